This is an optimization exercise on Yosys and OpenROAD, whose aim is small area, a short achievable clock period and few clock cycles per item, not a production implementation.
Only simulation tests tie the RTL to the original design; equivalence was not proved.
Runs are listed by start time; runs that overlapped did not see each other's results, and the first one shown may already differ from the original design.
Some runs may be left out. An edit can pass the tests and still lose a function that they never use.
No activity file was given, so power comes from the tool's default toggle rates.

==> design/flow/design.v <==
module bac_encoder (
    input  wire       clk,
    input  wire       rst,
    input  wire       in_valid,
    output wire       in_ready,
    input  wire [1:0] in_kind,
    input  wire [7:0] in_byte,
    output reg        out_valid,
    input  wire       out_ready,
    output reg  [7:0] out_byte
);
    localparam [16:0] MAX_CODE      = 17'h1FFFF;
    localparam [16:0] ONE_FOURTH    = 17'h08000;
    localparam [16:0] ONE_HALF      = 17'h10000;
    localparam [16:0] THREE_FOURTHS = 17'h18000;
    localparam [14:0] FREQ_CAP      = 15'd32767;
    localparam [3:0] S_IDLE   = 4'd0,
                     S_MULHI  = 4'd1,
                     S_DIVHI  = 4'd2,
                     S_MULLO  = 4'd3,
                     S_DIVLO  = 4'd4,
                     S_NARROW = 4'd5,
                     S_RENORM = 4'd6,
                     S_FOLLOW = 4'd7,
                     S_FIN    = 4'd8,
                     S_FLUSH  = 4'd9,
                     S_INIT   = 4'd10;
    reg [3:0] state;
    reg [14:0] cum [1:257];
    reg        frozen;
    wire [8:0] sym = in_kind[0] ? 9'd256 : {1'b0, in_byte};
    reg  [8:0] sym_r;
    wire [8:0]  rd_idx = (state == S_IDLE) ? sym + 9'd1 : sym_r;
    wire [14:0] rd_val = (rd_idx == 9'd0) ? 15'd0 : cum[rd_idx];
    wire [14:0] total  = cum[257];
    reg [16:0] low, high;
    reg [31:0] pending;
    reg [17:0] range_r;    
    reg [14:0] c_hi, c_tot;
    reg [16:0] q_hi;
    reg [31:0] dividend;
    reg [16:0] quot;
    reg [15:0] rem;
    reg [5:0]  div_cnt;
    wire [16:0] rem_sh  = {rem, dividend[31]};
    wire [15:0] rem_sub = rem_sh[15:0] - {1'b0, c_tot};
    wire        rem_ge  = (rem_sh >= {2'b00, c_tot});
    reg [6:0] obuf;
    reg [2:0] ocnt;
    reg       fbit;        
    reg       ret_fin;     
    wire can_put = (ocnt != 3'd7) || !out_valid || out_ready;
    wire e1 = (high < ONE_HALF);
    wire e2 = !e1 && (low >= ONE_HALF);
    wire e3 = !e1 && !e2 && (low >= ONE_FOURTH) && (high < THREE_FOURTHS);
    assign in_ready = (state == S_IDLE);
    integer i;
    always @(posedge clk) begin
        if (rst) begin
            state     <= S_INIT;
            out_valid <= 1'b0;
            out_byte  <= 8'd0;
            obuf      <= 7'd0;
            ocnt      <= 3'd0;
            low       <= 17'd0;
            high      <= MAX_CODE;
            pending   <= 32'd0;
            frozen    <= 1'b0;
            fbit      <= 1'b0;
            ret_fin   <= 1'b0;
            for (i = 1; i <= 257; i = i + 1)
                cum[i] <= i[14:0];
        end else begin
            if (out_valid && out_ready)
                out_valid <= 1'b0;
            case (state)
            S_IDLE: begin
                if (in_valid) begin
                    if (in_kind[1]) begin
                        state <= S_FIN;
                    end else begin
                        sym_r   <= sym;
                        c_hi    <= rd_val;
                        c_tot   <= total;
                        range_r <= {1'b0, high} - {1'b0, low} + 18'd1;
                        if (!frozen) begin
                            for (i = 1; i <= 257; i = i + 1)
                                if (i > sym)
                                    cum[i] <= cum[i] + 15'd1;
                            if (total + 15'd1 >= FREQ_CAP)
                                frozen <= 1'b1;
                        end
                        state <= S_MULHI;
                    end
                end
            end
            S_MULHI: begin
                dividend <= range_r * c_hi;
                quot     <= 17'd0;
                rem      <= 16'd0;
                div_cnt  <= 6'd0;
                state    <= S_DIVHI;
            end
            S_DIVHI, S_DIVLO: begin
                rem      <= rem_ge ? rem_sub : rem_sh[15:0];
                quot     <= {quot[15:0], rem_ge};
                dividend <= {dividend[30:0], 1'b0};
                div_cnt  <= div_cnt + 6'd1;
                if (div_cnt == 6'd31)
                    state <= (state == S_DIVHI) ? S_MULLO : S_NARROW;
            end
            S_MULLO: begin
                q_hi     <= quot;
                dividend <= range_r * rd_val;    
                quot     <= 17'd0;
                rem      <= 16'd0;
                div_cnt  <= 6'd0;
                state    <= S_DIVLO;
            end
            S_NARROW: begin
                high  <= low + q_hi - 17'd1;
                low   <= low + quot;
                state <= S_RENORM;
            end
            S_RENORM: begin
                if (e1 || e2) begin
                    if (can_put) begin
                        obuf <= {obuf[5:0], e2};
                        ocnt <= ocnt + 3'd1;
                        if (ocnt == 3'd7) begin
                            out_byte  <= {obuf, e2};
                            out_valid <= 1'b1;
                        end
                        low  <= {low[15:0], 1'b0};
                        high <= {high[15:0], 1'b1};
                        fbit    <= ~e2;
                        ret_fin <= 1'b0;
                        if (pending != 32'd0)
                            state <= S_FOLLOW;
                    end
                end else if (e3) begin
                    pending <= pending + 32'd1;
                    low     <= {low[15:0] - ONE_FOURTH[15:0], 1'b0};
                    high    <= {high[15:0] - ONE_FOURTH[15:0], 1'b1};
                end else begin
                    state <= S_IDLE;
                end
            end
            S_FOLLOW: begin
                if (pending == 32'd0) begin
                    state <= ret_fin ? S_FLUSH : S_RENORM;
                end else if (can_put) begin
                    obuf    <= {obuf[5:0], fbit};
                    ocnt    <= ocnt + 3'd1;
                    if (ocnt == 3'd7) begin
                        out_byte  <= {obuf, fbit};
                        out_valid <= 1'b1;
                    end
                    pending <= pending - 32'd1;
                end
            end
            S_FIN: begin
                if (can_put) begin
                    obuf    <= {obuf[5:0], (low >= ONE_FOURTH)};
                    ocnt    <= ocnt + 3'd1;
                    if (ocnt == 3'd7) begin
                        out_byte  <= {obuf, (low >= ONE_FOURTH)};
                        out_valid <= 1'b1;
                    end
                    fbit    <= (low < ONE_FOURTH);
                    pending <= pending + 32'd1;
                    ret_fin <= 1'b1;
                    state   <= S_FOLLOW;
                end
            end
            S_FLUSH: begin
                if (ocnt == 3'd0) begin
                    state <= S_INIT;
                end else if (!out_valid || out_ready) begin
                    out_byte  <= {obuf, 1'b0} << (3'd7 - ocnt);
                    out_valid <= 1'b1;
                    ocnt      <= 3'd0;
                    state     <= S_INIT;
                end
            end
            S_INIT: begin
                for (i = 1; i <= 257; i = i + 1)
                    cum[i] <= i[14:0];
                frozen  <= 1'b0;
                low     <= 17'd0;
                high    <= MAX_CODE;
                pending <= 32'd0;
                obuf    <= 7'd0;
                ocnt    <= 3'd0;
                state   <= S_IDLE;
            end
            default: state <= S_INIT;
            endcase
        end
    end
endmodule
==> design/flow/run.sh <==
#!/bin/bash
# synth_recipe.tcl (not shown) runs the flow's synth.tcl, then flattens the netlist and writes it again
# the make line also repeats each setting of config.mk as NAME=value (left out here)
make -C /OpenROAD-flow-scripts/flow DESIGN_CONFIG=/design/flow/config.mk WORK_HOME=/design/flow/orfs CLKGATE_MAP_FILE= SYNTH_SCRIPT=/design/flow/synth_recipe.tcl finish
==> design/flow/config.mk <==
export PLATFORM = sky130hd
export DESIGN_NAME = bac_encoder
export DESIGN_NICKNAME = bac_encoder
export VERILOG_FILES = /design/flow/design.v
export SDC_FILE = /design/flow/constraint.sdc
export NUM_CORES = 8
export LEC_CHECK = 0
export CAP_MARGIN = 40
export CELL_PAD_IN_SITES_DETAIL_PLACEMENT = 1
export CELL_PAD_IN_SITES_GLOBAL_PLACEMENT = 2
export CORE_MARGIN = 2
export CORE_UTILIZATION = 15
export GPL_ROUTABILITY_DRIVEN = 1
export PLACE_DENSITY = 0.3
export SETUP_SLACK_MARGIN = 0.5
export SLEW_MARGIN = 20
==> design/flow/constraint.sdc <==
create_clock -name core_clock -period 16.0 [get_ports {clk}]
set_input_delay 3.2000 -clock core_clock [delete_from_list [all_inputs] [get_ports {clk}]]
set_output_delay 3.2000 -clock core_clock [all_outputs]
set_load 0.01 [all_outputs]
==> summary.txt, run 1 <==
fraction of layout cells with a size suffix above 1 19.7%; Max stage delay cell, worst path fa_1; area of the die 1460000 um^2; CP max stage delay 580 ps; Setup Total Neg Slack 0 ps; placed cells 48200; RSZ-0062 raised after global routing no; most frequent cells in the layout 3840 x dfxtp_1, 3227 x nor2_1, 2811 x buf_4; GR Util All Layers 40.5%; Worst R2R End dividend[30]; count of max-cap constraint violations 0; vias in the first global route 233000; Hold Path Class flip-flop to flip-flop; drt first-iter violations 41300; largest net degree at the start of global routing 131; Placer Congestion 1.16; Mapped Area 218000 um^2; kind of critical path primary input to flip-flop; first-pass GRT wire length 3620 mm; Mapped Cells 26000; later-pin clock latency in the skew report 1330 ps; Worst EP arrival 16610 ps; clock tree from TritonCTS done; hold_buf cts 0; hold_sp quot[16]; Slew headroom 4.63%; syn avg cell area 8.39 um^2; htree depth 6; R2R Setup Slk 1350 ps; most used cell, CP buf_4; Final nets 30600; Buffers on Ports 23; Top FF cell, synth dfxtp_1; Num CTS Buffers 634; maximum clock frequency 64.4 MHz; vias 265000; Worst Max-Slew Pin Slew 1430 ps; drt first pass iters 9; Hold Crit Depth 0; commonest non-fill, non-tap cell in the layout dfxtp_1; Yosys Warn Count 17; DRC errors left 0; vias per cell 5.24; setup-violating endpoint count in the final report 0; root buffer cell clkbuf_16; Final Cycle Share 97.1%; Min Clock Period, post-route 15540 ps; DIE WIDTH 1.21 mm; status no timing/DRC/antenna violations; Post-synth ARST share 0%; DP HPWL 2690 mm; Hold EP q_hi[16]; WL/cell 61.2 um; final hold vios 0; Core Region 1450000 um^2; post-synthesis register bit count 4092; leakage power 112 nW; crit path from in_byte[4]; Synth top area share 36.2%; clock sinks 4092; largest cells by area after synthesis dfxtp_1 36%, xor2_1 9.0%, nor2_1 6.1%; Initial Util 15.0%; I/O pin total 24; CP required 17080 ps; Post-synth EDFFs 145; Area growth, synth to finish 42.0%; Yosys cell types 106; cells on worst reg2reg path 47; final WL 3090 mm; leading area contributor after synthesis dfxtp_1; CP Capture Type flip-flop; FP Rows 443; Slew Limit Fails 0; clk slew on worst S/H paths 60 ps; Reg-to-Reg Start state[3]; CP startpoint kind primary input; Die Y-Extent 1.21 mm; post-synthesis sequential area ratio 38.2%; initial antenna violation count 956; Non-Filler Instances 50600; worst-case clock buffer depth 5; Overflow after GRT 0; Post-DRT Antenna Nets 0; CP Max Fanout 13; clk_skew 124 ps; Power Dens Cells 150 nW/um^2; Peak VDD IR 0.203 mV
-- layout make-up --
cell class	count	area (um^2)
multi-input combinational	20100	131000
tap	19400	24200
timing repair buffer	4098	44800
fill	168000	1140000
inverter	694	2610
clock buffer	1019	19200
clock inverter	107	1480
sequential	4092	83500
antenna	1137	2850
-- Yosys cell counts, types with 93 or more instances --
| cell type | n |
|---|---|
| and3_1 | 821 |
| inv_1 | 688 |
| mux2i_1 | 206 |
| a222oi_1 | 127 |
| nand4_1 | 1102 |
| nand2_1 | 2808 |
| edfxtp_1 | 145 |
| fa_1 | 415 |
| or3_1 | 555 |
| and2_1 | 206 |
| a21oi_1 | 1195 |
| and4_1 | 128 |
| dfxtp_1 | 3947 |
| o22ai_1 | 162 |
| o21ai_0 | 1000 |
| a221oi_1 | 244 |
| nor3_1 | 243 |
| a22oi_1 | 1160 |
| buf_2 | 152 |
| buf_1 | 103 |
| nand3_1 | 1315 |
| nor2_1 | 3518 |
| ha_1 | 575 |
| xor2_1 | 2235 |
| xnor2_1 | 758 |
| nor4_1 | 137 |
| or2_2 | 93 |
| a22o_1 | 183 |
| nand2b_1 | 115 |
| clkbuf_1 | 825 |
-- metal layers --
| layer | vias to the layer above | part of all wire [%] | GRT usage, % |
|---|---|---|---|
| li1 | 101000 | - | - |
| met1 | 141000 | 42 | 51.3 |
| met2 | 18100 | 37 | 52.9 |
| met3 | 5009 | 10 | 15.7 |
| met4 | 72 | 10 | 34.5 |
| met5 | - | 0.016 | 0.552 |
-- state kept, by name (all words and copies together), names as in the netlist, 16 cells and up --
| register | cells |
|---|---|
| rem | 16 |
| high | 17 |
| quot | 17 |
| pending | 32 |
| low | 17 |
| q_hi | 17 |
| cum | 3855 |
| range_r | 18 |
| dividend | 32 |
-- logic make-up after synthesis --
| family | synth area share (%) |
|---|---|
| AO/OA/AOI/OAI | 14.0 |
| XOR/XNOR | 12.0 |
| adder cells (fa/ha/maj) | 7.11 |
| buffers and inverters | 3.33 |
| flip-flops | 38.2 |
| multiplexers | 0.987 |
| AND/OR/NAND/NOR | 24.3 |
-- worst max-delay path, delay by kind of cell --
family,cells,cell delay [ps]
muxes,1,180
adders and majority gates,7,3560
and+or+nand+nor,12,2990
AOI/OAI and AO/OA,11,3260
buffers and inverters,17,3270
-- worst max path at each step --
stage,cells past startpoint,slack (ps),end
2_1_floorplan,45,2690,dividend[31]
3_3_place_gp,46,-2540,dividend[31]
3_5_place_dp,51,-1770,dividend[31]
4_1_cts,49,510,dividend[31]
5_1_grt,49,540,dividend[31]
6_report,48,460,dividend[30]
-- repair_timing --
item	in CTS	in global routing
pin swaps	6	2
setup buffers	4	0
gates resized for setup	22	14
endpoints found under the setup margin	17	8
-- power breakdown --
group | internal [W] | switching, W
sequential | 0.0110 | 0.00184
clock | 0.00834 | 0.00638
combinational | 0.00583 | 0.0132
total | 0.0252 | 0.0214
-- per-stage QoR --
step / total power, W / area, um^2 / worst slack (ps) / util, % / hold slack, ps
global placement: 0.0313 / 274000 / -2540 / 18.9 / 463
global route: 0.0480 / 308000 / 544 / 21.2 / 475
floorplan: 0.0197 / 218000 / 2690 / - / 442
detailed placement: 0.0317 / 285000 / -1770 / 19.6 / 460
finish: 0.0465 / 310000 / 462 / 21.3 / 460
CTS: 0.0467 / 306000 / 512 / 21.1 / 469
Testbench counts, summed over its fixed seeds: cycles 820,369, symbols 10,794.
--- run 2: outline of the changes from run 1 ---
design/flow/design.v: 201 -> 2880 lines; modules unchanged: 0
  bac_encoder: edited, 201 -> 48 lines
  bac_table: new, 92 lines
  bac_div: new, 83 lines
  bac_ks: new, 26 lines
  bac_coder: new, 185 lines
  bac_mac_lo: new, 1219 lines, not shown
  bac_mac_hi: new, 1227 lines, shown in part
==> module bac_encoder as of run 2 <==
module bac_encoder (
    input  wire       clk,
    input  wire       rst,
    input  wire       in_valid,
    output wire       in_ready,
    input  wire [1:0] in_kind,
    input  wire [7:0] in_byte,
    output wire       out_valid,
    input  wire       out_ready,
    output wire [7:0] out_byte
);
    wire adv;
    reg  [9:0] fq0, fq1;
    reg  [1:0] fcount;
    assign in_ready = (fcount != 2'd2);
    wire push = in_valid && in_ready;
    wire pop  = adv && (fcount != 2'd0);
    always @(posedge clk) begin
        if (rst) begin
            fcount <= 2'd0;
        end else begin
            fcount <= fcount + {1'b0, push} - {1'b0, pop};
            if (pop) begin
                fq0 <= (fcount == 2'd2) ? fq1 : {in_kind, in_byte};
                if (push) fq1 <= {in_kind, in_byte};
            end else if (push) begin
                if (fcount == 2'd0) fq0 <= {in_kind, in_byte};
                else fq1 <= {in_kind, in_byte};
            end
        end
    end
    wire       c_fin = fq0[9];
    wire [8:0] sym   = fq0[8] ? 9'd256 : {1'b0, fq0[7:0]};
    wire        tv, tfin;
    wire [14:0] tlo, thi, tt;
    bac_table u_table (
        .clk(clk), .rst(rst), .adv(adv), .pop(pop), .c_fin(c_fin), .sym(sym),
        .tv(tv), .tfin(tfin), .tlo(tlo), .thi(thi), .tt(tt));
    wire        cv, cfin;
    wire [32:0] qL, qH;
    bac_div u_div (
        .clk(clk), .rst(rst), .adv(adv),
        .tv(tv), .tfin(tfin), .tlo(tlo), .thi(thi), .tt(tt),
        .cv(cv), .cfin(cfin), .qL(qL), .qH(qH));
    bac_coder u_coder (
        .clk(clk), .rst(rst), .cv(cv), .cfin(cfin), .qL(qL), .qH(qH), .adv(adv),
        .out_valid(out_valid), .out_ready(out_ready), .out_byte(out_byte));
endmodule
==> module bac_table as of run 2 <==
module bac_table (
    input  wire        clk,
    input  wire        rst,
    input  wire        adv,
    input  wire        pop,
    input  wire        c_fin,
    input  wire [8:0]  sym,
    output reg         tv,
    output reg         tfin,
    output reg  [14:0] tlo,
    output reg  [14:0] thi,
    output reg  [14:0] tt
);
    reg [14:0] L [0:15][1:15];
    reg [14:0] B [1:16];
    reg [14:0] T;
    reg        frozen;
    wire        eof     = sym[8];
    wire [3:0]  kb      = sym[7:4];
    wire [3:0]  jb      = sym[3:0];
    wire        do_init = rst || (adv && pop && c_fin);
    wire        do_inc  = adv && pop && !c_fin && !frozen;
    reg  [14:0] R [1:15];
    integer k, j;
    always @(*) begin
        for (j = 1; j <= 15; j = j + 1) begin
            R[j] = 15'd0;
            for (k = 0; k < 16; k = k + 1)
                R[j] = R[j] | ({15{kb == k}} & L[k][j]);
        end
    end
    wire [14:0] W [1:15];
    genvar g, h;
    generate
        for (g = 1; g <= 15; g = g + 1) begin : wb
            wire [14:0] jv = g;
            assign W[g] = do_init ? jv : (R[g] + {14'd0, (jb < g)});
        end
        for (h = 0; h < 16; h = h + 1) begin : blk
            wire we = do_init || (do_inc && !eof && (kb == h));
            for (g = 1; g <= 15; g = g + 1) begin : ent
                always @(posedge clk)
                    if (we) L[h][g] <= W[g];
            end
        end
        for (h = 1; h <= 16; h = h + 1) begin : bas
            wire [14:0] iv = 16 * h;
            wire [15:0] cy;
            assign cy[0] = do_inc && (eof ? 1'b0 : (kb < h));
            assign cy[15:1] = cy[14:0] & B[h];
            always @(posedge clk)
                B[h] <= do_init ? iv : (B[h] ^ cy[14:0]);
        end
    endgenerate
    always @(posedge clk)
        T <= do_init ? 15'd257 : (T + {14'd0, do_inc});
    reg  [14:0] bk, bk1, llo, lhi;
    always @(*) begin
        bk  = 15'd0;
        bk1 = 15'd0;
        for (k = 1; k <= 16; k = k + 1) begin
            bk  = bk  | ({15{{eof, kb} == k}} & B[k]);
            bk1 = bk1 | ({15{{eof, kb} == k - 1}} & B[k]);
        end
        llo = 15'd0;
        lhi = 15'd0;
        for (j = 1; j <= 15; j = j + 1) begin
            llo = llo | ({15{jb == j}} & R[j]);
            lhi = lhi | ({15{jb == j - 1}} & R[j]);
        end
    end
    wire [14:0] lo_v = bk + llo;
    wire [14:0] hi_v = eof ? T : ((jb == 4'd15) ? bk1 : (bk + lhi));
    always @(posedge clk) begin
        if (rst) begin
            tv     <= 1'b0;
            frozen <= 1'b0;
        end else if (adv) begin
            tv   <= pop;
            tfin <= c_fin;
            tlo  <= lo_v;
            thi  <= hi_v;
            tt   <= T;
            if (pop) begin
                if (c_fin)
                    frozen <= 1'b0;
                else if (!frozen && T == 15'd32766)
                    frozen <= 1'b1;
            end
        end
    end
endmodule
==> module bac_div as of run 2 <==
module bac_div #(parameter integer ROWS = 4) (
    input  wire        clk,
    input  wire        rst,
    input  wire        adv,
    input  wire        tv,
    input  wire        tfin,
    input  wire [14:0] tlo,
    input  wire [14:0] thi,
    input  wire [14:0] tt,
    output wire        cv,
    output wire        cfin,
    output wire [32:0] qL,
    output wire [32:0] qH
);
    localparam integer NST = (33 + ROWS - 1) / ROWS;
    reg        dv   [0:NST];
    reg        dfin [0:NST];
    reg [14:0] dt   [0:NST];
    reg [15:0] dremL[0:NST];
    reg [15:0] dremH[0:NST];
    reg [32:0] dqL  [0:NST];
    reg [32:0] dqH  [0:NST];
    always @(*) begin
        dv[0]    = tv;
        dfin[0]  = tfin;
        dt[0]    = tt;
        dremL[0] = {1'b0, tlo};
        dremH[0] = {1'b0, thi};
        dqL[0]   = 33'd0;
        dqH[0]   = 33'd0;
    end
    genvar g;
    generate
        for (g = 0; g < NST; g = g + 1) begin : dstage
            reg [15:0] rl, rh;
            reg [32:0] ql, qh;
            reg [16:0] sl, sh;
            integer b;
            always @(*) begin
                rl = dremL[g];
                rh = dremH[g];
                ql = dqL[g];
                qh = dqH[g];
                sl = 17'd0;
                sh = 17'd0;
                for (b = 0; b < ROWS; b = b + 1) begin
                    if (g * ROWS + b == 0) begin
                        sl = {1'b0, rl} - {2'b00, dt[g]};
                        sh = {1'b0, rh} - {2'b00, dt[g]};
                        ql = {ql[31:0], ~sl[16]};
                        qh = {qh[31:0], ~sh[16]};
                        if (!sl[16]) rl = sl[15:0];
                        if (!sh[16]) rh = sh[15:0];
                    end else if (g * ROWS + b <= 32) begin
                        sl = {rl, 1'b0} - {2'b00, dt[g]};
                        sh = {rh, 1'b0} - {2'b00, dt[g]};
                        ql = {ql[31:0], ~sl[16]};
                        qh = {qh[31:0], ~sh[16]};
                        rl = sl[16] ? {rl[14:0], 1'b0} : sl[15:0];
                        rh = sh[16] ? {rh[14:0], 1'b0} : sh[15:0];
                    end
                end
            end
            always @(posedge clk) begin
                if (rst) begin
                    dv[g+1] <= 1'b0;
                end else if (adv) begin
                    dv[g+1]    <= dv[g];
                    dfin[g+1]  <= dfin[g];
                    dt[g+1]    <= dt[g];
                    dremL[g+1] <= rl;
                    dremH[g+1] <= rh;
                    dqL[g+1]   <= ql;
                    dqH[g+1]   <= qh;
                end
            end
        end
    endgenerate
    assign cv   = dv[NST];
    assign cfin = dfin[NST];
    assign qL   = dqL[NST];
    assign qH   = dqH[NST];
endmodule
==> module bac_ks as of run 2 <==
module bac_ks #(parameter integer N = 49, parameter integer LV = 6) (
    input  wire [N-1:0] a,
    input  wire [N-1:0] b,
    input  wire         ci,
    output wire [N-1:0] s
);
    wire [N:0] g [0:LV];
    wire [N:0] p [0:LV];
    assign g[0] = {a & b, ci};
    assign p[0] = {a ^ b, 1'b0};
    genvar l, i;
    generate
        for (l = 0; l < LV; l = l + 1) begin : lev
            for (i = 0; i <= N; i = i + 1) begin : bt
                if (i >= (1 << l)) begin : cmb
                    assign g[l+1][i] = g[l][i] | (p[l][i] & g[l][i-(1<<l)]);
                    assign p[l+1][i] = p[l][i] & p[l][i-(1<<l)];
                end else begin : pas
                    assign g[l+1][i] = g[l][i];
                    assign p[l+1][i] = p[l][i];
                end
            end
        end
    endgenerate
    assign s = p[0][N:1] ^ g[LV][N-1:0];
endmodule
==> module bac_coder as of run 2 <==
module bac_coder (
    input  wire        clk,
    input  wire        rst,
    input  wire        cv,
    input  wire        cfin,
    input  wire [32:0] qL,
    input  wire [32:0] qH,
    output wire        adv,
    output reg         out_valid,
    input  wire        out_ready,
    output reg  [7:0]  out_byte
);
    localparam integer ACCW = 48;
    integer i;
    reg  [16:0] low;
    reg  [17:0] rng;       
    wire [18:0] rx = {rng, 1'b0};
    wire [7:0]  ng;
    wire [8:0]  onen, twon;
    genvar g;
    generate
        for (g = 0; g < 8; g = g + 1) begin : be
            wire b2 = rx[2*g+2], b1 = rx[2*g+1], b0 = rx[2*g];
            assign ng[g]   = b2 & ~(b1 & b0);
            assign onen[g] = ~(b1 ^ b0);
            assign twon[g] = ~((b2 & ~b1 & ~b0) | (~b2 & b1 & b0));
        end
    endgenerate
    assign onen[8] = ~(rng[16] ^ rng[15]);
    assign twon[8] = ~((rng[16] & rng[15]) | rng[17]);
    wire [33:0] ppl [0:8];
    wire [33:0] pph [0:8];
    generate
        for (g = 0; g < 9; g = g + 1) begin : pp
            wire        n   = (g < 8) ? ng[g] : 1'b0;
            wire [33:0] ynl = ~({1'b0, qL} ^ {34{n}});
            wire [33:0] ynh = ~({1'b0, qH} ^ {34{n}});
            wire [33:0] ysl = {ynl[32:0], ~n};
            wire [33:0] ysh = {ynh[32:0], ~n};
            assign ppl[g] = ~(({34{onen[g]}} | ynl) & ({34{twon[g]}} | ysl));
            assign pph[g] = ~(({34{onen[g]}} | ynh) & ({34{twon[g]}} | ysh));
        end
    endgenerate
    wire [48:0] sal, sbl, sah, sbh;
    bac_mac_lo u_ml (.ng(ng), .nn(~ng), .pp0(ppl[0]), .pp1(ppl[1]), .pp2(ppl[2]),
        .pp3(ppl[3]), .pp4(ppl[4]), .pp5(ppl[5]), .pp6(ppl[6]), .pp7(ppl[7]),
        .pp8(ppl[8]), .low(low), .rr(rng), .ra(sal), .rb(sbl));
    bac_mac_hi u_mh (.ng(ng), .nn(~ng), .pp0(pph[0]), .pp1(pph[1]), .pp2(pph[2]),
        .pp3(pph[3]), .pp4(pph[4]), .pp5(pph[5]), .pp6(pph[6]), .pp7(pph[7]),
        .pp8(pph[8]), .low(low), .rr(rng), .ra(sah), .rb(sbh));
    wire [48:0] suml, sumh;
    bac_ks #(.N(49)) u_cl (.a(sal), .b(sbl), .ci(1'b0), .s(suml));
    bac_ks #(.N(49)) u_ch (.a(sah), .b(sbh), .ci(1'b0), .s(sumh));
    wire [16:0] lowp  = suml[48:32];
    wire [16:0] highp = sumh[48:32];
    wire [17:0] ra_ = {1'b0, highp} ^ {1'b1, ~lowp} ^ 18'd2;
    wire [17:0] rb_ = {(({1'b0, highp} & {1'b1, ~lowp}) | (({1'b0, highp} | {1'b1, ~lowp}) & 18'd2)), 1'b0};
    wire [17:0] rpre;
    bac_ks #(.N(18), .LV(5)) u_cr (.a(ra_), .b(rb_[17:0]), .ci(1'b0), .s(rpre));
    wire [16:0] x  = lowp ^ highp;
    wire [16:0] e3 = lowp & ~highp;
    wire [16:0] v;
    generate
        for (g = 1; g < 17; g = g + 1) begin : ww
            assign v[g] = e3[g-1] | ~|x[16:g];
        end
    endgenerate
    assign v[0] = ~|x;
    reg [4:0] nsh, n1;
    always @(*) begin
        nsh = 5'd17;
        for (i = 0; i < 17; i = i + 1)
            if (!v[i]) nsh = 5'd16 - i[4:0];
        n1 = 5'd17;
        for (i = 0; i < 17; i = i + 1)
            if (x[i]) n1 = 5'd16 - i[4:0];
    end
    wire [4:0]  kk    = nsh - n1;
    wire [33:0] lowsh = {17'd0, lowp} << nsh;
    wire [35:0] rsh   = {18'd0, rpre} << nsh;
    reg  [31:0] pacc;
    reg  [4:0]  padd;
    reg         prst;
    wire [31:0] peff = (prst ? 32'd0 : pacc) + {27'd0, padd};
    reg  [1:0]  qcnt;
    reg         q0hb, q0b0, q0pad, q1hb, q1b0, q1pad;
    reg  [31:0] q0fc, q1fc;
    reg  [15:0] q0rest, q1rest;
    reg  [4:0]  q0rl, q1rl;
    assign adv = !cv || (qcnt != 2'd2);
    wire go = cv && (qcnt != 2'd2);
    wire        nd_v    = go && (cfin || (n1 != 5'd0));
    wire        nd_b0   = cfin ? (low[16] | low[15]) : lowp[16];
    wire [31:0] nd_fc   = cfin ? (peff + 32'd1) : peff;
    wire [15:0] nd_rest = cfin ? 16'd0 : (lowp[15:0] & ~(16'hFFFF >> (n1 - 5'd1)));
    wire [4:0]  nd_rl   = cfin ? 5'd0 : (n1 - 5'd1);
    wire        nd_pad  = cfin;
    reg  [ACCW-1:0] acc;
    reg  [6:0]      cnt;
    wire        dsv      = (qcnt != 2'd0);
    wire        fast     = (q0fc[31:4] == 28'd0);
    wire [5:0]  hlen     = fast ? ({5'd0, q0hb} + {1'b0, q0fc[4:0]}) : ({5'd0, q0hb} + 6'd16);
    wire [6:0]  clen     = {1'b0, hlen} + (fast ? {2'b0, q0rl} : 7'd0);
    wire        space_ok = ({1'b0, cnt} + {1'b0, clen}) <= ACCW;
    wire        ins      = dsv && space_ok;
    wire        consume  = ins && fast;
    wire [31:0] hmask = ~(32'hFFFFFFFF >> hlen);
    wire [31:0] hbits = (q0hb ? {q0b0, {31{~q0b0}}} : {32{~q0b0}}) & hmask;
    wire [31:0] rbits = fast ? ({q0rest, 16'd0} >> hlen) : 32'd0;
    wire [31:0] chunk = hbits | rbits;
    wire [ACCW-1:0] acc_i = ins ? (acc | ({chunk, {(ACCW-32){1'b0}}} >> cnt)) : acc;
    wire [6:0]      cnt_a = ins ? cnt + clen : cnt;
    wire [6:0]      cnt_i = (consume && q0pad) ? ((cnt_a + 7'd7) & 7'h78) : cnt_a;
    wire            mv    = (!out_valid || out_ready) && (cnt_i >= 7'd8);
    always @(posedge clk) begin
        if (rst) begin
            low       <= 17'd0;
            rng       <= 18'h20000;
            pacc      <= 32'd0;
            padd      <= 5'd0;
            prst      <= 1'b1;
            qcnt      <= 2'd0;
            acc       <= {ACCW{1'b0}};
            cnt       <= 7'd0;
            out_valid <= 1'b0;
            out_byte  <= 8'd0;
        end else begin
            if (mv) begin
                out_byte  <= acc_i[ACCW-1:ACCW-8];
                out_valid <= 1'b1;
                acc       <= acc_i << 8;
                cnt       <= cnt_i - 7'd8;
            end else begin
                if (out_ready) out_valid <= 1'b0;
                acc <= acc_i;
                cnt <= cnt_i;
            end
            qcnt <= qcnt + {1'b0, nd_v} - {1'b0, consume};
            if (consume) begin
                q0hb <= (qcnt == 2'd2) ? q1hb : 1'b1;
                q0b0 <= (qcnt == 2'd2) ? q1b0 : nd_b0;
                q0fc <= (qcnt == 2'd2) ? q1fc : nd_fc;
                q0rest <= (qcnt == 2'd2) ? q1rest : nd_rest;
                q0rl <= (qcnt == 2'd2) ? q1rl : nd_rl;
                q0pad <= (qcnt == 2'd2) ? q1pad : nd_pad;
                if (nd_v) begin
                    q1hb <= 1'b1; q1b0 <= nd_b0; q1fc <= nd_fc;
                    q1rest <= nd_rest; q1rl <= nd_rl; q1pad <= nd_pad;
                end
            end else begin
                if (ins && !fast) begin
                    q0hb <= 1'b0;
                    q0fc <= q0fc - 32'd16;
                end
                if (nd_v) begin
                    if (qcnt == 2'd0) begin
                        q0hb <= 1'b1; q0b0 <= nd_b0; q0fc <= nd_fc;
                        q0rest <= nd_rest; q0rl <= nd_rl; q0pad <= nd_pad;
                    end else begin
                        q1hb <= 1'b1; q1b0 <= nd_b0; q1fc <= nd_fc;
                        q1rest <= nd_rest; q1rl <= nd_rl; q1pad <= nd_pad;
                    end
                end
            end
            if (go) begin
                if (cfin) begin
                    low  <= 17'd0;
                    rng  <= 18'h20000;
                    prst <= 1'b1;
                    padd <= 5'd0;
                end else begin
                    low  <= {1'b0, lowsh[15:0]};
                    rng  <= rsh[17:0];
                    padd <= kk;
                    if (n1 != 5'd0) begin
                        prst <= 1'b1;
                    end else begin
                        prst <= 1'b0;
                        pacc <= peff;
                    end
                end
            end
        end
    end
endmodule
==> module bac_mac_hi as of run 2, first 119 of 1227 lines <==
module bac_mac_hi (
    input  wire [7:0]  ng, nn,
    input  wire [33:0] pp0, pp1, pp2, pp3, pp4, pp5, pp6, pp7, pp8,
    input  wire [16:0] low,
    input  wire [17:0] rr,
    output wire [48:0] ra,
    output wire [48:0] rb
);
    wire s1;
    wire c2;
    wire s3;
    wire c4;
    wire s5;
    wire c6;
    wire s7;
    wire c8;
    wire s9;
    wire c10;
    wire s11;
    wire c12;
    wire s13;
    wire c14;
    wire s15;
    wire c16;
    wire s17;
    wire c18;
    wire s19;
    wire c20;
    wire s21;
    wire c22;
    wire s23;
    wire c24;
    wire s25;
    wire c26;
    wire s27;
    wire c28;
    wire s29;
    wire c30;
    wire s31;
    wire c32;
    wire s33;
    wire c34;
    wire s35;
    wire c36;
    wire s37;
    wire c38;
    wire s39;
    wire c40;
    wire s41;
    wire c42;
    wire s43;
    wire c44;
    wire s45;
    wire c46;
    wire s47;
    wire c48;
    wire s49;
    wire c50;
    wire s51;
    wire c52;
    wire s53;
    wire c54;
    wire s55;
    wire c56;
    wire s57;
    wire c58;
    wire s59;
    wire c60;
    wire s61;
    wire c62;
    wire s63;
    wire c64;
    wire s65;
    wire c66;
    wire s67;
    wire c68;
    wire s69;
    wire c70;
    wire s71;
    wire c72;
    wire s73;
    wire c74;
    wire s75;
    wire c76;
    wire s77;
    wire c78;
    wire s79;
    wire c80;
    wire s81;
    wire c82;
    wire s83;
    wire c84;
    wire s85;
    wire c86;
    wire s87;
    wire c88;
    wire s89;
    wire c90;
    wire s91;
    wire c92;
    wire s93;
    wire c94;
    wire s95;
    wire c96;
    wire s97;
    wire c98;
    wire s99;
    wire c100;
    wire s101;
    wire c102;
    wire s103;
    wire c104;
    wire s105;
    wire c106;
    wire s107;
    wire c108;
    wire s109;
    wire c110;
    wire s111;
==> design/flow/config.mk (replaced) <==
export PLATFORM = sky130hd
export DESIGN_NAME = bac_encoder
export DESIGN_NICKNAME = bac_encoder
export VERILOG_FILES = /design/flow/design.v
export SDC_FILE = /design/flow/constraint.sdc
export NUM_CORES = 8
export LEC_CHECK = 0
export CAP_MARGIN = 20
export CORE_MARGIN = 2
export CORE_UTILIZATION = 45
export GPL_ROUTABILITY_DRIVEN = 1
export GPL_TIMING_DRIVEN = 1
export PLACE_DENSITY = 0.6
export SETUP_SLACK_MARGIN = 5
export SLEW_MARGIN = 20
export TNS_END_PERCENT = 100
==> summary.txt, run 2 <==
status no timing/DRC/antenna violations (unchanged); placed cells 31400 (was 48200); Initial Util 45.1% (was 15.0%); clock sinks 4922 (was 4092); maximum clock frequency 90.5 MHz (was 64.4 MHz); Overflow after GRT 0 (unchanged); CP max stage delay 480 ps (was 580 ps); Synth top area share 49.3% (was 36.2%); htree depth 6 (unchanged); initial antenna violation count 13 (was 956); Non-Filler Instances 33300 (was 50600); final hold vios 0 (unchanged); DIE WIDTH 786 um (was 1.21 mm); WL/cell 27.4 um (was 61.2 um); Hold Slack 393 ps (was 460 ps); Max stage delay cell, worst path edfxtp_1 (was fa_1); worst-case clock buffer depth 4 (was 5); FP Rows 287 (was 443); Mapped Area 275000 um^2 (was 218000 um^2); later-pin clock latency in the skew report 1140 ps (was 1330 ps); pre-CTS WS 2200 ps (was -1770 ps); CP startpoint kind flip-flop (was primary input); Slew Limit Fails 0 (unchanged); Post-synth ARST share 0% (unchanged); most frequent cells in the layout 4516 x edfxtp_1, 1973 x nor2_1, 1336 x ha_1 (was 3840 x dfxtp_1, 3227 x nor2_1, 2811 x buf_4); DRC errors left 0 (unchanged); Most flops, register u_table.L (was cum); first-pass GRT wire length 1310 mm (was 3620 mm); leading area contributor after synthesis edfxtp_1 (was dfxtp_1); syn avg cell area 11.6 um^2 (was 8.39 um^2); R2R Setup Slk 4950 ps (was 1350 ps); setup ws final 4950 ps (was 462 ps); Core Region 610000 um^2 (was 1450000 um^2); drt first-iter violations 22800 (was 41300); Yosys cell types 124 (was 106); Area growth, synth to finish 16.1% (was 42.0%); Worst Max-Slew Pin Slew 1400 ps (was 1430 ps); vias in the first global route 198000 (was 233000); Placer Congestion 0.904 (was 1.16); most used cell, CP a21o_1 (was buf_4); Hold Crit Depth 0 (unchanged); Post-DRT Antenna Nets 0 (unchanged); Setup Total Neg Slack 0 ps (unchanged); Mapped Cells 23800 (was 26000); clk_skew 110 ps (was 124 ps); area of the die 617000 um^2 (was 1460000 um^2); Buffers on Ports 23 (unchanged); commonest non-fill, non-tap cell in the layout edfxtp_1 (was dfxtp_1); Hold Path Class flip-flop to flip-flop (unchanged); CP Capture Type flip-flop (unchanged); I/O pin total 24 (unchanged); GR Util All Layers 28.1% (was 40.5%); Final Cycle Share 69.1% (was 97.1%); final WL 912 mm (was 3090 mm); RSZ-0062 raised after global routing yes (was no); Post-synth EDFFs 4516 (was 145); Num CTS Buffers 532 (was 634); Slew headroom 6.09% (was 4.63%); largest net degree at the start of global routing 228 (was 131); Reg-to-Reg Start u_div.dt[5][2] (was state[3]); count of max-cap constraint violations 0 (unchanged); clock tree from TritonCTS done (unchanged); largest cells by area after synthesis edfxtp_1 49%, ha_1 6.7%, xnor2_1 4.2% (was dfxtp_1 36%, xor2_1 9.0%, nor2_1 6.1%); Hold EP u_div.dqL[9][17] (was q_hi[16]); vias 206000 (was 265000); Final nets 26800 (was 30600); CP required 16790 ps (was 17080 ps); drt first pass iters 12 (was 9); setup-violating endpoint count in the final report 0 (unchanged); post-synthesis register bit count 4922 (was 4092); list of most frequent post-synthesis cells 4516 x edfxtp_1, 2052 x nor2_1, 1483 x ha_1 (was 3947 x dfxtp_1, 3518 x nor2_1, 2808 x nand2_1); Min Clock Period, post-route 11050 ps (was 15540 ps); hold_buf cts 0 (unchanged); Die Y-Extent 786 um (was 1.21 mm); Largest regs u_table.L x3600, u_table.B x240 (was cum x3855, dividend x32, pending x32); root buffer cell clkbuf_16 (unchanged); Yosys Warn Count 16 (was 17); Worst EP arrival 11840 ps (was 16610 ps); vias per cell 6.20 (was 5.24); kind of critical path flip-flop to flip-flop (was primary input to flip-flop); DP HPWL 560 mm (was 2690 mm); Worst R2R End u_div.dremH[6][2] (was dividend[30]); CP Max Fanout 8 (was 13); hold_sp u_div.dqL[8][16] (was quot[16]); fraction of layout cells with a size suffix above 1 15.5% (was 19.7%); Largest register FFs 3600 (was 3855); cells on worst reg2reg path 52 (was 47); most frequent cell after synthesis edfxtp_1 (was dfxtp_1); Top FF cell, synth edfxtp_1 (was dfxtp_1); post-synthesis sequential area ratio 52.3% (was 38.2%); clk slew on worst S/H paths 60 ps (about the same)
[run 2: logic make-up after synthesis]
kind of cell / synth area share [%]
buf+inv: 3.26
simple gates: 10.1
compound gates: 16.2
flops: 52.3
mux: 2.13
fa+ha+maj: 10.6
xor+xnor: 5.46
[run 2: worst max-delay path by stage]
stage,from,endpoint,slack [ps],cells past startpoint
6_report,u_div.dt[5][2],u_div.dremH[6][2],4950,52
5_1_grt,u_div.dt[5][2],u_div.dremH[6][2],4430,53
4_1_cts,u_div.dt[5][3],u_div.dremL[6][14],4910,52
3_5_place_dp,u_div.dt[3][1],u_div.dremH[4][1],2200,49
3_3_place_gp,u_div.dt[2][0],u_div.dremL[3][6],2410,50
2_1_floorplan,rst,u_div.dfin[1],360,4
[run 2: what timing repair did]
item | 4_1_cts | 5_1_grt
pin swaps | 189 | 496
setup buffers | 453 | 447
setup endpoints to repair | 501 | 457
resized for setup | 621 | 937
gates cloned | 51 | 23
[run 2: cell type report]
| type | count | area (um^2) |
|---|---|---|
| fill | 52300 | 290000 |
| sequential | 4922 | 144000 |
| multi-input combinational | 16500 | 129000 |
| clock buffer | 675 | 14100 |
| timing repair buffer | 1596 | 13900 |
| tap | 8092 | 10100 |
| inverter | 1218 | 4950 |
| clock inverter | 266 | 2980 |
| timing repair inverter | 6 | 45.0 |
| antenna | 10 | 25.0 |
[run 2: through the flow]
step | cell area [um^2] | utilization (%)
finish | 319000 | 52.4
global route | 319000 | 52.4
global placement | 287000 | 47.1
detailed placement | 287000 | 47.1
CTS | 311000 | 51.0
floorplan | 276000 | -
[run 2: routing by layer]
| layer | track usage (%) | vias up | wire [um] |
|---|---|---|---|
| met5 | 0 | - | 91 |
| met2 | 46.0 | 9342 | 422000 |
| li1 | - | 92100 | - |
| met4 | 12.5 | 12 | 48600 |
| met1 | 37.2 | 103000 | 367000 |
| met3 | 4.24 | 2090 | 74400 |
[run 2: worst max-delay path: cells and delay by family (launching register included)]
kind / cells / cell delay [ps]
AND/OR/NAND/NOR: 8 / 1210
XOR/XNOR: 4 / 800
AO/OA/AOI/OAI: 27 / 5320
adder cells (fa/ha/maj): 4 / 980
buffers and inverters: 6 / 900
multiplexers: 3 / 1010
flip-flops: 1 / 480
Testbench counts for the RTL of run 2, summed over its fixed seeds: cycles 10,938, symbols 10,794.
Power of run 2 is left out: the tool's default activity adds up to more than one toggle a clock period on the data nets, which glitch-free logic cannot reach.
==> inputs of run 3 (changes only) <==
--- a/design/flow/design.v
+++ b/design/flow/design.v
@@ -138,7 +138,7 @@
         end
     end
 endmodule
-module bac_div #(parameter integer ROWS = 4) (
+module bac_div #(parameter integer ROWS = 3) (
     input  wire        clk,
     input  wire        rst,
     input  wire        adv,
@@ -263,40 +263,21 @@
     integer i;
     reg  [16:0] low;
     reg  [17:0] rng;       
-    wire [18:0] rx = {rng, 1'b0};
-    wire [7:0]  ng;
-    wire [8:0]  onen, twon;
-    genvar g;
-    generate
-        for (g = 0; g < 8; g = g + 1) begin : be
-            wire b2 = rx[2*g+2], b1 = rx[2*g+1], b0 = rx[2*g];
-            assign ng[g]   = b2 & ~(b1 & b0);
-            assign onen[g] = ~(b1 ^ b0);
-            assign twon[g] = ~((b2 & ~b1 & ~b0) | (~b2 & b1 & b0));
-        end
-    endgenerate
-    assign onen[8] = ~(rng[16] ^ rng[15]);
-    assign twon[8] = ~((rng[16] & rng[15]) | rng[17]);
+    reg  [17:0] rngh;      
     wire [33:0] ppl [0:8];
     wire [33:0] pph [0:8];
-    generate
-        for (g = 0; g < 9; g = g + 1) begin : pp
-            wire        n   = (g < 8) ? ng[g] : 1'b0;
-            wire [33:0] ynl = ~({1'b0, qL} ^ {34{n}});
-            wire [33:0] ynh = ~({1'b0, qH} ^ {34{n}});
-            wire [33:0] ysl = {ynl[32:0], ~n};
-            wire [33:0] ysh = {ynh[32:0], ~n};
-            assign ppl[g] = ~(({34{onen[g]}} | ynl) & ({34{twon[g]}} | ysl));
-            assign pph[g] = ~(({34{onen[g]}} | ynh) & ({34{twon[g]}} | ysh));
-        end
-    endgenerate
+    wire [7:0]  ngl, ngh;
+    bac_booth u_bl (.r(rng),  .q(qL), .ng(ngl), .pp0(ppl[0]), .pp1(ppl[1]), .pp2(ppl[2]),
+        .pp3(ppl[3]), .pp4(ppl[4]), .pp5(ppl[5]), .pp6(ppl[6]), .pp7(ppl[7]), .pp8(ppl[8]));
+    bac_booth u_bh (.r(rngh), .q(qH), .ng(ngh), .pp0(pph[0]), .pp1(pph[1]), .pp2(pph[2]),
+        .pp3(pph[3]), .pp4(pph[4]), .pp5(pph[5]), .pp6(pph[6]), .pp7(pph[7]), .pp8(pph[8]));
     wire [48:0] sal, sbl, sah, sbh;
-    bac_mac_lo u_ml (.ng(ng), .nn(~ng), .pp0(ppl[0]), .pp1(ppl[1]), .pp2(ppl[2]),
+    bac_mac_lo u_ml (.ng(ngl), .nn(~ngl), .pp0(ppl[0]), .pp1(ppl[1]), .pp2(ppl[2]),
         .pp3(ppl[3]), .pp4(ppl[4]), .pp5(ppl[5]), .pp6(ppl[6]), .pp7(ppl[7]),
         .pp8(ppl[8]), .low(low), .rr(rng), .ra(sal), .rb(sbl));
-    bac_mac_hi u_mh (.ng(ng), .nn(~ng), .pp0(pph[0]), .pp1(pph[1]), .pp2(pph[2]),
+    bac_mac_hi u_mh (.ng(ngh), .nn(~ngh), .pp0(pph[0]), .pp1(pph[1]), .pp2(pph[2]),
         .pp3(pph[3]), .pp4(pph[4]), .pp5(pph[5]), .pp6(pph[6]), .pp7(pph[7]),
-        .pp8(pph[8]), .low(low), .rr(rng), .ra(sah), .rb(sbh));
+        .pp8(pph[8]), .low(low), .rr(rngh), .ra(sah), .rb(sbh));
     wire [48:0] suml, sumh;
     bac_ks #(.N(49)) u_cl (.a(sal), .b(sbl), .ci(1'b0), .s(suml));
     bac_ks #(.N(49)) u_ch (.a(sah), .b(sbh), .ci(1'b0), .s(sumh));
@@ -306,6 +287,7 @@
     wire [17:0] rb_ = {(({1'b0, highp} & {1'b1, ~lowp}) | (({1'b0, highp} | {1'b1, ~lowp}) & 18'd2)), 1'b0};
     wire [17:0] rpre;
     bac_ks #(.N(18), .LV(5)) u_cr (.a(ra_), .b(rb_[17:0]), .ci(1'b0), .s(rpre));
+    genvar g;
     wire [16:0] x  = lowp ^ highp;
     wire [16:0] e3 = lowp & ~highp;
     wire [16:0] v;
@@ -315,18 +297,36 @@
         end
     endgenerate
     assign v[0] = ~|x;
-    reg [4:0] nsh, n1;
+    wire [17:0] tm;
+    wire [17:0] sel;
+    assign tm[17] = 1'b1;
+    generate
+        for (g = 0; g < 17; g = g + 1) begin : tmg
+            assign tm[g] = &v[16:g];
+        end
+        for (g = 0; g < 17; g = g + 1) begin : slg
+            assign sel[g] = tm[17-g] & ~tm[16-g];
+        end
+    endgenerate
+    assign sel[17] = tm[0];
+    reg [15:0] lowsh;
+    reg [17:0] rsh;
+    reg [4:0]  nsh, n1;
     always @(*) begin
-        nsh = 5'd17;
-        for (i = 0; i < 17; i = i + 1)
-            if (!v[i]) nsh = 5'd16 - i[4:0];
+        lowsh = 16'd0;
+        rsh   = 18'd0;
+        for (i = 0; i < 18; i = i + 1) begin
+            lowsh = lowsh | ({16{sel[i]}} & (lowp[15:0] << i));
+            rsh   = rsh   | ({18{sel[i]}} & (rpre << i));
+        end
+        nsh = 5'd0;
+        for (i = 0; i < 18; i = i + 1)
+            if (sel[i]) nsh = i[4:0];
         n1 = 5'd17;
         for (i = 0; i < 17; i = i + 1)
             if (x[i]) n1 = 5'd16 - i[4:0];
     end
     wire [4:0]  kk    = nsh - n1;
-    wire [33:0] lowsh = {17'd0, lowp} << nsh;
-    wire [35:0] rsh   = {18'd0, rpre} << nsh;
     reg  [31:0] pacc;
     reg  [4:0]  padd;
     reg         prst;
@@ -365,6 +365,7 @@
         if (rst) begin
             low       <= 17'd0;
             rng       <= 18'h20000;
+            rngh      <= 18'h20000;
             pacc      <= 32'd0;
             padd      <= 5'd0;
             prst      <= 1'b1;
@@ -415,11 +416,13 @@
                 if (cfin) begin
                     low  <= 17'd0;
                     rng  <= 18'h20000;
+                    rngh <= 18'h20000;
                     prst <= 1'b1;
                     padd <= 5'd0;
                 end else begin
-                    low  <= {1'b0, lowsh[15:0]};
-                    rng  <= rsh[17:0];
+                    low  <= {1'b0, lowsh};
+                    rng  <= rsh;
+                    rngh <= rsh;
                     padd <= kk;
                     if (n1 != 5'd0) begin
                         prst <= 1'b1;
@@ -432,6 +435,38 @@
         end
     end
 endmodule
+module bac_booth (
+    input  wire [17:0] r,
+    input  wire [32:0] q,
+    output wire [7:0]  ng,
+    output wire [33:0] pp0, pp1, pp2, pp3, pp4, pp5, pp6, pp7, pp8
+);
+    wire [18:0] rx = {r, 1'b0};
+    wire [8:0]  onen, twon;
+    wire [33:0] pp [0:8];
+    genvar g;
+    generate
+        for (g = 0; g < 8; g = g + 1) begin : be
+            wire b2 = rx[2*g+2], b1 = rx[2*g+1], b0 = rx[2*g];
+            assign ng[g]   = b2 & ~(b1 & b0);
+            assign onen[g] = ~(b1 ^ b0);
+            assign twon[g] = ~((b2 & ~b1 & ~b0) | (~b2 & b1 & b0));
+        end
+    endgenerate
+    assign onen[8] = ~(r[16] ^ r[15]);
+    assign twon[8] = ~((r[16] & r[15]) | r[17]);
+    generate
+        for (g = 0; g < 9; g = g + 1) begin : pg
+            wire        n  = (g < 8) ? ng[g] : 1'b0;
+            wire [33:0] yn = ~({1'b0, q} ^ {34{n}});
+            wire [33:0] ys = {yn[32:0], ~n};
+            assign pp[g] = ~(({34{onen[g]}} | yn) & ({34{twon[g]}} | ys));
+        end
+    endgenerate
+    assign pp0 = pp[0]; assign pp1 = pp[1]; assign pp2 = pp[2];
+    assign pp3 = pp[3]; assign pp4 = pp[4]; assign pp5 = pp[5];
+    assign pp6 = pp[6]; assign pp7 = pp[7]; assign pp8 = pp[8];
+endmodule
 module bac_mac_lo (
     input  wire [7:0]  ng, nn,
     input  wire [33:0] pp0, pp1, pp2, pp3, pp4, pp5, pp6, pp7, pp8,
==> design/flow/flow/run.sh (new file) <==
#!/bin/bash
set -euo pipefail
MARGIN=${MARGIN:-8}
bash standard.sh synth > flow_synth.log 2>&1
if grep -q 'SETUP_SLACK_MARGIN=' standard.sh; then
  sed "s/SETUP_SLACK_MARGIN=[^ ']*/SETUP_SLACK_MARGIN=${MARGIN}/" standard.sh > standard_tight.sh
else
  sed "s/CLKGATE_MAP_FILE= /CLKGATE_MAP_FILE= SETUP_SLACK_MARGIN=${MARGIN} /" standard.sh > standard_tight.sh
fi
bash standard_tight.sh finish > flow_layout.log 2>&1
test -f out/final.def
==> design/flow/standard.sh (new file) <==
#!/bin/bash
# synth_recipe.tcl (not shown) runs the flow's synth.tcl, then flattens the netlist and writes it again
# the make line also repeats each setting of config.mk as NAME=value (left out here)
make -C /OpenROAD-flow-scripts/flow DESIGN_CONFIG=/design/flow/config.mk WORK_HOME=/design/flow/orfs CLKGATE_MAP_FILE= SYNTH_SCRIPT=/design/flow/synth_recipe.tcl "${@:-finish}"
removed: design/flow/run.sh
==> summary.txt, run 3 <==
status no timing/DRC/antenna violations (unchanged); most frequent cells in the layout 4654 x edfxtp_1, 1434 x nor2_1, 1335 x ha_1 (was 4516 x edfxtp_1, 1973 x nor2_1, 1336 x ha_1); maximum clock frequency 101 MHz (was 90.5 MHz); FP Rows 289 (was 287); commonest non-fill, non-tap cell in the layout edfxtp_1 (unchanged); drt first-iter violations 25100 (was 22800); Slew Limit Fails 0 (unchanged); Post-synth EDFFs 4654 (was 4516); I/O pin total 24 (unchanged); Worst Max-Slew Pin Slew 1270 ps (was 1400 ps); CP max stage delay 560 ps (was 480 ps); Mapped Area 280000 um^2 (was 275000 um^2); Mapped Cells 23900 (was 23800); syn avg cell area 11.7 um^2 (was 11.6 um^2); Post-DRT Antenna Nets 0 (unchanged); CP Max Fanout 33 (was 8); Hold Slack 370 ps (was 393 ps); CP Capture Type flip-flop (unchanged); largest net degree at the start of global routing 197 (was 228); setup-violating endpoint count in the final report 0 (unchanged); Worst R2R End u_coder.padd[4] (was u_div.dremH[6][2]); fraction of layout cells with a size suffix above 1 18.1% (was 15.5%); crit path from u_coder.rng[9] (was u_div.dt[5][2]); Post-synth ARST share 0% (unchanged); most frequent cell after synthesis edfxtp_1 (unchanged); Core Region 620000 um^2 (was 610000 um^2); CP required 16930 ps (was 16790 ps); Die Y-Extent 793 um (was 786 um); post-synthesis register bit count 5062 (was 4922); placed cells 31600 (was 31400); Hold Path Class flip-flop to flip-flop (unchanged); post-synthesis sequential area ratio 52.8% (was 52.3%); Yosys Warn Count 17 (was 16); Min Clock Period, post-route 9910 ps (was 11050 ps); clk_skew 106 ps (was 110 ps); final WL 959 mm (was 912 mm); RSZ-0062 raised after global routing yes (unchanged); clock tree from TritonCTS done (unchanged); Synth top area share 49.9% (was 49.3%); Largest register FFs 3600 (unchanged); Most flops, register u_table.L (unchanged); drt first pass iters 9 (was 12); Largest regs u_table.L x3600, u_table.B x240 (unchanged); final hold vios 0 (unchanged); largest cells by area after synthesis edfxtp_1 50%, ha_1 6.6%, xnor2_1 4.0% (was edfxtp_1 49%, ha_1 6.7%, xnor2_1 4.2%); list of most frequent post-synthesis cells 4654 x edfxtp_1, 1509 x nor2_1, 1482 x ha_1 (was 4516 x edfxtp_1, 2052 x nor2_1, 1483 x ha_1); leading area contributor after synthesis edfxtp_1 (unchanged); hold_buf cts 0 (unchanged); Max stage delay cell, worst path fa_1 (was edfxtp_1); final core area utilization 53.7% (was 52.4%); Top FF cell, synth edfxtp_1 (unchanged); Yosys cell types 109 (was 124); vias 212000 (was 206000); Final Cycle Share 61.9% (was 69.1%); Num CTS Buffers 549 (was 532); DRC errors left 0 (unchanged); Final nets 27200 (was 26800); CP endpoint u_coder.padd[4] (was u_div.dremH[6][2]); Placer Congestion 0.939 (was 0.904); clk slew on worst S/H paths 60 ps (about the same); later-pin clock latency in the skew report 1120 ps (was 1140 ps); cells on worst reg2reg path 45 (was 52); kind of critical path flip-flop to flip-flop (unchanged); Slew headroom 14.3% (was 6.09%); GR Util All Layers 29.0% (was 28.1%); Post-DP Area 292000 um^2 (was 287000 um^2); initial antenna violation count 21 (was 13); vias per cell 6.25 (was 6.20); Non-Filler Instances 33900 (was 33300); first-pass GRT wire length 1380 mm (was 1310 mm); Initial Util 45.2% (was 45.1%); count of max-cap constraint violations 0 (unchanged); R2R Setup Slk 6090 ps (was 4950 ps); vias in the first global route 203000 (was 198000); worst-case clock buffer depth 4 (unchanged); Overflow after GRT 0 (unchanged); htree depth 6 (unchanged); DIE WIDTH 793 um (was 786 um); Worst EP arrival 10840 ps (was 11840 ps); Area growth, synth to finish 18.8% (was 16.1%); Buffers on Ports 23 (unchanged); DP HPWL 575 mm (was 560 mm); WL/cell 28.3 um (was 27.4 um); Reg-to-Reg Start u_coder.rng[9] (was u_div.dt[5][2]); most used cell, CP fa_1 (was a21o_1); Design Area, Final 333000 um^2 (was 319000 um^2); CP startpoint kind flip-flop (unchanged); area of the die 629000 um^2 (was 617000 um^2); root buffer cell clkbuf_16 (unchanged); clock sinks 5062 (was 4922)
[run 3: changes by cell type in the layout (fill, tap and decap cells not counted), moves of 77 or more]
| cell | change |
|---|---|
| a221oi_1 | -77 |
| mux2_4 | +197 |
| o21ai_1 | +97 |
| nand3_1 | +87 |
| nand2_1 | +123 |
| a21oi_1 | -136 |
| edfxtp_1 | +138 |
| nor2_1 | -539 |
| buf_6 | +120 |
[run 3: cell families (layout without fill, tap and decap cells)]
group / Yosys count / count (layout) / synth area share (%)
xor gates and xnor gates: 1666 / 1668 / 5.22
other: 0 / 14 / 0
muxes: 580 / 580 / 2.36
DFF: 5062 / 5062 / 52.8
buffers and inverters: 2417 / 4016 / 3.29
adders and majority gates: 2021 / 2021 / 10.5
and+or+nand+nor: 5793 / 5806 / 10.1
AOI/OAI and AO/OA: 6394 / 6402 / 15.8
[run 3: cell type report]
type | instances | area [um^2]
Clock buffer | 664 | 14200
Fill cell | 52600 | 287000
Antenna cell | 14 | 35.0
Multi-Input combinational cell | 16500 | 133000
Sequential cell | 5062 | 148000
Clock inverter | 309 | 3660
Tap cell | 8293 | 10400
Timing Repair inverter | 5 | 48.8
Timing Repair Buffer | 1843 | 18500
Inverter | 1195 | 4790
[run 3: per-layer routing]
| metal | wire, um | GRT usage (%) |
|---|---|---|
| met1 | 385000 | 38.9 |
| met2 | 443000 | 47.2 |
| met3 | 82200 | 4.35 |
| met4 | 48900 | 12.2 |
| met5 | 87 | 0 |
[run 3: how the worst min path moves through the flow]
stage | start | endpoint | slack (ps) | cells after the start
after global routing | u_div.dqL[3][1] | u_div.dqL[4][4] | 380 | 0
final | u_div.dqL[3][1] | u_div.dqL[4][4] | 370 | 0
after detailed placement | u_table.tfin | u_div.dfin[1] | 400 | 0
after global placement | u_div.dqL[8][9] | u_div.dqL[9][12] | 400 | 0
after floorplan | u_div.dfin[9] | u_div.dfin[10] | 400 | 0
after CTS | u_div.dqL[3][1] | u_div.dqL[4][4] | 370 | 0
[run 3: per-stage QoR]
step / TNS, ps / setup slack (ps)
5_1_grt: 0 / 5690
3_3_place_gp: 0 / 2930
2_1_floorplan: -1544600 / -1670
3_5_place_dp: 0 / 2770
6_report: 0 / 6090
4_1_cts: 0 / 6300
[run 3: critical path, delay by kind of cell (launching register included)]
kind	cells	cell delay (ps)
compound gates	16	3210
xor+xnor	3	380
flops	1	500
buf+inv	8	1120
fa+ha+maj	8	2800
simple gates	10	1760
[run 3: timing repair]
action,CTS,global route
setup buffers,759,389
cloned,94,30
pin swaps,602,562
endpoints found under the hold margin,0,0
endpoints found under the setup margin,1137,791
gates resized for setup,1612,1090
Testbench counts for the RTL of run 3, summed over its fixed seeds: cycles 10,950, symbols 10,794.
Power of run 3 is left out for the same reason.
==> inputs of run 4 (changes only) <==
--- a/design/flow/design.v
+++ b/design/flow/design.v
@@ -311,39 +311,42 @@
     assign sel[17] = tm[0];
     reg [15:0] lowsh;
     reg [17:0] rsh;
-    reg [4:0]  nsh, n1;
+    reg [4:0]  nsh;
     always @(*) begin
         lowsh = 16'd0;
         rsh   = 18'd0;
+        nsh   = 5'd0;
         for (i = 0; i < 18; i = i + 1) begin
             lowsh = lowsh | ({16{sel[i]}} & (lowp[15:0] << i));
             rsh   = rsh   | ({18{sel[i]}} & (rpre << i));
+            nsh   = nsh   | ({5{sel[i]}} & i[4:0]);
         end
-        nsh = 5'd0;
-        for (i = 0; i < 18; i = i + 1)
-            if (sel[i]) nsh = i[4:0];
+    end
+    reg         sd_v, sd_fin, sd_fb;
+    reg  [16:0] sd_low, sd_x;
+    reg  [4:0]  sd_n;
+    reg  [4:0]  n1;
+    always @(*) begin
         n1 = 5'd17;
         for (i = 0; i < 17; i = i + 1)
-            if (x[i]) n1 = 5'd16 - i[4:0];
+            if (sd_x[i]) n1 = 5'd16 - i[4:0];
     end
-    wire [4:0]  kk    = nsh - n1;
+    wire [4:0]  kk      = sd_n - n1;
+    wire        sd_push = sd_fin || !sd_x[16];
     reg  [31:0] pacc;
     reg  [4:0]  padd;
     reg         prst;
     wire [31:0] peff = (prst ? 32'd0 : pacc) + {27'd0, padd};
+    wire        nd_b0   = sd_fin ? sd_fb : sd_low[16];
+    wire [31:0] nd_fc   = sd_fin ? (peff + 32'd1) : peff;
+    wire [15:0] nd_rest = sd_fin ? 16'd0 : (sd_low[15:0] & ~(16'hFFFF >> (n1 - 5'd1)));
+    wire [4:0]  nd_rl   = sd_fin ? 5'd0 : (n1 - 5'd1);
+    wire        nd_pad  = sd_fin;
     reg  [1:0]  qcnt;
     reg         q0hb, q0b0, q0pad, q1hb, q1b0, q1pad;
     reg  [31:0] q0fc, q1fc;
     reg  [15:0] q0rest, q1rest;
     reg  [4:0]  q0rl, q1rl;
-    assign adv = !cv || (qcnt != 2'd2);
-    wire go = cv && (qcnt != 2'd2);
-    wire        nd_v    = go && (cfin || (n1 != 5'd0));
-    wire        nd_b0   = cfin ? (low[16] | low[15]) : lowp[16];
-    wire [31:0] nd_fc   = cfin ? (peff + 32'd1) : peff;
-    wire [15:0] nd_rest = cfin ? 16'd0 : (lowp[15:0] & ~(16'hFFFF >> (n1 - 5'd1)));
-    wire [4:0]  nd_rl   = cfin ? 5'd0 : (n1 - 5'd1);
-    wire        nd_pad  = cfin;
     reg  [ACCW-1:0] acc;
     reg  [6:0]      cnt;
     wire        dsv      = (qcnt != 2'd0);
@@ -358,14 +361,20 @@
     wire [31:0] rbits = fast ? ({q0rest, 16'd0} >> hlen) : 32'd0;
     wire [31:0] chunk = hbits | rbits;
     wire [ACCW-1:0] acc_i = ins ? (acc | ({chunk, {(ACCW-32){1'b0}}} >> cnt)) : acc;
-    wire [6:0]      cnt_a = ins ? cnt + clen : cnt;
-    wire [6:0]      cnt_i = (consume && q0pad) ? ((cnt_a + 7'd7) & 7'h78) : cnt_a;
+    wire [6:0]      cnt_i0 = ins ? cnt + clen : cnt;
+    wire [6:0]      cnt_i = (consume && q0pad) ? ((cnt_i0 + 7'd7) & 7'h78) : cnt_i0;
     wire            mv    = (!out_valid || out_ready) && (cnt_i >= 7'd8);
+    wire stall_d = sd_v && sd_push && (qcnt == 2'd2) && !consume;
+    wire fire_d  = sd_v && !stall_d;
+    wire push    = fire_d && sd_push;
+    assign adv = !cv || !stall_d;
+    wire go = cv && !stall_d;
     always @(posedge clk) begin
         if (rst) begin
             low       <= 17'd0;
             rng       <= 18'h20000;
             rngh      <= 18'h20000;
+            sd_v      <= 1'b0;
             pacc      <= 32'd0;
             padd      <= 5'd0;
             prst      <= 1'b1;
@@ -385,15 +394,15 @@
                 acc <= acc_i;
                 cnt <= cnt_i;
             end
-            qcnt <= qcnt + {1'b0, nd_v} - {1'b0, consume};
+            qcnt <= qcnt + {1'b0, push} - {1'b0, consume};
             if (consume) begin
-                q0hb <= (qcnt == 2'd2) ? q1hb : 1'b1;
-                q0b0 <= (qcnt == 2'd2) ? q1b0 : nd_b0;
-                q0fc <= (qcnt == 2'd2) ? q1fc : nd_fc;
+                q0hb   <= (qcnt == 2'd2) ? q1hb   : 1'b1;
+                q0b0   <= (qcnt == 2'd2) ? q1b0   : nd_b0;
+                q0fc   <= (qcnt == 2'd2) ? q1fc   : nd_fc;
                 q0rest <= (qcnt == 2'd2) ? q1rest : nd_rest;
-                q0rl <= (qcnt == 2'd2) ? q1rl : nd_rl;
-                q0pad <= (qcnt == 2'd2) ? q1pad : nd_pad;
-                if (nd_v) begin
+                q0rl   <= (qcnt == 2'd2) ? q1rl   : nd_rl;
+                q0pad  <= (qcnt == 2'd2) ? q1pad  : nd_pad;
+                if (push) begin
                     q1hb <= 1'b1; q1b0 <= nd_b0; q1fc <= nd_fc;
                     q1rest <= nd_rest; q1rl <= nd_rl; q1pad <= nd_pad;
                 end
@@ -402,7 +411,7 @@
                     q0hb <= 1'b0;
                     q0fc <= q0fc - 32'd16;
                 end
-                if (nd_v) begin
+                if (push) begin
                     if (qcnt == 2'd0) begin
                         q0hb <= 1'b1; q0b0 <= nd_b0; q0fc <= nd_fc;
                         q0rest <= nd_rest; q0rl <= nd_rl; q0pad <= nd_pad;
@@ -412,19 +421,13 @@
                     end
                 end
             end
-            if (go) begin
-                if (cfin) begin
-                    low  <= 17'd0;
-                    rng  <= 18'h20000;
-                    rngh <= 18'h20000;
+            if (fire_d) begin
+                if (sd_fin) begin
                     prst <= 1'b1;
                     padd <= 5'd0;
                 end else begin
-                    low  <= {1'b0, lowsh};
-                    rng  <= rsh;
-                    rngh <= rsh;
                     padd <= kk;
-                    if (n1 != 5'd0) begin
+                    if (!sd_x[16]) begin
                         prst <= 1'b1;
                     end else begin
                         prst <= 1'b0;
@@ -432,6 +435,25 @@
                     end
                 end
             end
+            if (!stall_d) begin
+                sd_v   <= go;
+                sd_fin <= cfin;
+                sd_fb  <= low[16] | low[15];
+                sd_low <= lowp;
+                sd_x   <= x;
+                sd_n   <= nsh;
+            end
+            if (go) begin
+                if (cfin) begin
+                    low  <= 17'd0;
+                    rng  <= 18'h20000;
+                    rngh <= 18'h20000;
+                end else begin
+                    low  <= {1'b0, lowsh};
+                    rng  <= rsh;
+                    rngh <= rsh;
+                end
+            end
         end
     end
 endmodule
==> summary.txt, run 4 <==
Yosys cell types 122 (was 109); Area growth, synth to finish 21.7% (was 18.8%); met3 Use GR 5.28% (was 4.35%); Buffers on Ports 23 (unchanged); Most flops, register u_table.L (unchanged); Die Y-Extent 798 um (was 793 um); Final Cycle Share 60.9% (was 61.9%); Top FF cell, synth edfxtp_1 (unchanged); Slew headroom 11.5% (was 14.3%); Non-Filler Instances 35000 (was 33900); hold_buf cts 0 (unchanged); fraction of layout cells with a size suffix above 1 21.7% (was 18.1%); leading area contributor after synthesis edfxtp_1 (unchanged); Final nets 28200 (was 27200); status no timing/DRC/antenna violations (unchanged); Yosys Warn Count 17 (unchanged); CP Max Fanout 6 (was 33); clock sinks 5104 (was 5062); Placer Congestion 0.938 (was 0.939); htree depth 6 (unchanged); final hold vios 0 (unchanged); met1 usage 39.2% (was 38.9%); Mapped Cells 24500 (was 23900); maximum clock frequency 103 MHz (was 101 MHz); Post-synth EDFFs 4695 (was 4654); CP Capture Type flip-flop (unchanged); count of max-cap constraint violations 0 (unchanged); later-pin clock latency in the skew report 1130 ps (was 1120 ps); Min Clock Period, post-route 9740 ps (was 9910 ps); commonest non-fill, non-tap cell in the layout edfxtp_1 (unchanged); clock tree from TritonCTS done (unchanged); DRC errors left 0 (unchanged); Mapped Area 284000 um^2 (was 280000 um^2); placed cells 32300 (was 31600); CP max stage delay 540 ps (was 560 ps); first-pass GRT wire length 1430 mm (was 1380 mm); clk_skew 110 ps (was 106 ps); DP HPWL 593 mm (was 575 mm); post-synthesis register bit count 5104 (was 5062); Overflow after GRT 0 (unchanged); Largest regs u_table.L x3600, u_table.B x240 (unchanged); Num CTS Buffers 558 (was 549); I/O pin total 24 (unchanged); Largest register FFs 3600 (unchanged); xor/xnor share of the synthesized area 4.95% (was 5.22%); RSZ-0062 raised after global routing yes (unchanged); vias 220000 (was 212000); simple-gate area share of the yosys netlist 10.6% (was 10.1%); drt first-iter violations 27200 (was 25100); CP startpoint kind flip-flop (unchanged); largest cells by area after synthesis edfxtp_1 50%, ha_1 6.5%, a22oi_1 4.4% (was edfxtp_1 50%, ha_1 6.6%, xnor2_1 4.0%); initial antenna violation count 35 (was 21); root buffer cell clkbuf_16 (unchanged); met2 usage 48.3% (was 47.2%); clk slew on worst S/H paths 70 ps (was 60 ps); busiest grt layer met2 (unchanged); final WL 1010 mm (was 959 mm); final core area utilization 55.0% (was 53.7%); worst-case clock buffer depth 4 (unchanged); most frequent cells in the layout 4695 x edfxtp_1, 1676 x buf_4, 1659 x a22oi_1 (was 4654 x edfxtp_1, 1434 x nor2_1, 1335 x ha_1); Hold Path Class flip-flop to flip-flop (unchanged); Synth top area share 49.7% (was 49.9%); mux cell area share after synthesis 2.56% (was 2.36%); area of the die 637000 um^2 (was 629000 um^2); WL/cell 28.9 um (was 28.3 um); Worst EP arrival 10730 ps (was 10840 ps); kind of critical path flip-flop to flip-flop (unchanged); Worst Max-Slew Pin Slew 1330 ps (was 1270 ps); Compound-Gate Fraction of Synth Area 15.5% (was 15.8%); Post-synth ARST share 0% (unchanged); setup-violating endpoint count in the final report 0 (unchanged); vias per cell 6.29 (was 6.25); Setup Total Neg Slack 0 ps (unchanged); DIE WIDTH 798 um (was 793 um); adder-cell share of the synthesized area 10.4% (was 10.5%); syn avg cell area 11.6 um^2 (was 11.7 um^2); GR Util All Layers 30.0% (was 29.0%); Core Region 628000 um^2 (was 620000 um^2); Slew Limit Fails 0 (unchanged); main combinational cell family by area after synthesis compound AO/OA/AOI/OAI gates (unchanged); largest net degree at the start of global routing 158 (was 197); drt first pass iters 8 (was 9); post-synthesis sequential area ratio 52.6% (was 52.8%); list of most frequent post-synthesis cells 4695 x edfxtp_1, 1669 x a22oi_1, 1648 x nand2_1 (was 4654 x edfxtp_1, 1509 x nor2_1, 1482 x ha_1); Max stage delay cell, worst path fa_2 (was fa_1); Post-DRT Antenna Nets 0 (unchanged); most frequent cell after synthesis edfxtp_1 (unchanged); Initial Util 45.2% (about the same); CP required 16990 ps (was 16930 ps); FP Rows 291 (was 289); vias in the first global route 211000 (was 203000)
run 4: cell count changes in the layout (fill, tap and decap cells not counted), sizes merged, moves of 56 or more:
cell / change
a22oi: +352
inv: +76
a21o: -128
a21oi: -83
a22o: -203
o31ai: +56
nand2: +370
o21ai: +67
buf: +433
a221oi: -218
nor3: +105
nand3: -61
run 4: critical path: cells and delay by family (launching register included):
family / cells / cell delay, ps
compound gates: 15 / 2940
fa+ha+maj: 8 / 2850
simple gates: 7 / 1760
buf+inv: 9 / 1160
xor+xnor: 2 / 580
flops: 1 / 360
run 4: cell type report:
class	instances	area, um^2
well taps	8350	10400
repair inverters	16	113
clock buffers	694	14600
inverters	1310	5460
clock inverters	313	3250
multi-input cells	16900	140000
diodes	27	67.6
fillers	52000	283000
flip-flops and latches	5104	149000
repair buffers	2269	22100
run 4: final timing paths:
path | to | slack (ps) | depth (start not counted) | startpoint
worst max-delay path | u_coder.low[15] | 6260 | 41 | u_coder.rng[1]
worst min-delay path | u_div.dqH[7][11] | 400 | 0 | u_div.dqH[6][8]
worst max register to register | u_coder.low[15] | 6260 | 41 | u_coder.rng[1]
worst min register to register | u_div.dqH[7][11] | 400 | 0 | u_div.dqH[6][8]
run 4: metrics by stage:
stage                     area (um^2)  hold slack, ps  setup slack (ps)
after global routing           345000             409              5910
after floorplan                284000             400             -2890
after CTS                      335000             386              6390
final                          345000             396              6260
after global placement         296000             401              2780
after detailed placement       296000             405              2670
run 4: kinds of logic (layout without fill, tap and decap cells):
logic type / Yosys count / count (layout)
buffers and inverters: 2542 / 4602
DFF: 5104 / 5104
other: 0 / 27
AOI/OAI and AO/OA: 6397 / 6416
muxes: 638 / 638
xor gates and xnor gates: 1590 / 1598
and+or+nand+nor: 6228 / 6242
adders and majority gates: 2022 / 2022
run 4: what timing repair did:
action                     in CTS  in global routing
pin swaps                     626                770
setup endpoints to repair    8672               4074
setup buffers                1039                503
hold endpoints to repair        0                  0
resized for setup            2292               1363
gates cloned                  119                 24
run 4: routing by layer:
| layer | wire [um] | part of all wire [%] |
|---|---|---|
| met1 | 390000 | 39 |
| met3 | 96700 | 9.6 |
| met4 | 62500 | 6.2 |
| met5 | 196 | 0.019 |
| met2 | 461000 | 46 |
Testbench counts for the RTL of run 4, summed over its fixed seeds: cycles 10,951, symbols 10,794.
Power of run 4 is left out for the same reason.
==> inputs of run 5 (changes only) <==
--- a/design/flow/design.v
+++ b/design/flow/design.v
@@ -259,7 +259,7 @@
     input  wire        out_ready,
     output reg  [7:0]  out_byte
 );
-    localparam integer ACCW = 48;
+    localparam integer ACCW = 40;
     integer i;
     reg  [16:0] low;
     reg  [17:0] rng;       
@@ -336,9 +336,9 @@
     reg  [31:0] pacc;
     reg  [4:0]  padd;
     reg         prst;
-    wire [31:0] peff = (prst ? 32'd0 : pacc) + {27'd0, padd};
+    wire [31:0] peff = (prst ? 32'd0 : pacc) + {27'd0, padd} + {31'd0, sd_fin};
     wire        nd_b0   = sd_fin ? sd_fb : sd_low[16];
-    wire [31:0] nd_fc   = sd_fin ? (peff + 32'd1) : peff;
+    wire [31:0] nd_fc   = peff;
     wire [15:0] nd_rest = sd_fin ? 16'd0 : (sd_low[15:0] & ~(16'hFFFF >> (n1 - 5'd1)));
     wire [4:0]  nd_rl   = sd_fin ? 5'd0 : (n1 - 5'd1);
     wire        nd_pad  = sd_fin;
--- a/design/flow/flow/run.sh
+++ b/design/flow/flow/run.sh
@@ -1,6 +1,6 @@
 #!/bin/bash
 set -euo pipefail
-MARGIN=${MARGIN:-8}
+MARGIN=${MARGIN:-6.5}
 bash standard.sh synth > flow_synth.log 2>&1
 if grep -q 'SETUP_SLACK_MARGIN=' standard.sh; then
   sed "s/SETUP_SLACK_MARGIN=[^ ']*/SETUP_SLACK_MARGIN=${MARGIN}/" standard.sh > standard_tight.sh
--- a/design/flow/config.mk
+++ b/design/flow/config.mk
@@ -7,10 +7,10 @@
 export LEC_CHECK = 0
 export CAP_MARGIN = 20
 export CORE_MARGIN = 2
-export CORE_UTILIZATION = 45
+export CORE_UTILIZATION = 60
 export GPL_ROUTABILITY_DRIVEN = 1
 export GPL_TIMING_DRIVEN = 1
-export PLACE_DENSITY = 0.6
+export PLACE_DENSITY = 0.75
 export SETUP_SLACK_MARGIN = 5
 export SLEW_MARGIN = 20
 export TNS_END_PERCENT = 100
==> summary.txt, run 5 <==
kind of critical path flip-flop to flip-flop (unchanged); Top FF cell, synth edfxtp_1 (unchanged); Overflow after GRT 0 (unchanged); setup-violating endpoint count in the final report 0 (unchanged); Max stage delay cell, worst path fa_1 (was fa_2); commonest non-fill, non-tap cell in the layout edfxtp_1 (unchanged); RSZ-0062 raised after global routing yes (unchanged); Slew headroom 12.8% (was 11.5%); list of most frequent post-synthesis cells 4695 x edfxtp_1, 1587 x nor2_1, 1479 x ha_1 (was 4695 x edfxtp_1, 1669 x a22oi_1, 1648 x nand2_1); met3 Use GR 6.59% (was 5.28%); FP Rows 250 (was 291); most used cell, CP fa_1; largest cells by area after synthesis edfxtp_1 50%, ha_1 6.6%, xnor2_1 4.0% (was edfxtp_1 50%, ha_1 6.5%, a22oi_1 4.4%); drt first-iter violations 27600 (was 27200); Placer Congestion 0.963 (was 0.938); status no timing/DRC/antenna violations (unchanged); Core Region 464000 um^2 (was 628000 um^2); initial antenna violation count 23 (was 35); clk slew on worst S/H paths 70 ps (about the same); Die Y-Extent 687 um (was 798 um); Post-synth ARST share 0% (unchanged); leading area contributor after synthesis edfxtp_1 (unchanged); final WL 867 mm (was 1010 mm); I/O pin total 24 (unchanged); setup ws final 6450 ps (was 6260 ps); CP required 16910 ps (was 16990 ps); Worst Max-Slew Pin Slew 1300 ps (was 1330 ps); DRC errors left 0 (unchanged); GR Util All Layers 35.4% (was 30.0%); later-pin clock latency in the skew report 1130 ps (about the same); DIE WIDTH 687 um (was 798 um); mux cell area share after synthesis 2.55% (was 2.56%); Post-DRT Antenna Nets 0 (unchanged); Initial Util 60.3% (was 45.2%); post-synthesis sequential area ratio 53.3% (was 52.6%); WL/cell 28.2 um (was 28.9 um); CP max stage delay 550 ps (was 540 ps); clk_skew 117 ps (was 110 ps); DP HPWL 530 mm (was 593 mm); adder-cell share of the synthesized area 10.5% (was 10.4%); clock sinks 5096 (was 5104); Post-synth EDFFs 4695 (unchanged); Num CTS Buffers 525 (was 558); met1 usage 44.9% (was 39.2%); Final Cycle Share 59.7% (was 60.9%); simple-gate area share of the yosys netlist 9.70% (was 10.6%); busiest grt layer met2 (unchanged); Area growth, synth to finish 12.7% (was 21.7%); syn avg cell area 11.8 um^2 (was 11.6 um^2); worst-case clock buffer depth 4 (unchanged); Design Area, Final 315000 um^2 (was 345000 um^2); most frequent cell after synthesis edfxtp_1 (unchanged); vias in the first global route 201000 (was 211000); htree depth 6 (unchanged); most frequent cells in the layout 4695 x edfxtp_1, 1567 x nor2_1, 1436 x ha_1 (was 4695 x edfxtp_1, 1676 x buf_4, 1659 x a22oi_1); met2 usage 57.1% (was 48.3%); Final nets 26100 (was 28200); final hold vios 0 (unchanged); clock tree from TritonCTS done (unchanged); Worst EP arrival 10460 ps (was 10730 ps); CP startpoint kind flip-flop (unchanged); hold_buf cts 0 (unchanged); post-synthesis register bit count 5096 (was 5104); fraction of layout cells with a size suffix above 1 13.1% (was 21.7%); Largest regs u_table.L x3600, u_table.B x240 (unchanged); count of max-cap constraint violations 0 (unchanged); largest net degree at the start of global routing 207 (was 158); Buffers on Ports 23 (unchanged); vias 209000 (was 220000); first-pass GRT wire length 1270 mm (was 1430 mm); Compound-Gate Fraction of Synth Area 15.5% (about the same); root buffer cell clkbuf_16 (unchanged); Slew Limit Fails 0 (unchanged); vias per cell 6.81 (was 6.29); maximum clock frequency 105 MHz (was 103 MHz); Min Clock Period, post-route 9550 ps (was 9740 ps); Mapped Cells 23700 (was 24500); main combinational cell family by area after synthesis compound AO/OA/AOI/OAI gates (unchanged); Yosys cell types 105 (was 122); Hold Path Class flip-flop to flip-flop (unchanged); xor/xnor share of the synthesized area 5.28% (was 4.95%); Largest register FFs 3600 (unchanged); Synth top area share 50.4% (was 49.7%); Mapped Area 280000 um^2 (was 284000 um^2); drt first pass iters 10 (was 8); Most flops, register u_table.L (unchanged); pre-CTS WS 3560 ps (was 2670 ps); CP Max Fanout 12 (was 6); Yosys Warn Count 17 (unchanged); area of the die 472000 um^2 (was 637000 um^2); Post-DP Area 288000 um^2 (was 296000 um^2); CP Capture Type flip-flop (unchanged)
## run 5: worst paths after layout
check,from,end,slack (ps),cells after the start
worst max register to register,u_coder.rng[1],u_coder.low[14],6450,43
worst max-delay path,u_coder.rng[1],u_coder.low[14],6450,43
worst min register to register,u_div.dqH[10][10],u_div.dqH[11][13],390,0
worst min-delay path,u_div.dqH[10][10],u_div.dqH[11][13],390,0
## run 5: cell type report
cell class / count / area (um^2)
Multi-Input combinational cell: 16200 / 127000
Sequential cell: 5096 / 149000
Fill cell: 32400 / 149000
Timing Repair Buffer: 1059 / 9620
Clock inverter: 277 / 3360
Antenna cell: 14 / 35.0
Timing Repair inverter: 7 / 61.3
Tap cell: 6174 / 7720
Inverter: 1219 / 4890
Clock buffer: 659 / 13900
## run 5: timing repair
item,4_1_cts,5_1_grt
setup buffers,198,291
pin swaps,95,216
cloned,17,31
endpoints found under the setup margin,1267,819
gates resized for setup,480,565
## run 5: logic make-up (layout without fill, tap and decap cells)
| kind of cell | Yosys count | after routing |
|---|---|---|
| adders and majority gates | 2019 | 2019 |
| AOI/OAI and AO/OA | 6176 | 6179 |
| and+or+nand+nor | 5673 | 5676 |
| other | 0 | 14 |
| muxes | 638 | 638 |
| xor gates and xnor gates | 1682 | 1684 |
| DFF | 5096 | 5096 |
| buffers and inverters | 2377 | 3221 |
## run 5: worst max-delay path: cells and delay by family, from the launching register on
family,cells,cell delay [ps]
compound gates,15,2880
xor+xnor,2,360
fa+ha+maj,8,3020
buf+inv,6,750
flops,1,380
simple gates,12,1960
## run 5: per-stage QoR
step            TNS, ps  hold WS [ps]  utilization [%]  cells
6_report              0           388             67.9  30700
5_1_grt               0           403             67.9  30700
4_1_cts               0           395             66.8  30400
3_5_place_dp          0           405             62.2  29200
3_3_place_gp          0           400             62.1  29200
2_1_floorplan  -3657500           400                -  23700
## run 5: metal layers
layer / up-vias / routed length (um)
met4: 24 / 59900
met1: 102000 / 313000
met2: 13400 / 401000
met3: 3167 / 92800
met5: - / 158
li1: 91000 / -
Testbench counts for the RTL of run 5, summed over its fixed seeds: cycles 10,956, symbols 10,794.
Power of run 5 is not shown: the default activity estimate is doubtful for this run.
--- run 6: outline of the changes from run 5 ---
design/flow/design.v: 2937 -> 2662 lines; modules unchanged: 4
  bac_div: edited, 83 -> 83 lines
  bac_coder: edited, 210 -> 197 lines
  bac_mac_lo: edited, 1219 -> 1090 lines, not shown
  bac_mac_hi: edited, 1227 -> 1094 lines, shown in part
==> module bac_div, changes in run 6 <==
@@ -35,6 +35,7 @@
             reg [15:0] rl, rh;
             reg [32:0] ql, qh;
             reg [16:0] sl, sh;
+            reg        tb;
             integer b;
             always @(*) begin
                 rl = dremL[g];
@@ -45,19 +46,18 @@
                 sh = 17'd0;
                 for (b = 0; b < ROWS; b = b + 1) begin
                     if (g * ROWS + b == 0) begin
-                        sl = {1'b0, rl} - {2'b00, dt[g]};
-                        sh = {1'b0, rh} - {2'b00, dt[g]};
+                        ql = {ql[31:0], rl[14:0] == dt[g]};
+                        qh = {qh[31:0], rh[14:0] == dt[g]};
+                        if (rl[14:0] == dt[g]) rl = 16'd0;
+                        if (rh[14:0] == dt[g]) rh = 16'd0;
+                    end else if (g * ROWS + b <= 32) begin
+                        tb = (g * ROWS + b >= 18) ? dt[g][32 - (g * ROWS + b)] : 1'b0;
+                        sl = {rl, tb} - {2'b00, dt[g]};
+                        sh = {rh, tb} - {2'b00, dt[g]};
                         ql = {ql[31:0], ~sl[16]};
                         qh = {qh[31:0], ~sh[16]};
-                        if (!sl[16]) rl = sl[15:0];
-                        if (!sh[16]) rh = sh[15:0];
-                    end else if (g * ROWS + b <= 32) begin
-                        sl = {rl, 1'b0} - {2'b00, dt[g]};
-                        sh = {rh, 1'b0} - {2'b00, dt[g]};
-                        ql = {ql[31:0], ~sl[16]};
-                        qh = {qh[31:0], ~sh[16]};
-                        rl = sl[16] ? {rl[14:0], 1'b0} : sl[15:0];
-                        rh = sh[16] ? {rh[14:0], 1'b0} : sh[15:0];
+                        rl = sl[16] ? {rl[14:0], tb} : sl[15:0];
+                        rh = sh[16] ? {rh[14:0], tb} : sh[15:0];
                     end
                 end
             end
==> module bac_coder, changes in run 6 <==
@@ -25,10 +25,10 @@
     wire [48:0] sal, sbl, sah, sbh;
     bac_mac_lo u_ml (.ng(ngl), .nn(~ngl), .pp0(ppl[0]), .pp1(ppl[1]), .pp2(ppl[2]),
         .pp3(ppl[3]), .pp4(ppl[4]), .pp5(ppl[5]), .pp6(ppl[6]), .pp7(ppl[7]),
-        .pp8(ppl[8]), .low(low), .rr(rng), .ra(sal), .rb(sbl));
+        .pp8(ppl[8]), .low(low), .ra(sal), .rb(sbl));
     bac_mac_hi u_mh (.ng(ngh), .nn(~ngh), .pp0(pph[0]), .pp1(pph[1]), .pp2(pph[2]),
         .pp3(pph[3]), .pp4(pph[4]), .pp5(pph[5]), .pp6(pph[6]), .pp7(pph[7]),
-        .pp8(pph[8]), .low(low), .rr(rngh), .ra(sah), .rb(sbh));
+        .pp8(pph[8]), .low(low), .ra(sah), .rb(sbh));
     wire [48:0] suml, sumh;
     bac_ks #(.N(49)) u_cl (.a(sal), .b(sbl), .ci(1'b0), .s(suml));
     bac_ks #(.N(49)) u_ch (.a(sah), .b(sbh), .ci(1'b0), .s(sumh));
@@ -93,14 +93,14 @@
     wire [15:0] nd_rest = sd_fin ? 16'd0 : (sd_low[15:0] & ~(16'hFFFF >> (n1 - 5'd1)));
     wire [4:0]  nd_rl   = sd_fin ? 5'd0 : (n1 - 5'd1);
     wire        nd_pad  = sd_fin;
-    reg  [1:0]  qcnt;
-    reg         q0hb, q0b0, q0pad, q1hb, q1b0, q1pad;
-    reg  [31:0] q0fc, q1fc;
-    reg  [15:0] q0rest, q1rest;
-    reg  [4:0]  q0rl, q1rl;
+    reg         q0v;
+    reg         q0hb, q0b0, q0pad;
+    reg  [31:0] q0fc;
+    reg  [15:0] q0rest;
+    reg  [4:0]  q0rl;
     reg  [ACCW-1:0] acc;
     reg  [6:0]      cnt;
-    wire        dsv      = (qcnt != 2'd0);
+    wire        dsv      = q0v;
     wire        fast     = (q0fc[31:4] == 28'd0);
     wire [5:0]  hlen     = fast ? ({5'd0, q0hb} + {1'b0, q0fc[4:0]}) : ({5'd0, q0hb} + 6'd16);
     wire [6:0]  clen     = {1'b0, hlen} + (fast ? {2'b0, q0rl} : 7'd0);
@@ -115,7 +115,7 @@
     wire [6:0]      cnt_i0 = ins ? cnt + clen : cnt;
     wire [6:0]      cnt_i = (consume && q0pad) ? ((cnt_i0 + 7'd7) & 7'h78) : cnt_i0;
     wire            mv    = (!out_valid || out_ready) && (cnt_i >= 7'd8);
-    wire stall_d = sd_v && sd_push && (qcnt == 2'd2) && !consume;
+    wire stall_d = sd_v && sd_push && q0v && !consume;
     wire fire_d  = sd_v && !stall_d;
     wire push    = fire_d && sd_push;
     assign adv = !cv || !stall_d;
@@ -129,7 +129,7 @@
             pacc      <= 32'd0;
             padd      <= 5'd0;
             prst      <= 1'b1;
-            qcnt      <= 2'd0;
+            q0v       <= 1'b0;
             acc       <= {ACCW{1'b0}};
             cnt       <= 7'd0;
             out_valid <= 1'b0;
@@ -145,32 +145,19 @@
                 acc <= acc_i;
                 cnt <= cnt_i;
             end
-            qcnt <= qcnt + {1'b0, push} - {1'b0, consume};
-            if (consume) begin
-                q0hb   <= (qcnt == 2'd2) ? q1hb   : 1'b1;
-                q0b0   <= (qcnt == 2'd2) ? q1b0   : nd_b0;
-                q0fc   <= (qcnt == 2'd2) ? q1fc   : nd_fc;
-                q0rest <= (qcnt == 2'd2) ? q1rest : nd_rest;
-                q0rl   <= (qcnt == 2'd2) ? q1rl   : nd_rl;
-                q0pad  <= (qcnt == 2'd2) ? q1pad  : nd_pad;
-                if (push) begin
-                    q1hb <= 1'b1; q1b0 <= nd_b0; q1fc <= nd_fc;
-                    q1rest <= nd_rest; q1rl <= nd_rl; q1pad <= nd_pad;
-                end
-            end else begin
-                if (ins && !fast) begin
-                    q0hb <= 1'b0;
-                    q0fc <= q0fc - 32'd16;
-                end
-                if (push) begin
-                    if (qcnt == 2'd0) begin
-                        q0hb <= 1'b1; q0b0 <= nd_b0; q0fc <= nd_fc;
-                        q0rest <= nd_rest; q0rl <= nd_rl; q0pad <= nd_pad;
-                    end else begin
-                        q1hb <= 1'b1; q1b0 <= nd_b0; q1fc <= nd_fc;
-                        q1rest <= nd_rest; q1rl <= nd_rl; q1pad <= nd_pad;
-                    end
-                end
+            if (push) begin
+                q0v    <= 1'b1;
+                q0hb   <= 1'b1;
+                q0b0   <= nd_b0;
+                q0fc   <= nd_fc;
+                q0rest <= nd_rest;
+                q0rl   <= nd_rl;
+                q0pad  <= nd_pad;
+            end else if (consume) begin
+                q0v    <= 1'b0;
+            end else if (ins && !fast) begin
+                q0hb   <= 1'b0;
+                q0fc   <= q0fc - 32'd16;
             end
             if (fire_d) begin
                 if (sd_fin) begin
==> module bac_mac_hi as of run 6, first 120 of 1094 lines <==
module bac_mac_hi (
    input  wire [7:0]  ng, nn,
    input  wire [33:0] pp0, pp1, pp2, pp3, pp4, pp5, pp6, pp7, pp8,
    input  wire [16:0] low,
    output wire [48:0] ra,
    output wire [48:0] rb
);
    wire s1;
    wire c2;
    wire s3;
    wire c4;
    wire s5;
    wire c6;
    wire s7;
    wire c8;
    wire s9;
    wire c10;
    wire s11;
    wire c12;
    wire s13;
    wire c14;
    wire s15;
    wire c16;
    wire s17;
    wire c18;
    wire s19;
    wire c20;
    wire s21;
    wire c22;
    wire s23;
    wire c24;
    wire s25;
    wire c26;
    wire s27;
    wire c28;
    wire s29;
    wire c30;
    wire s31;
    wire c32;
    wire s33;
    wire c34;
    wire s35;
    wire c36;
    wire s37;
    wire c38;
    wire s39;
    wire c40;
    wire s41;
    wire c42;
    wire s43;
    wire c44;
    wire s45;
    wire c46;
    wire s47;
    wire c48;
    wire s49;
    wire c50;
    wire s51;
    wire c52;
    wire s53;
    wire c54;
    wire s55;
    wire c56;
    wire s57;
    wire c58;
    wire s59;
    wire c60;
    wire s61;
    wire c62;
    wire s63;
    wire c64;
    wire s65;
    wire c66;
    wire s67;
    wire c68;
    wire s69;
    wire c70;
    wire s71;
    wire c72;
    wire s73;
    wire c74;
    wire s75;
    wire c76;
    wire s77;
    wire c78;
    wire s79;
    wire c80;
    wire s81;
    wire c82;
    wire s83;
    wire c84;
    wire s85;
    wire c86;
    wire s87;
    wire c88;
    wire s89;
    wire c90;
    wire s91;
    wire c92;
    wire s93;
    wire c94;
    wire s95;
    wire c96;
    wire s97;
    wire c98;
    wire s99;
    wire c100;
    wire s101;
    wire c102;
    wire s103;
    wire c104;
    wire s105;
    wire c106;
    wire s107;
    wire c108;
    wire s109;
    wire c110;
    wire s111;
    wire c112;
    wire s113;
==> summary.txt, run 6 <==
Buffers on Ports 23 (unchanged); Max stage delay cell, worst path a211oi_1 (was fa_1); Most flops, register u_table.L (unchanged); CP required 16960 ps (was 16910 ps); htree depth 6 (unchanged); Setup Total Neg Slack 0 ps (unchanged); list of most frequent post-synthesis cells 4640 x edfxtp_1, 2005 x a22oi_1, 1749 x nand2_1 (was 4695 x edfxtp_1, 1587 x nor2_1, 1479 x ha_1); fraction of layout cells with a size suffix above 1 13.2% (was 13.1%); Core Region 456000 um^2 (was 464000 um^2); final WL 856 mm (was 867 mm); Mapped Cells 23300 (was 23700); Design Area, Final 311000 um^2 (was 315000 um^2); Area growth, synth to finish 13.0% (was 12.7%); clock tree from TritonCTS done (unchanged); drt first-iter violations 28400 (was 27600); Initial Util 60.3% (about the same); setup-violating endpoint count in the final report 0 (unchanged); vias 205000 (was 209000); Synth top area share 50.7% (was 50.4%); Placer Congestion 0.945 (was 0.963); most frequent cell after synthesis edfxtp_1 (unchanged); Overflow after GRT 0 (unchanged); final hold vios 0 (unchanged); Top FF cell, synth edfxtp_1 (unchanged); maximum clock frequency 104 MHz (was 105 MHz); Final nets 25700 (was 26100); worst-case clock buffer depth 4 (unchanged); count of max-cap constraint violations 0 (unchanged); CP Capture Type flip-flop (unchanged); Slew Limit Fails 0 (unchanged); CP startpoint kind flip-flop (unchanged); status no timing/DRC/antenna violations (unchanged); Yosys Warn Count 17 (unchanged); most frequent cells in the layout 4640 x edfxtp_1, 1979 x a22oi_1, 1735 x nand2_1 (was 4695 x edfxtp_1, 1567 x nor2_1, 1436 x ha_1); CP Max Fanout 11 (was 12); WL/cell 28.2 um (about the same); Post-DRT Antenna Nets 0 (unchanged); Num CTS Buffers 521 (was 525); vias per cell 6.76 (was 6.81); largest cells by area after synthesis edfxtp_1 51%, ha_1 6.5%, a22oi_1 5.5% (was edfxtp_1 50%, ha_1 6.6%, xnor2_1 4.0%); Yosys cell types 115 (was 105); Hold Crit Depth 0 (unchanged); clk_skew 108 ps (was 117 ps); RSZ-0062 raised after global routing yes (unchanged); Non-Filler Instances 30300 (was 30700); cells on worst reg2reg path 36 (was 43); Die Y-Extent 681 um (was 687 um); leading area contributor after synthesis edfxtp_1 (unchanged); syn avg cell area 11.8 um^2 (about the same); Mapped Area 275000 um^2 (was 280000 um^2); Final Cycle Share 60.1% (was 59.7%); drt first pass iters 13 (was 10); Min Clock Period, post-route 9620 ps (was 9550 ps); post-synthesis sequential area ratio 53.6% (was 53.3%); area of the die 464000 um^2 (was 472000 um^2); Largest regs u_table.L x3600, u_table.B x240 (unchanged); clk slew on worst S/H paths 60 ps (was 70 ps); Worst Max-Slew Pin Slew 1290 ps (was 1300 ps); placed cells 28900 (was 29200); DRC errors left 0 (unchanged); Slew headroom 13.4% (was 12.8%); Worst EP arrival 10580 ps (was 10460 ps); initial antenna violation count 25 (was 23); largest net degree at the start of global routing 178 (was 207); Layout fillers 31900 (was 32400); vias in the first global route 196000 (was 201000); Post-synth EDFFs 4640 (was 4695); Largest register FFs 3600 (unchanged); commonest non-fill, non-tap cell in the layout edfxtp_1 (unchanged); DIE WIDTH 681 um (was 687 um); Post-DP Area 284000 um^2 (was 288000 um^2); Post-synth ARST share 0% (unchanged); area of the multi-input gates 124000 um^2 (was 127000 um^2); later-pin clock latency in the skew report 1110 ps (was 1130 ps); I/O pin total 24 (unchanged); CP max stage delay 1020 ps (was 550 ps); root buffer cell clkbuf_16 (unchanged); FF/Latch Area 147000 um^2 (was 149000 um^2); FP Rows 248 (was 250); kind of critical path flip-flop to flip-flop (unchanged); first-pass GRT wire length 1240 mm (was 1270 mm); DP HPWL 521 mm (was 530 mm); most used cell, CP fa_1 (unchanged); GR Util All Layers 35.3% (was 35.4%); post-synthesis register bit count 5040 (was 5096); clock sinks 5040 (was 5096); Hold Path Class flip-flop to flip-flop (unchanged)
[run 6: area by class of cell]
| type | instances | area share, % |
|---|---|---|
| Sequential cell | 5040 | 47.4 |
| Multi-Input combinational cell | 15900 | 39.8 |
| Clock buffer | 669 | 4.48 |
| Timing Repair Buffer | 1056 | 3.27 |
| Tap cell | 6125 | 2.47 |
| Inverter | 1189 | 1.52 |
| Clock inverter | 270 | 0.979 |
| Timing Repair inverter | 5 | 0.0181 |
| Antenna cell | 17 | 0.0137 |
[run 6: logic make-up (layout without fill, tap and decap cells)]
logic type | count (synthesis) | after routing | share of synthesized area (%)
xor gates and xnor gates | 1675 | 1678 | 5.35
muxes | 640 | 640 | 2.61
AOI/OAI and AO/OA | 6054 | 6056 | 15.1
adders and majority gates | 1953 | 1953 | 10.3
DFF | 5040 | 5040 | 53.6
other | 0 | 17 | 0
buffers and inverters | 2347 | 3189 | 3.30
and+or+nand+nor | 5598 | 5602 | 9.72
[run 6: per-layer routing]
layer / up-vias / global-route usage [%] / share of wire [%]
met5: - / 0.104 / 0.027
met4: 26 / 19.4 / 6.7
met1: 99600 / 45.0 / 36
met2: 13300 / 57.0 / 46
li1: 89100 / - / -
met3: 2930 / 6.91 / 11
[run 6: critical path: cells and delay by family, from the launching register on]
family | cells | cell delay, ps
AO/OA/AOI/OAI | 11 | 3030
XOR/XNOR | 2 | 260
adder cells (fa/ha/maj) | 8 | 3320
buffers and inverters | 7 | 850
flip-flops | 1 | 360
AND/OR/NAND/NOR | 8 | 1670
[run 6: final timing paths]
check | endpoint | slack (ps) | startpoint
worst max-delay path | u_coder.rng[4] | 6380 | u_coder.rng[3]
worst max register to register | u_coder.rng[4] | 6380 | u_coder.rng[3]
worst min-delay path | u_div.dqH[11][16] | 380 | u_div.dqH[10][13]
worst min register to register | u_div.dqH[11][16] | 380 | u_div.dqH[10][13]
[run 6: per-stage QoR]
stage / utilization [%] / setup slack [ps] / hold slack [ps]
2_1_floorplan: - / -2540 / 400
3_3_place_gp: 62.3 / 2750 / 400
3_5_place_dp: 62.3 / 2750 / 405
4_1_cts: 66.8 / 6470 / 382
5_1_grt: 68.1 / 6220 / 401
6_report: 68.1 / 6380 / 380
[run 6: what timing repair did]
item | CTS | global route
setup buffers | 144 | 297
gates resized for setup | 419 | 584
pin swaps | 74 | 227
setup endpoints to repair | 2035 | 1434
cloned | 23 | 26
hold buffers | 0 | 0
Testbench counts for the RTL of run 6, summed over its fixed seeds: cycles 10,962, symbols 10,794.
Power of run 6 is not shown: the default activity estimate is doubtful for this run.
==> inputs of run 7 (changes only) <==
--- a/design/flow/flow/run.sh
+++ b/design/flow/flow/run.sh
@@ -1,7 +1,36 @@
 #!/bin/bash
+# Own layout flow.
+#  1. the standard synthesis, unchanged (standard.sh synth).
+#  2. The coder's logic in that netlist is mapped again (flow/regions.py,
+#     flow/remap.sh): the cells feeding the coder's interval registers, and
+#     then the rest of the coder, are each handed to ABC (ORFS's speed
+#     script) on their own, so that each is mapped against its own critical
+#     path rather than the whole design's.  Registers (names, cell types),
+#     full/half adder cells and tie cells stay as they are; the divider, the
+#     table and the rest keep the standard mapping.
+#  3. The rest of the standard flow (standard.sh finish) with
+#     SETUP_SLACK_MARGIN raised, so that repair_timing works on every path
+#     longer than (clock period - margin).  Clock period and constraints are
+#     the standard flow's.
+# Each tool's output goes to a log file of its own in this folder.
 set -euo pipefail
-MARGIN=${MARGIN:-6.5}
+MARGIN=${MARGIN:-7}
 bash standard.sh synth > flow_synth.log 2>&1
+
+R=orfs/results/${FLOW_PLATFORM:-sky130hd}/bac_encoder/base
+LIB=$FLOW_HOME/platforms/sky130hd/lib/sky130_fd_sc_hd__tt_025C_1v80.lib
+YOSYS=$FLOW_HOME/../tools/install/yosys/bin/yosys
+[[ -x $YOSYS ]] || YOSYS=yosys
+TOP=${FLOW_TOP:-bac_encoder}
+cp $R/1_2_yosys.v $R/1_2_yosys_standard.v
+mkdir -p regions
+printf 'set_driving_cell sky130_fd_sc_hd__buf_1\nset_load 5\n' > regions/abc.constr
+python3 flow/regions.py $LIB $R/1_2_yosys_standard.v $TOP regions \
+  "$(cat flow/region0.txt)" '^\\u_coder\.' '^\\u_div\.' '^\\u_table\.' > flow_regions.log 2>&1
+bash flow/remap.sh $LIB $YOSYS regions $TOP "" $FLOW_HOME/scripts/abc_speed.script \
+  $PWD/regions/abc.constr flow/dont_use.txt $R/1_2_yosys.v "2 3 4" > flow_remap.log 2>&1
+rm -f $R/1_synth.odb $R/1_synth.sdc
+
 if grep -q 'SETUP_SLACK_MARGIN=' standard.sh; then
   sed "s/SETUP_SLACK_MARGIN=[^ ']*/SETUP_SLACK_MARGIN=${MARGIN}/" standard.sh > standard_tight.sh
 else
==> design/flow/flow/dont_use.txt (new file) <==
sky130_fd_sc_hd__lpflow_bleeder_1 sky130_fd_sc_hd__lpflow_clkbufkapwr_1 sky130_fd_sc_hd__lpflow_clkbufkapwr_16 sky130_fd_sc_hd__lpflow_clkbufkapwr_2 sky130_fd_sc_hd__lpflow_clkbufkapwr_4 sky130_fd_sc_hd__lpflow_clkbufkapwr_8 sky130_fd_sc_hd__lpflow_clkinvkapwr_1 sky130_fd_sc_hd__lpflow_clkinvkapwr_16 sky130_fd_sc_hd__lpflow_clkinvkapwr_2 sky130_fd_sc_hd__lpflow_clkinvkapwr_4 sky130_fd_sc_hd__lpflow_clkinvkapwr_8 sky130_fd_sc_hd__lpflow_decapkapwr_12 sky130_fd_sc_hd__lpflow_decapkapwr_3 sky130_fd_sc_hd__lpflow_decapkapwr_4 sky130_fd_sc_hd__lpflow_decapkapwr_6 sky130_fd_sc_hd__lpflow_decapkapwr_8 sky130_fd_sc_hd__lpflow_inputiso0n_1 sky130_fd_sc_hd__lpflow_inputiso0p_1 sky130_fd_sc_hd__lpflow_inputiso1n_1 sky130_fd_sc_hd__lpflow_inputiso1p_1 sky130_fd_sc_hd__lpflow_inputisolatch_1 sky130_fd_sc_hd__lpflow_isobufsrc_1 sky130_fd_sc_hd__lpflow_isobufsrc_16 sky130_fd_sc_hd__lpflow_isobufsrc_2 sky130_fd_sc_hd__lpflow_isobufsrc_4 sky130_fd_sc_hd__lpflow_isobufsrc_8 sky130_fd_sc_hd__lpflow_isobufsrckapwr_16 sky130_fd_sc_hd__lpflow_lsbuf_lh_hl_isowell_tap_1 sky130_fd_sc_hd__lpflow_lsbuf_lh_hl_isowell_tap_2 sky130_fd_sc_hd__lpflow_lsbuf_lh_hl_isowell_tap_4 sky130_fd_sc_hd__lpflow_lsbuf_lh_isowell_4 sky130_fd_sc_hd__lpflow_lsbuf_lh_isowell_tap_1 sky130_fd_sc_hd__lpflow_lsbuf_lh_isowell_tap_2 sky130_fd_sc_hd__lpflow_lsbuf_lh_isowell_tap_4 sky130_fd_sc_hd__probe_p_8 sky130_fd_sc_hd__probec_p_8 
==> design/flow/flow/region0.txt (new file) <==
^\\u_coder\.(rng|rngh|low|sd_)
==> design/flow/flow/regions.py (new file) <==
#!/usr/bin/env python3
"""Split a flat gate-level netlist (yosys write_verilog style) into the
combinational fan-in cone of selected registers and the rest.

usage: regions.py LIB NETLIST TOP OUTDIR REGEX...
  Each REGEX (on register instance names) defines a region: the
  combinational cells reachable backwards from those registers' data/enable
  inputs that no earlier region took, stopping at registers, ports and tie
  cells.  The combinational cells left over form a last region.
Writes OUTDIR/r<i>.v (module <TOP>_r<i>) for each region and OUTDIR/top.v
(module TOP with registers, tie cells and one instance u_r<i> per region)."""
import re, sys

lib, netf, top, outdir = sys.argv[1:5]
rxs = [re.compile(r) for r in sys.argv[5:]]

# --- liberty: pin directions, sequential cells
pindir = {}
seq = set()
cur = None; curpin = None; depth = 0
cell_re = re.compile(r'^\s*cell\s*\(\s*"?([\w]+)"?\s*\)')
pin_re = re.compile(r'^\s*pin\s*\(\s*"?([\w]+)"?\s*\)')
dir_re = re.compile(r'^\s*direction\s*:\s*"?(\w+)"?')
for line in open(lib):
    m = cell_re.match(line)
    if m:
        cur = m.group(1); pindir[cur] = {}; curpin = None; continue
    if cur is None: continue
    m = pin_re.match(line)
    if m:
        curpin = m.group(1); continue
    m = dir_re.match(line)
    if m and curpin is not None:
        pindir[cur][curpin] = m.group(1); curpin = None; continue
    if re.match(r'^\s*(ff|latch|ff_bank|latch_bank)\s*\(', line):
        seq.add(cur)

# --- netlist
text = open(netf).read()
mstart = text.index('module ' + top)
mend = text.index('endmodule', mstart)
body = text[mstart:mend]
head_end = body.index(';') + 1
decls = []       # (kind, width, name)
insts = []       # (type, name, [(pin, net)])
ident = r'(\\\S+\s|[A-Za-z_][\w$]*)'
stmts = body[head_end:].split(';')
inst_re = re.compile(r'^\s*([\w$]+)\s+(\\\S+\s|[\w$]+)\s*\((.*)\)\s*$', re.S)
conn_re = re.compile(r'\.(\w+)\s*\(\s*(.*?)\s*\)\s*(?:,|$)', re.S)
for st in stmts:
    s = st.strip()
    if not s: continue
    if re.match(r'^(input|output|inout|wire)\b', s):
        decls.append(s); continue
    if s.startswith('assign'):
        raise SystemExit('assign statements are not supported: ' + s[:80])
    m = inst_re.match(s)
    if not m:
        raise SystemExit('cannot parse: ' + s[:120])
    ctype, iname, conns = m.group(1), m.group(2).strip(), m.group(3)
    pins = []
    for cm in re.finditer(r'\.(\w+)\s*\(\s*((?:\\\S+\s)|[^()]*?)\s*\)', conns):
        pins.append((cm.group(1), cm.group(2).strip()))
    insts.append((ctype, iname, pins))

def is_const(n): return re.match(r"^\d+'[bh]", n) is not None or n == ''

driver = {}
loads = {}
for idx, (ct, nm, pins) in enumerate(insts):
    for p, n in pins:
        if is_const(n): continue
        d = pindir.get(ct, {}).get(p)
        if d is None: raise SystemExit(f'unknown pin {ct}.{p}')
        if d == 'output': driver[n] = idx
        else: loads.setdefault(n, []).append(idx)

def sequential(ct): return ct in seq
def tie(ct): return 'conb' in ct

# --- regions
owner = {}
def grow(rx, rid):
    start = []; nseed = 0
    for idx, (ct, nm, pins) in enumerate(insts):
        if sequential(ct) and rx.search(nm):
            nseed += 1
            for p, n in pins:
                if pindir[ct][p] == 'input' and p not in ('CLK', 'CLK_N', 'GATE', 'GATE_N') and not is_const(n):
                    start.append(n)
    stack = list(start); seen = set(); cnt = 0
    while stack:
        n = stack.pop()
        if n in seen: continue
        seen.add(n)
        d = driver.get(n)
        if d is None: continue
        ct = insts[d][0]
        if sequential(ct) or tie(ct): continue
        if d in owner: continue
        owner[d] = rid; cnt += 1
        for p, m in insts[d][2]:
            if pindir[ct][p] == 'input' and not is_const(m):
                stack.append(m)
    return nseed, cnt
nreg = len(rxs) + 1
for i, rx in enumerate(rxs):
    ns, nc = grow(rx, i)
    sys.stderr.write(f'region {i}: seed registers {ns}, cells {nc}\n')
left = 0
for idx, (ct, nm, pins) in enumerate(insts):
    if not sequential(ct) and not tie(ct) and idx not in owner:
        owner[idx] = len(rxs); left += 1
sys.stderr.write(f'region {len(rxs)} (rest): cells {left}\n')

port_nets = set()
hdr = body[:head_end]
for dcl in decls:
    m = re.match(r'^(input|output)\s*(\[\d+:\d+\])?\s*(.*)$', dcl)
    if m:
        nm = m.group(3).strip()
        if m.group(2):
            hi, lo = map(int, m.group(2)[1:-1].split(':'))
            for b in range(lo, hi + 1): port_nets.add(f'{nm}[{b}]')
        else:
            port_nets.add(nm)

def esc(n): return n + ' ' if n.startswith('\\') else n
insts_of = [[] for _ in range(nreg)]
for idx, r in owner.items(): insts_of[r].append(idx)
top_conns = []
for r in range(nreg):
    cells = set(insts_of[r])
    cin = []; cout = []; sin = set(); sout = set()
    for idx in sorted(cells):
        ct, nm, pins = insts[idx]
        for p, n in pins:
            if is_const(n): continue
            if pindir[ct][p] == 'input':
                d = driver.get(n)
                if (d is None or d not in cells) and n not in sin:
                    sin.add(n); cin.append(n)
            else:
                outside = [l for l in loads.get(n, []) if l not in cells]
                if (outside or n in port_nets) and n not in sout:
                    sout.add(n); cout.append(n)
    pname = {}
    for i, n in enumerate(cin): pname[n] = f'ci{i}'
    for i, n in enumerate(cout): pname[n] = f'co{i}'
    def inner(n):
        if is_const(n): return n
        if n in pname: return pname[n]
        return 'w_' + re.sub(r'[^\w]', '_', n.strip('\\ '))
    with open(f'{outdir}/r{r}.v', 'w') as f:
        ports = [pname[n] for n in cin] + [pname[n] for n in cout]
        f.write(f'module {top}_r{r}({", ".join(ports)});\n')
        for n in cin: f.write(f'  input {pname[n]};\n')
        for n in cout: f.write(f'  output {pname[n]};\n')
        internal = set()
        for idx in cells:
            for p, n in insts[idx][2]:
                if not is_const(n) and n not in pname: internal.add(inner(n))
        for w in sorted(internal): f.write(f'  wire {w};\n')
        for idx in sorted(cells):
            ct, nm, pins = insts[idx]
            cs = ', '.join(f'.{p}({inner(n)})' for p, n in pins)
            f.write(f'  {ct} {esc(nm)} ({cs});\n')
        f.write('endmodule\n')
    top_conns.append(', '.join(f'.{pname[n]}({esc(n)})' for n in cin + cout))
    sys.stderr.write(f'region {r}: inputs {len(cin)}, outputs {len(cout)}\n')

with open(f'{outdir}/top.v', 'w') as f:
    f.write(hdr + '\n')
    for dcl in decls: f.write('  ' + dcl + ' ;\n')
    for idx, (ct, nm, pins) in enumerate(insts):
        if idx in owner: continue
        cs = ', '.join(f'.{p}({esc(n)})' for p, n in pins)
        f.write(f'  {ct} {esc(nm)} ({cs});\n')
    for r in range(nreg):
        f.write(f'  {top}_r{r} u_r{r} ({top_conns[r]});\n')
    f.write('endmodule\n')
==> design/flow/flow/remap.sh (new file) <==
#!/bin/bash
# usage: remap.sh LIB YOSYS DIR TOP FLATFA_REGIONS ABC_SCRIPT CONSTR DONT_USE_FILE OUT [KEEP_REGIONS]
# Re-maps each region module DIR/r<i>.v with ABC on its own, then merges them
# with DIR/top.v into OUT.  Regions listed in FLATFA_REGIONS (e.g. "0 1") have
# their full/half adder cells turned into logic before mapping too.
set -euo pipefail
LIB=$1; YOSYS=$2; DIR=$3; TOP=$4; FLATFA=$5; SCRIPT=$6; CONSTR=$7; DUF=$8; OUT=$9; KEEPR=${10:-}
DU=""; for c in $(cat $DUF); do DU="$DU -dont_use $c"; done
FAHA="sky130_fd_sc_hd__fa_1 sky130_fd_sc_hd__fa_2 sky130_fd_sc_hd__fa_4 sky130_fd_sc_hd__ha_1 sky130_fd_sc_hd__ha_2 sky130_fd_sc_hd__ha_4"
MODS=""
for f in $DIR/r*.v; do
  r=$(basename $f .v); r=${r#r}
  case " $KEEPR " in *" $r "*) cp $f $DIR/opt_r$r.v; MODS="$MODS $DIR/opt_r$r.v"; continue;; esac
  case " $FLATFA " in *" $r "*) BB="";; *) BB="blackbox $FAHA";; esac
  cat > $DIR/opt_r$r.ys <<EOT
read_liberty -ignore_miss_func $LIB
$BB
read_verilog $f
hierarchy -top ${TOP}_r$r
flatten
opt_clean
abc -script $SCRIPT -liberty $LIB $DU -constr $CONSTR
opt_clean -purge
hilomap -singleton -hicell sky130_fd_sc_hd__conb_1 HI -locell sky130_fd_sc_hd__conb_1 LO
tee -q -o $DIR/opt_r$r.stat stat -liberty $LIB
write_verilog -noattr -noexpr -nohex -nodec $DIR/opt_r$r.v
EOT
  $YOSYS -q -l $DIR/opt_r$r.log -s $DIR/opt_r$r.ys > /dev/null 2>&1 &
  MODS="$MODS $DIR/opt_r$r.v"
done
wait
cat > $DIR/merge.ys <<EOT
read_liberty -lib $LIB
read_verilog $DIR/top.v $MODS
hierarchy -top $TOP
flatten
opt_clean -purge
insbuf -buf sky130_fd_sc_hd__buf_4 A X
tee -q -o $DIR/merge.stat stat -liberty $LIB
write_verilog -noattr -noexpr -nohex -nodec $OUT
EOT
$YOSYS -q -l $DIR/merge.log -s $DIR/merge.ys > /dev/null 2>&1
grep "Chip area" $DIR/merge.stat
--- a/design/flow/config.mk
+++ b/design/flow/config.mk
@@ -8,6 +8,8 @@
 export CAP_MARGIN = 20
 export CORE_MARGIN = 2
 export CORE_UTILIZATION = 60
+export CTS_CLUSTER_DIAMETER = 100
+export CTS_CLUSTER_SIZE = 20
 export GPL_ROUTABILITY_DRIVEN = 1
 export GPL_TIMING_DRIVEN = 1
 export PLACE_DENSITY = 0.75
==> summary.txt, run 7 <==
status no timing/DRC/antenna violations (unchanged); WL/cell 29.1 um (was 28.2 um); final WL 880 mm (was 856 mm); worst-case clock buffer depth 4 (unchanged); Mapped Cells 23500 (was 23300); Largest register FFs 3600 (unchanged); Worst Max-Slew Pin Slew 1410 ps (was 1290 ps); root buffer cell clkbuf_16 (unchanged); CP Capture Type flip-flop (unchanged); Placer Congestion 0.972 (was 0.945); Mapped Area 276000 um^2 (was 275000 um^2); Reg-to-Reg Start u_coder.rng[1] (was u_coder.rng[3]); CP startpoint kind flip-flop (unchanged); Yosys Warn Count 17 (unchanged); Layout fillers 32400 (was 31900); clock tree from TritonCTS done (unchanged); Area growth, synth to finish 12.1% (was 13.0%); Slew Limit Fails 0 (unchanged); Core Region 459000 um^2 (was 456000 um^2); Final Cycle Share 59.0% (was 60.1%); CP Max Fanout 11 (unchanged); clk slew on worst S/H paths 90 ps (was 60 ps); DP HPWL 531 mm (was 521 mm); hold_buf cts 0 (unchanged); area of the multi-input gates 127000 um^2 (was 124000 um^2); Slew headroom 5.60% (was 13.4%); crit path from u_coder.rng[1] (was u_coder.rng[3]); largest net degree at the start of global routing 178 (unchanged); htree depth 5 (was 6); first-pass GRT wire length 1260 mm (was 1240 mm); later-pin clock latency in the skew report 1020 ps (was 1110 ps); Worst EP arrival 10350 ps (was 10580 ps); FF/Latch Area 147000 um^2 (unchanged); Overflow after GRT 0 (unchanged); Min Clock Period, post-route 9450 ps (was 9620 ps); area of the die 465000 um^2 (was 464000 um^2); CP required 16910 ps (was 16960 ps); GR Util All Layers 35.8% (was 35.3%); Largest regs u_table.L x3600, u_table.B x240 (unchanged); most used cell, CP buf_4 (was fa_1); Die Y-Extent 682 um (was 681 um); most frequent cells in the layout 4640 x edfxtp_1, 1931 x a22oi_1, 1791 x nand2_1 (was 4640 x edfxtp_1, 1979 x a22oi_1, 1735 x nand2_1); count of max-cap constraint violations 0 (unchanged); clk_skew 105 ps (was 108 ps); RSZ-0062 raised after global routing yes (unchanged); drt first-iter violations 29700 (was 28400); setup-violating endpoint count in the final report 0 (unchanged); Post-DRT Antenna Nets 0 (unchanged); vias per cell 6.88 (was 6.76); initial antenna violation count 30 (was 25); fraction of layout cells with a size suffix above 1 15.0% (was 13.2%); syn avg cell area 11.8 um^2 (about the same); Final nets 26000 (was 25700); drt first pass iters 13 (unchanged); Design Area, Final 309000 um^2 (was 311000 um^2); Num CTS Buffers 302 (was 521); Post-DP Area 285000 um^2 (was 284000 um^2); commonest non-fill, non-tap cell in the layout edfxtp_1 (unchanged); Hold Path Class flip-flop to flip-flop (unchanged); Max stage delay cell, worst path fa_2 (was a211oi_1); maximum clock frequency 106 MHz (was 104 MHz); hold_sp u_div.dqH[9][1] (was u_div.dqH[10][13]); kind of critical path flip-flop to flip-flop (unchanged); DIE WIDTH 682 um (was 681 um); Buffers on Ports 23 (unchanged); clock sinks 5040 (unchanged); Initial Util 60.1% (was 60.3%); vias 208000 (was 205000); DRC errors left 0 (unchanged); critical path's top delay family compound AO/OA/AOI/OAI gates (was adder cells); FP Rows 249 (was 248); Most flops, register u_table.L (unchanged); CP Buf/Inv Count 7 (unchanged); CP max stage delay 590 ps (was 1020 ps); vias in the first global route 198000 (was 196000); final hold vios 0 (unchanged); I/O pin total 24 (unchanged)
run 7: final timing paths:
path	slack (ps)	endpoint	depth (start not counted)
setup reg to reg	6550	u_coder.rng[15]	38
hold / removal	390	u_div.dqH[10][4]	0
setup / recovery	6550	u_coder.rng[15]	38
hold reg to reg	390	u_div.dqH[10][4]	0
run 7: repair_timing:
item | 4_1_cts | 5_1_grt
endpoints found under the setup margin | 5134 | 530
pin swaps | 240 | 520
resized for setup | 851 | 861
setup buffers | 369 | 404
gates cloned | 51 | 26
run 7: area by class of cell:
class                   instances  area share [%]
well taps                    6149            2.49
repair inverters                7          0.0231
diodes                         11         0.00890
repair buffers               1396            4.30
clock buffers                 336            2.52
multi-input cells           16100            41.2
inverters                    1214            1.57
clock inverters                54           0.238
flip-flops and latches       5040            47.7
run 7: worst register-to-register path, delay by kind of cell, from the launching register on:
| family | cells | cell delay, ps |
|---|---|---|
| AO/OA/AOI/OAI | 15 | 3250 |
| XOR/XNOR | 2 | 450 |
| adder cells (fa/ha/maj) | 7 | 2770 |
| buffers and inverters | 7 | 960 |
| flip-flops | 1 | 400 |
| AND/OR/NAND/NOR | 7 | 1620 |
run 7: metrics by stage:
stage / setup slack, ps / hold slack, ps / util [%] / cells / setup TNS (ps)
floorplan: -2540 / 400 / - / 23500 / -2340330
global placement: 4570 / 400 / 62.1 / 29000 / 0
detailed placement: 4350 / 405 / 62.1 / 29000 / 0
CTS: 6960 / 395 / 65.7 / 29800 / 0
global route: 6310 / 400 / 67.4 / 30300 / 0
finish: 6550 / 394 / 67.4 / 30300 / 0
run 7: routing by layer:
metal / GRT usage, % / up-vias / wire length [um]
met5: 0 / - / 266
li1: - / 89600 / -
met2: 57.9 / 13800 / 406000
met1: 45.8 / 102000 / 320000
met4: 19.9 / 32 / 58600
met3: 6.53 / 2938 / 95500
Power of run 7 is left out: the tool's default activity adds up to more than one toggle a clock period on the data nets, which glitch-free logic cannot reach.
==> inputs of run 8 (changes only) <==
--- a/design/flow/design.v
+++ b/design/flow/design.v
@@ -350,10 +350,20 @@
     reg  [ACCW-1:0] acc;
     reg  [6:0]      cnt;
     wire        dsv      = q0v;
-    wire        fast     = (q0fc[31:4] == 28'd0);
-    wire [5:0]  hlen     = fast ? ({5'd0, q0hb} + {1'b0, q0fc[4:0]}) : ({5'd0, q0hb} + 6'd16);
-    wire [6:0]  clen     = {1'b0, hlen} + (fast ? {2'b0, q0rl} : 7'd0);
+    reg         q0fast;
+    reg  [5:0]  q0hlen;
+    reg  [6:0]  q0clen;
+    wire        fast     = q0fast;
+    wire [5:0]  hlen     = q0hlen;
+    wire [6:0]  clen     = q0clen;
     wire        space_ok = ({1'b0, cnt} + {1'b0, clen}) <= ACCW;
+    wire        n_fast = (nd_fc[31:4] == 28'd0);
+    wire [5:0]  n_hlen = n_fast ? (6'd1 + {1'b0, nd_fc[4:0]}) : 6'd17;
+    wire [6:0]  n_clen = {1'b0, n_hlen} + (n_fast ? {2'b0, nd_rl} : 7'd0);
+    wire [31:0] s_fc   = q0fc - 32'd16;
+    wire        s_fast = (s_fc[31:4] == 28'd0);
+    wire [5:0]  s_hlen = s_fast ? {1'b0, s_fc[4:0]} : 6'd16;
+    wire [6:0]  s_clen = {1'b0, s_hlen} + (s_fast ? {2'b0, q0rl} : 7'd0);
     wire        ins      = dsv && space_ok;
     wire        consume  = ins && fast;
     wire [31:0] hmask = ~(32'hFFFFFFFF >> hlen);
@@ -402,11 +412,17 @@
                 q0rest <= nd_rest;
                 q0rl   <= nd_rl;
                 q0pad  <= nd_pad;
+                q0fast <= n_fast;
+                q0hlen <= n_hlen;
+                q0clen <= n_clen;
             end else if (consume) begin
                 q0v    <= 1'b0;
             end else if (ins && !fast) begin
                 q0hb   <= 1'b0;
-                q0fc   <= q0fc - 32'd16;
+                q0fc   <= s_fc;
+                q0fast <= s_fast;
+                q0hlen <= s_hlen;
+                q0clen <= s_clen;
             end
             if (fire_d) begin
                 if (sd_fin) begin
--- a/design/flow/flow/run.sh
+++ b/design/flow/flow/run.sh
@@ -5,9 +5,9 @@
 #     flow/remap.sh): the cells feeding the coder's interval registers, and
 #     then the rest of the coder, are each handed to ABC (ORFS's speed
 #     script) on their own, so that each is mapped against its own critical
-#     path rather than the whole design's.  Registers (names, cell types),
-#     full/half adder cells and tie cells stay as they are; the divider, the
-#     table and the rest keep the standard mapping.
+#     path rather than the whole design's; so is the divider.  Registers
+#     (names, cell types), full/half adder cells and tie cells stay as they
+#     are; the table and the rest keep the standard mapping.
 #  3. The rest of the standard flow (standard.sh finish) with
 #     SETUP_SLACK_MARGIN raised, so that repair_timing works on every path
 #     longer than (clock period - margin).  Clock period and constraints are
@@ -28,7 +28,7 @@
 python3 flow/regions.py $LIB $R/1_2_yosys_standard.v $TOP regions \
   "$(cat flow/region0.txt)" '^\\u_coder\.' '^\\u_div\.' '^\\u_table\.' > flow_regions.log 2>&1
 bash flow/remap.sh $LIB $YOSYS regions $TOP "" $FLOW_HOME/scripts/abc_speed.script \
-  $PWD/regions/abc.constr flow/dont_use.txt $R/1_2_yosys.v "2 3 4" > flow_remap.log 2>&1
+  $PWD/regions/abc.constr flow/dont_use.txt $R/1_2_yosys.v "3 4" > flow_remap.log 2>&1
 rm -f $R/1_synth.odb $R/1_synth.sdc
 
 if grep -q 'SETUP_SLACK_MARGIN=' standard.sh; then
==> summary.txt, run 8 <==
status no timing/DRC/antenna violations (unchanged); Largest regs u_table.L x3600, u_table.B x240 (unchanged); Buffers on Ports 23 (unchanged); RSZ-0062 raised after global routing yes (unchanged); initial antenna violation count 23 (was 30); clk slew on worst S/H paths 90 ps (about the same); syn avg cell area 12.0 um^2 (was 11.8 um^2); final core area utilization 65.8% (was 67.4%); Slew headroom 11.9% (was 5.60%); Post-DRT Antenna Nets 0 (unchanged); root buffer cell clkbuf_16 (unchanged); Slew Limit Fails 0 (unchanged); CP required 16920 ps (was 16910 ps); clk_skew 145 ps (was 105 ps); DP HPWL 518 mm (was 531 mm); final WL 843 mm (was 880 mm); Die Y-Extent 683 um (was 682 um); area of the multi-input gates 124000 um^2 (was 127000 um^2); most used cell, CP fa_1 (was buf_4); worst-case clock buffer depth 4 (unchanged); Largest register FFs 3600 (unchanged); Mapped Cells 23000 (was 23500); Initial Util 60.2% (was 60.1%); CP Max Fanout 8 (was 11); Max stage delay cell, worst path fa_1 (was fa_2); Setup Total Neg Slack 0 ps (unchanged); htree depth 5 (unchanged); Final nets 25100 (was 26000); fraction of layout cells with a size suffix above 1 11.7% (was 15.0%); final hold vios 0 (unchanged); most frequent cells in the layout 4654 x edfxtp_1, 1567 x nor2_1, 1373 x ha_1 (was 4640 x edfxtp_1, 1931 x a22oi_1, 1791 x nand2_1); placed cells 28500 (was 29000); CP Capture Type flip-flop (unchanged); count of max-cap constraint violations 0 (unchanged); Layout fillers 33400 (was 32400); first-pass GRT wire length 1220 mm (was 1260 mm); Num CTS Buffers 305 (was 302); clock tree from TritonCTS done (unchanged); hold_buf cts 0 (unchanged); vias 203000 (was 208000); Worst Max-Slew Pin Slew 1310 ps (was 1410 ps); Most flops, register u_table.L (unchanged); Final Cycle Share 56.7% (was 59.0%); Non-Filler Instances 29400 (was 30300); Min Clock Period, post-route 9080 ps (was 9450 ps); GR Util All Layers 34.6% (was 35.8%); CP max stage delay 570 ps (was 590 ps); later-pin clock latency in the skew report 1090 ps (was 1020 ps); kind of critical path flip-flop to flip-flop (unchanged); largest net degree at the start of global routing 185 (was 178); Hold Path Class flip-flop to flip-flop (unchanged); commonest non-fill, non-tap cell in the layout edfxtp_1 (unchanged); Placer Congestion 0.984 (was 0.972); Area growth, synth to finish 9.31% (was 12.1%); Overflow after GRT 0 (unchanged); Core Region 460000 um^2 (was 459000 um^2); vias in the first global route 193000 (was 198000); DIE WIDTH 683 um (was 682 um); CP startpoint kind flip-flop (unchanged); R2R Setup Slk 6920 ps (was 6550 ps); maximum clock frequency 110 MHz (was 106 MHz); vias per cell 6.88 (about the same); FF/Latch Area 148000 um^2 (was 147000 um^2); setup-violating endpoint count in the final report 0 (unchanged); FP Rows 249 (unchanged); drt first-iter violations 27300 (was 29700); WL/cell 28.6 um (was 29.1 um); DRC errors left 0 (unchanged); drt first pass iters 22 (was 13); Mapped Area 277000 um^2 (was 276000 um^2); clock sinks 5054 (was 5040); I/O pin total 24 (unchanged); Yosys Warn Count 17 (unchanged); area of the die 466000 um^2 (was 465000 um^2); Worst EP arrival 10000 ps (was 10350 ps)
==> run 8: area by class of cell <==
class	count	area share, %
flip-flops and latches	5054	48.9
multi-input cells	15700	41.1
repair buffers	951	3.00
clock buffers	349	2.59
well taps	6149	2.55
inverters	1150	1.50
clock inverters	61	0.341
repair inverters	5	0.0157
diodes	18	0.0149
==> run 8: metal layers <==
metal | track usage [%] | up-vias | share of wire (%) | routed length (um)
li1 | - | 87800 | - | -
met1 | 43.8 | 98800 | 36 | 304000
met2 | 56.6 | 13100 | 46 | 391000
met3 | 6.71 | 2897 | 11 | 94500
met4 | 18.0 | 10 | 6.4 | 53500
met5 | 0.0825 | - | 0.0070 | 59
==> run 8: per-stage QoR <==
step                      worst slack (ps)  hold WS [ps]  area [um^2]
after floorplan                      -1230           400       277000
after global placement                4030           401       284000
after detailed placement              3990           405       284000
after CTS                             6980           403       297000
after global routing                  6730           417       302000
final                                 6920           399       302000
==> run 8: path summary, 6_finish.rpt <==
| kind | cells past startpoint | start | end |
|---|---|---|---|
| setup / recovery | 40 | u_coder.rng[3] | u_coder.low[15] |
| hold / removal | 0 | u_div.dqH[10][27] | u_div.dqH[11][30] |
| setup reg to reg | 40 | u_coder.rng[3] | u_coder.low[15] |
| hold reg to reg | 0 | u_div.dqH[10][27] | u_div.dqH[11][30] |
==> run 8: what timing repair did <==
item | CTS | global route
pin swaps | 77 | 216
cloned | 30 | 18
setup buffers | 169 | 250
gates resized for setup | 427 | 558
setup endpoints to repair | 324 | 346
==> run 8: worst max-delay path: cells and delay by family (launching register included) <==
kind / cells / cell delay (ps)
AOI/OAI and AO/OA: 17 / 3300
xor gates and xnor gates: 2 / 260
adders and majority gates: 7 / 2950
buffers and inverters: 8 / 880
DFF: 1 / 370
and+or+nand+nor: 6 / 1230
Testbench counts for the RTL of run 8, summed over its fixed seeds: cycles 10,962, symbols 10,794.
Power of run 8 is not shown: the default activity estimate is doubtful for this run.
==> inputs of run 9 (changes only) <==
--- a/design/flow/design.v
+++ b/design/flow/design.v
@@ -78,7 +78,7 @@
         end
     end
     wire [14:0] W [1:15];
-    genvar g, h;
+    genvar g, h, i;
     generate
         for (g = 1; g <= 15; g = g + 1) begin : wb
             wire [14:0] jv = g;
@@ -93,11 +93,14 @@
         end
         for (h = 1; h <= 16; h = h + 1) begin : bas
             wire [14:0] iv = 16 * h;
-            wire [15:0] cy;
-            assign cy[0] = do_inc && (eof ? 1'b0 : (kb < h));
-            assign cy[15:1] = cy[14:0] & B[h];
+            wire        inc = do_inc && !eof && (kb < h);
+            wire [14:0] ones;
+            assign ones[0] = 1'b1;
+            for (i = 1; i < 15; i = i + 1) begin : on
+                assign ones[i] = &B[h][i-1:0];
+            end
             always @(posedge clk)
-                B[h] <= do_init ? iv : (B[h] ^ cy[14:0]);
+                B[h] <= do_init ? iv : (B[h] ^ ({15{inc}} & ones));
         end
     endgenerate
     always @(posedge clk)
==> design/flow/flow/run.sh (replaced) <==
#!/bin/bash
# Own layout flow.
#  1. the standard synthesis, unchanged (standard.sh synth).
#  2. The combinational logic of that netlist is mapped again, region by
#     region (flow/regions.py, flow/remap.sh): the cells feeding the coder's
#     interval registers, the rest of the coder, the divider and the table
#     are each handed to ABC on their own, cells (full/half adders too)
#     turned into their logic functions, with a delay-driven script
#     (flow/resyn.abc: structural choices, then mapping against a 5 ns
#     target with the library's load-dependent delays, buffering and
#     sizing).  The registers keep their instance names and cell types, as
#     do the tie cells.
#  3. The rest of the standard flow (standard.sh finish) with
#     SETUP_SLACK_MARGIN raised, so that repair_timing works on every path
#     longer than (clock period - margin).  Clock period and constraints are
#     the standard flow's.
# Each tool's output goes to a log file of its own in this folder.
set -euo pipefail
MARGIN=${MARGIN:-9.5}
bash standard.sh synth > flow_synth.log 2>&1

R=orfs/results/${FLOW_PLATFORM:-sky130hd}/bac_encoder/base
LIB=$FLOW_HOME/platforms/sky130hd/lib/sky130_fd_sc_hd__tt_025C_1v80.lib
YOSYS=$FLOW_HOME/../tools/install/yosys/bin/yosys
[[ -x $YOSYS ]] || YOSYS=yosys
TOP=${FLOW_TOP:-bac_encoder}
cp $R/1_2_yosys.v $R/1_2_yosys_standard.v
mkdir -p regions
printf 'set_driving_cell sky130_fd_sc_hd__buf_1\nset_load 5\n' > regions/abc.constr
python3 flow/regions.py $LIB $R/1_2_yosys_standard.v $TOP regions \
  "$(cat flow/region0.txt)" '^\\u_coder\.' '^\\u_div\.' '^\\u_table\.' > flow_regions.log 2>&1
bash flow/remap.sh $LIB $YOSYS regions $TOP "0 1 2 3" $PWD/flow/resyn.abc \
  $PWD/regions/abc.constr flow/dont_use.txt $R/1_2_yosys.v "4" > flow_remap.log 2>&1
rm -f $R/1_synth.odb $R/1_synth.sdc

if grep -q 'SETUP_SLACK_MARGIN=' standard.sh; then
  sed "s/SETUP_SLACK_MARGIN=[^ ']*/SETUP_SLACK_MARGIN=${MARGIN}/" standard.sh > standard_tight.sh
else
  sed "s/CLKGATE_MAP_FILE= /CLKGATE_MAP_FILE= SETUP_SLACK_MARGIN=${MARGIN} /" standard.sh > standard_tight.sh
fi
bash standard_tight.sh finish > flow_layout.log 2>&1
test -f out/final.def
==> design/flow/flow/resyn.abc (new file) <==
strash
dch -f
map -D 5000
topo
buffer -c -N 6
upsize -D 5000
dnsize -D 5000
stime -p
==> summary.txt, run 9 <==
Overflow after GRT 387; Buffers on Ports 23 (unchanged); DP HPWL 603 mm (was 518 mm); Log Error [ERROR GRT-0232] Routing congestion too high. Check the congestion heatmap in the GUI.; Placer Congestion 0.995 (was 0.984); Worst EP post-GRT repair u_div.dremL[4][1]$_DFFE_PP_/D; hold_buf cts 0 (unchanged); syn avg cell area 9.03 um^2 (was 12.0 um^2); Post-DP Area 283000 um^2 (was 284000 um^2); root buffer cell clkbuf_16 (unchanged); DIE WIDTH 686 um (was 683 um); Yosys Warn Count 17 (unchanged); Num CTS Buffers 304 (was 305); failing step global routing (5_1_grt); FP Rows 250 (was 249); Initial Util 60.3% (was 60.2%); worst endpoint type register input; htree depth 5 (unchanged); worst-case clock buffer depth 4 (unchanged); I/O pin total 24 (unchanged); status aborted with a tool error (was no timing/DRC/antenna violations); Mapped Cells 30900 (was 23000); largest net degree at the start of global routing 176; GR Util All Layers 56.3%; Mapped Area 279000 um^2 (was 277000 um^2); initial antenna violation count 132; Die Y-Extent 686 um (was 683 um)
-- run 9: how the worst min path moves through the flow --
stage	start	end	slack [ps]	cells after the start
CTS	u_div.dqL[9][15]	u_div.dqL[10][18]	400	0
detailed placement	u_div.dqH[9][8]	u_div.dqH[10][11]	400	0
global placement	u_div.dqL[8][1]	u_div.dqL[9][4]	400	0
floorplan	u_div.dfin[9]	u_div.dfin[10]	400	0
-- run 9: stage by stage --
stage / instances / hold WS (ps) / setup WS (ps)
after floorplan: 30900 / 400 / -1230
after global placement: 35400 / 401 / 5560
after detailed placement: 35400 / 405 / 5560
after CTS: 38300 / 404 / 8540
-- run 9: repair_timing --
| action | CTS |
|---|---|
| gates cloned | 207 |
| setup buffers | 2367 |
| gates resized for setup | 3573 |
| pin swaps | 1060 |
| setup endpoints to repair | 5197 |
-- run 9: routing by layer --
| metal | GRT overflow | global-route usage (%) |
|---|---|---|
| met1 | 33 | 63.0 |
| met2 | 194 | 76.2 |
| met3 | 57 | 32.2 |
| met4 | 98 | 44.8 |
| met5 | 5 | 17.6 |
Testbench counts for the RTL of run 9, summed over its fixed seeds: cycles 10,962, symbols 10,794.
==> inputs of run 10 (changes only) <==
--- a/design/flow/flow/run.sh
+++ b/design/flow/flow/run.sh
@@ -16,7 +16,7 @@
 #     the standard flow's.
 # Each tool's output goes to a log file of its own in this folder.
 set -euo pipefail
-MARGIN=${MARGIN:-9.5}
+MARGIN=${MARGIN:-7.5}
 bash standard.sh synth > flow_synth.log 2>&1
 
 R=orfs/results/${FLOW_PLATFORM:-sky130hd}/bac_encoder/base
--- a/design/flow/config.mk
+++ b/design/flow/config.mk
@@ -7,12 +7,12 @@
 export LEC_CHECK = 0
 export CAP_MARGIN = 20
 export CORE_MARGIN = 2
-export CORE_UTILIZATION = 60
+export CORE_UTILIZATION = 55
 export CTS_CLUSTER_DIAMETER = 100
 export CTS_CLUSTER_SIZE = 20
 export GPL_ROUTABILITY_DRIVEN = 1
 export GPL_TIMING_DRIVEN = 1
-export PLACE_DENSITY = 0.75
+export PLACE_DENSITY = 0.7
 export SETUP_SLACK_MARGIN = 5
 export SLEW_MARGIN = 20
 export TNS_END_PERCENT = 100
==> summary.txt, run 10 <==
drt first pass iters 10; Largest regs u_table.L x3600, u_table.B x240; root buffer cell clkbuf_16 (unchanged); GR Util All Layers 34.9%; Post-DRT Antenna Nets 0; commonest non-fill, non-tap cell in the layout nand2_1; largest net degree at the start of global routing 190; DIE WIDTH 717 um (was 686 um); setup-violating endpoint count in the final report 0; DRC errors left 0; CP startpoint kind flip-flop; Worst EP arrival 9460 ps; vias 234000; FP Rows 261 (was 250); count of max-cap constraint violations 0; first-pass GRT wire length 1360 mm; clock tree from TritonCTS done; status no timing/DRC/antenna violations (was aborted with a tool error); vias per cell 6.36; clk slew on worst S/H paths 90 ps; Buffers on Ports 23 (unchanged); Slew Limit Fails 0; area of the multi-input gates 113000 um^2; clock sinks 5054; Mapped Area 279000 um^2 (unchanged); syn avg cell area 9.03 um^2 (unchanged); final hold vios 0; htree depth 5 (unchanged); most frequent cells in the layout 5238 x nand2_1, 4654 x edfxtp_1, 3894 x nor2_1; Core Region 506000 um^2; Area growth, synth to finish 6.96%; Layout fillers 42700; Yosys Warn Count 17 (unchanged); Die Y-Extent 717 um (was 686 um); worst-case clock buffer depth 4 (unchanged); Placer Congestion 0.979 (was 0.995); fraction of layout cells with a size suffix above 1 8.18%; hold_buf cts 0 (unchanged); CP Max Fanout 49; Largest register FFs 3600; DP HPWL 597 mm (was 603 mm); CP Capture Type flip-flop; Setup Total Neg Slack 0 ps; CP required 16670 ps; Final Cycle Share 54.9%; area of the die 514000 um^2; I/O pin total 24 (unchanged); Num CTS Buffers 305 (was 304); RSZ-0062 raised after global routing yes; later-pin clock latency in the skew report 1040 ps; WL/cell 25.8 um; Hold Path Class flip-flop to flip-flop; Slew headroom 9.69%; vias in the first global route 212000; Min Clock Period, post-route 8780 ps; final WL 947 mm; Final nets 29900; FF/Latch Area 148000 um^2; Hold Slack 383 ps; Most flops, register u_table.L; kind of critical path flip-flop to flip-flop; maximum clock frequency 114 MHz; drt first-iter violations 33500; Overflow after GRT 0; Mapped Cells 30900 (unchanged); initial antenna violation count 39; clk_skew 129 ps; Worst Max-Slew Pin Slew 1350 ps; Initial Util 55.3% (was 60.3%)
==> run 10: final cells by class <==
type | instances | area share [%]
timing repair buffer | 840 | 2.66
clock inverter | 48 | 0.246
tap | 6706 | 2.81
timing repair inverter | 3 | 0.00586
sequential | 5054 | 49.5
multi-input combinational | 20400 | 38.0
inverter | 3234 | 4.12
antenna | 36 | 0.0301
clock buffer | 367 | 2.69
==> run 10: final timing paths <==
kind / end / slack (ps) / cells past startpoint / startpoint
max: u_table.L[124][14] / 7220 / 26 / fq0[5]
min: u_div.dfin[2] / 380 / 0 / u_div.dfin[1]
max reg2reg: u_table.L[124][14] / 7220 / 26 / fq0[5]
min reg2reg: u_div.dfin[2] / 380 / 0 / u_div.dfin[1]
==> run 10: stage by stage <==
step                      std cells  util, %  setup WS, ps  area (um^2)
after detailed placement      35900     56.1          4670       283000
after CTS                     36400     58.1          7500       294000
after global placement        35900     56.1          4480       283000
final                         36700     59.1          7220       299000
after floorplan               30900        -         -1230       279000
after global routing          36700     59.1          7330       299000
==> run 10: per-layer routing <==
| metal | GRT usage, % | wire length [um] | part of all wire, % | vias up |
|---|---|---|---|---|
| met2 | 56.3 | 428000 | 45 | 14500 |
| met4 | 18.8 | 62900 | 6.6 | 16 |
| met1 | 44.7 | 350000 | 37 | 111000 |
| li1 | - | - | - | 105000 |
| met3 | 6.69 | 106000 | 11 | 3063 |
| met5 | 0 | 104 | 0.011 | - |
==> run 10: timing repair <==
action                                  4_1_cts  5_1_grt
pin swaps                                    23       86
cloned                                       13       27
resized for setup                           196      528
endpoints found under the setup margin     1112      941
setup buffers                                75      265
==> run 10: worst max-delay path, stage by stage (launching register included) <==
cell and delay (ps):
edfxtp_1 340, buf_4 280, inv_1 330, nor2_4 150
buf_4 560, inv_1 240, nor2_4 820, buf_6 660
a32o_1 220, nor4_1 70, nand4_1 190, nand2_1 120
nor2_1 280, inv_1 200, nor3_1 660, nand2_1 120
inv_1 190, nand2_1 80, inv_1 180, nand2_1 120
nor2_1 470, nand2_1 320, nor2_1 530, nand2_1 290
nor2_1 490, a21oi_1 130, o21a_1 340
Power of run 10 is not shown: the default activity estimate is doubtful for this run.
==> inputs of run 11 (changes only) <==
==> design/flow/flow/run.sh (replaced) <==
#!/bin/bash
# Own layout flow.
#  1. the standard synthesis, unchanged (standard.sh synth).
#  2. The netlist's combinational logic is mapped again, region by region
#     (flow/regions.py, flow/remap.sh), each region handed to ABC on its own
#     so that it is mapped against its own critical path rather than the
#     whole design's:
#       - the cells feeding the coder's interval registers, the rest of the
#         coder, and the divider: cells (full/half adders too) turned into
#         their logic functions and mapped with a delay-driven script
#         (flow/resyn.abc: structural choices, mapping against a 5 ns target
#         with the library's load-dependent delays, buffering and sizing);
#       - the table and the rest keep the standard mapping.
#     The registers keep their instance names and cell types, as do the tie
#     cells.
#  3. The rest of the standard flow (standard.sh finish) with
#     SETUP_SLACK_MARGIN raised, so that repair_timing works on every path
#     longer than (clock period - margin).  Clock period and constraints are
#     the standard flow's.
# Each tool's output goes to a log file of its own in this folder.
set -euo pipefail
MARGIN=${MARGIN:-7.5}
bash standard.sh synth > flow_synth.log 2>&1

R=orfs/results/${FLOW_PLATFORM:-sky130hd}/bac_encoder/base
LIB=$FLOW_HOME/platforms/sky130hd/lib/sky130_fd_sc_hd__tt_025C_1v80.lib
YOSYS=$FLOW_HOME/../tools/install/yosys/bin/yosys
[[ -x $YOSYS ]] || YOSYS=yosys
TOP=${FLOW_TOP:-bac_encoder}
cp $R/1_2_yosys.v $R/1_2_yosys_standard.v
mkdir -p regions
printf 'set_driving_cell sky130_fd_sc_hd__buf_1\nset_load 5\n' > regions/abc.constr
python3 flow/regions.py $LIB $R/1_2_yosys_standard.v $TOP regions \
  "$(cat flow/region0.txt)" '^\\u_coder\.' '^\\u_div\.' '^\\u_table\.' > flow_regions.log 2>&1
bash flow/remap.sh $LIB $YOSYS regions $TOP "0 1 2" \
  $PWD/flow/resyn.abc $PWD/regions/abc.constr flow/dont_use.txt \
  $R/1_2_yosys.v "3 4" > flow_remap.log 2>&1
rm -f $R/1_synth.odb $R/1_synth.sdc

if grep -q 'SETUP_SLACK_MARGIN=' standard.sh; then
  sed "s/SETUP_SLACK_MARGIN=[^ ']*/SETUP_SLACK_MARGIN=${MARGIN}/" standard.sh > standard_tight.sh
else
  sed "s/CLKGATE_MAP_FILE= /CLKGATE_MAP_FILE= SETUP_SLACK_MARGIN=${MARGIN} /" standard.sh > standard_tight.sh
fi
bash standard_tight.sh finish > flow_layout.log 2>&1
test -f out/final.def
--- a/design/flow/flow/remap.sh
+++ b/design/flow/flow/remap.sh
@@ -12,6 +12,7 @@
   r=$(basename $f .v); r=${r#r}
   case " $KEEPR " in *" $r "*) cp $f $DIR/opt_r$r.v; MODS="$MODS $DIR/opt_r$r.v"; continue;; esac
   case " $FLATFA " in *" $r "*) BB="";; *) BB="blackbox $FAHA";; esac
+  SC=$SCRIPT; SV=SCRIPT_r$r; [[ -n "${!SV:-}" ]] && SC=${!SV}
   cat > $DIR/opt_r$r.ys <<EOT
 read_liberty -ignore_miss_func $LIB
 $BB
@@ -19,7 +20,7 @@
 hierarchy -top ${TOP}_r$r
 flatten
 opt_clean
-abc -script $SCRIPT -liberty $LIB $DU -constr $CONSTR
+abc -script $SC -liberty $LIB $DU -constr $CONSTR
 opt_clean -purge
 hilomap -singleton -hicell sky130_fd_sc_hd__conb_1 HI -locell sky130_fd_sc_hd__conb_1 LO
 tee -q -o $DIR/opt_r$r.stat stat -liberty $LIB
--- a/design/flow/config.mk
+++ b/design/flow/config.mk
@@ -7,12 +7,12 @@
 export LEC_CHECK = 0
 export CAP_MARGIN = 20
 export CORE_MARGIN = 2
-export CORE_UTILIZATION = 55
+export CORE_UTILIZATION = 60
 export CTS_CLUSTER_DIAMETER = 100
 export CTS_CLUSTER_SIZE = 20
 export GPL_ROUTABILITY_DRIVEN = 1
 export GPL_TIMING_DRIVEN = 1
-export PLACE_DENSITY = 0.7
+export PLACE_DENSITY = 0.75
 export SETUP_SLACK_MARGIN = 5
 export SLEW_MARGIN = 20
 export TNS_END_PERCENT = 100
==> summary.txt, run 11 <==
status no timing/DRC/antenna violations (unchanged); Layout fillers 36700 (was 42700); CP Capture Type flip-flop (unchanged); CP max stage delay 780 ps (was 820 ps); DRC errors left 0 (unchanged); root buffer cell clkbuf_16 (unchanged); I/O pin total 24 (unchanged); Hold Path Class flip-flop to flip-flop (unchanged); GR Util All Layers 36.5% (was 34.9%); Die Y-Extent 685 um (was 717 um); FP Rows 250 (was 261); commonest non-fill, non-tap cell in the layout nand2_1 (unchanged); final hold vios 0 (unchanged); count of max-cap constraint violations 0 (unchanged); fraction of layout cells with a size suffix above 1 8.19% (was 8.18%); kind of critical path flip-flop to flip-flop (unchanged); Final nets 29300 (was 29900); area of the die 470000 um^2 (was 514000 um^2); Initial Util 60.1% (was 55.3%); Num CTS Buffers 304 (was 305); Placer Congestion 0.989 (was 0.979); drt first pass iters 8 (was 10); Yosys Warn Count 17 (unchanged); Worst EP arrival 9190 ps (was 9460 ps); setup-violating endpoint count in the final report 0 (unchanged); Most flops, register u_table.L (unchanged); Post-DRT Antenna Nets 0 (unchanged); drt first-iter violations 32100 (was 33500); worst-case clock buffer depth 4 (unchanged); most frequent cells in the layout 4838 x nand2_1, 4654 x edfxtp_1, 3847 x nor2_1 (was 5238 x nand2_1, 4654 x edfxtp_1, 3894 x nor2_1); Largest regs u_table.L x3600, u_table.B x240 (unchanged); CP Max Fanout 44 (was 49); clk slew on worst S/H paths 80 ps (was 90 ps); clock tree from TritonCTS done (unchanged); critical path's top delay family simple AND/OR/NAND/NOR gates (unchanged); vias 230000 (was 234000); Slew Limit Fails 0 (unchanged); Final Cycle Share 53.4% (was 54.9%); Max stage delay cell, worst path and2_4 (was nor2_4); Hold Slack 408 ps (was 383 ps); maximum clock frequency 117 MHz (was 114 MHz); critical path cell sequence nor2_1, and2_4, buf_4, buf_4, buf_4, buf_4, a22o_1, a221oi_1, and4_1, nor3_1, nor2b_1, o21ai_0, or2_2, nor3_1, xor2_1, nor2_1; initial antenna violation count 20 (was 39); Area growth, synth to finish 6.97% (was 6.96%); Largest register FFs 3600 (unchanged); Buffers on Ports 23 (unchanged); DIE WIDTH 685 um (was 717 um); later-pin clock latency in the skew report 1020 ps (was 1040 ps); CP startpoint kind flip-flop (unchanged); CP Buf/Inv Count 4 (was 8); htree depth 5 (unchanged); CP required 16650 ps (was 16670 ps); Min Clock Period, post-route 8540 ps (was 8780 ps); Slew headroom 10.6% (was 9.69%); clock sinks 5054 (unchanged); Mapped Cells 29800 (was 30900); DP HPWL 577 mm (was 597 mm); setup ws final 7460 ps (was 7220 ps); Overflow after GRT 0 (unchanged); vias per cell 6.47 (was 6.36); syn avg cell area 9.34 um^2 (was 9.03 um^2); final WL 904 mm (was 947 mm); WL/cell 25.5 um (was 25.8 um); Worst Max-Slew Pin Slew 1340 ps (was 1350 ps); clk_skew 80.2 ps (was 129 ps); largest net degree at the start of global routing 169 (was 190); RSZ-0062 raised after global routing yes (unchanged); Mapped Area 278000 um^2 (was 279000 um^2); Core Region 463000 um^2 (was 506000 um^2); first-pass GRT wire length 1310 mm (was 1360 mm); vias in the first global route 211000 (was 212000); most used cell, CP buf_4 (was nand2_1); pre-CTS WS 5210 ps (was 4670 ps)
-- run 11: final timing paths --
check / startpoint / end / slack [ps] / cells past startpoint
max: fq0[5] / u_table.L[107][14] / 7460 / 16
min: u_div.dqH[1][2] / u_div.dqH[2][5] / 410 / 0
max reg2reg: fq0[5] / u_table.L[107][14] / 7460 / 16
min reg2reg: u_div.dqH[1][2] / u_div.dqH[2][5] / 410 / 0
-- run 11: stage by stage --
| step | cell area, um^2 | util (%) | setup TNS (ps) | std cells |
|---|---|---|---|---|
| 4_1_cts | 293000 | 63.2 | 0 | 35100 |
| 3_5_place_dp | 282000 | 61.0 | 0 | 34600 |
| 3_3_place_gp | 282000 | 61.0 | 0 | 34600 |
| 5_1_grt | 298000 | 64.3 | 0 | 35500 |
| 2_1_floorplan | 278000 | - | -1138290 | 29800 |
| 6_report | 298000 | 64.3 | 0 | 35500 |
-- run 11: worst register-to-register path, stage by stage, from the launching register on --
cell,delay [ps]
edfxtp_1,700
nor2_1,380
and2_4,780
buf_4,670
buf_4,640
buf_4,750
buf_4,570
a22o_1,210
a221oi_1,50
and4_1,320
nor3_1,490
nor2b_1,260
o21ai_0,230
or2_2,420
nor3_1,700
xor2_1,230
nor2_1,760
-- run 11: repair_timing --
action | CTS | global route
gates resized for setup | 214 | 516
hold buffers | 0 | 0
gates cloned | 7 | 30
setup buffers | 70 | 316
endpoints found under the setup margin | 259 | 495
pin swaps | 17 | 92
-- run 11: final cells by class --
| type | instances | area (um^2) | area share (%) |
|---|---|---|---|
| diodes | 11 | 27.5 | 0.00924 |
| clock buffers | 370 | 7980 | 2.68 |
| clock inverters | 51 | 668 | 0.224 |
| inverters | 2687 | 10300 | 3.47 |
| multi-input cells | 20300 | 116000 | 38.8 |
| flip-flops and latches | 5054 | 148000 | 49.6 |
| well taps | 6174 | 7720 | 2.59 |
| repair buffers | 846 | 7750 | 2.60 |
| repair inverters | 3 | 17.5 | 0.00588 |
-- run 11: layer usage --
| metal | GRT usage (%) | vias up | part of all wire, % |
|---|---|---|---|
| met5 | 0 | - | 0.011 |
| met4 | 21.4 | 14 | 7.2 |
| met1 | 46.1 | 109000 | 36 |
| met2 | 59.3 | 14600 | 46 |
| met3 | 6.59 | 3066 | 11 |
| li1 | - | 103000 | - |
Power of run 11 is not shown: the default activity estimate is doubtful for this run.
==> inputs of run 12 (changes only) <==
--- a/design/flow/flow/run.sh
+++ b/design/flow/flow/run.sh
@@ -9,7 +9,8 @@
 #         coder, and the divider: cells (full/half adders too) turned into
 #         their logic functions and mapped with a delay-driven script
 #         (flow/resyn.abc: structural choices, mapping against a 5 ns target
-#         with the library's load-dependent delays, buffering and sizing);
+#         with the library's load-dependent delays, buffering and sizing;
+#         flow/resyn_loop.abc, a 4.5 ns target, for the interval registers);
 #       - the table and the rest keep the standard mapping.
 #     The registers keep their instance names and cell types, as do the tie
 #     cells.
@@ -19,7 +20,7 @@
 #     the standard flow's.
 # Each tool's output goes to a log file of its own in this folder.
 set -euo pipefail
-MARGIN=${MARGIN:-7.5}
+MARGIN=${MARGIN:-8}
 bash standard.sh synth > flow_synth.log 2>&1
 
 R=orfs/results/${FLOW_PLATFORM:-sky130hd}/bac_encoder/base
@@ -32,7 +33,7 @@
 printf 'set_driving_cell sky130_fd_sc_hd__buf_1\nset_load 5\n' > regions/abc.constr
 python3 flow/regions.py $LIB $R/1_2_yosys_standard.v $TOP regions \
   "$(cat flow/region0.txt)" '^\\u_coder\.' '^\\u_div\.' '^\\u_table\.' > flow_regions.log 2>&1
-bash flow/remap.sh $LIB $YOSYS regions $TOP "0 1 2" \
+SCRIPT_r0=$PWD/flow/resyn_loop.abc bash flow/remap.sh $LIB $YOSYS regions $TOP "0 1 2" \
   $PWD/flow/resyn.abc $PWD/regions/abc.constr flow/dont_use.txt \
   $R/1_2_yosys.v "3 4" > flow_remap.log 2>&1
 rm -f $R/1_synth.odb $R/1_synth.sdc
==> design/flow/flow/resyn_loop.abc (new file) <==
strash
dch -f
map -D 4500
topo
buffer -c -N 6
upsize -D 4500
dnsize -D 4500
stime -p
==> summary.txt, run 12 <==
Die Y-Extent 686 um (was 685 um); Largest register FFs 3600 (unchanged); Slew Limit Fails 0 (unchanged); final WL 935 mm (was 904 mm); Reg-to-Reg Start u_div.dt[9][0] (was fq0[5]); Num CTS Buffers 304 (unchanged); Overflow after GRT 0 (unchanged); fraction of layout cells with a size suffix above 1 10.2% (was 8.19%); Most flops, register u_table.L (unchanged); critical path's top delay family simple AND/OR/NAND/NOR gates (unchanged); DIE WIDTH 686 um (was 685 um); CP startpoint kind flip-flop (unchanged); clock sinks 5054 (unchanged); FF/Latch Area 148000 um^2 (about the same); highest routed layer met5 (unchanged); most frequent cells in the layout 5014 x nand2_1, 4654 x edfxtp_1, 3699 x nor2_1 (was 4838 x nand2_1, 4654 x edfxtp_1, 3847 x nor2_1); Hold Slack 402 ps (was 408 ps); CP Max Fanout 16 (was 44); later-pin clock latency in the skew report 1020 ps (about the same); largest net degree at the start of global routing 208 (was 169); Largest regs u_table.L x3600, u_table.B x240 (unchanged); drt first pass iters 13 (was 8); R2R Setup Slk 7950 ps (was 7460 ps); met3 WL 106 mm (was 103 mm); Mapped Area 279000 um^2 (was 278000 um^2); Min Clock Period, post-route 8050 ps (was 8540 ps); GR Util All Layers 37.1% (was 36.5%); vias in the first global route 213000 (was 211000); FP Rows 250 (unchanged); initial antenna violation count 18 (was 20); Max stage delay cell, worst path edfxtp_1 (was and2_4); CP max stage delay 490 ps (was 780 ps); Hold Crit Depth 0 (unchanged); Placer Congestion 1.01 (was 0.989); DP HPWL 589 mm (was 577 mm); cells on worst reg2reg path 45 (was 16); Hold EP u_div.dqH[8][13] (was u_div.dqH[2][5]); vias 235000 (was 230000); Post-DRT Antenna Nets 0 (unchanged); Worst EP arrival 8820 ps (was 9190 ps); Area growth, synth to finish 8.78% (was 6.97%); most used cell, CP nand2_2 (was buf_4); I/O pin total 24 (unchanged); drt first-iter violations 33100 (was 32100); area of the multi-input gates 120000 um^2 (was 116000 um^2); Yosys Warn Count 17 (unchanged); vias per cell 6.54 (was 6.47); CP Capture Type flip-flop (unchanged); htree depth 5 (unchanged); Final Cycle Share 50.3% (was 53.4%); Core Region 464000 um^2 (was 463000 um^2); CP required 16770 ps (was 16650 ps); Mapped Cells 29900 (was 29800); CP Buf/Inv Count 4 (unchanged); setup-violating endpoint count in the final report 0 (unchanged); RSZ-0062 raised after global routing yes (unchanged); Worst R2R End u_div.dremH[10][15] (was u_table.L[107][14]); Hold Path Class flip-flop to flip-flop (unchanged); DRC errors left 0 (unchanged); syn avg cell area 9.33 um^2 (was 9.34 um^2); Worst Max-Slew Pin Slew 1380 ps (was 1340 ps); cell depth of the worst setup path 45 (was 16); Initial Util 60.2% (was 60.1%); commonest non-fill, non-tap cell in the layout nand2_1 (unchanged); Layout fillers 36100 (was 36700); status no timing/DRC/antenna violations (unchanged); Final nets 29700 (was 29300); clk_skew 86.6 ps (was 80.2 ps); area of the die 471000 um^2 (was 470000 um^2); Slew headroom 7.15% (was 10.6%); kind of critical path flip-flop to flip-flop (unchanged); hold_sp u_div.dqH[7][10] (was u_div.dqH[1][2]); WL/cell 26.0 um (was 25.5 um); worst-case clock buffer depth 4 (unchanged); root buffer cell clkbuf_16 (unchanged); clock tree from TritonCTS done (unchanged); first-pass GRT wire length 1330 mm (was 1310 mm); count of max-cap constraint violations 0 (unchanged); maximum clock frequency 124 MHz (was 117 MHz); final hold vios 0 (unchanged); hold_buf cts 0 (unchanged); Buffers on Ports 23 (unchanged); clk slew on worst S/H paths 80 ps (about the same); Met2 Routed Length 427 mm (was 413 mm); wl on met1 332 mm (was 324 mm)
[run 12: worst max path at each step]
stage	from	to	slack [ps]
floorplan	rst	u_div.dfin[10]	-1230
global placement	u_coder.rng[9]	u_coder.rng[7]	5290
detailed placement	u_coder.rng[9]	u_coder.rng[7]	5540
CTS	u_div.dt[9][0]	u_div.dremH[10][11]	7980
global route	u_div.dt[9][0]	u_div.dremH[10][10]	7680
finish	u_div.dt[9][0]	u_div.dremH[10][15]	7950
[run 12: what timing repair did]
action / CTS / global route
setup endpoints to repair: 401 / 632
pin swaps: 44 / 284
resized for setup: 402 / 928
gates cloned: 20 / 68
setup buffers: 131 / 500
[run 12: area by class of cell]
class	count	share of cell area, %
flip-flops and latches	5054	48.7
multi-input cells	20600	39.4
repair buffers	1121	3.34
inverters	2557	3.26
clock buffers	370	2.63
well taps	6174	2.54
clock inverters	46	0.201
diodes	12	0.00989
repair inverters	3	0.00659
[run 12: per-stage QoR]
| step | utilization, % | worst slack [ps] | TNS [ps] | area [um^2] | instances |
|---|---|---|---|---|---|
| 2_1_floorplan | - | -1230 | -1138290 | 279000 | 29900 |
| 3_3_place_gp | 61.1 | 5290 | 0 | 283000 | 34800 |
| 3_5_place_dp | 61.1 | 5540 | 0 | 283000 | 34800 |
| 4_1_cts | 63.6 | 7980 | 0 | 295000 | 35300 |
| 5_1_grt | 65.5 | 7680 | 0 | 304000 | 35900 |
| 6_report | 65.5 | 7950 | 0 | 304000 | 35900 |
[run 12: per-layer routing]
metal  vias to the layer above  global-route usage, %
li1                     104000                      -
met5                         -                      0
met3                      3382                   6.73
met2                     15500                   60.5
met4                        16                   22.0
met1                    112000                   46.5
Power of run 12 is not shown: the default activity estimate is doubtful for this run.
==> inputs of run 13 (changes only) <==
--- a/design/flow/config.mk
+++ b/design/flow/config.mk
@@ -7,12 +7,12 @@
 export LEC_CHECK = 0
 export CAP_MARGIN = 20
 export CORE_MARGIN = 2
-export CORE_UTILIZATION = 60
+export CORE_UTILIZATION = 65
 export CTS_CLUSTER_DIAMETER = 100
 export CTS_CLUSTER_SIZE = 20
 export GPL_ROUTABILITY_DRIVEN = 1
 export GPL_TIMING_DRIVEN = 1
-export PLACE_DENSITY = 0.75
+export PLACE_DENSITY = 0.8
 export SETUP_SLACK_MARGIN = 5
 export SLEW_MARGIN = 20
 export TNS_END_PERCENT = 100
==> summary.txt, run 13 <==
status no timing/DRC/antenna violations (unchanged); most frequent cells in the layout 4990 x nand2_1, 4654 x edfxtp_1, 3686 x nor2_1 (was 5014 x nand2_1, 4654 x edfxtp_1, 3699 x nor2_1); initial antenna violation count 31 (was 18); clk slew on worst S/H paths 90 ps (was 80 ps); Non-Filler Instances 35400 (was 35900); critical path cell sequence nand2b_1, nor3_2, buf_4, buf_4, buf_4, buf_4, buf_4, a22o_1, a221oi_1, nand3_1, nor2_1, buf_4, o22ai_1, nor3_1, nand3_1, ha_1, o21ai_0, a21oi_1, o41ai_1, o21ai_0, xnor2_1, o22ai_1, o21ai_1; drt first-iter violations 37000 (was 33100); Area growth, synth to finish 8.85% (was 8.78%); Most flops, register u_table.L (unchanged); I/O pin total 24 (unchanged); pre-CTS WS 5410 ps (was 5540 ps); Hold Path Class flip-flop to flip-flop (unchanged); Num CTS Buffers 302 (was 304); Post-DP Area 282000 um^2 (was 283000 um^2); Slew headroom 8.12% (was 7.15%); hold_buf cts 0 (unchanged); final WL 931 mm (was 935 mm); Min Clock Period, post-route 8010 ps (was 8050 ps); CP Capture Type flip-flop (unchanged); Placer Congestion 1.01 (about the same); first-pass GRT wire length 1320 mm (was 1330 mm); placed cells 34200 (was 34800); Mapped Area 279000 um^2 (unchanged); Largest register FFs 3600 (unchanged); Slew Limit Fails 0 (unchanged); area of the die 435000 um^2 (was 471000 um^2); Largest regs u_table.L x3600, u_table.B x240 (unchanged); drt first pass iters 17 (was 13); Die Y-Extent 659 um (was 686 um); largest net degree at the start of global routing 170 (was 208); Design Area, Final 304000 um^2 (about the same); RSZ-0062 raised after global routing yes (unchanged); vias 239000 (was 235000); setup-violating endpoint count in the final report 0 (unchanged); area of the multi-input gates 120000 um^2 (about the same); Worst EP arrival 8820 ps (about the same); vias in the first global route 217000 (was 213000); Worst Max-Slew Pin Slew 1360 ps (was 1380 ps); CP max stage delay 800 ps (was 490 ps); clk_skew 89.2 ps (was 86.6 ps); Final nets 29700 (about the same); DP HPWL 571 mm (was 589 mm); count of max-cap constraint violations 0 (unchanged); GR Util All Layers 39.9% (was 37.1%); Initial Util 65.3% (was 60.2%); Post-DRT Antenna Nets 0 (unchanged); CP required 16800 ps (was 16770 ps); Max stage delay cell, worst path edfxtp_1 (unchanged); FF/Latch Area 148000 um^2 (about the same); later-pin clock latency in the skew report 1020 ps (about the same); CP startpoint kind flip-flop (unchanged); vias per cell 6.75 (was 6.54); CP Max Fanout 43 (was 16); htree depth 5 (unchanged); most used cell, CP buf_4 (was nand2_2); final hold vios 0 (unchanged); DIE WIDTH 659 um (was 686 um); Buffers on Ports 23 (unchanged); Layout fillers 30400 (was 36100); met3 Use GR 8.91% (was 6.73%); met1 usage 49.0% (was 46.5%); clock tree from TritonCTS done (unchanged); fraction of layout cells with a size suffix above 1 10.3% (was 10.2%); Final Cycle Share 50.1% (was 50.3%); root buffer cell clkbuf_16 (unchanged); Core Region 428000 um^2 (was 464000 um^2); kind of critical path flip-flop to flip-flop (unchanged); DRC errors left 0 (unchanged); setup ws final 7990 ps (was 7950 ps); busiest grt layer met2 (unchanged); syn avg cell area 9.33 um^2 (unchanged); clock sinks 5054 (unchanged); WL/cell 26.3 um (was 26.0 um); maximum clock frequency 125 MHz (was 124 MHz); worst-case clock buffer depth 4 (unchanged); FP Rows 240 (was 250); Mapped Cells 29900 (unchanged); met2 usage 63.5% (was 60.5%); commonest non-fill, non-tap cell in the layout nand2_1 (unchanged); Overflow after GRT 0 (unchanged); Yosys Warn Count 17 (unchanged)
run 13: changes by cell type in the layout (fill, tap and decap cells not counted), moves of 13 or more:
cell | previous run | this run
nand3_2 | 90 | 103
buf_4 | 935 | 882
o21ai_0 | 1117 | 1100
clkinvlp_4 | 50 | 32
nand2_2 | 161 | 183
buf_12 | 71 | 85
nand2_1 | 5014 | 4990
buf_6 | 37 | 50
nand3_1 | 1244 | 1219
nor2_1 | 3699 | 3686
run 13: routing by layer:
| metal | up-vias | routed length (um) |
|---|---|---|
| li1 | 104000 | - |
| met1 | 112000 | 316000 |
| met2 | 18200 | 415000 |
| met3 | 4461 | 121000 |
| met4 | 21 | 79100 |
| met5 | - | 266 |
run 13: area by class of cell:
cell class                 count  share of cell area (%)
antenna                       24                  0.0198
clock buffer                 366                    2.62
clock inverter                50                   0.234
inverter                    2557                    3.22
multi-input combinational  20600                    39.5
sequential                  5054                    48.6
tap                         5687                    2.34
timing repair buffer        1103                    3.45
timing repair inverter         3                 0.00659
run 13: path summary, 6_finish.rpt:
| kind | start | endpoint | slack, ps | cells after the start |
|---|---|---|---|---|
| max reg2reg | fq0[4] | u_table.thi[14] | 7990 | 23 |
| max | fq0[4] | u_table.thi[14] | 7990 | 23 |
| min reg2reg | u_div.dqL[3][0] | u_div.dqL[4][3] | 400 | 0 |
| min | u_div.dqL[3][0] | u_div.dqL[4][3] | 400 | 0 |
run 13: critical path, delay by kind of cell (launching register included):
family                     cells  cell delay, ps
xor gates and xnor gates       1             350
and+or+nand+nor                6            1110
adders and majority gates      1             380
AOI/OAI and AO/OA              9            1740
buffers and inverters          6            3300
DFF                            1             800
run 13: repair_timing:
| item | 4_1_cts | 5_1_grt |
|---|---|---|
| cloned | 25 | 77 |
| resized for setup | 411 | 1024 |
| endpoints found under the setup margin | 422 | 1676 |
| pin swaps | 50 | 343 |
| setup buffers | 150 | 491 |
run 13: per-stage QoR:
| step | setup TNS [ps] | util (%) | hold slack, ps |
|---|---|---|---|
| after global routing | 0 | 71.1 | 418 |
| after floorplan | -1138290 | - | 400 |
| final | 0 | 71.1 | 403 |
| after detailed placement | 0 | 66.1 | 405 |
| after CTS | 0 | 68.9 | 398 |
| after global placement | 0 | 66.0 | 400 |
Power of run 13 is not shown: the default activity estimate is doubtful for this run.
==> inputs of run 14 (changes only) <==
--- a/design/flow/flow/run.sh
+++ b/design/flow/flow/run.sh
@@ -8,9 +8,9 @@
 #       - the cells feeding the coder's interval registers, the rest of the
 #         coder, and the divider: cells (full/half adders too) turned into
 #         their logic functions and mapped with a delay-driven script
-#         (flow/resyn.abc: structural choices, mapping against a 5 ns target
+#         (flow/resyn.abc: structural choices, mapping against a 4.5 ns target
 #         with the library's load-dependent delays, buffering and sizing;
-#         flow/resyn_loop.abc, a 4.5 ns target, for the interval registers);
+#         flow/resyn_loop.abc, the same, for the interval registers);
 #       - the table and the rest keep the standard mapping.
 #     The registers keep their instance names and cell types, as do the tie
 #     cells.
@@ -20,7 +20,7 @@
 #     the standard flow's.
 # Each tool's output goes to a log file of its own in this folder.
 set -euo pipefail
-MARGIN=${MARGIN:-8}
+MARGIN=${MARGIN:-8.5}
 bash standard.sh synth > flow_synth.log 2>&1
 
 R=orfs/results/${FLOW_PLATFORM:-sky130hd}/bac_encoder/base
==> design/flow/flow/resyn.abc (replaced) <==
strash
dch -f
map -D 4500
topo
buffer -c -N 6
upsize -D 4500
dnsize -D 4500
stime -p
--- a/design/flow/config.mk
+++ b/design/flow/config.mk
@@ -7,12 +7,12 @@
 export LEC_CHECK = 0
 export CAP_MARGIN = 20
 export CORE_MARGIN = 2
-export CORE_UTILIZATION = 65
+export CORE_UTILIZATION = 60
 export CTS_CLUSTER_DIAMETER = 100
 export CTS_CLUSTER_SIZE = 20
 export GPL_ROUTABILITY_DRIVEN = 1
 export GPL_TIMING_DRIVEN = 1
-export PLACE_DENSITY = 0.8
+export PLACE_DENSITY = 0.75
 export SETUP_SLACK_MARGIN = 5
 export SLEW_MARGIN = 20
 export TNS_END_PERCENT = 100
==> summary.txt, run 14 <==
FF/Latch Area 148000 um^2 (about the same); Mapped Cells 30300 (was 29900); Area growth, synth to finish 11.6% (was 8.85%); Largest regs u_table.L x3600, u_table.B x240 (unchanged); first-pass GRT wire length 1360 mm (was 1320 mm); Slew headroom 10.1% (was 8.12%); GR Util All Layers 37.8% (was 39.9%); Num CTS Buffers 303 (was 302); most used cell, CP nand2_1 (was buf_4); final hold vios 0 (unchanged); CP Max Fanout 13 (was 43); Slew Limit Fails 0 (unchanged); maximum clock frequency 124 MHz (was 125 MHz); I/O pin total 24 (unchanged); later-pin clock latency in the skew report 1030 ps (was 1020 ps); root buffer cell clkbuf_16 (unchanged); vias in the first global route 217000 (about the same); Final Cycle Share 50.5% (was 50.1%); DP HPWL 588 mm (was 571 mm); Placer Congestion 0.993 (was 1.01); kind of critical path flip-flop to flip-flop (unchanged); Hold Path Class flip-flop to flip-flop (unchanged); Final nets 30400 (was 29700); Core Region 466000 um^2 (was 428000 um^2); Hold Slack 396 ps (was 403 ps); Max stage delay cell, worst path a22oi_1 (was edfxtp_1); Mapped Area 281000 um^2 (was 279000 um^2); CP startpoint kind flip-flop (unchanged); Initial Util 60.2% (was 65.3%); WL/cell 27.0 um (was 26.3 um); initial antenna violation count 40 (was 31); DRC errors left 0 (unchanged); area of the multi-input gates 125000 um^2 (was 120000 um^2); drt first pass iters 35 (was 17); clock sinks 5054 (unchanged); clk slew on worst S/H paths 80 ps (was 90 ps); CP required 16910 ps (was 16800 ps); worst-case clock buffer depth 4 (unchanged); final WL 990 mm (was 931 mm); Layout fillers 35200 (was 30400); CP max stage delay 970 ps (was 800 ps); status no timing/DRC/antenna violations (unchanged); vias 244000 (was 239000); htree depth 5 (unchanged); FP Rows 251 (was 240); vias per cell 6.67 (was 6.75); RSZ-0062 raised after global routing yes (unchanged); syn avg cell area 9.27 um^2 (was 9.33 um^2); clock tree from TritonCTS done (unchanged); fraction of layout cells with a size suffix above 1 12.9% (was 10.3%); count of max-cap constraint violations 0 (unchanged); Largest register FFs 3600 (unchanged); Post-DRT Antenna Nets 0 (unchanged); Die Y-Extent 688 um (was 659 um); CP Capture Type flip-flop (unchanged); setup-violating endpoint count in the final report 0 (unchanged); most frequent cells in the layout 5199 x nand2_1, 4654 x edfxtp_1, 3450 x nor2_1 (was 4990 x nand2_1, 4654 x edfxtp_1, 3686 x nor2_1); largest net degree at the start of global routing 179 (was 170); Yosys Warn Count 17 (unchanged); Worst Max-Slew Pin Slew 1330 ps (was 1360 ps); drt first-iter violations 38900 (was 37000); area of the die 473000 um^2 (was 435000 um^2); Worst EP arrival 9000 ps (was 8820 ps); Overflow after GRT 0 (unchanged); commonest non-fill, non-tap cell in the layout nand2_1 (unchanged); Min Clock Period, post-route 8090 ps (was 8010 ps); clk_skew 78.8 ps (was 89.2 ps); DIE WIDTH 688 um (was 659 um); Most flops, register u_table.L (unchanged); final core area utilization 67.1% (was 71.1%); Buffers on Ports 23 (unchanged)
==> run 14: final cells by class <==
cell class                      count  area share [%]
Antenna cell                       34          0.0272
Sequential cell                  5054            47.2
Clock inverter                     51           0.224
Clock buffer                      352            2.53
Timing Repair Buffer             1480            4.54
Timing Repair inverter              3         0.00799
Tap cell                         6198            2.48
Multi-Input combinational cell  20900            39.8
Inverter                         2518            3.15
==> run 14: repair_timing <==
action	CTS	global route
setup buffers	219	746
endpoints found under the hold margin	0	0
hold buffers	0	0
endpoints found under the setup margin	1014	1484
pin swaps	82	530
cloned	29	123
gates resized for setup	605	1653
==> run 14: path summary, 6_finish.rpt <==
kind,cells after the start,start,slack [ps],end
min,0,u_div.dqL[8][6],400,u_div.dqL[9][9]
max reg2reg,42,u_coder.rng[15],7910,u_coder.low[13]
max,42,u_coder.rng[15],7910,u_coder.low[13]
min reg2reg,0,u_div.dqL[8][6],400,u_div.dqL[9][9]
==> run 14: critical path, delay by kind of cell (launching register included) <==
kind                   cells  cell delay (ps)
AO/OA/AOI/OAI              8             2360
XOR/XNOR                   2              480
buffers and inverters      7             1210
flip-flops                 1              430
AND/OR/NAND/NOR           25             3470
==> run 14: layer usage <==
metal  vias to the layer above  global-route usage [%]  wire [um]
met3                      4416                    7.27     124000
met1                    116000                    47.4     344000
li1                     106000                       -          -
met4                        30                    22.6      79300
met2                     17800                    61.1     442000
met5                         -                   0.112        491
==> run 14: per-stage QoR <==
step	setup TNS, ps	std cells	worst slack (ps)	area [um^2]
after global routing	0	36600	7850	313000
after detailed placement	0	35100	5780	285000
after floorplan	-1138290	30300	-1230	281000
after global placement	0	35100	5810	284000
after CTS	0	35700	8460	298000
final	0	36600	7910	313000
Power of run 14 is not shown: the default activity estimate is doubtful for this run.
==> inputs of run 15 (changes only) <==
--- a/design/flow/design.v
+++ b/design/flow/design.v
@@ -10,11 +10,13 @@
     output wire [7:0] out_byte
 );
     wire adv;
-    reg  [9:0] fq0, fq1;
-    reg  [1:0] fcount;
+    reg  [9:0]  fq0, fq1;
+    reg  [15:0] fb0, fb1;
+    reg  [1:0]  fcount;
     assign in_ready = (fcount != 2'd2);
     wire push = in_valid && in_ready;
     wire pop  = adv && (fcount != 2'd0);
+    wire [15:0] in_blk = in_kind[0] ? 16'd0 : (16'd1 << in_byte[7:4]);
     always @(posedge clk) begin
         if (rst) begin
             fcount <= 2'd0;
@@ -22,10 +24,19 @@
             fcount <= fcount + {1'b0, push} - {1'b0, pop};
             if (pop) begin
                 fq0 <= (fcount == 2'd2) ? fq1 : {in_kind, in_byte};
-                if (push) fq1 <= {in_kind, in_byte};
+                fb0 <= (fcount == 2'd2) ? fb1 : in_blk;
+                if (push) begin
+                    fq1 <= {in_kind, in_byte};
+                    fb1 <= in_blk;
+                end
             end else if (push) begin
-                if (fcount == 2'd0) fq0 <= {in_kind, in_byte};
-                else fq1 <= {in_kind, in_byte};
+                if (fcount == 2'd0) begin
+                    fq0 <= {in_kind, in_byte};
+                    fb0 <= in_blk;
+                end else begin
+                    fq1 <= {in_kind, in_byte};
+                    fb1 <= in_blk;
+                end
             end
         end
     end
@@ -34,7 +45,7 @@
     wire        tv, tfin;
     wire [14:0] tlo, thi, tt;
     bac_table u_table (
-        .clk(clk), .rst(rst), .adv(adv), .pop(pop), .c_fin(c_fin), .sym(sym),
+        .clk(clk), .rst(rst), .adv(adv), .pop(pop), .c_fin(c_fin), .sym(sym), .bsel(fb0),
         .tv(tv), .tfin(tfin), .tlo(tlo), .thi(thi), .tt(tt));
     wire        cv, cfin;
     wire [32:0] qL, qH;
@@ -53,6 +64,7 @@
     input  wire        pop,
     input  wire        c_fin,
     input  wire [8:0]  sym,
+    input  wire [15:0] bsel,      
     output reg         tv,
     output reg         tfin,
     output reg  [14:0] tlo,
@@ -74,7 +86,7 @@
         for (j = 1; j <= 15; j = j + 1) begin
             R[j] = 15'd0;
             for (k = 0; k < 16; k = k + 1)
-                R[j] = R[j] | ({15{kb == k}} & L[k][j]);
+                R[j] = R[j] | ({15{bsel[k]}} & L[k][j]);
         end
     end
     wire [14:0] W [1:15];
@@ -85,7 +97,7 @@
             assign W[g] = do_init ? jv : (R[g] + {14'd0, (jb < g)});
         end
         for (h = 0; h < 16; h = h + 1) begin : blk
-            wire we = do_init || (do_inc && !eof && (kb == h));
+            wire we = do_init || (do_inc && bsel[h]);
             for (g = 1; g <= 15; g = g + 1) begin : ent
                 always @(posedge clk)
                     if (we) L[h][g] <= W[g];
--- a/design/flow/flow/run.sh
+++ b/design/flow/flow/run.sh
@@ -8,9 +8,9 @@
 #       - the cells feeding the coder's interval registers, the rest of the
 #         coder, and the divider: cells (full/half adders too) turned into
 #         their logic functions and mapped with a delay-driven script
-#         (flow/resyn.abc: structural choices, mapping against a 4.5 ns target
+#         (flow/resyn.abc: structural choices, mapping against a 5 ns target
 #         with the library's load-dependent delays, buffering and sizing;
-#         flow/resyn_loop.abc, the same, for the interval registers);
+#         flow/resyn_loop.abc, a 4.5 ns target, for the interval registers);
 #       - the table and the rest keep the standard mapping.
 #     The registers keep their instance names and cell types, as do the tie
 #     cells.
@@ -20,7 +20,7 @@
 #     the standard flow's.
 # Each tool's output goes to a log file of its own in this folder.
 set -euo pipefail
-MARGIN=${MARGIN:-8.5}
+MARGIN=${MARGIN:-8}
 bash standard.sh synth > flow_synth.log 2>&1
 
 R=orfs/results/${FLOW_PLATFORM:-sky130hd}/bac_encoder/base
==> design/flow/flow/resyn.abc (replaced) <==
strash
dch -f
map -D 5000
topo
buffer -c -N 6
upsize -D 5000
dnsize -D 5000
stime -p
==> summary.txt, run 15 <==
status no timing/DRC/antenna violations (unchanged); crit path from u_div.dt[2][1] (was u_coder.rng[15]); setup-violating endpoint count in the final report 0 (unchanged); clk_skew 130 ps (was 78.8 ps); Post-DRT Antenna Nets 0 (unchanged); fraction of layout cells with a size suffix above 1 11.2% (was 12.9%); count of max-cap constraint violations 0 (unchanged); Largest regs u_table.L x3600, u_table.B x240 (unchanged); DRC errors left 0 (unchanged); vias 240000 (was 244000); RSZ-0062 raised after global routing yes (unchanged); most frequent cells in the layout 4934 x nand2_1, 4686 x edfxtp_1, 3787 x nor2_1 (was 5199 x nand2_1, 4654 x edfxtp_1, 3450 x nor2_1); Final nets 30100 (was 30400); initial antenna violation count 29 (was 40); root buffer cell clkbuf_16 (unchanged); Slew headroom 6.53% (was 10.1%); FP Rows 251 (unchanged); Slew Limit Fails 0 (unchanged); most used cell, CP nand3_2 (was nand2_1); Mapped Area 282000 um^2 (was 281000 um^2); Die Y-Extent 689 um (was 688 um); Most flops, register u_table.L (unchanged); Mapped Cells 30200 (was 30300); Num CTS Buffers 307 (was 303); CP startpoint kind flip-flop (unchanged); cells on worst reg2reg path 50 (was 42); DIE WIDTH 689 um (was 688 um); largest net degree at the start of global routing 172 (was 179); worst-case clock buffer depth 4 (unchanged); Hold EP u_div.dqH[11][7] (was u_div.dqL[9][9]); Yosys Warn Count 17 (unchanged); later-pin clock latency in the skew report 1050 ps (was 1030 ps); clock sinks 5086 (was 5054); vias per cell 6.60 (was 6.67); kind of critical path flip-flop to flip-flop (unchanged); R2R Setup Slk 7870 ps (was 7910 ps); Worst EP arrival 8820 ps (was 9000 ps); Largest register FFs 3600 (unchanged); syn avg cell area 9.31 um^2 (was 9.27 um^2); Design Area, Final 310000 um^2 (was 313000 um^2); Final Cycle Share 50.8% (was 50.5%); Area growth, synth to finish 10.1% (was 11.6%); clock tree from TritonCTS done (unchanged); maximum clock frequency 123 MHz (was 124 MHz); CP max stage delay 460 ps (was 970 ps); Placer Congestion 0.994 (was 0.993); clk slew on worst S/H paths 80 ps (about the same); Hold Path Class flip-flop to flip-flop (unchanged); final hold vios 0 (unchanged); final core area utilization 66.3% (was 67.1%); Max stage delay cell, worst path edfxtp_1 (was a22oi_1); CP required 16690 ps (was 16910 ps); I/O pin total 24 (unchanged); Buffers on Ports 23 (unchanged); Min Clock Period, post-route 8130 ps (was 8090 ps); drt first pass iters 17 (was 35); hold_buf cts 0 (unchanged); WL/cell 26.3 um (was 27.0 um); Worst Max-Slew Pin Slew 1390 ps (was 1330 ps); hold_sp u_div.dqH[10][4] (was u_div.dqL[8][6]); Post-DP Area 286000 um^2 (was 285000 um^2); CP Capture Type flip-flop (unchanged); htree depth 5 (unchanged); commonest non-fill, non-tap cell in the layout nand2_1 (unchanged); area of the die 475000 um^2 (was 473000 um^2); GR Util All Layers 37.5% (was 37.8%); Hold Crit Depth 0 (unchanged); final WL 957 mm (was 990 mm); Core Region 467000 um^2 (was 466000 um^2); DP HPWL 599 mm (was 588 mm); Overflow after GRT 0 (unchanged); Reg-to-Reg Start u_div.dt[2][1] (was u_coder.rng[15]); Initial Util 60.2% (about the same); Worst R2R End u_div.dremL[3][8] (was u_coder.low[13]); vias in the first global route 217000 (about the same); drt first-iter violations 36900 (was 38900); first-pass GRT wire length 1350 mm (was 1360 mm); CP Max Fanout 8 (was 13)
==> run 15: per-stage QoR <==
| step | hold WS (ps) | TNS [ps] | std cells | worst slack, ps |
|---|---|---|---|---|
| after CTS | 340 | 0 | 35700 | 8000 |
| after global placement | 400 | 0 | 35100 | 5360 |
| final | 343 | 0 | 36400 | 7870 |
| after detailed placement | 405 | 0 | 35100 | 5310 |
| after global routing | 350 | 0 | 36300 | 7630 |
| after floorplan | 400 | -1134520 | 30200 | -1230 |
==> run 15: area by class of cell <==
cell class / instances / area, um^2
clock buffers: 348 / 7940
fillers: 35900 / 157000
repair inverters: 8 / 50.0
inverters: 2535 / 9800
clock inverters: 56 / 1040
diodes: 18 / 45.0
repair buffers: 1279 / 12100
flip-flops and latches: 5086 / 149000
multi-input cells: 20800 / 122000
well taps: 6198 / 7750
==> run 15: routing by layer <==
layer,global-route usage [%],share of wire (%),vias up
li1,-,-,106000
met1,48.7,36,114000
met2,60.0,45,16300
met3,7.39,12,3462
met4,19.5,6.7,16
met5,0.163,0.019,-
==> run 15: how the worst max path moves through the flow <==
| stage | to | depth (start not counted) |
|---|---|---|
| finish | u_div.dremL[3][8] | 50 |
| global route | u_div.dremL[3][8] | 48 |
| CTS | u_div.dremH[10][11] | 52 |
| detailed placement | u_coder.rng[16] | 36 |
| global placement | u_coder.rng[16] | 40 |
| floorplan | u_div.dfin[10] | 1 |
==> run 15: timing repair <==
item	4_1_cts	5_1_grt
setup buffers	210	543
gates resized for setup	448	1198
pin swaps	68	384
setup endpoints to repair	384	382
cloned	26	86
==> run 15: critical path, delay by kind of cell (launching register included) <==
family | cells | cell delay, ps
buf+inv | 6 | 890
simple gates | 30 | 4100
flops | 1 | 460
compound gates | 14 | 2360
Testbench counts for the RTL of run 15, summed over its fixed seeds: cycles 10,962, symbols 10,794.
Power of run 15 is not shown: the default activity estimate is doubtful for this run.
==> inputs of run 16 (changes only) <==
==> design/flow/design.v: back to that of run 9 <==
--- a/design/flow/config.mk
+++ b/design/flow/config.mk
@@ -5,7 +5,7 @@
 export SDC_FILE = /design/flow/constraint.sdc
 export NUM_CORES = 8
 export LEC_CHECK = 0
-export CAP_MARGIN = 20
+export CAP_MARGIN = 10
 export CORE_MARGIN = 2
 export CORE_UTILIZATION = 60
 export CTS_CLUSTER_DIAMETER = 100
@@ -14,5 +14,5 @@
 export GPL_TIMING_DRIVEN = 1
 export PLACE_DENSITY = 0.75
 export SETUP_SLACK_MARGIN = 5
-export SLEW_MARGIN = 20
+export SLEW_MARGIN = 10
 export TNS_END_PERCENT = 100
==> summary.txt, run 16 <==
status no timing/DRC/antenna violations (unchanged); Yosys Warn Count 17 (unchanged); DRC errors left 0 (unchanged); RSZ-0062 raised after global routing yes (unchanged); Hold Crit Depth 0 (unchanged); worst-case clock buffer depth 4 (unchanged); Slew Limit Fails 0 (unchanged); largest net degree at the start of global routing 208 (was 172); Met2 Routed Length 427 mm (was 432 mm); setup-violating endpoint count in the final report 0 (unchanged); FF/Latch Area 148000 um^2 (was 149000 um^2); area of the multi-input gates 120000 um^2 (was 122000 um^2); Mapped Cells 29900 (was 30200); Largest register FFs 3600 (unchanged); Mapped Area 279000 um^2 (was 282000 um^2); Non-Filler Instances 36000 (was 36400); GR Util All Layers 37.1% (was 37.5%); vias in the first global route 212000 (was 217000); Die Y-Extent 686 um (was 689 um); vias per cell 6.55 (was 6.60); Final Cycle Share 51.3% (was 50.8%); Most flops, register u_table.L (unchanged); area of the die 471000 um^2 (was 475000 um^2); syn avg cell area 9.33 um^2 (was 9.31 um^2); most used cell, CP nand2_2 (was nand3_2); Hold Path Class flip-flop to flip-flop (unchanged); Layout fillers 35900 (about the same); Num CTS Buffers 304 (was 307); drt first-iter violations 34200 (was 36900); Setup Total Neg Slack 0 ps (unchanged); clk slew on worst S/H paths 80 ps (about the same); Overflow after GRT 0 (unchanged); Largest regs u_table.L x3600, u_table.B x240 (unchanged); Slew headroom 10.1% (was 6.53%); first-pass GRT wire length 1330 mm (was 1350 mm); R2R Setup Slk 7790 ps (was 7870 ps); Worst EP arrival 8960 ps (was 8820 ps); CP Max Fanout 16 (was 8); CP max stage delay 510 ps (was 460 ps); count of max-cap constraint violations 0 (unchanged); Core Region 464000 um^2 (was 467000 um^2); final hold vios 0 (unchanged); Placer Congestion 1.01 (was 0.994); vias 236000 (was 240000); Final nets 29800 (was 30100); I/O pin total 24 (unchanged); cells on worst reg2reg path 46 (was 50); Buffers on Ports 23 (unchanged); initial antenna violation count 28 (was 29); placed cells 34800 (was 35100); CP required 16750 ps (was 16690 ps); highest routed layer met5 (unchanged); Initial Util 60.2% (about the same); kind of critical path flip-flop to flip-flop (unchanged); wl on met1 333 mm (was 347 mm); most frequent cells in the layout 5004 x nand2_1, 4654 x edfxtp_1, 3689 x nor2_1 (was 4934 x nand2_1, 4686 x edfxtp_1, 3787 x nor2_1); Hold EP u_div.dqH[11][29] (was u_div.dqH[11][7]); DIE WIDTH 686 um (was 689 um); clock sinks 5054 (was 5086); fraction of layout cells with a size suffix above 1 10.4% (was 11.2%); final WL 936 mm (was 957 mm); DP HPWL 589 mm (was 599 mm); Max stage delay cell, worst path edfxtp_1 (unchanged); Reg-to-Reg Start u_div.dt[9][1] (was u_div.dt[2][1]); Worst R2R End u_div.dremH[10][15] (was u_div.dremL[3][8]); Min Clock Period, post-route 8210 ps (was 8130 ps); root buffer cell clkbuf_16 (unchanged); CP startpoint kind flip-flop (unchanged); commonest non-fill, non-tap cell in the layout nand2_1 (unchanged); later-pin clock latency in the skew report 1000 ps (was 1050 ps); hold_sp u_div.dqH[10][26] (was u_div.dqH[10][4]); CP Capture Type flip-flop (unchanged); Area growth, synth to finish 9.09% (was 10.1%); htree depth 5 (unchanged); WL/cell 26.0 um (was 26.3 um); Worst Max-Slew Pin Slew 1340 ps (was 1390 ps); maximum clock frequency 122 MHz (was 123 MHz); Post-DRT Antenna Nets 0 (unchanged); crit path from u_div.dt[9][1] (was u_div.dt[2][1]); met3 WL 108 mm (was 114 mm); FP Rows 250 (was 251); clk_skew 87.8 ps (was 130 ps); clock tree from TritonCTS done (unchanged); drt first pass iters 16 (was 17)
==> run 16: final cells by class <==
type	instances	area share, %
clock inverters	51	0.244
diodes	17	0.0140
inverters	2557	3.25
multi-input cells	20600	39.3
repair inverters	4	0.00822
clock buffers	371	2.62
flip-flops and latches	5054	48.5
well taps	6174	2.54
repair buffers	1160	3.51
==> run 16: worst max path at each step <==
stage / end
floorplan: u_div.dfin[10]
global route: u_div.dremH[10][15]
CTS: u_coder.rng[6]
detailed placement: u_coder.rng[6]
finish: u_div.dremH[10][15]
global placement: u_coder.rng[7]
==> run 16: metal layers <==
layer	GRT usage, %	vias up
met1	46.7	112000
met4	21.5	18
met3	6.79	3515
li1	-	104000
met2	60.4	16100
met5	0	-
==> run 16: timing repair <==
action,CTS,global route
setup buffers,145,519
endpoints found under the hold margin,0,0
gates resized for setup,409,985
hold buffers,0,0
cloned,24,73
endpoints found under the setup margin,402,641
pin swaps,43,329
==> run 16: critical path, delay by kind of cell (launching register included) <==
family                 cells  cell delay [ps]
AO/OA/AOI/OAI             16             2910
buffers and inverters      4              560
flip-flops                 1              510
AND/OR/NAND/NOR           26             4000
==> run 16: stage by stage <==
stage | utilization [%] | cell area (um^2) | setup slack [ps] | hold WS (ps)
floorplan | - | 279000 | -1230 | 400
global placement | 61.1 | 283000 | 5290 | 400
detailed placement | 61.1 | 283000 | 5530 | 405
CTS | 63.7 | 295000 | 7980 | 410
global route | 65.7 | 305000 | 7460 | 418
finish | 65.7 | 305000 | 7790 | 407
Testbench counts for the RTL of run 16, summed over its fixed seeds: cycles 10,962, symbols 10,794.
Power of run 16 is not shown: the default activity estimate is doubtful for this run.

-- afterwards: timing with drivers on the ports --
In the flow no input, the clock included, has a driving cell. The finished layouts below were timed again as built, in two steps. Step 1 sets driving cells, clkbuf_16 on the clock port and buf_2 on the other inputs (assumed; they add their load-dependent delay and slew). Step 2 also shifts input and output timing later by t, the mid clock arrival at the registers, as if the neighbouring blocks saw the same clock. Three values: ideal ports, drivers, drivers and shift; two values: the first two.
| run | t, ns | slack for setup (ns) | latest minus earliest clock arrival (ns) | pins driven straight from the clock port |
|---|---|---|---|---|
| run 1 | 1.445 | 0.462 / 0.615 / -0.830 | 0.131 / 0.131 | 1 |
| run 2 | 1.208 | 4.950 / 4.950 / 4.950 | 0.115 / 0.115 | 1 |
| run 3 | 1.197 | 6.092 / 6.092 / 6.092 | 0.115 / 0.115 | 1 |
| run 4 | 1.211 | 6.262 / 6.262 / 6.262 | 0.111 / 0.111 | 1 |
| run 5 | 1.185 | 6.449 / 6.449 / 6.449 | 0.122 / 0.122 | 1 |
| run 6 | 1.179 | 6.381 / 6.381 / 6.381 | 0.115 / 0.115 | 1 |
| run 7 | 1.099 | 6.554 / 6.554 / 6.554 | 0.107 / 0.108 | 1 |
| run 8 | 1.143 | 6.923 / 6.923 / 6.923 | 0.165 / 0.165 | 1 |
| run 10 | 1.103 | 7.215 / 7.215 / 7.215 | 0.135 / 0.135 | 1 |
| run 11 | 1.103 | 7.460 / 7.460 / 7.460 | 0.099 / 0.100 | 1 |
| run 12 | 1.090 | 7.951 / 7.951 / 7.951 | 0.098 / 0.098 | 1 |
| run 13 | 1.091 | 7.988 / 7.988 / 7.988 | 0.113 / 0.113 | 1 |
| run 14 | 1.107 | 7.912 / 7.912 / 7.912 | 0.093 / 0.093 | 1 |
| run 15 | 1.091 | 7.870 / 7.870 / 7.870 | 0.163 / 0.164 | 1 |
| run 16 | 1.073 | 7.794 / 7.794 / 7.794 | 0.098 / 0.098 | 1 |
With both steps, setup timing fails in run 1, where it was met with ideal ports. The setup slack of run 1, which loses most, moves by +0.153 ns with the drivers and by -1.292 ns with both steps.
